This design comes from an exercise in tuning for small area on the open sky130 flow, not from production work.
At most, simulation tests tie the RTL to the original design; equivalence was not proved.
Order is by start time. A run may have started before the one above it ended, and the first run may already hold edits.
Some runs may be left out. An edit can pass the tests and still lose a function that they never use.
Only the layout flow was run in runs 3 to 5, 15 and 16; the RTL was not checked for function there.

File: flow/design.v
module gpu_timing_gen #(
    parameter integer SYNC   = 128,
    parameter integer BP     = 88,
    parameter integer ACTIVE = 800,
    parameter integer FP     = 40,
    parameter integer D      = 1       
) (
    input  wire       clk,
    input  wire       rst,
    input  wire       en,
    output wire       sync_n,
    output wire       drawing,
    output wire       overflow,
    output reg  [9:0] coord
);
    localparam [1:0] ST_SYNC = 2'd0, ST_BP = 2'd1, ST_ACTIVE = 2'd2, ST_FP = 2'd3;
    reg [1:0] state;
    reg [9:0] ctr;
    assign overflow = en && (state == ST_SYNC) && (ctr == 10'd0);
    assign sync_n   = (state != ST_SYNC);
    assign drawing  = ((state == ST_BP) && (ctr < D)) ||
                      ((state == ST_ACTIVE) && (ctr >= D));
    always @(posedge clk) begin
        if (rst) begin
            state <= ST_SYNC;
            ctr   <= SYNC - 1;
            coord <= 10'd0;
        end else if (en) begin
            if (ctr == 10'd0) begin
                case (state)
                    ST_SYNC:   begin state <= ST_BP;     ctr <= BP - 1;     end
                    ST_BP:     begin state <= ST_ACTIVE; ctr <= ACTIVE - 1; end
                    ST_ACTIVE: begin state <= ST_FP;     ctr <= FP - 1;     end
                    default:   begin state <= ST_SYNC;   ctr <= SYNC - 1;   end
                endcase
            end else begin
                ctr <= ctr - 10'd1;
            end
            if ((state == ST_BP) && (ctr == D))
                coord <= 10'd0;
            else if ((state == ST_BP) || (state == ST_ACTIVE))
                coord <= coord + 10'd1;
        end
    end
endmodule
module gpu_rasterizer (
    input  wire       clk,
    input  wire       rst,
    input  wire       start,
    input  wire [7:0] x0,
    input  wire [7:0] y0,
    input  wire [7:0] x1,
    input  wire [7:0] y1,
    output reg        write,
    output reg  [7:0] x,
    output reg  [7:0] y,
    output reg        done
);
    localparam [1:0] S_WAIT = 2'd0, S_UPDATE = 2'd1, S_UPDATE_NEXT = 2'd2, S_DRAW = 2'd3;
    reg        [1:0]  state;
    reg        [7:0]  ex, ey;
    reg        [7:0]  dx;
    reg signed [8:0]  dy;
    reg signed [1:0]  sx, sy;
    reg signed [10:0] err;
    wire signed [8:0] diff_x = $signed({1'b0, ex}) - $signed({1'b0, x});
    wire signed [8:0] diff_y = $signed({1'b0, ey}) - $signed({1'b0, y});
    wire signed [11:0] err2 = {err, 1'b0};
    wire signed [11:0] dx_w = $signed({4'b0, dx});
    wire signed [11:0] dy_w = {{3{dy[8]}}, dy};
    wire c1 = (err2 >= dy_w);
    wire c2 = (err2 <= dx_w);
    wire [7:0] x_step = x + {{6{sx[1]}}, sx};
    wire [7:0] y_step = y + {{6{sy[1]}}, sy};
    wire signed [10:0] dx_e = $signed({3'b0, dx});
    wire signed [10:0] dy_e = {{2{dy[8]}}, dy};
    reg finish;
    always @(*) begin
        finish = 1'b0;
        if ((x == ex) && (y == ey))
            finish = 1'b1;
        else if (c1 && !c2 && (x == ex))
            finish = 1'b1;
        else if (!c1 && (y == ey))
            finish = 1'b1;
    end
    always @(posedge clk) begin
        if (rst) begin
            state <= S_WAIT;
            x <= 8'd0; y <= 8'd0; ex <= 8'd0; ey <= 8'd0;
            dx <= 8'd0; dy <= 9'sd0; sx <= 2'sd0; sy <= 2'sd0;
            err <= 11'sd0;
            write <= 1'b0;
            done  <= 1'b0;
        end else begin
            case (state)
                S_WAIT: begin
                    done <= 1'b0;
                    if (start) begin
                        x <= x0; y <= y0; ex <= x1; ey <= y1;
                        state <= S_UPDATE;
                    end
                end
                S_UPDATE: begin
                    dx <= diff_x[8] ? -diff_x[7:0] : diff_x[7:0];
                    dy <= diff_y[8] ? diff_y : -diff_y;
                    sx <= diff_x[8] ? -2'sd1 : (diff_x == 9'sd0 ? 2'sd0 : 2'sd1);
                    sy <= diff_y[8] ? -2'sd1 : (diff_y == 9'sd0 ? 2'sd0 : 2'sd1);
                    state <= S_UPDATE_NEXT;
                end
                S_UPDATE_NEXT: begin
                    err   <= dx_e + dy_e;
                    write <= 1'b1;
                    state <= S_DRAW;
                end
                S_DRAW: begin
                    if (finish) begin
                        write <= 1'b0;
                        done  <= 1'b1;
                        state <= S_WAIT;
                    end else if (c1 && c2) begin
                        x <= x_step; y <= y_step;
                        err <= err + dx_e + dy_e;
                    end else if (c1) begin
                        x <= x_step;
                        err <= err + dy_e;
                    end else begin
                        y <= y_step;
                        err <= err + dx_e;
                    end
                end
            endcase
        end
    end
endmodule
module gpu_lineset (
    input  wire        clk,
    input  wire        rst,
    input  wire        frame,
    input  wire        gate,
    input  wire        done,
    input  wire        bounds_we,
    input  wire [13:0] bounds_start,
    input  wire [13:0] bounds_end,
    output wire        rd_req,
    output wire [13:0] rd_index,
    output wire        ras_start
);
    localparam [2:0] LS_IDLE = 3'd0, LS_ARM = 3'd1, LS_READ = 3'd2,
                     LS_LATCH = 3'd3, LS_RUN = 3'd4;
    reg [2:0]  state;
    reg [13:0] counter;
    reg [13:0] start_index, end_index;
    assign rd_req    = (state == LS_READ) && gate;
    assign rd_index  = counter;
    assign ras_start = (state == LS_LATCH);
    always @(posedge clk) begin
        if (rst) begin
            state       <= LS_IDLE;
            counter     <= 14'd0;
            start_index <= 14'd0;      
            end_index   <= 14'd0;      
        end else begin
            if (bounds_we) begin
                start_index <= bounds_start;
                end_index   <= bounds_end;
            end
            if (frame) begin
                state <= LS_ARM;
            end else begin
                case (state)
                    LS_ARM: begin
                        counter <= start_index;
                        state   <= (start_index <= end_index) ? LS_READ : LS_IDLE;
                    end
                    LS_READ:  if (gate) state <= LS_LATCH;
                    LS_LATCH: state <= LS_RUN;
                    LS_RUN: begin
                        if (done) begin
                            if (counter == end_index) begin
                                counter <= start_index;
                                state   <= LS_IDLE;
                            end else begin
                                counter <= counter + 14'd1;
                                state   <= LS_READ;
                            end
                        end
                    end
                    default: ;
                endcase
            end
        end
    end
endmodule
module gpu_decoder (
    input  wire        clk,
    input  wire        rst,
    input  wire        rx_valid,
    input  wire [7:0]  rx_data,
    input  wire        frame,
    output reg         wr_req,
    output reg  [13:0] idx,
    output reg  [7:0]  x0,
    output reg  [7:0]  y0,
    output reg  [7:0]  x1,
    output reg  [7:0]  y1,
    output wire        bounds_we,
    output reg  [13:0] bs,
    output reg  [13:0] be,
    output reg         tx_valid,
    output reg  [7:0]  tx_data
);
    localparam [3:0] CMD = 4'd0, WR_IDX0 = 4'd1, WR_IDX1 = 4'd2, WR_X0 = 4'd3,
                     WR_Y0 = 4'd4, WR_X1 = 4'd5, WR_Y1 = 4'd6, BOUNDS_S0 = 4'd7,
                     BOUNDS_S1 = 4'd8, BOUNDS_E0 = 4'd9, BOUNDS_E1 = 4'd10,
                     BOUNDS_COMMIT = 4'd11, VSYNC = 4'd12;
    localparam [7:0] REPLY_PING = 8'h42, REPLY_ACK = 8'hBD;
    reg [3:0] state;
    assign bounds_we = (state == BOUNDS_COMMIT) && frame;
    always @(posedge clk) begin
        if (rst) begin
            state    <= CMD;
            idx      <= 14'd0;
            x0 <= 8'd0; y0 <= 8'd0; x1 <= 8'd0; y1 <= 8'd0;
            bs       <= 14'd0;
            be       <= 14'd0;
            wr_req   <= 1'b0;
            tx_valid <= 1'b0;
            tx_data  <= 8'd0;
        end else begin
            wr_req   <= 1'b0;
            tx_valid <= 1'b0;
            case (state)
                BOUNDS_COMMIT, VSYNC: begin
                    if (frame) begin
                        tx_valid <= 1'b1;
                        tx_data  <= REPLY_ACK;
                        state    <= CMD;
                    end
                end
                default: begin
                    if (rx_valid) begin
                        case (state)
                            CMD: begin
                                case (rx_data)
                                    8'h00: begin
                                        tx_valid <= 1'b1;
                                        tx_data  <= REPLY_PING;
                                    end
                                    8'h01:   state <= WR_IDX0;
                                    8'h02:   state <= BOUNDS_S0;
                                    8'h03:   state <= VSYNC;
                                    default: ;
                                endcase
                            end
                            WR_IDX0:   begin idx[7:0]  <= rx_data;      state <= WR_IDX1;   end
                            WR_IDX1:   begin idx[13:8] <= rx_data[5:0]; state <= WR_X0;     end
                            WR_X0:     begin x0 <= rx_data;             state <= WR_Y0;     end
                            WR_Y0:     begin y0 <= rx_data;             state <= WR_X1;     end
                            WR_X1:     begin x1 <= rx_data;             state <= WR_Y1;     end
                            WR_Y1: begin
                                y1       <= rx_data;
                                wr_req   <= 1'b1;
                                tx_valid <= 1'b1;
                                tx_data  <= REPLY_ACK;
                                state    <= CMD;
                            end
                            BOUNDS_S0: begin bs[7:0]  <= rx_data;      state <= BOUNDS_S1; end
                            BOUNDS_S1: begin bs[13:8] <= rx_data[5:0]; state <= BOUNDS_E0; end
                            BOUNDS_E0: begin be[7:0]  <= rx_data;      state <= BOUNDS_E1; end
                            BOUNDS_E1: begin be[13:8] <= rx_data[5:0]; state <= BOUNDS_COMMIT; end
                            default:   state <= CMD;
                        endcase
                    end
                end
            endcase
        end
    end
endmodule
module gpu_core (
    input  wire        clk,
    input  wire        rst,           
    input  wire        rx_valid,
    input  wire [7:0]  rx_data,
    output wire        tx_valid,
    output wire [7:0]  tx_data,
    input  wire        fill_req,
    output wire [11:0] rgb,
    output wire        hsync,
    output wire        vsync,
    output wire        de,
    output wire [9:0]  x,
    output wire [9:0]  y,
    output wire        frame,
    output wire        line,
    output wire        valid_data,
    output wire        in_bounds,
    output wire        seg_re,
    output wire        seg_we,
    output wire [13:0] seg_addr,
    output wire [31:0] seg_wdata,
    input  wire [31:0] seg_rdata,
    output wire        fb_rd_bank,
    output wire [7:0]  fb_rd_cx,
    output wire [7:0]  fb_rd_cy,
    input  wire [2:0]  fb_rdata,
    output wire        fb_we,
    output wire        fb_wr_bank,
    output wire [7:0]  fb_wr_cx,
    output wire [7:0]  fb_wr_cy,
    output wire [2:0]  fb_wdata
);
    localparam [2:0] LINE_COLOR = 3'd7;
    localparam [2:0] FILL_VALUE = 3'd0;
    wire h_sync_n, h_drawing, h_overflow;
    wire v_sync_n, v_drawing, v_overflow;
    gpu_timing_gen #(.SYNC(128), .BP(88), .ACTIVE(800), .FP(40), .D(1)) u_h (
        .clk(clk), .rst(rst), .en(1'b1),
        .sync_n(h_sync_n), .drawing(h_drawing), .overflow(h_overflow), .coord(x)
    );
    gpu_timing_gen #(.SYNC(4), .BP(23), .ACTIVE(600), .FP(1), .D(0)) u_v (
        .clk(clk), .rst(rst), .en(h_overflow),
        .sync_n(v_sync_n), .drawing(v_drawing), .overflow(v_overflow), .coord(y)
    );
    assign line       = h_overflow;
    assign frame      = v_overflow;
    assign valid_data = h_drawing && v_drawing;
    assign in_bounds  = h_drawing;
    assign hsync      = h_sync_n;
    assign vsync      = v_sync_n;
    reg selected;
    reg de_q;
    wire [9:0] cx_full = x / 10'd5;
    wire [9:0] cy_full = y / 10'd5;
    wire [7:0] rd_cx   = cx_full[7:0];
    wire [7:0] rd_cy   = cy_full[7:0];
    always @(posedge clk) begin
        if (rst) begin
            selected <= 1'b0;
            de_q     <= 1'b0;
        end else begin
            de_q <= valid_data;
            if (frame)
                selected <= ~selected;
        end
    end
    assign fb_rd_bank = ~selected;
    assign fb_rd_cx   = rd_cx;
    assign fb_rd_cy   = rd_cy;
    assign de         = de_q;
    reg [11:0] palette_rgb;
    always @(*) begin
        case ({1'b0, fb_rdata})
            4'd0:    palette_rgb = 12'h000;
            4'd1:    palette_rgb = 12'h00A;
            4'd2:    palette_rgb = 12'h0A0;
            4'd3:    palette_rgb = 12'h0AA;
            4'd4:    palette_rgb = 12'hA00;
            4'd5:    palette_rgb = 12'hA0A;
            4'd6:    palette_rgb = 12'hA50;
            4'd7:    palette_rgb = 12'hFFF;
            4'd8:    palette_rgb = 12'h555;
            4'd9:    palette_rgb = 12'h55F;
            4'd10:   palette_rgb = 12'h5F5;
            4'd11:   palette_rgb = 12'h5FF;
            4'd12:   palette_rgb = 12'hF55;
            4'd13:   palette_rgb = 12'hF5F;
            4'd14:   palette_rgb = 12'hFF5;
            default: palette_rgb = 12'hAAA;
        endcase
    end
    assign rgb = de_q ? palette_rgb : 12'h000;
    wire        ras_write, ras_done;
    wire [7:0]  ras_x, ras_y;
    wire        ls_rd_req, ls_ras_start;
    wire [13:0] ls_rd_index;
    wire        dec_wr_req, dec_bounds_we;
    wire [13:0] dec_idx, dec_bs, dec_be;
    wire [7:0]  dec_x0, dec_y0, dec_x1, dec_y1;
    gpu_rasterizer u_ras (
        .clk(clk), .rst(rst), .start(ls_ras_start),
        .x0(seg_rdata[31:24]), .y0(seg_rdata[23:16]),
        .x1(seg_rdata[15:8]),  .y1(seg_rdata[7:0]),
        .write(ras_write), .x(ras_x), .y(ras_y), .done(ras_done)
    );
    gpu_lineset u_ls (
        .clk(clk), .rst(rst), .frame(frame), .gate(v_sync_n), .done(ras_done),
        .bounds_we(dec_bounds_we), .bounds_start(dec_bs), .bounds_end(dec_be),
        .rd_req(ls_rd_req), .rd_index(ls_rd_index), .ras_start(ls_ras_start)
    );
    gpu_decoder u_dec (
        .clk(clk), .rst(rst), .rx_valid(rx_valid), .rx_data(rx_data), .frame(frame),
        .wr_req(dec_wr_req), .idx(dec_idx),
        .x0(dec_x0), .y0(dec_y0), .x1(dec_x1), .y1(dec_y1),
        .bounds_we(dec_bounds_we), .bs(dec_bs), .be(dec_be),
        .tx_valid(tx_valid), .tx_data(tx_data)
    );
    reg        pend_valid;
    reg [13:0] pend_index;
    reg [31:0] pend_seg;
    always @(posedge clk) begin
        if (rst) begin
            pend_valid <= 1'b0;
            pend_index <= 14'd0;
            pend_seg   <= 32'd0;
        end else begin
            if (dec_wr_req) begin
                pend_valid <= 1'b1;
                pend_index <= dec_idx;
                pend_seg   <= {dec_x0, dec_y0, dec_x1, dec_y1};
            end else if (pend_valid && !ls_rd_req) begin
                pend_valid <= 1'b0;
            end
        end
    end
    assign seg_re    = ls_rd_req && !rst;
    assign seg_we    = !ls_rd_req && pend_valid && !rst;
    assign seg_addr  = ls_rd_req ? ls_rd_index : pend_index;
    assign seg_wdata = pend_seg;
    assign fb_we      = (ras_write || fill_req) && !rst;
    assign fb_wr_bank = selected;
    assign fb_wr_cx   = ras_write ? ras_x : rd_cx;
    assign fb_wr_cy   = ras_write ? ras_y : rd_cy;
    assign fb_wdata   = ras_write ? LINE_COLOR : FILL_VALUE;
endmodule
File: flow/run.sh
#!/bin/bash
# synth_recipe.tcl (not shown) runs the flow's synth.tcl, then flattens the netlist and writes it again
# the make line also repeats each setting of config.mk as NAME=value (left out here)
make -C /OpenROAD-flow-scripts/flow DESIGN_CONFIG=/design/flow/config.mk WORK_HOME=/design/flow/orfs CLKGATE_MAP_FILE= SYNTH_SCRIPT=/design/flow/synth_recipe.tcl finish
File: flow/config.mk
export PLATFORM = sky130hd
export DESIGN_NAME = gpu_core
export DESIGN_NICKNAME = gpu_core
export VERILOG_FILES = /design/flow/design.v
export SDC_FILE = /design/flow/constraint.sdc
export NUM_CORES = 4
export LEC_CHECK = 0
export CAP_MARGIN = 20
export CORE_MARGIN = 2
export CORE_UTILIZATION = 40
export PLACE_DENSITY = 0.6
export SLEW_MARGIN = 20
File: flow/constraint.sdc
create_clock -name core_clock -period 10.0 [get_ports {clk}]
set_input_delay 2.0000 -clock core_clock [delete_from_list [all_inputs] [get_ports {clk}]]
set_output_delay 2.0000 -clock core_clock [all_outputs]
set_load 0.01 [all_outputs]
==> results of run 1 <==
==> cells in the final DEF (no fill, tap or decap), types with 31 or more instances in the layout <==
| cell | n |
|---|---|
| ha_1 | 128 |
| nor2_1 | 286 |
| clkdlybuf4s50_1 | 179 |
| nor3_1 | 43 |
| o21ai_0 | 108 |
| mux2i_1 | 143 |
| nand2b_1 | 35 |
| dfxtp_1 | 286 |
| nand2_1 | 215 |
| xnor2_1 | 76 |
| a21o_1 | 31 |
| clkbuf_16 | 34 |
| a21oi_1 | 176 |
| inv_1 | 107 |
| a211oi_1 | 44 |
==> synth_stat cells (6+ instances only) <==
cell       count  area, um2
a31oi_1       21        131
clkbuf_1     105        394
or2_2          6       37.5
nand2_1      215        807
o31ai_1       14        105
mux2_2        20        225
a2111oi_0      6       52.6
a22oi_1       16        120
nand4_1       17        106
mux2i_1      143       1430
nor3_1        43        215
buf_1          7       26.3
and2_1        12       75.1
or3_1         15       93.8
fa_1           8        160
o21bai_1      12       90.1
o41ai_1        6       52.6
a211oi_1      45        338
o21ai_0      108        541
a21o_1        31        233
nor2b_1       21        131
buf_2         17       85.1
inv_1        107        402
o211ai_1       6       45.0
a311oi_1      18        158
a21oi_1      176        881
dfxtp_1      287       5750
buf_4         23        173
nor2_1       286       1070
nand3_1       30        150
ha_1         128       1600
nand3b_1       9       67.6
xnor2_1       76        666
xor2_1        30        263
o21a_1        13       97.6
a211o_1        7       61.3
and3_1        26        163
o22ai_1        9       56.3
nor3b_1       12       90.1
nand2b_1      35        219
nor4_1        13       81.3
nor4bb_1       7       70.1
==> kinds of logic (layout without fill, tap and decap cells) <==
kind of cell	count (synthesis)	after routing	synth area share
fa+ha+maj	136	136	0.0960
xor+xnor	106	106	0.0506
simple gates	776	776	0.199
compound gates	537	537	0.189
buf+inv	264	367	0.0603
flops	287	287	0.313
mux	166	166	0.0926
==> layout make-up <==
type | instances | area share
multi-input combinational | 1721 | 0.536
sequential | 287 | 0.267
timing repair buffer | 196 | 0.0896
clock buffer | 51 | 0.0468
tap | 600 | 0.0349
inverter | 111 | 0.0195
clock inverter | 9 | 0.00542
==> worst min-delay path, stage by stage (launching register included) <==
cell and delay (ns):
dfxtp_1 0.31, nand2_1 0.06, a21oi_1 0.05
==> routing by layer <==
| layer | up-vias | track usage | part of all wire |
|---|---|---|---|
| met5 | - | 0 | 0.00038 |
| met4 | 4 | 0.0794 | 0.032 |
| met3 | 86 | 0.0381 | 0.049 |
| met2 | 378 | 0.374 | 0.47 |
| met1 | 7764 | 0.281 | 0.45 |
| li1 | 8129 | - | - |
==> worst paths after layout <==
check | end | startpoint | cells after the start | slack, ns
max reg2reg | u_ras.err[9]$_SDFFE_PP0P_ | u_ras.dy[8]$_SDFFE_PP0P_ | 11 | 6.07
min | u_ls.end_index[10]$_SDFFE_PP0P_ | u_dec.be[10]$_SDFFE_PP0P_ | 2 | 0.44
min reg2reg | u_ls.end_index[10]$_SDFFE_PP0P_ | u_dec.be[10]$_SDFFE_PP0P_ | 2 | 0.44
max | fb_wr_cx[0] | u_h.coord[5]$_SDFFE_PP0P_ | 15 | 2.56
==> sequential cells by signal, indices dropped and copies added (netlist names), 9 cells and up <==
signal / flops
u_h.ctr: 10
u_ls.counter: 14
u_dec.bs: 14
u_ls.end_index: 14
u_h.coord: 10
u_ras.err: 11
u_v.coord: 10
u_v.ctr: 10
u_dec.idx: 14
u_ls.start_index: 14
u_ras.dy: 9
pend_seg: 32
pend_index: 14
u_dec.be: 14
==> metrics by stage <==
step           setup slack, ns  utilization  hold slack [ns]
6_report                  2.56        0.473            0.442
5_1_grt                   2.00        0.473            0.469
4_1_cts                   2.58        0.473            0.441
3_5_place_dp              3.17        0.449            0.431
3_3_place_gp              3.17        0.448            0.419
2_1_floorplan             4.42            -            0.400
==> flow_summary_export.csv, run 1 <==
group,metric,value,unit
setup_path,crit_slowest_cell,"dfxtp_1",
clock_network,cts_tree,"built",
finish,fillers,4476,
setup_path,cp.required,8.00,ns
timing,max_slew.worst_pin.slew,1.07,ns
clock_network,clock-root-buffer,"clkbuf_16",
placement,dpl.hpwl,38000,um
finish,drive_above_1_share,0.0547,
placement,placed_cells,2915,
job,cap_violations,0,
timing,fin_crit_sh,0.744,
timing,min_period,7.44,ns
timing,skew,0.0268,ns
placement,gp_congestion,0.867,
floorplanning,die_w,218,um
route,dr.pass1.iters,6,
min_path,holdCritPathClass,"reg2reg",
floorplanning,rows,78,
floorplanning,die_y,218,um
timing,fin_tns_setup,0,ns
finish,ff_latch_area,5750,um2
finish,multi_input_area,11500,um2
route,drc,0,
route,vias,16400,
synth,synth_cells,2272,
setup_path,crit_type,"reg2out",
setup_path,path_delay_family,"compound AO/OA/AOI/OAI gates",
global_route,grtUsageTotal,0.221,
outcome,outcome,"finished clean",
timing,report.final.slew_viol_count,0,
global_route,grt_first_pass_wirelength,84800,um
setup_path,cp.arrival,5.44,ns
route,via_per_inst,5.50,
route,antenna_left,0,
global_route,grt_max_degree,82,
synth,ys_seq_area_frac,0.313,
clock_network,numCtsBuffers,34,
floorplanning,core,45400,um2
setup_path,critical_path.n_buffers_inverters,1,
global_route,grt_pass1_vias,15800,
finish,fin_nets,2534,
synth,ys_ff_latch,287,
placement,portBuffers,180,
setup_path,max_stage_delay,0.79,ns
floorplanning,start_util,0.404,
clock_network,cts_hold_buf,0,
setup_path,endpoint_kind,"primary output",
synth,synth.avg_cell_area,8.08,um2
synth,synth_cell_type_count,94,
global_route,grt-ovfl-total,0,
timing,hold_violations,0,
finish,finalNonFillerCells,2975,
synth,synth_fp_nets,2455,
route,drtIter0Drc,1226,
finish,final_area,21500,um2
clock_network,cts_sinks,287,
clock_network,clock_tree.buffer_depth,3,
route,wl,53300,um
finish,syn2layout_area_growth,17.0,%
clock_network,cts_max_level,2,
clock_network,path_clk_slew,0.06,ns
timing,max_slew_margin,0.286,
clock_network,cts_resized,0,
global_route,grt_antenna_before_repair,2,
synth,synth_top_flop_cell,"dfxtp_1",
placement,post_dp_cell_area,20400,um2
synth,yosysWarnings,6,
clock_network,worstSkewPairLatency,0.57,ns
synth,synthesis.area,18400,um2
clock_network,post_cts_buffers,0,
route,wl_per_cell,17.9,um
setup_path,cp-start-kind,"flip-flop",
synth,synth_edf_count,0,
synth,async_flop_share,0,
timing,fmaxAchievable,134,MHz
finish,diodes,0,
floorplanning,boundaryPins,181,
timing,setup_viol,0,
timing,grt_setup_unrepaired,"false",
floorplanning,dieArea,47600,um2
setup_path,path_max_fanout,22,
setup_path,cp_cell_sequence,"and2b_1 > xnor2_1 > a2111oi_1 > o21a_1 > nor4_1 > a2111oi_0 > a21o_1 > ha_1 > nor2_1 > and3_1 > o21ai_0 > nand4_1 > o41ai_1 > a31oi_1 > clkdlybuf4s50_1",
Power of run 1 is not shown: the default activity estimate is doubtful for this run.
==> run 2: changes to the inputs <==
==> flow/design.v (replaced) <==
module gpu_core (
    input  wire        clk,
    input  wire        rst,           
    input  wire        rx_valid,
    input  wire [7:0]  rx_data,
    output wire        tx_valid,
    output wire [7:0]  tx_data,
    input  wire        fill_req,
    output wire [11:0] rgb,
    output wire        hsync,
    output wire        vsync,
    output wire        de,
    output wire [9:0]  x,
    output wire [9:0]  y,
    output wire        frame,
    output wire        line,
    output wire        valid_data,
    output wire        in_bounds,
    output wire        seg_re,
    output wire        seg_we,
    output wire [13:0] seg_addr,
    output wire [31:0] seg_wdata,
    input  wire [31:0] seg_rdata,
    output wire        fb_rd_bank,
    output wire [7:0]  fb_rd_cx,
    output wire [7:0]  fb_rd_cy,
    input  wire [2:0]  fb_rdata,
    output wire        fb_we,
    output wire        fb_wr_bank,
    output wire [7:0]  fb_wr_cx,
    output wire [7:0]  fb_wr_cy,
    output wire [2:0]  fb_wdata
);
    reg [7:0] hb;
    reg       hact;
    reg [9:0] xr;
    wire h_bp     = ~hb[7] & ~(hb[6] & (hb[5] | (hb[4] & hb[3])));    
    wire x_end    = (xr == 10'd800);
    wire h_ovf    = (hb == 8'd255);
    wire h_draw   = (hb == 8'd87) | (hact & ~x_end);
    always @(posedge clk) begin
        if (rst) begin
            hb   <= 8'd128;
            hact <= 1'b0;
            xr   <= 10'd0;
        end else begin
            if (!hact) begin
                hb <= hb + 8'd1;
                if (hb == 8'd87) hact <= 1'b1;
            end else if (x_end) begin
                hact <= 1'b0;
            end
            if (hb == 8'd86)
                xr <= 10'd0;
            else if (hact | h_bp)
                xr <= xr + 10'd1;
        end
    end
    reg [4:0] vb;
    reg       vact;
    reg [9:0] yr;
    wire v_sync = vb[4] & vb[3] & vb[2];
    wire y_end  = (yr == 10'd599);
    always @(posedge clk) begin
        if (rst) begin
            vb   <= 5'd28;
            vact <= 1'b0;
            yr   <= 10'd0;
        end else if (h_ovf) begin
            if (!vact) begin
                vb <= (vb == 5'd31) ? 5'd4 : vb + 5'd1;
                if (vb == 5'd26) vact <= 1'b1;
            end else if (y_end) begin
                vact <= 1'b0;
            end
            if (vb == 5'd26)
                yr <= 10'd0;
            else if (vact | (vb < 5'd26))
                yr <= yr + 10'd1;
        end
    end
    wire frm = h_ovf & (vb == 5'd31);
    assign x          = xr;
    assign y          = yr;
    assign line       = h_ovf;
    assign frame      = frm;
    assign valid_data = h_draw & vact;
    assign in_bounds  = h_draw;
    assign hsync      = ~hb[7];
    assign vsync      = ~v_sync;
    reg selected;
    reg de_q;
    wire [9:0] cx_full = xr / 10'd5;
    wire [9:0] cy_full = yr / 10'd5;
    wire [7:0] rd_cx   = cx_full[7:0];
    wire [7:0] rd_cy   = cy_full[7:0];
    always @(posedge clk) begin
        if (rst) begin
            selected <= 1'b0;
            de_q     <= 1'b0;
        end else begin
            de_q <= valid_data;
            if (frm)
                selected <= ~selected;
        end
    end
    assign fb_rd_bank = ~selected;
    assign fb_rd_cx   = rd_cx;
    assign fb_rd_cy   = rd_cy;
    assign de         = de_q;
    reg [11:0] palette_rgb;
    always @(*) begin
        case (fb_rdata)
            3'd0:    palette_rgb = 12'h000;
            3'd1:    palette_rgb = 12'h00A;
            3'd2:    palette_rgb = 12'h0A0;
            3'd3:    palette_rgb = 12'h0AA;
            3'd4:    palette_rgb = 12'hA00;
            3'd5:    palette_rgb = 12'hA0A;
            3'd6:    palette_rgb = 12'hA50;
            default: palette_rgb = 12'hFFF;
        endcase
    end
    assign rgb = de_q ? palette_rgb : 12'h000;
    localparam [3:0] CMD = 4'd0, WR_IDX0 = 4'd1, WR_IDX1 = 4'd2, WR_X0 = 4'd3,
                     WR_Y0 = 4'd4, WR_X1 = 4'd5, WR_Y1 = 4'd6, BOUNDS_S0 = 4'd7,
                     BOUNDS_S1 = 4'd8, BOUNDS_E0 = 4'd9, BOUNDS_E1 = 4'd10,
                     BOUNDS_COMMIT = 4'd11, VSYNC = 4'd12;
    reg [3:0]  ds;
    reg [13:0] idx;
    reg [7:0]  dx0, dy0, dx1, dy1;
    reg [13:0] bs, be;
    reg        wr_req;
    reg        txv;
    reg        ack;
    wire bounds_we = (ds == BOUNDS_COMMIT) & frm;
    always @(posedge clk) begin
        if (rst) begin
            ds     <= CMD;
            wr_req <= 1'b0;
            txv    <= 1'b0;
        end else begin
            wr_req <= 1'b0;
            txv    <= 1'b0;
            case (ds)
                BOUNDS_COMMIT, VSYNC: begin
                    if (frm) begin
                        txv <= 1'b1;
                        ack <= 1'b1;
                        ds  <= CMD;
                    end
                end
                default: begin
                    if (rx_valid) begin
                        case (ds)
                            CMD: begin
                                case (rx_data)
                                    8'h00: begin txv <= 1'b1; ack <= 1'b0; end
                                    8'h01:   ds <= WR_IDX0;
                                    8'h02:   ds <= BOUNDS_S0;
                                    8'h03:   ds <= VSYNC;
                                    default: ;
                                endcase
                            end
                            WR_Y1: begin
                                wr_req <= 1'b1;
                                txv    <= 1'b1;
                                ack    <= 1'b1;
                                ds     <= CMD;
                            end
                            default: ds <= ds + 4'd1;
                        endcase
                    end
                end
            endcase
        end
    end
    always @(posedge clk) begin
        if (rx_valid) begin
            case (ds)
                WR_IDX0:   idx[7:0]  <= rx_data;
                WR_IDX1:   idx[13:8] <= rx_data[5:0];
                WR_X0:     dx0       <= rx_data;
                WR_Y0:     dy0       <= rx_data;
                WR_X1:     dx1       <= rx_data;
                WR_Y1:     dy1       <= rx_data;
                BOUNDS_S0: bs[7:0]   <= rx_data;
                BOUNDS_S1: bs[13:8]  <= rx_data[5:0];
                BOUNDS_E0: be[7:0]   <= rx_data;
                BOUNDS_E1: be[13:8]  <= rx_data[5:0];
                default: ;
            endcase
        end
    end
    assign tx_valid = txv;
    assign tx_data  = {ack, ~ack, ack, ack, ack, ack, ~ack, ack};    
    localparam [2:0] LS_IDLE = 3'd0, LS_ARM = 3'd1, LS_READ = 3'd2,
                     LS_LATCH = 3'd3, LS_RUN = 3'd4;
    reg [2:0]  ls;
    reg [13:0] counter;
    reg [13:0] start_index, end_index;
    reg        ras_done;
    wire ls_rd_req    = (ls == LS_READ) & ~v_sync;
    wire ls_ras_start = (ls == LS_LATCH);
    always @(posedge clk) begin
        if (rst) begin
            ls          <= LS_IDLE;
            start_index <= 14'd0;
            end_index   <= 14'd0;
        end else begin
            if (bounds_we) begin
                start_index <= bs;
                end_index   <= be;
            end
            if (frm) begin
                ls <= LS_ARM;
            end else begin
                case (ls)
                    LS_ARM:   ls <= (start_index <= end_index) ? LS_READ : LS_IDLE;
                    LS_READ:  if (!v_sync) ls <= LS_LATCH;
                    LS_LATCH: ls <= LS_RUN;
                    LS_RUN:   if (ras_done) ls <= (counter == end_index) ? LS_IDLE : LS_READ;
                    default: ;
                endcase
            end
        end
    end
    always @(posedge clk) begin
        if (ls == LS_ARM)
            counter <= start_index;
        else if (ls == LS_RUN && ras_done)
            counter <= counter + 14'd1;
    end
    localparam [1:0] S_WAIT = 2'd0, S_UPDATE = 2'd1, S_UPDATE_NEXT = 2'd2, S_DRAW = 2'd3;
    reg [1:0]        rs;
    reg [7:0]        rxp, ryp, rex, rey;
    reg [7:0]        rdx, rdy;          
    reg              rsx, rsy;          
    reg signed [9:0] err;
    wire ras_write = (rs == S_DRAW);
    wire [8:0] diff_x = {1'b0, rex} - {1'b0, rxp};
    wire [8:0] diff_y = {1'b0, rey} - {1'b0, ryp};
    wire signed [10:0] e2 = {err, 1'b0};
    wire signed [10:0] c1s = e2 + $signed({3'b000, rdy});
    wire signed [10:0] c2s = $signed({3'b000, rdx}) - e2;
    wire c1 = ~c1s[10];             
    wire c2 = ~c2s[10];             
    wire xe = (rxp == rex);
    wire ye = (ryp == rey);
    wire finish = (xe & ye) | (c1 & ~c2 & xe) | (~c1 & ye);
    wire draw = (rs == S_DRAW);
    wire t1 = ~draw | c1;
    wire t2 = ~draw | c2;
    wire signed [9:0] opa = draw ? err : 10'sd0;
    wire signed [9:0] opb = t1 ? ~$signed({2'b00, rdy}) : 10'sd0;
    wire signed [9:0] opc = t2 ? $signed({2'b00, rdx}) : 10'sd0;
    wire signed [9:0] err_n = opa + opb + opc + {9'd0, t1};
    always @(posedge clk) begin
        if (rst) begin
            rs       <= S_WAIT;
            ras_done <= 1'b0;
        end else begin
            ras_done <= draw & finish;
            case (rs)
                S_WAIT:        if (ls_ras_start) rs <= S_UPDATE;
                S_UPDATE:      rs <= S_UPDATE_NEXT;
                S_UPDATE_NEXT: rs <= S_DRAW;
                default:       if (finish) rs <= S_WAIT;
            endcase
        end
    end
    always @(posedge clk) begin
        case (rs)
            S_WAIT: begin
                rxp <= seg_rdata[31:24];
                ryp <= seg_rdata[23:16];
                rex <= seg_rdata[15:8];
                rey <= seg_rdata[7:0];
            end
            S_UPDATE: begin
                rdx <= diff_x[8] ? -diff_x[7:0] : diff_x[7:0];
                rdy <= diff_y[8] ? -diff_y[7:0] : diff_y[7:0];
                rsx <= diff_x[8];
                rsy <= diff_y[8];
            end
            default: ;
        endcase
        if (rs == S_UPDATE_NEXT || (draw && !finish))
            err <= err_n;
        if (draw && !finish && c1)
            rxp <= rsx ? rxp - 8'd1 : rxp + 8'd1;
        if (draw && !finish && c2)
            ryp <= rsy ? ryp - 8'd1 : ryp + 8'd1;
    end
    reg        pend_valid;
    reg [13:0] pend_index;
    reg [31:0] pend_seg;
    always @(posedge clk) begin
        if (rst)
            pend_valid <= 1'b0;
        else if (wr_req)
            pend_valid <= 1'b1;
        else if (!ls_rd_req)
            pend_valid <= 1'b0;
    end
    always @(posedge clk) begin
        if (wr_req) begin
            pend_index <= idx;
            pend_seg   <= {dx0, dy0, dx1, dy1};
        end
    end
    assign seg_re    = ls_rd_req & ~rst;
    assign seg_we    = ~ls_rd_req & pend_valid & ~rst;
    assign seg_addr  = ls_rd_req ? counter : pend_index;
    assign seg_wdata = pend_seg;
    assign fb_we      = (ras_write | fill_req) & ~rst;
    assign fb_wr_bank = selected;
    assign fb_wr_cx   = ras_write ? rxp : rd_cx;
    assign fb_wr_cy   = ras_write ? ryp : rd_cy;
    assign fb_wdata   = {3{ras_write}};
endmodule
--- a/flow/config.mk
+++ b/flow/config.mk
@@ -6,4 +6,5 @@
 export NUM_CORES = 4
 export LEC_CHECK = 0
+export ABC_AREA = 1
 export CAP_MARGIN = 20
 export CORE_MARGIN = 2
==> run 2 against run 1 <==
Effect of this change: final cell count fell by 23%; setup slack improved by 0.96 ns; clock skew fell by 0.016 ns; critical endpoint unchanged.
==> flow_summary_export.csv, run 2 <==
group,metric,value,unit
synth,synth_largest_area_cell,"edfxtp_1",
floorplanning,rows,70,
clock_network,worstSkewPairLatency,0.59,ns
timing,grt_setup_unrepaired,"false",
setup_path,endpoint_kind,"primary output",
finish,fillers,3393,
floorplanning,boundaryPins,181,
finish,multi_input_area,6430,um2
clock_network,numCtsBuffers,31,
finish,drive_above_1_share,0.0875,
global_route,grt-ovfl-total,0,
floorplanning,dieArea,39100,um2
route,drc,0,
synth,synth.avg_cell_area,9.23,um2
min_path,hold_end,"pend_seg[16]$_DFFE_PP_",
global_route,grt_max_degree,47,
synth,synth_fp_nets,1775,
synth,yosys-top-cells-count,"nand2_1, inv_1, edfxtp_1, nor2_1, o21ai_0",
synth,async_flop_share,0,
route,wl,36900,um
route,vias,11500,
clock_network,cts_sinks,273,
finish,final_area,18200,um2
timing,min_period,6.47,ns
setup_path,rrSetupSlack,5.21,ns
synth,synth_cells,1625,
synth,ys_ff_latch,273,
timing,max_slew_margin,0.347,
synth,ys_seq_area_frac,0.495,
setup_path,cp.required,8.00,ns
setup_path,path_common_cell,"nand2_1",
setup_path,r2r_end,"err[8]$_DFFE_PP_",
clock_network,cts_resized,0,
floorplanning,die_y,198,um
finish,fin_nets,1955,
clock_network,clock-root-buffer,"clkbuf_16",
outcome,outcome,"finished clean",
global_route,grt_pass1_vias,11300,
synth,synth_top_area_frac,0.390,
setup_path,reg2regPathDepth,21,
min_path,holdCritPathClass,"reg2reg",
finish,syn2layout_area_growth,21.2,%
job,cap_violations,0,
setup_path,timing.rr.start,"err[1]$_DFFE_PP_",
synth,synth_top_flop_cell,"edfxtp_1",
floorplanning,start_util,0.408,
route,dr.pass1.iters,7,
route,drtIter0Drc,627,
finish,ff_latch_area,7420,um2
synth,yosysWarnings,1,
clock_network,cts_tree,"built",
route,via_per_inst,4.99,
min_path,min_path_cells,0,
timing,skew,0.0109,ns
floorplanning,die_w,198,um
clock_network,cts_hold_buf,0,
timing,fin_crit_sh,0.647,
finish,layout_common_cells,"nand2_1, inv_1, edfxtp_1, clkdlybuf4s50_1, nor2_1",
finish,diodes,0,
timing,fmaxAchievable,154,MHz
timing,hold_violations,0,
global_route,grt_first_pass_wirelength,59700,um
setup_path,startpoint,"xr[8]$_SDFFE_PP0P_",
floorplanning,core,36800,um2
setup_path,path_max_fanout,9,
placement,gp_congestion,0.883,
setup_path,cp.arrival,4.47,ns
route,wl_per_cell,16.1,um
finish,layout_commonest_cell,"nand2_1",
synth,synth_cell_type_count,45,
route,antenna_left,0,
timing,fin_tns_setup,0,ns
synth,yosysMostFrequentCell,"nand2_1",
synth,synthesis.area,15000,um2
setup_path,max_stage_delay,0.48,ns
clock_network,clock_tree.buffer_depth,3,
synth,synthTopCellsByArea,"edfxtp_1, dfxtp_1, ha_1",
timing,max_slew.worst_pin.slew,0.972,ns
setup_path,crit_slowest_cell,"dfxtp_1",
timing,report.final.slew_viol_count,0,
global_route,grtUsageTotal,0.192,
global_route,grt_antenna_before_repair,1,
timing,setup_viol,0,
placement,post_dp_cell_area,17200,um2
min_path,min_from,"dy0[0]$_DFFE_PP_",
clock_network,post_cts_buffers,0,
synth,synth_edf_count,195,
setup_path,cp-start-kind,"flip-flop",
finish,top_register,"pend_seg",
placement,dpl.hpwl,27100,um
clock_network,path_clk_slew,0.06,ns
clock_network,cts_max_level,1,
finish,largest_register_ffs,32,
setup_path,crit_type,"reg2out",
placement,portBuffers,180,
==> run 2: cell count changes after synthesis, moves of 80 or more <==
cell / before / now
a21oi_1: 176 / 87
dfxtp_1: 287 / 78
edfxtp_1: 0 / 195
nor2_1: 286 / 140
mux2i_1: 143 / 0
clkbuf_1: 105 / 25
inv_1: 107 / 228
==> run 2: cell type report <==
cell class | instances | area share
flip-flops and latches | 273 | 0.408
clock buffers | 35 | 0.0435
inverters | 243 | 0.0502
repair buffers | 192 | 0.104
well taps | 468 | 0.0322
clock inverters | 22 | 0.00819
multi-input cells | 1064 | 0.354
==> run 2: logic make-up (layout without fill, tap and decap cells) <==
| logic type | count (synthesis) | in the layout | synth area share |
|---|---|---|---|
| AOI/OAI and AO/OA | 258 | 258 | 0.0961 |
| xor gates and xnor gates | 59 | 59 | 0.0345 |
| adders and majority gates | 103 | 103 | 0.0924 |
| buffers and inverters | 288 | 492 | 0.0772 |
| DFF | 273 | 273 | 0.495 |
| and+or+nand+nor | 644 | 644 | 0.205 |
==> run 2: worst max-delay path by stage <==
stage / slack (ns) / to
6_report: 3.53 / fb_wr_cx[0]
5_1_grt: 3.02 / fb_wr_cx[0]
4_1_cts: 3.49 / fb_wr_cx[0]
3_5_place_dp: 4.12 / fb_wr_cx[0]
3_3_place_gp: 4.23 / fb_wr_cx[0]
2_1_floorplan: 4.75 / fb_wr_cx[0]
==> run 2: layer usage <==
metal	track usage	routed length, um
met5	0	13
met4	0.0390	658
met3	0.0347	1940
met2	0.324	17400
met1	0.259	16900
==> run 2: per-stage QoR <==
stage               utilization  setup WS [ns]  std cells  hold WS [ns]
floorplan                     -           4.75       1625         0.400
global placement          0.468           4.23       2240         0.401
detailed placement        0.469           4.12       2240         0.405
CTS                       0.494           3.49       2297         0.418
global route              0.494           3.02       2297         0.423
finish                    0.494           3.53       2297         0.417
==> run 2: worst max-delay path, delay by kind of cell (launching register included) <==
family | cells | cell delay (ns)
and+or+nand+nor | 23 | 2.19
adders and majority gates | 1 | 0.21
DFF | 1 | 0.48
buffers and inverters | 4 | 0.66
AOI/OAI and AO/OA | 2 | 0.37
Power of run 2 is not shown: the default activity estimate is doubtful for this run.
==> run 3: changes to the inputs <==
--- a/flow/design.v
+++ b/flow/design.v
@@ -235,13 +235,14 @@
     reg [1:0]        rs;
     reg [7:0]        rxp, ryp, rex, rey;
-    reg [7:0]        rdx, rdy;          
-    reg              rsx, rsy;          
+    reg [7:0]        mx, my;
+    reg              rsx, rsy;
     reg signed [9:0] err;
-    wire ras_write = (rs == S_DRAW);
-    wire [8:0] diff_x = {1'b0, rex} - {1'b0, rxp};
-    wire [8:0] diff_y = {1'b0, rey} - {1'b0, ryp};
-    wire signed [10:0] e2 = {err, 1'b0};
-    wire signed [10:0] c1s = e2 + $signed({3'b000, rdy});
-    wire signed [10:0] c2s = $signed({3'b000, rdx}) - e2;
+    wire draw      = (rs == S_DRAW);
+    wire ras_write = draw;
+    wire [8:0] tx = {1'b0, rex} + {1'b0, ~rxp};      
+    wire [8:0] ty = {1'b0, rey} + {1'b0, ~ryp};
+    wire [10:0] e2  = {err, 1'b0};
+    wire [10:0] c1s = e2 + {3'b000, my} + {10'd0, ~rsy};
+    wire [10:0] c2s = {3'b000, mx} + ~e2 + {9'd0, ~rsx, rsx};
     wire c1 = ~c1s[10];             
     wire c2 = ~c2s[10];             
@@ -249,11 +250,10 @@
     wire ye = (ryp == rey);
     wire finish = (xe & ye) | (c1 & ~c2 & xe) | (~c1 & ye);
-    wire draw = (rs == S_DRAW);
     wire t1 = ~draw | c1;
     wire t2 = ~draw | c2;
-    wire signed [9:0] opa = draw ? err : 10'sd0;
-    wire signed [9:0] opb = t1 ? ~$signed({2'b00, rdy}) : 10'sd0;
-    wire signed [9:0] opc = t2 ? $signed({2'b00, rdx}) : 10'sd0;
-    wire signed [9:0] err_n = opa + opb + opc + {9'd0, t1};
+    wire [9:0] opa = draw ? err : 10'd0;
+    wire [9:0] opb = t1 ? {2'b11, ~my} : 10'd0;
+    wire [9:0] opc = t2 ? {2'b00, mx} : 10'd0;
+    wire [9:0] err_n = opa + opb + opc + {9'd0, t1 & rsy} + {9'd0, t2 & ~rsx};
     always @(posedge clk) begin
         if (rst) begin
@@ -279,8 +279,8 @@
             end
             S_UPDATE: begin
-                rdx <= diff_x[8] ? -diff_x[7:0] : diff_x[7:0];
-                rdy <= diff_y[8] ? -diff_y[7:0] : diff_y[7:0];
-                rsx <= diff_x[8];
-                rsy <= diff_y[8];
+                mx  <= tx[8] ? tx[7:0] : ~tx[7:0];
+                my  <= ty[8] ? ty[7:0] : ~ty[7:0];
+                rsx <= ~tx[8];
+                rsy <= ~ty[8];
             end
             default: ;
@@ -289,7 +289,7 @@
             err <= err_n;
         if (draw && !finish && c1)
-            rxp <= rsx ? rxp - 8'd1 : rxp + 8'd1;
+            rxp <= rxp + {{7{rsx}}, 1'b1};
         if (draw && !finish && c2)
-            ryp <= rsy ? ryp - 8'd1 : ryp + 8'd1;
+            ryp <= ryp + {{7{rsy}}, 1'b1};
     end
     reg        pend_valid;
==> flow/flow/run.sh (new file) <==
#!/bin/bash
cp standard.sh standard_sh_copy.log
export BUFFER_PORTS_ARGS="-buffer_cell sky130_fd_sc_hd__buf_1"
bash standard.sh > standard.log 2>&1
==> flow/standard.sh (new file) <==
#!/bin/bash
# synth_recipe.tcl (not shown) runs the flow's synth.tcl, then flattens the netlist and writes it again
# the make line also repeats each setting of config.mk as NAME=value (left out here)
make -C /OpenROAD-flow-scripts/flow DESIGN_CONFIG=/design/flow/config.mk WORK_HOME=/design/flow/orfs CLKGATE_MAP_FILE= SYNTH_SCRIPT=/design/flow/synth_recipe.tcl "${@:-finish}"
--- a/flow/config.mk
+++ b/flow/config.mk
@@ -10,4 +10,5 @@
 export CORE_MARGIN = 2
 export CORE_UTILIZATION = 40
+export CTS_BUF_LIST = sky130_fd_sc_hd__clkbuf_4
 export PLACE_DENSITY = 0.6
 export SLEW_MARGIN = 20
removed: flow/run.sh
==> run 3 against run 2 <==
Effect of this change: clock-buffer cell count up 88; sequential cell count unchanged; via count up 3.6%; largest cell class unchanged; highest routed layer is now met4.
==> flow_summary_export.csv, run 3 <==
group,metric,value,unit
min_path,holdCritPathClass,"reg2reg",
placement,portBuffers,180,
synth,yosys-top-cells-count,"nand2_1, inv_1, edfxtp_1, nor2_1, o21ai_0",
placement,pre_cts_ws,4.13,ns
setup_path,path_max_fanout,6,
clock_network,worstSkewPairLatency,0.78,ns
timing,fmaxAchievable,152,MHz
synth,synth_top_area_frac,0.391,
floorplanning,core,36700,um2
finish,drive_above_1_share,0.122,
timing,report.final.slew_viol_count,0,
timing,min_period,6.57,ns
timing,whs,0.408,ns
clock_network,cts_hold_buf,0,
outcome,outcome,"finished clean",
route,antenna_left,0,
finish,layout_common_cells,"nand2_1, inv_1, edfxtp_1, buf_1, nor2_1",
synth,synth_edf_count,195,
setup_path,crit_slowest_cell,"dfxtp_1",
synth,synth.avg_cell_area,9.20,um2
route,vias,11900,
job,cap_violations,0,
timing,skew,0.0658,ns
synth,synthesis.area,15000,um2
setup_path,crit_type,"reg2out",
floorplanning,die_y,197,um
floorplanning,boundaryPins,181,
setup_path,path_common_cell,"nand2_1",
route,wl,36800,um
route,drtIter0Drc,783,
synth,synth_cell_type_count,56,
setup_path,cp-start-kind,"flip-flop",
placement,gp_congestion,0.877,
setup_path,endpoint_kind,"primary output",
global_route,grt-ovfl-total,0,
synth,synthTopCellsByArea,"edfxtp_1, dfxtp_1, ha_1",
global_route,grt_pass1_vias,11400,
floorplanning,rows,70,
finish,top_register,"pend_seg",
clock_network,path_clk_slew,0.06,ns
finish,largest_register_ffs,32,
clock_network,cts_max_level,3,
setup_path,max_stage_delay,0.48,ns
clock_network,cts_resized,0,
placement,dpl.hpwl,27100,um
synth,synth_fp_nets,1784,
timing,fin_tns_setup,0,ns
floorplanning,dieArea,39000,um2
timing,setup_viol,0,
route,via_per_inst,4.99,
clock_network,cts_sinks,273,
timing,max_slew_margin,0.323,
route,wl_per_cell,15.5,um
synth,ys_seq_area_frac,0.495,
synth,yosysMostFrequentCell,"nand2_1",
synth,synth_largest_area_cell,"edfxtp_1",
timing,fin_crit_sh,0.657,
clock_network,numCtsBuffers,77,
global_route,grt_max_degree,48,
setup_path,path_delay_family,"simple AND/OR/NAND/NOR gates",
clock_network,cts_tree,"built",
floorplanning,start_util,0.408,
route,dr.pass1.iters,5,
timing,grt_setup_unrepaired,"false",
setup_path,cp.arrival,4.57,ns
clock_network,clock_tree.buffer_depth,3,
clock_network,post_cts_buffers,0,
timing,hold_violations,0,
setup_path,cp.required,8.00,ns
global_route,grt_antenna_before_repair,1,
floorplanning,die_w,197,um
synth,yosysWarnings,1,
setup_path,critical_path.n_buffers_inverters,6,
timing,max_slew.worst_pin.slew,1.01,ns
synth,async_flop_share,0,
clock_network,clock-root-buffer,"clkbuf_4",
route,drc,0,
synth,synth_top_flop_cell,"edfxtp_1",
synth,synth_cells,1627,
finish,fin_nets,2011,
global_route,grt_first_pass_wirelength,58100,um
global_route,grtUsageTotal,0.189,
finish,syn2layout_area_growth,14.4,%
timing,fin_ws,3.43,ns
finish,layout_commonest_cell,"nand2_1",
synth,ys_ff_latch,273,
-- run 3: cell types whose count changed after synthesis, sizes merged, moves of 6 or more --
cell and delta:
clkinv +6, or2 -8, a21oi -9, nor4 -7, inv -12, nand2 +7
o21ai +15, nand3 +13
-- run 3: path summary, 6_finish.rpt --
check        depth (start not counted)                from                      end  slack [ns]
max reg2reg                         28       rsx$_DFFE_PP_         err[9]$_DFFE_PP_        4.70
min reg2reg                          0    idx[2]$_DFFE_PP_  pend_index[2]$_DFFE_PP_        0.41
max                                 32  xr[7]$_SDFFE_PP0P_              fb_wr_cx[0]        3.43
min                                  0    idx[2]$_DFFE_PP_  pend_index[2]$_DFFE_PP_        0.41
-- run 3: final cells by class --
class / count / area (um2)
sequential: 273 / 7420
timing repair buffer: 192 / 766
antenna: 1 / 2.50
clock buffer: 123 / 923
tap: 468 / 586
inverter: 237 / 897
multi-input combinational: 1073 / 6440
clock inverter: 13 / 87.6
fill: 3587 / 19600
-- run 3: stage by stage --
step / area, um2 / cells / utilization
after floorplan: 15000 / 1627 / -
after global routing: 17100 / 2380 / 0.467
final: 17100 / 2380 / 0.467
after global placement: 16100 / 2243 / 0.439
after CTS: 17100 / 2379 / 0.466
after detailed placement: 16100 / 2243 / 0.439
-- run 3: per-layer routing --
metal / track usage / part of all wire / up-vias
met5: 0 / 0 / -
met2: 0.309 / 0.47 / 290
li1: - / - / 5976
met4: 0.0685 / 0.022 / 0
met3: 0.0451 / 0.059 / 59
met1: 0.245 / 0.45 / 5556
-- run 3: logic make-up (layout without fill, tap and decap cells) --
kind of cell,after synthesis,after routing,synth area share
fa+ha+maj,110,110,0.0995
simple gates,645,645,0.199
flops,273,273,0.495
buf+inv,281,565,0.0758
xor+xnor,60,60,0.0351
other cells,0,1,0
compound gates,258,258,0.0955
Power of run 3 is not shown: the default activity estimate is doubtful for this run.
==> run 4: changes to the inputs <==
==> flow/run.sh (new file) <==
#!/bin/bash
# synth_recipe.tcl (not shown) runs the flow's synth.tcl, then flattens the netlist and writes it again
# the make line also repeats each setting of config.mk as NAME=value (left out here)
make -C /OpenROAD-flow-scripts/flow DESIGN_CONFIG=/design/flow/config.mk WORK_HOME=/design/flow/orfs CLKGATE_MAP_FILE= SYNTH_SCRIPT=/design/flow/synth_recipe.tcl finish
--- a/flow/config.mk
+++ b/flow/config.mk
@@ -10,5 +10,5 @@
 export CORE_MARGIN = 2
 export CORE_UTILIZATION = 40
-export CTS_BUF_LIST = sky130_fd_sc_hd__clkbuf_4
+export CTS_BUF_LIST = sky130_fd_sc_hd__clkbuf_2 sky130_fd_sc_hd__clkbuf_4 sky130_fd_sc_hd__clkbuf_8
 export PLACE_DENSITY = 0.6
 export SLEW_MARGIN = 20
removed: flow/flow/run.sh
removed: flow/standard.sh
==> run 4 against run 3 <==
Effect of this change: sequential cell count unchanged; non-clock buffer count shrank 1; utilization rose by 3.3 points; wire length is 2.2% higher; cell area grew 7.0%; via count is 1.1% lower; synthesized cell count stayed put; clock-buffer cell count shrank 41; first-iteration DRC count grew 8.0%; setup slack worse by 0.10 ns.
==> flow_summary_export.csv, run 4 <==
group,metric,value,unit
setup_path,cp.arrival,4.67,ns
finish,fin_nets,1983,
clock_network,numCtsBuffers,50,
global_route,grt-ovfl-total,0,
job,cap_violations,0,
clock_network,clock_tree.buffer_depth,3,
clock_network,cts_sinks,273,
synth,synthesis.area,15000,um2
floorplanning,rows,70,
synth,ys_seq_area_frac,0.495,
finish,final_area,18300,um2
global_route,grt_first_pass_wirelength,60100,um
setup_path,crit_slowest_cell,"clkdlybuf4s50_1",
timing,setup_viol,0,
synth,synth.avg_cell_area,9.20,um2
clock_network,clock-root-buffer,"clkbuf_8",
route,dr.pass1.iters,5,
clock_network,cts_max_level,2,
placement,post_dp_cell_area,17200,um2
clock_network,cts_hold_buf,0,
setup_path,path_common_cell,"nand2_1",
setup_path,path_max_fanout,8,
synth,synth_top_area_frac,0.391,
global_route,grt_pass1_vias,11500,
finish,syn2layout_area_growth,22.4,%
finish,ff_latch_area,7420,um2
clock_network,worstSkewPairLatency,0.64,ns
finish,multi_input_area,6430,um2
finish,layout_commonest_cell,"nand2_1",
clock_network,cts_tree,"built",
timing,min_period,6.67,ns
synth,ys_ff_latch,273,
timing,max_slew.worst_pin.slew,1.01,ns
synth,synth_largest_area_cell,"edfxtp_1",
outcome,outcome,"finished clean",
setup_path,endpoint_kind,"primary output",
timing,skew,0.0439,ns
min_path,holdCritPathClass,"reg2reg",
setup_path,crit_type,"reg2out",
floorplanning,core,36700,um2
finish,largest_register_ffs,32,
synth,synth_top_flop_cell,"edfxtp_1",
route,drc,0,
floorplanning,dieArea,39000,um2
clock_network,path_clk_slew,0.06,ns
synth,async_flop_share,0,
placement,portBuffers,180,
route,wl,37600,um
floorplanning,start_util,0.408,
finish,fillers,3374,
timing,fin_tns_setup,0,ns
route,wl_per_cell,16.1,um
route,via_per_inst,5.03,
synth,synth_cells,1627,
route,antenna_left,0,
timing,whs,0.416,ns
setup_path,max_stage_delay,0.54,ns
floorplanning,die_w,197,um
global_route,grtUsageTotal,0.196,
setup_path,cp.required,8.00,ns
timing,fmaxAchievable,150,MHz
synth,synth_fp_nets,1784,
timing,grt_setup_unrepaired,"false",
placement,dpl.hpwl,27800,um
route,drtIter0Drc,846,
global_route,grt_antenna_before_repair,0,
floorplanning,boundaryPins,181,
synth,synthTopCellsByArea,"edfxtp_1, dfxtp_1, ha_1",
synth,synth_edf_count,195,
synth,yosys-top-cells-count,"nand2_1, inv_1, edfxtp_1, nor2_1, o21ai_0",
clock_network,post_cts_buffers,0,
synth,yosysWarnings,1,
timing,report.final.slew_viol_count,0,
setup_path,cp-start-kind,"flip-flop",
synth,yosysMostFrequentCell,"nand2_1",
finish,diodes,0,
global_route,grt_max_degree,45,
synth,synth_cell_type_count,56,
timing,fin_crit_sh,0.667,
timing,hold_violations,0,
clock_network,cts_resized,0,
timing,max_slew_margin,0.325,
finish,drive_above_1_share,0.0991,
finish,top_register,"pend_seg",
floorplanning,die_y,197,um
route,vias,11800,
placement,gp_congestion,0.858,
finish,layout_common_cells,"nand2_1, inv_1, edfxtp_1, clkdlybuf4s50_1, nor2_1",
[run 4: cell counts after synthesis]
No cell type changed its count.
[run 4: final cells by class]
| cell class | count | area share |
|---|---|---|
| inverters | 237 | 0.0490 |
| multi-input cells | 1073 | 0.351 |
| clock inverters | 11 | 0.00581 |
| repair buffers | 191 | 0.104 |
| flip-flops and latches | 273 | 0.405 |
| well taps | 468 | 0.0320 |
| clock buffers | 82 | 0.0538 |
[run 4: per-stage QoR]
stage / utilization / setup WS, ns / instances
floorplan: - / 4.65 / 1627
detailed placement: 0.469 / 3.99 / 2242
finish: 0.499 / 3.33 / 2335
global route: 0.499 / 2.81 / 2335
global placement: 0.469 / 4.19 / 2241
CTS: 0.499 / 3.31 / 2335
[run 4: final timing paths]
path / start / to / slack [ns] / cells past startpoint
hold / removal: idx[3]$_DFFE_PP_ / pend_index[3]$_DFFE_PP_ / 0.42 / 0
hold reg to reg: idx[3]$_DFFE_PP_ / pend_index[3]$_DFFE_PP_ / 0.42 / 0
setup reg to reg: rsx$_DFFE_PP_ / err[9]$_DFFE_PP_ / 4.59 / 28
setup / recovery: yr[9]$_SDFFE_PP0P_ / fb_wr_cy[0] / 3.33 / 30
[run 4: routing by layer]
metal	vias up	routed length [um]	share of wire	GRT usage
li1	5879	-	-	-
met1	5517	16600	0.44	0.252
met2	297	17800	0.47	0.328
met3	60	2170	0.058	0.0376
met4	0	1010	0.027	0.0688
met5	-	0	0	0
[run 4: critical path: cells and delay by family (launching register included)]
family | cells | cell delay, ns
buffers and inverters | 6 | 1.03
DFF | 1 | 0.48
AOI/OAI and AO/OA | 2 | 0.46
and+or+nand+nor | 21 | 1.88
adders and majority gates | 1 | 0.23
[run 4: cell families after synthesis]
family,count (synthesis),synth area share
and+or+nand+nor,645,0.199
adders and majority gates,110,0.0995
AOI/OAI and AO/OA,258,0.0955
buffers and inverters,281,0.0758
xor gates and xnor gates,60,0.0351
DFF,273,0.495
Power of run 4 is not shown: the default activity estimate is doubtful for this run.
==> run 5: changes to the inputs <==
==> flow/design.v (replaced) <==
module gpu_htiming (
    input  wire       clk,
    input  wire       rst,
    output wire       sync_n,
    output wire       drawing,
    output wire       overflow,
    output reg  [9:0] coord,
    output reg  [7:0] cnum
);
    reg [7:0] hb;
    reg [2:0] ph;
    reg       act;
    wire bp    = ~hb[7] & ~(hb[6] & (hb[5] | (hb[4] & hb[3])));    
    wire c_end = (coord == 10'd800);
    assign overflow = (hb == 8'd255);
    assign drawing  = (hb == 8'd87) | (act & ~c_end);
    assign sync_n   = ~hb[7];
    always @(posedge clk) begin
        if (rst) begin
            hb    <= 8'd128;
            act   <= 1'b0;
            coord <= 10'd0;
            cnum  <= 8'd0;
            ph    <= 3'd0;
        end else begin
            if (!act) begin
                hb <= hb + 8'd1;
                if (hb == 8'd87) act <= 1'b1;
            end else if (c_end) begin
                act <= 1'b0;
            end
            if (hb == 8'd86) begin
                coord <= 10'd0;
                cnum  <= 8'd0;
                ph    <= 3'd0;
            end else if (act | bp) begin
                coord <= coord + 10'd1;
                if (ph == 3'd4) begin
                    ph   <= 3'd0;
                    cnum <= cnum + 8'd1;
                end else begin
                    ph   <= ph + 3'd1;
                end
            end
        end
    end
endmodule
module gpu_vtiming (
    input  wire       clk,
    input  wire       rst,
    input  wire       en,
    output wire       sync_n,
    output reg        drawing,
    output wire       overflow,
    output reg  [9:0] coord,
    output reg  [7:0] cnum
);
    reg [4:0] vb;
    reg [2:0] ph;
    wire sync  = vb[4] & vb[3] & vb[2];
    wire c_end = (coord == 10'd599);
    assign sync_n   = ~sync;
    assign overflow = en & (vb == 5'd31);
    always @(posedge clk) begin
        if (rst) begin
            vb      <= 5'd28;
            drawing <= 1'b0;
            coord   <= 10'd0;
            cnum    <= 8'd0;
            ph      <= 3'd0;
        end else if (en) begin
            if (!drawing) begin
                vb <= (vb == 5'd31) ? 5'd4 : vb + 5'd1;
                if (vb == 5'd26) drawing <= 1'b1;
            end else if (c_end) begin
                drawing <= 1'b0;
            end
            if (vb == 5'd26) begin
                coord <= 10'd0;
                cnum  <= 8'd0;
                ph    <= 3'd0;
            end else if (drawing | (vb < 5'd26)) begin
                coord <= coord + 10'd1;
                if (ph == 3'd4) begin
                    ph   <= 3'd0;
                    cnum <= cnum + 8'd1;
                end else begin
                    ph   <= ph + 3'd1;
                end
            end
        end
    end
endmodule
module gpu_rasterizer (
    input  wire        clk,
    input  wire        rst,
    input  wire        start,
    input  wire [31:0] seg,
    output wire        write,
    output reg  [7:0]  x,
    output reg  [7:0]  y,
    output reg         done
);
    localparam [1:0] S_WAIT = 2'd0, S_UPDATE = 2'd1, S_UPDATE_NEXT = 2'd2, S_DRAW = 2'd3;
    reg [1:0] state;
    reg [7:0] ex, ey;
    reg [7:0] mx, my;
    reg       sx, sy;
    reg [9:0] err;
    wire draw = (state == S_DRAW);
    assign write = draw;
    wire [8:0] tx = {1'b0, ex} + {1'b0, ~x};      
    wire [8:0] ty = {1'b0, ey} + {1'b0, ~y};
    wire [10:0] e2  = {err, 1'b0};
    wire [10:0] c1s = e2 + {3'b000, my} + {10'd0, ~sy};
    wire [10:0] c2s = {3'b000, mx} + ~e2 + {9'd0, ~sx, sx};
    wire c1 = ~c1s[10];             
    wire c2 = ~c2s[10];             
    wire xe = (x == ex);
    wire ye = (y == ey);
    wire finish = xe & ye;      
    wire t1 = ~draw | c1;
    wire t2 = ~draw | c2;
    wire [9:0] opa = draw ? err : 10'd0;
    wire [9:0] opb = t1 ? {2'b11, ~my} : 10'd0;
    wire [9:0] opc = t2 ? {2'b00, mx} : 10'd0;
    wire [9:0] err_n = opa + opb + opc + {9'd0, t1 & sy} + {9'd0, t2 & ~sx};
    always @(posedge clk) begin
        if (rst) begin
            state <= S_WAIT;
            done  <= 1'b0;
        end else begin
            done <= draw & finish;
            case (state)
                S_WAIT:        if (start) state <= S_UPDATE;
                S_UPDATE:      state <= S_UPDATE_NEXT;
                S_UPDATE_NEXT: state <= S_DRAW;
                default:       if (finish) state <= S_WAIT;
            endcase
        end
    end
    always @(posedge clk) begin
        case (state)
            S_WAIT: begin
                x  <= seg[31:24];
                y  <= seg[23:16];
                ex <= seg[15:8];
                ey <= seg[7:0];
            end
            S_UPDATE: begin
                mx <= tx[8] ? tx[7:0] : ~tx[7:0];
                my <= ty[8] ? ty[7:0] : ~ty[7:0];
                sx <= ~tx[8];
                sy <= ~ty[8];
            end
            default: ;
        endcase
        if (state == S_UPDATE_NEXT || (draw && !finish))
            err <= err_n;
        if (draw && !finish && c1)
            x <= x + {{7{sx}}, 1'b1};
        if (draw && !finish && c2)
            y <= y + {{7{sy}}, 1'b1};
    end
endmodule
module gpu_lineset (
    input  wire        clk,
    input  wire        rst,
    input  wire        frame,
    input  wire        gate,
    input  wire        done,
    input  wire        bounds_we,
    input  wire [13:0] bounds_start,
    input  wire [13:0] bounds_end,
    output wire        rd_req,
    output reg  [13:0] rd_index,
    output wire        ras_start
);
    localparam [2:0] LS_IDLE = 3'd0, LS_ARM = 3'd1, LS_READ = 3'd2,
                     LS_LATCH = 3'd3, LS_RUN = 3'd4;
    reg [2:0]  state;
    reg [13:0] start_index, end_index;
    assign rd_req    = (state == LS_READ) & gate;
    assign ras_start = (state == LS_LATCH);
    always @(posedge clk) begin
        if (rst) begin
            state       <= LS_IDLE;
            start_index <= 14'd0;      
            end_index   <= 14'd0;      
        end else begin
            if (bounds_we) begin
                start_index <= bounds_start;
                end_index   <= bounds_end;
            end
            if (frame) begin
                state <= LS_ARM;
            end else begin
                case (state)
                    LS_ARM:   state <= (start_index <= end_index) ? LS_READ : LS_IDLE;
                    LS_READ:  if (gate) state <= LS_LATCH;
                    LS_LATCH: state <= LS_RUN;
                    LS_RUN:   if (done) state <= (rd_index == end_index) ? LS_IDLE : LS_READ;
                    default: ;
                endcase
            end
        end
    end
    always @(posedge clk) begin
        if (state == LS_ARM)
            rd_index <= start_index;
        else if (state == LS_RUN && done)
            rd_index <= rd_index + 14'd1;
    end
endmodule
module gpu_decoder (
    input  wire        clk,
    input  wire        rst,
    input  wire        rx_valid,
    input  wire [7:0]  rx_data,
    input  wire        frame,
    output reg         wr_req,
    output reg  [13:0] idx,
    output reg  [31:0] seg,
    output wire        bounds_we,
    output wire [13:0] bs,
    output wire [13:0] be,
    output reg         tx_valid,
    output wire [7:0]  tx_data
);
    localparam [3:0] CMD = 4'd0, WR_IDX0 = 4'd1, WR_Y1 = 4'd6, VSYNC = 4'd8,
                     BOUNDS_S0 = 4'd9, BOUNDS_COMMIT = 4'd13;
    reg [3:0] state;
    reg       ack;
    assign bounds_we = (state == BOUNDS_COMMIT) & frame;
    assign tx_data   = {ack, ~ack, ack, ack, ack, ack, ~ack, ack};    
    assign bs        = idx;
    assign be        = {seg[21:16], seg[31:24]};
    always @(posedge clk) begin
        if (rst) begin
            state    <= CMD;
            wr_req   <= 1'b0;
            tx_valid <= 1'b0;
        end else begin
            wr_req   <= 1'b0;
            tx_valid <= 1'b0;
            case (state)
                BOUNDS_COMMIT, VSYNC: begin
                    if (frame) begin
                        tx_valid <= 1'b1;
                        ack      <= 1'b1;
                        state    <= CMD;
                    end
                end
                default: begin
                    if (rx_valid) begin
                        case (state)
                            CMD: begin
                                case (rx_data)
                                    8'h00: begin tx_valid <= 1'b1; ack <= 1'b0; end
                                    8'h01:   state <= WR_IDX0;
                                    8'h02:   state <= BOUNDS_S0;
                                    8'h03:   state <= VSYNC;
                                    default: ;
                                endcase
                            end
                            WR_Y1: begin
                                wr_req   <= 1'b1;
                                tx_valid <= 1'b1;
                                ack      <= 1'b1;
                                state    <= CMD;
                            end
                            default: state <= state + 4'd1;
                        endcase
                    end
                end
            endcase
        end
    end
    always @(posedge clk) begin
        if (rx_valid) begin
            case (state)
                4'd1, 4'd9:  idx[7:0]   <= rx_data;
                4'd2, 4'd10: idx[13:8]  <= rx_data[5:0];
                4'd3, 4'd11: seg[31:24] <= rx_data;
                4'd4, 4'd12: seg[23:16] <= rx_data;
                4'd5:        seg[15:8]  <= rx_data;
                4'd6:        seg[7:0]   <= rx_data;
                default: ;
            endcase
        end
    end
endmodule
module gpu_arbiter (
    input  wire        clk,
    input  wire        rst,
    input  wire        wr_req,
    input  wire [13:0] wr_index,
    input  wire [31:0] wr_seg,
    input  wire        rd_req,
    input  wire [13:0] rd_index,
    output wire        seg_re,
    output wire        seg_we,
    output wire [13:0] seg_addr,
    output reg  [31:0] seg_wdata
);
    reg        pend_valid;
    reg [13:0] pend_index;
    always @(posedge clk) begin
        if (rst)
            pend_valid <= 1'b0;
        else if (wr_req)
            pend_valid <= 1'b1;
        else if (!rd_req)
            pend_valid <= 1'b0;
    end
    always @(posedge clk) begin
        if (wr_req) begin
            pend_index <= wr_index;
            seg_wdata  <= wr_seg;
        end
    end
    assign seg_re   = rd_req & ~rst;
    assign seg_we   = ~rd_req & pend_valid & ~rst;
    assign seg_addr = rd_req ? rd_index : pend_index;
endmodule
module gpu_fbread (
    input  wire [7:0]  xc,
    input  wire [7:0]  yc,
    input  wire        de,
    input  wire [2:0]  rdata,
    output wire [7:0]  cx,
    output wire [7:0]  cy,
    output reg  [11:0] rgb
);
    assign cx = xc;
    assign cy = yc;
    always @(*) begin
        case ({de, rdata})
            4'd8:    rgb = 12'h000;
            4'd9:    rgb = 12'h00A;
            4'd10:   rgb = 12'h0A0;
            4'd11:   rgb = 12'h0AA;
            4'd12:   rgb = 12'hA00;
            4'd13:   rgb = 12'hA0A;
            4'd14:   rgb = 12'hA50;
            4'd15:   rgb = 12'hFFF;
            default: rgb = 12'h000;
        endcase
    end
endmodule
module gpu_core (
    input  wire        clk,
    input  wire        rst,           
    input  wire        rx_valid,
    input  wire [7:0]  rx_data,
    output wire        tx_valid,
    output wire [7:0]  tx_data,
    input  wire        fill_req,
    output wire [11:0] rgb,
    output wire        hsync,
    output wire        vsync,
    output wire        de,
    output wire [9:0]  x,
    output wire [9:0]  y,
    output wire        frame,
    output wire        line,
    output wire        valid_data,
    output wire        in_bounds,
    output wire        seg_re,
    output wire        seg_we,
    output wire [13:0] seg_addr,
    output wire [31:0] seg_wdata,
    input  wire [31:0] seg_rdata,
    output wire        fb_rd_bank,
    output wire [7:0]  fb_rd_cx,
    output wire [7:0]  fb_rd_cy,
    input  wire [2:0]  fb_rdata,
    output wire        fb_we,
    output wire        fb_wr_bank,
    output wire [7:0]  fb_wr_cx,
    output wire [7:0]  fb_wr_cy,
    output wire [2:0]  fb_wdata
);
    wire h_sync_n, h_drawing, h_overflow;
    wire [7:0] xcell, ycell;
    wire v_sync_n, v_drawing, v_overflow;
    gpu_htiming u_h (
        .clk(clk), .rst(rst),
        .sync_n(h_sync_n), .drawing(h_drawing), .overflow(h_overflow), .coord(x), .cnum(xcell)
    );
    gpu_vtiming u_v (
        .clk(clk), .rst(rst), .en(h_overflow),
        .sync_n(v_sync_n), .drawing(v_drawing), .overflow(v_overflow), .coord(y), .cnum(ycell)
    );
    assign line       = h_overflow;
    assign frame      = v_overflow;
    assign valid_data = h_drawing & v_drawing;
    assign in_bounds  = h_drawing;
    assign hsync      = h_sync_n;
    assign vsync      = v_sync_n;
    reg selected;
    reg de_q;
    always @(posedge clk) begin
        if (rst) begin
            selected <= 1'b0;
            de_q     <= 1'b0;
        end else begin
            de_q <= valid_data;
            if (v_overflow)
                selected <= ~selected;
        end
    end
    wire [7:0] rd_cx, rd_cy;
    gpu_fbread u_fb (
        .xc(xcell), .yc(ycell), .de(de_q), .rdata(fb_rdata),
        .cx(rd_cx), .cy(rd_cy), .rgb(rgb)
    );
    assign fb_rd_bank = ~selected;
    assign fb_rd_cx   = rd_cx;
    assign fb_rd_cy   = rd_cy;
    assign de         = de_q;
    wire        ras_write, ras_done;
    wire [7:0]  ras_x, ras_y;
    wire        ls_rd_req, ls_ras_start;
    wire [13:0] ls_rd_index;
    wire        dec_wr_req, dec_bounds_we;
    wire [13:0] dec_idx, dec_bs, dec_be;
    wire [31:0] dec_seg;
    gpu_rasterizer u_ras (
        .clk(clk), .rst(rst), .start(ls_ras_start), .seg(seg_rdata),
        .write(ras_write), .x(ras_x), .y(ras_y), .done(ras_done)
    );
    gpu_lineset u_ls (
        .clk(clk), .rst(rst), .frame(v_overflow), .gate(v_sync_n), .done(ras_done),
        .bounds_we(dec_bounds_we), .bounds_start(dec_bs), .bounds_end(dec_be),
        .rd_req(ls_rd_req), .rd_index(ls_rd_index), .ras_start(ls_ras_start)
    );
    gpu_decoder u_dec (
        .clk(clk), .rst(rst), .rx_valid(rx_valid), .rx_data(rx_data), .frame(v_overflow),
        .wr_req(dec_wr_req), .idx(dec_idx), .seg(dec_seg),
        .bounds_we(dec_bounds_we), .bs(dec_bs), .be(dec_be),
        .tx_valid(tx_valid), .tx_data(tx_data)
    );
    gpu_arbiter u_arb (
        .clk(clk), .rst(rst), .wr_req(dec_wr_req), .wr_index(dec_idx), .wr_seg(dec_seg),
        .rd_req(ls_rd_req), .rd_index(ls_rd_index),
        .seg_re(seg_re), .seg_we(seg_we), .seg_addr(seg_addr), .seg_wdata(seg_wdata)
    );
    assign fb_we      = (ras_write | fill_req) & ~rst;
    assign fb_wr_bank = selected;
    assign fb_wr_cx   = ras_write ? ras_x : rd_cx;
    assign fb_wr_cy   = ras_write ? ras_y : rd_cy;
    assign fb_wdata   = {3{ras_write}};
endmodule
==> flow/flow/run.sh (new file) <==
#!/bin/bash
# The standard layout (standard.sh) with three changes, each tool's output in its own log:
#  - synthesis maps the logic with the area-oriented ABC script in flow/abc_area.script,
#  - without ORFS's hard adder cells (ADDER_MAP_FILE empty), so ABC optimises adders too;
#    registers are mapped exactly as in the standard synthesis,
#  - the port buffers are the smallest buffer, sky130_fd_sc_hd__buf_1.
set -u
rm -rf myscripts
cp -r "$FLOW_HOME/scripts" myscripts
cp flow/abc_area.script myscripts/abc_area.script
export BUFFER_PORTS_ARGS="-buffer_cell sky130_fd_sc_hd__buf_1"
bash standard.sh SCRIPTS_DIR="$PWD/myscripts" ADDER_MAP_FILE= finish > standard.log 2>&1
==> flow/flow/abc_area.script (new file) <==
strash
&get -n
&fraig -x
&put
scorr
dc2
strash
&get -n
&dch -f
&nf -R 1000
&put
strash
&get -n
&dch -f
&nf -R 1000
&put
==> flow/standard.sh (new file) <==
#!/bin/bash
# synth_recipe.tcl (not shown) runs the flow's synth.tcl, then flattens the netlist and writes it again
# the make line also repeats each setting of config.mk as NAME=value (left out here)
make -C /OpenROAD-flow-scripts/flow DESIGN_CONFIG=/design/flow/config.mk WORK_HOME=/design/flow/orfs CLKGATE_MAP_FILE= SYNTH_SCRIPT=/design/flow/synth_recipe.tcl "${@:-finish}"
--- a/flow/config.mk
+++ b/flow/config.mk
@@ -10,5 +10,4 @@
 export CORE_MARGIN = 2
 export CORE_UTILIZATION = 40
-export CTS_BUF_LIST = sky130_fd_sc_hd__clkbuf_2 sky130_fd_sc_hd__clkbuf_4 sky130_fd_sc_hd__clkbuf_8
 export PLACE_DENSITY = 0.6
 export SLEW_MARGIN = 20
removed: flow/run.sh
==> run 5 against run 4 <==
Effect of this change: critical endpoint is now u_ras.err[9]$_DFFE_PP_; cell area shrank 21%; critical path depth shrank 4; clock skew shrank 0.028 ns; area after synthesis shrank 18%; hold slack gained 0.0016 ns; die area shrank 17%; first-iteration DRC count shrank 24%; critical path type is now reg2reg.
==> flow_summary_export.csv, run 5 <==
group,metric,value,unit
floorplanning,die_w,179,um
setup_path,cp.arrival,6.68,ns
synth,synth_top_area_frac,0.408,
timing,setup_viol,0,
min_path,holdCritPathClass,"reg2reg",
clock_network,path_clk_slew,0.06,ns
synth,synthesis.area,12300,um2
timing,report.final.slew_viol_count,0,
route,drtIter0Drc,641,
global_route,grtUsageTotal,0.185,
route,vias,9572,
finish,drive_above_1_share,0.0396,
global_route,grt_max_degree,48,
placement,dpl.hpwl,22000,um
setup_path,crit_type,"reg2reg",
clock_network,cts_resized,0,
setup_path,endpoint_kind,"flip-flop",
global_route,grt_pass1_vias,8716,
route,wl_per_cell,16.4,um
timing,fmaxAchievable,157,MHz
global_route,grt_first_pass_wirelength,47000,um
global_route,grt_antenna_before_repair,2,
synth,ys_ff_latch,267,
timing,skew,0.0155,ns
clock_network,cts_hold_buf,0,
floorplanning,boundaryPins,181,
timing,min_period,6.37,ns
clock_network,cts_max_level,1,
clock_network,post_cts_buffers,0,
timing,fin_crit_sh,0.637,
route,drc,0,
finish,top_regs,"u_arb.seg_wdata: 32 flops, u_dec.seg: 32 flops",
synth,synthTopCellsByArea,"edfxtp_1, dfxtp_1, xnor2_1",
setup_path,cp.required,10.31,ns
timing,grt_setup_unrepaired,"false",
clock_network,cts_tree,"built",
clock_network,clock-root-buffer,"clkbuf_16",
synth,ys_seq_area_frac,0.570,
route,antenna_left,0,
placement,gp_congestion,0.890,
setup_path,path_max_fanout,14,
synth,yosys-top-cells-count,"edfxtp_1, nand2_1, nor2_1, dfxtp_1, a21oi_1",
timing,max_slew.worst_pin.slew,1.05,ns
synth,async_flop_share,0,
timing,fin_tns_setup,0,ns
synth,synth.avg_cell_area,10.2,um2
route,wl,30200,um
setup_path,cp-start-kind,"flip-flop",
finish,layout_commonest_cell,"buf_1",
floorplanning,start_util,0.404,
route,dr.pass1.iters,5,
floorplanning,rows,64,
route,via_per_inst,5.21,
synth,synth_cells,1210,
job,cap_violations,0,
outcome,outcome,"finished clean",
global_route,grt-ovfl-total,0,
floorplanning,dieArea,32200,um2
synth,synth_edf_count,167,
synth,synth_largest_area_cell,"edfxtp_1",
synth,yosysMostFrequentCell,"edfxtp_1",
clock_network,worstSkewPairLatency,0.55,ns
synth,synth_cell_type_count,51,
clock_network,cts_sinks,267,
finish,layout_common_cells,"buf_1, edfxtp_1, nand2_1, nor2_1, dfxtp_1",
timing,max_slew_margin,0.299,
synth,synth_top_flop_cell,"edfxtp_1",
timing,hold_violations,0,
synth,synth_fp_nets,1257,
clock_network,numCtsBuffers,29,
floorplanning,core,30400,um2
floorplanning,die_y,179,um
placement,portBuffers,180,
finish,syn2layout_area_growth,17.1,%
synth,yosysWarnings,8,
clock_network,clock_tree.buffer_depth,3,
finish,fin_nets,1462,
-- run 5: cell count changes in the layout (fill, tap and decap cells not counted), moves of 28 or more --
cell,change
inv_1,-212
clkdlybuf4s50_1,-180
buf_1,+179
nand2_1,-117
ha_1,-95
o21ai_0,-78
xnor2_1,+69
clkbuf_8,-55
nand3_1,-46
clkinv_1,+36
clkbuf_16,+30
nand2_2,-29
nor2b_1,+29
edfxtp_1,-28
-- run 5: path summary, 6_finish.rpt --
path,start,endpoint,slack [ns],cells past startpoint
setup reg to reg,u_ras.sy$_DFFE_PP_,u_ras.err[9]$_DFFE_PP_,3.63,26
hold reg to reg,u_dec.seg[2]$_DFFE_PP_,u_arb.seg_wdata[2]$_DFFE_PP_,0.42,0
setup / recovery,u_ras.sy$_DFFE_PP_,u_ras.err[9]$_DFFE_PP_,3.63,26
hold / removal,u_dec.seg[2]$_DFFE_PP_,u_arb.seg_wdata[2]$_DFFE_PP_,0.42,0
-- run 5: cell type report --
class / count / area (um2)
inverters: 43 / 161
fillers: 2869 / 16000
repair buffers: 191 / 759
flip-flops and latches: 267 / 7020
well taps: 396 / 495
clock inverters: 13 / 133
diodes: 2 / 5.00
multi-input cells: 883 / 5000
clock buffers: 41 / 832
-- run 5: worst max-delay path, cell delays in order, from the launching register on --
cell and delay, ns:
edfxtp_1 0.74, clkinv_1 0.21, a22oi_1 0.17, o21ai_0 0.12, o221ai_1 0.09, a21oi_1 0.10
a221o_1 0.27, o2111ai_1 0.12, xor2_1 0.14, nor2_1 0.56, nor2_1 0.17, xnor2_1 0.24
xnor2_1 0.10, and3_1 0.20, nor2_1 0.17, a31oi_1 0.15, nor2_1 0.12, nor2_1 0.07
maj3_1 0.39, maj3_1 0.41, maj3_1 0.41, maj3_1 0.41, maj3_1 0.40, nand2_1 0.08
nand2_1 0.10, a21oi_1 0.14, nor2_1 0.06
-- run 5: cells by family after synthesis --
kind of cell,after synthesis,synth area share
buffers and inverters,60,0.0235
multiplexers,2,0.00173
flip-flops,267,0.570
XOR/XNOR,124,0.0883
adder cells (fa/ha/maj),16,0.0130
AO/OA/AOI/OAI,244,0.119
AND/OR/NAND/NOR,497,0.184
-- run 5: layer usage --
layer	part of all wire	GRT usage	wire length, um
met5	0	0	0
met4	0.020	0.0460	602
met3	0.056	0.0276	1690
met2	0.45	0.292	13700
met1	0.47	0.268	14200
-- run 5: through the flow --
step	cell area [um2]	setup WS, ns	utilization	std cells	hold slack (ns)
3_5_place_dp	13400	3.66	0.442	1780	0.405
4_1_cts	14400	3.63	0.473	1834	0.419
5_1_grt	14400	3.15	0.473	1834	0.421
3_3_place_gp	13400	3.82	0.441	1780	0.401
2_1_floorplan	12300	4.47	-	1210	0.400
6_report	14400	3.63	0.473	1836	0.417
Power of run 5 is not shown: the default activity estimate is doubtful for this run.
==> run 6: changes to the inputs <==
--- a/flow/design.v
+++ b/flow/design.v
@@ -5,9 +5,7 @@
     output wire       drawing,
     output wire       overflow,
-    output reg  [9:0] coord,
-    output reg  [7:0] cnum
+    output reg  [9:0] coord
 );
     reg [7:0] hb;
-    reg [2:0] ph;
     reg       act;
     wire bp    = ~hb[7] & ~(hb[6] & (hb[5] | (hb[4] & hb[3])));    
@@ -21,6 +19,4 @@
             act   <= 1'b0;
             coord <= 10'd0;
-            cnum  <= 8'd0;
-            ph    <= 3'd0;
         end else begin
             if (!act) begin
@@ -30,17 +26,8 @@
                 act <= 1'b0;
             end
-            if (hb == 8'd86) begin
+            if (hb == 8'd86)
                 coord <= 10'd0;
-                cnum  <= 8'd0;
-                ph    <= 3'd0;
-            end else if (act | bp) begin
+            else if (act | bp)
                 coord <= coord + 10'd1;
-                if (ph == 3'd4) begin
-                    ph   <= 3'd0;
-                    cnum <= cnum + 8'd1;
-                end else begin
-                    ph   <= ph + 3'd1;
-                end
-            end
         end
     end
@@ -53,9 +40,7 @@
     output reg        drawing,
     output wire       overflow,
-    output reg  [9:0] coord,
-    output reg  [7:0] cnum
+    output reg  [9:0] coord
 );
     reg [4:0] vb;
-    reg [2:0] ph;
     wire sync  = vb[4] & vb[3] & vb[2];
     wire c_end = (coord == 10'd599);
@@ -67,6 +52,4 @@
             drawing <= 1'b0;
             coord   <= 10'd0;
-            cnum    <= 8'd0;
-            ph      <= 3'd0;
         end else if (en) begin
             if (!drawing) begin
@@ -76,17 +59,8 @@
                 drawing <= 1'b0;
             end
-            if (vb == 5'd26) begin
+            if (vb == 5'd26)
                 coord <= 10'd0;
-                cnum  <= 8'd0;
-                ph    <= 3'd0;
-            end else if (drawing | (vb < 5'd26)) begin
+            else if (drawing | (vb < 5'd26))
                 coord <= coord + 10'd1;
-                if (ph == 3'd4) begin
-                    ph   <= 3'd0;
-                    cnum <= cnum + 8'd1;
-                end else begin
-                    ph   <= ph + 3'd1;
-                end
-            end
         end
     end
@@ -325,6 +299,6 @@
 endmodule
 module gpu_fbread (
-    input  wire [7:0]  xc,
-    input  wire [7:0]  yc,
+    input  wire [9:0]  x,
+    input  wire [9:0]  y,
     input  wire        de,
     input  wire [2:0]  rdata,
@@ -333,6 +307,8 @@
     output reg  [11:0] rgb
 );
-    assign cx = xc;
-    assign cy = yc;
+    wire [9:0] cx_full = x / 10'd5;
+    wire [9:0] cy_full = y / 10'd5;
+    assign cx = cx_full[7:0];
+    assign cy = cy_full[7:0];
     always @(*) begin
         case ({de, rdata})
@@ -383,13 +359,12 @@
 );
     wire h_sync_n, h_drawing, h_overflow;
-    wire [7:0] xcell, ycell;
     wire v_sync_n, v_drawing, v_overflow;
     gpu_htiming u_h (
         .clk(clk), .rst(rst),
-        .sync_n(h_sync_n), .drawing(h_drawing), .overflow(h_overflow), .coord(x), .cnum(xcell)
+        .sync_n(h_sync_n), .drawing(h_drawing), .overflow(h_overflow), .coord(x)
     );
     gpu_vtiming u_v (
         .clk(clk), .rst(rst), .en(h_overflow),
-        .sync_n(v_sync_n), .drawing(v_drawing), .overflow(v_overflow), .coord(y), .cnum(ycell)
+        .sync_n(v_sync_n), .drawing(v_drawing), .overflow(v_overflow), .coord(y)
     );
     assign line       = h_overflow;
@@ -413,5 +388,5 @@
     wire [7:0] rd_cx, rd_cy;
     gpu_fbread u_fb (
-        .xc(xcell), .yc(ycell), .de(de_q), .rdata(fb_rdata),
+        .x(x), .y(y), .de(de_q), .rdata(fb_rdata),
         .cx(rd_cx), .cy(rd_cy), .rgb(rgb)
     );
==> flow/flow/abc_area.script (replaced) <==
strash
dc2
dch -f
amap
topo
==> run 6 against run 5 <==
Effect of this change: still clean; utilization rose by 0.67 points; register-to-register slack gained 0.33 ns; cell area shrank 3.8%; critical path depth is 11 higher; final cell count is 5.4% higher; largest cell class unchanged.
==> flow_summary_export.csv, run 6 <==
group,metric,value,unit
timing,grt_setup_unrepaired,"false",
synth,yosys-top-cells-count,"nor2_1, clkinv_1, edfxtp_1, o21ai_0, nand2_1",
synth,synth_largest_area_cell,"edfxtp_1",
finish,drive_above_1_share,0.0380,
floorplanning,rows,62,
clock_network,post_cts_buffers,0,
timing,fin_crit_sh,0.897,
synth,synth_top_flop_cell,"edfxtp_1",
synth,yosysWarnings,8,
timing,max_slew.worst_pin.slew,0.965,ns
finish,fillers,2776,
timing,fin_tns_setup,0,ns
setup_path,startpoint,"u_v.coord[8]$_SDFFE_PP0P_",
route,wl,30900,um
global_route,grt_antenna_before_repair,0,
finish,top_regs,"u_arb.seg_wdata: 32 flops, u_dec.seg: 32 flops",
setup_path,crit_type,"reg2out",
clock_network,cts_resized,0,
setup_path,cp.required,8.00,ns
synth,synth_top_area_frac,0.427,
setup_path,endpoint_kind,"primary output",
synth,synthTopCellsByArea,"edfxtp_1, dfxtp_1, nor2_1",
global_route,grt_pass1_vias,9107,
timing,hold_violations,0,
floorplanning,dieArea,30800,um2
setup_path,timing.rr.start,"u_ras.sx$_DFFE_PP_",
route,vias,10100,
global_route,grt_max_degree,57,
global_route,grt-ovfl-total,0,
clock_network,cts_hold_buf,0,
finish,finalNonFillerCells,1936,
finish,diodes,0,
job,cap_violations,0,
clock_network,numCtsBuffers,27,
clock_network,worstSkewPairLatency,0.55,ns
clock_network,cts_max_level,1,
placement,placed_cells,1885,
setup_path,crit_slowest_cell,"o21ai_0",
setup_path,critical_path.n_buffers_inverters,8,
floorplanning,start_util,0.407,
timing,min_period,8.97,ns
outcome,outcome,"finished clean",
floorplanning,die_w,175,um
min_path,holdCritPathClass,"reg2reg",
clock_network,path_clk_slew,0.06,ns
setup_path,reg2regPathDepth,33,
route,drc,0,
timing,setup_viol,0,
finish,layout_common_cells,"nor2_1, clkinv_1, buf_1, edfxtp_1, o21ai_0",
clock_network,cts_sinks,245,
synth,synth_edf_count,167,
finish,syn2layout_area_growth,17.9,%
setup_path,max_stage_delay,0.46,ns
clock_network,clock_tree.buffer_depth,3,
finish,layout_commonest_cell,"nor2_1",
floorplanning,boundaryPins,181,
timing,max_slew_margin,0.352,
placement,portBuffers,180,
setup_path,cp-start-kind,"flip-flop",
setup_path,cp.depth,37,
clock_network,clock-root-buffer,"clkbuf_16",
clock_network,cts_tree,"built",
placement,dpl.hpwl,23300,um
setup_path,cp.arrival,6.97,ns
synth,synth_cell_type_count,41,
synth,yosysMostFrequentCell,"nor2_1",
timing,whs,0.414,ns
synth,ys_ff_latch,245,
route,antenna_left,0,
route,dr.pass1.iters,5,
synth,synth_fp_nets,1370,
global_route,grtUsageTotal,0.196,
route,wl_per_cell,15.9,um
finish,fin_nets,1578,
floorplanning,die_y,175,um
setup_path,path_max_fanout,6,
route,via_per_inst,5.22,
synth,synthesis.area,11800,um2
placement,gp_congestion,0.891,
setup_path,path_delay_family,"compound AO/OA/AOI/OAI gates",
timing,skew,0.0141,ns
route,drtIter0Drc,822,
synth,ys_seq_area_frac,0.560,
setup_path,worstSetupEndpoint,"fb_wr_cy[0]",
setup_path,path_common_cell,"nor2_1",
floorplanning,core,28900,um2
global_route,grt_first_pass_wirelength,48400,um
timing,fmaxAchievable,112,MHz
setup_path,r2r_end,"u_ras.err[9]$_DFFE_PP_",
synth,synth.avg_cell_area,8.88,um2
setup_path,rrSetupSlack,3.96,ns
synth,synth_cells,1323,
synth,async_flop_share,0,
timing,report.final.slew_viol_count,0,
==> run 6: changes by cell type after synthesis, moves of 16 or more <==
cell	previous run	this run
o22ai_1	6	53
maj3_1	16	0
xnor2_1	88	0
nor2_1	153	228
nand2_1	158	140
nand3_1	26	8
nand2b_1	25	0
xor2_1	36	0
clkinv_1	43	179
dfxtp_1	100	78
o21ai_0	57	160
a21oi_1	96	118
==> run 6: cell families (layout without fill, tap and decap cells) <==
kind of cell,Yosys count,in the layout,synth area share
AND/OR/NAND/NOR,456,456,0.161
AO/OA/AOI/OAI,425,425,0.211
flip-flops,245,245,0.560
buffers and inverters,197,426,0.0683
==> run 6: metrics by stage <==
step                       util  worst slack [ns]  instance area (um2)
final                     0.480              1.03                13900
after global placement    0.447              2.12                12900
after floorplan               -              2.03                11800
after global routing      0.480            0.0451                13900
after CTS                 0.480             0.992                13800
after detailed placement  0.447              1.63                12900
==> run 6: worst min path at each step <==
stage | slack [ns] | cells after the start | endpoint | start
final | 0.41 | 0 | u_arb.seg_wdata[11]$_DFFE_PP_ | u_dec.seg[11]$_DFFE_PP_
after global routing | 0.42 | 0 | u_arb.seg_wdata[3]$_DFFE_PP_ | u_dec.seg[3]$_DFFE_PP_
after CTS | 0.41 | 0 | u_arb.seg_wdata[23]$_DFFE_PP_ | u_dec.seg[23]$_DFFE_PP_
after detailed placement | 0.40 | 0 | u_arb.seg_wdata[11]$_DFFE_PP_ | u_dec.seg[11]$_DFFE_PP_
after global placement | 0.40 | 0 | u_arb.seg_wdata[2]$_DFFE_PP_ | u_dec.seg[2]$_DFFE_PP_
after floorplan | 0.40 | 0 | u_arb.seg_wdata[0]$_DFFE_PP_ | u_dec.seg[0]$_DFFE_PP_
==> run 6: cell type report <==
cell class | instances | area, um2 | share of cell area
clock buffer | 35 | 726 | 0.0524
clock inverter | 15 | 215 | 0.0155
inverter | 179 | 672 | 0.0485
multi-input combinational | 881 | 4380 | 0.316
sequential | 245 | 6580 | 0.475
tap | 384 | 480 | 0.0347
timing repair buffer | 197 | 803 | 0.0580
==> run 6: routing by layer <==
layer / part of all wire / wire (um) / GRT usage
met1: 0.48 / 14800 / 0.286
met2: 0.44 / 13500 / 0.299
met3: 0.069 / 2120 / 0.0426
met4: 0.015 / 464 / 0.0424
met5: 0 / 0 / 0
Power of run 6 is not shown: the default activity estimate is doubtful for this run.
==> run 7: changes to the inputs <==
--- a/flow/config.mk
+++ b/flow/config.mk
@@ -10,4 +10,6 @@
 export CORE_MARGIN = 2
 export CORE_UTILIZATION = 40
+export CTS_CLUSTER_DIAMETER = 100
+export CTS_CLUSTER_SIZE = 25
 export PLACE_DENSITY = 0.6
 export SLEW_MARGIN = 20
==> run 7 against run 6 <==
Effect of this change: clock skew rose by 0.011 ns; hold slack improved by 0.013 ns; clock-buffer cell count fell by 13; sequential cell count did not move; wire length fell by 1.1%; sequential share of layout area rose by 1.7 points; setup slack got worse by 0.071 ns; largest cell class unchanged.
==> flow_summary_export.csv, run 7 <==
group,metric,value,unit
placement,dpl.hpwl,23300,um
synth,synth_edf_count,167,
timing,fin_crit_sh,0.904,
setup_path,path_max_fanout,6,
clock_network,cts_tree,"built",
min_path,min_path_cells,0,
setup_path,crit_slowest_cell,"a211oi_1",
setup_path,cp.required,8.00,ns
synth,synth.avg_cell_area,8.88,um2
clock_network,post_cts_buffers,0,
timing,grt_setup_unrepaired,"false",
route,wl,30500,um
setup_path,r2r_end,"u_ras.err[9]$_DFFE_PP_",
synth,ys_seq_area_frac,0.560,
finish,syn2layout_area_growth,13.8,%
floorplanning,core,28900,um2
finish,multi_input_area,4380,um2
setup_path,path_common_cell,"nor2_1",
finish,layout_common_cells,"nor2_1, buf_1, clkinv_1, edfxtp_1, o21ai_0",
finish,ff_latch_area,6580,um2
clock_network,clock-root-buffer,"clkbuf_16",
min_path,hold_end,"u_arb.seg_wdata[7]$_DFFE_PP_",
route,dr.pass1.iters,5,
setup_path,crit_type,"reg2out",
route,vias,10000,
floorplanning,dieArea,30800,um2
floorplanning,start_util,0.407,
placement,portBuffers,180,
timing,setup_viol,0,
finish,diodes,0,
global_route,grtUsageTotal,0.194,
clock_network,clock_tree.buffer_depth,3,
setup_path,timing.rr.start,"u_ras.sx$_DFFE_PP_",
global_route,grt_antenna_before_repair,0,
finish,top_regs,"u_arb.seg_wdata: 32 flops, u_dec.seg: 32 flops",
synth,synth_fp_nets,1370,
finish,fillers,2836,
synth,synthesis.area,11800,um2
timing,skew,0.0252,ns
finish,fin_nets,1565,
clock_network,path_clk_slew,0.10,ns
outcome,outcome,"finished clean",
floorplanning,boundaryPins,181,
route,drc,0,
synth,synth_largest_area_cell,"edfxtp_1",
clock_network,cts_resized,0,
timing,fmaxAchievable,111,MHz
setup_path,rrSetupSlack,3.96,ns
synth,synth_top_flop_cell,"edfxtp_1",
synth,ys_ff_latch,245,
synth,synthTopCellsByArea,"edfxtp_1, dfxtp_1, nor2_1",
timing,report.final.slew_viol_count,0,
clock_network,cts_hold_buf,0,
global_route,grt_max_degree,57,
floorplanning,die_y,175,um
setup_path,endpoint_kind,"primary output",
synth,yosysWarnings,8,
min_path,min_from,"u_dec.seg[7]$_DFFE_PP_",
timing,hold_violations,0,
timing,max_slew_margin,0.345,
route,drtIter0Drc,708,
placement,gp_congestion,0.891,
clock_network,cts_max_level,1,
floorplanning,die_w,175,um
global_route,grt_pass1_vias,8958,
setup_path,cp.arrival,7.04,ns
timing,min_period,9.04,ns
setup_path,cp-start-kind,"flip-flop",
synth,async_flop_share,0,
min_path,holdCritPathClass,"reg2reg",
synth,synth_top_area_frac,0.427,
global_route,grt_first_pass_wirelength,47900,um
job,cap_violations,0,
global_route,grt-ovfl-total,0,
timing,max_slew.worst_pin.slew,0.975,ns
finish,drive_above_1_share,0.0256,
route,wl_per_cell,16.0,um
clock_network,worstSkewPairLatency,0.50,ns
synth,synth_cells,1323,
clock_network,numCtsBuffers,14,
floorplanning,rows,62,
synth,yosys-top-cells-count,"nor2_1, clkinv_1, edfxtp_1, o21ai_0, nand2_1",
setup_path,max_stage_delay,0.49,ns
setup_path,reg2regPathDepth,33,
synth,yosysMostFrequentCell,"nor2_1",
synth,synth_cell_type_count,41,
timing,fin_tns_setup,0,ns
route,antenna_left,0,
finish,layout_commonest_cell,"nor2_1",
route,via_per_inst,5.25,
clock_network,cts_sinks,245,
-- run 7: cell counts after synthesis --
No cell type changed its count.
-- run 7: logic make-up (layout without fill, tap and decap cells) --
group | after synthesis | in the layout | synth area share
buf+inv | 197 | 400 | 0.0683
flops | 245 | 245 | 0.560
simple gates | 456 | 456 | 0.161
compound gates | 425 | 425 | 0.211
-- run 7: final cells by class --
type	count	share of cell area
Tap cell	384	0.0359
Timing Repair Buffer	197	0.0601
Multi-Input combinational cell	881	0.327
Inverter	179	0.0502
Clock inverter	2	0.00243
Sequential cell	245	0.492
Clock buffer	22	0.0323
-- run 7: stage by stage --
stage               setup WS [ns]  hold WS, ns  instances  utilization  cell area [um2]
floorplan                    2.03        0.400       1323            -            11800
global placement             2.12        0.402       1885        0.447            12900
detailed placement           1.63        0.405       1885        0.447            12900
CTS                          1.02        0.424       1909        0.463            13400
global route               0.0735        0.433       1910        0.464            13400
finish                      0.962        0.427       1910        0.464            13400
-- run 7: critical path: cells and delay by family, from the launching register on --
family,cells,cell delay [ns]
AND/OR/NAND/NOR,14,1.75
flip-flops,1,0.37
AO/OA/AOI/OAI,15,3.29
buffers and inverters,8,1.13
-- run 7: metal layers --
| metal | vias to the layer above | routed length, um | track usage |
|---|---|---|---|
| met5 | - | 0 | 0 |
| met3 | 32 | 1870 | 0.0372 |
| met4 | 0 | 457 | 0.0368 |
| li1 | 5128 | - | - |
| met1 | 4602 | 14800 | 0.286 |
| met2 | 263 | 13300 | 0.298 |
-- run 7: worst max path at each step --
stage	startpoint	end	slack, ns
6_report	u_v.coord[8]$_SDFFE_PP0P_	fb_wr_cy[0]	0.96
5_1_grt	u_v.coord[8]$_SDFFE_PP0P_	fb_wr_cy[0]	0.07
4_1_cts	u_v.coord[8]$_SDFFE_PP0P_	fb_wr_cy[0]	1.02
3_5_place_dp	u_v.coord[8]$_SDFFE_PP0P_	fb_wr_cy[0]	1.63
3_3_place_gp	u_v.coord[8]$_SDFFE_PP0P_	fb_wr_cy[0]	2.12
2_1_floorplan	u_v.coord[8]$_SDFFE_PP0P_	fb_wr_cy[0]	2.03
Power of run 7 is not shown: the default activity estimate is doubtful for this run.
==> run 8: changes to the inputs <==
--- a/flow/design.v
+++ b/flow/design.v
@@ -311,17 +311,10 @@
     assign cx = cx_full[7:0];
     assign cy = cy_full[7:0];
-    always @(*) begin
-        case ({de, rdata})
-            4'd8:    rgb = 12'h000;
-            4'd9:    rgb = 12'h00A;
-            4'd10:   rgb = 12'h0A0;
-            4'd11:   rgb = 12'h0AA;
-            4'd12:   rgb = 12'hA00;
-            4'd13:   rgb = 12'hA0A;
-            4'd14:   rgb = 12'hA50;
-            4'd15:   rgb = 12'hFFF;
-            default: rgb = 12'h000;
-        endcase
-    end
+    wire r_a = de & rdata[2];                                 
+    wire g_a = de & rdata[1] & (rdata[0] | ~rdata[2]);        
+    wire g_5 = de & rdata[2] & rdata[1];                      
+    wire b_a = de & rdata[0];                                 
+    wire all = de & rdata[2] & rdata[1] & rdata[0];           
+    always @(*) rgb = {r_a, all, r_a, all, g_a, g_5, g_a, g_5, b_a, all, b_a, all};
 endmodule
 module gpu_core (
==> flow/flow/abc_area.script (replaced) <==
strash
&get -n
&deepsyn -T 60
&put
dch -f
amap
topo
==> run 8 against run 7 <==
Effect of this change: still clean on timing, DRC and antenna; hold slack worse by 0.0074 ns; cell area fell by 2.0%; clock skew down 0.0080 ns; critical path depth is 8 lower; non-clock buffer count fell by 3; sequential share of layout area up 1.0 points.
==> flow_summary_export.csv, run 8 <==
group,metric,value,unit
outcome,outcome,"finished clean",
min_path,min_from,"u_dec.seg[3]$_DFFE_PP_",
timing,grt_setup_unrepaired,"false",
timing,skew,0.0172,ns
synth,synth_largest_area_cell,"edfxtp_1",
route,top_layer,"met4",
synth,synth_cells,1236,
timing,hold_violations,0,
setup_path,r2r_end,"u_ras.err[8]$_DFFE_PP_",
route,antenna_left,0,
timing,max_slew.worst_pin.slew,1.01,ns
finish,layout_common_cells,"nor2_1, buf_1, edfxtp_1, clkinv_1, nand2_1",
timing,setup_viol,0,
clock_network,cts_resized,0,
timing,report.final.slew_viol_count,0,
route,wl_met3,1490,um
min_path,holdCritPathClass,"reg2reg",
floorplanning,rows,62,
setup_path,cp.required,8.00,ns
synth,synth_cell_type_count,49,
timing,fin_tns_setup,0,ns
placement,dpl.hpwl,22900,um
timing,min_period,7.01,ns
setup_path,max_stage_delay,0.45,ns
synth,yosysWarnings,8,
synth,ys_ff_latch,245,
global_route,grt_antenna_before_repair,2,
synth,synth_top_area_frac,0.435,
synth,async_flop_share,0,
route,wl,30200,um
floorplanning,core,28500,um2
clock_network,path_clk_slew,0.10,ns
synth,synthesis.area,11500,um2
synth,yosysMostFrequentCell,"nor2_1",
clock_network,cts_tree,"built",
setup_path,endpoint_kind,"primary output",
setup_path,path_common_cell,"o21ai_0",
floorplanning,die_y,174,um
finish,syn2layout_area_growth,13.6,%
timing,fin_ws,2.99,ns
floorplanning,boundaryPins,181,
finish,fin_nets,1470,
clock_network,numCtsBuffers,14,
timing,fin_crit_sh,0.701,
synth,synth_edf_count,167,
synth,yosys-top-cells-count,"nor2_1, edfxtp_1, clkinv_1, nand2_1, o21ai_0",
placement,gp_congestion,0.881,
clock_network,worstSkewPairLatency,0.50,ns
clock_network,cts_sinks,245,
global_route,grt_first_pass_wirelength,46900,um
finish,drive_above_1_share,0.0266,
setup_path,timing.rr.start,"u_ras.sx$_DFFE_PP_",
route,drc,0,
route,drtIter0Drc,619,
clock_network,post_cts_buffers,0,
finish,top_regs,"u_arb.seg_wdata: 32 flops, u_dec.seg: 32 flops",
setup_path,cp.arrival,5.01,ns
setup_path,cp-start-kind,"flip-flop",
global_route,grt-ovfl-total,0,
synth,ys_seq_area_frac,0.570,
route,drt-met1-wl,14500,um
synth,synth.avg_cell_area,9.34,um2
setup_path,rrSetupSlack,4.58,ns
floorplanning,dieArea,30200,um2
min_path,min_path_cells,0,
clock_network,cts_max_level,1,
min_path,hold_end,"u_arb.seg_wdata[3]$_DFFE_PP_",
global_route,grtUsageTotal,0.194,
global_route,grt_pass1_vias,8650,
route,met2_length,13500,um
clock_network,clock_tree.buffer_depth,3,
route,dr.pass1.iters,5,
clock_network,cts_hold_buf,0,
floorplanning,die_w,174,um
setup_path,crit_slowest_cell,"dfxtp_1",
synth,synth_top_flop_cell,"edfxtp_1",
setup_path,crit_type,"reg2out",
clock_network,clock-root-buffer,"clkbuf_16",
synth,synthTopCellsByArea,"edfxtp_1, dfxtp_1, nor2_1",
setup_path,path_max_fanout,7,
route,wl_per_cell,16.6,um
finish,fillers,2843,
placement,pre_cts_ws,3.64,ns
synth,synth_fp_nets,1283,
setup_path,reg2regPathDepth,31,
route,vias,9642,
floorplanning,start_util,0.404,
job,cap_violations,0,
global_route,grt_max_degree,48,
timing,fmaxAchievable,143,MHz
route,via_per_inst,5.31,
placement,portBuffers,180,
finish,layout_commonest_cell,"nor2_1",
timing,max_slew_margin,0.321,
## run 8: layout make-up
type | count | area, um2 | share of cell area
Antenna cell | 2 | 5.00 | 0.000382
Multi-Input combinational cell | 808 | 4220 | 0.322
Inverter | 160 | 601 | 0.0458
Clock inverter | 4 | 47.5 | 0.00363
Sequential cell | 245 | 6580 | 0.502
Timing Repair Buffer | 194 | 782 | 0.0597
Clock buffer | 20 | 394 | 0.0301
Tap cell | 384 | 480 | 0.0367
## run 8: cells by family after synthesis
logic type | after synthesis | share of synthesized area
buffers and inverters | 183 | 0.0667
DFF | 245 | 0.570
and+or+nand+nor | 443 | 0.158
AOI/OAI and AO/OA | 365 | 0.205
## run 8: routing by layer
metal	track usage	vias up
met5	0	-
met4	0.0490	0
met1	0.285	4463
li1	-	4866
met3	0.0239	36
met2	0.304	277
## run 8: how the worst max path moves through the flow
stage,from,endpoint,cells past startpoint
floorplan,rst,u_ls.end_index[0]$_SDFFE_PP0P_,3
global placement,u_h.coord[9]$_SDFFE_PP0P_,fb_wr_cx[0],29
detailed placement,u_h.coord[9]$_SDFFE_PP0P_,fb_wr_cx[0],29
CTS,u_h.coord[9]$_SDFFE_PP0P_,fb_wr_cx[0],29
global route,u_h.coord[9]$_SDFFE_PP0P_,fb_wr_cx[0],29
finish,u_h.coord[9]$_SDFFE_PP0P_,fb_wr_cx[0],29
## run 8: per-stage QoR
step	util	hold slack (ns)	instance area [um2]	cells
4_1_cts	0.459	0.427	13100	1815
3_5_place_dp	0.443	0.405	12600	1791
5_1_grt	0.459	0.431	13100	1816
3_3_place_gp	0.443	0.401	12600	1791
6_report	0.459	0.420	13100	1817
2_1_floorplan	-	0.400	11500	1236
## run 8: worst max-delay path: cells and delay by family, from the launching register on
| kind | cells | cell delay, ns |
|---|---|---|
| flip-flops | 1 | 0.45 |
| AND/OR/NAND/NOR | 9 | 1.04 |
| AO/OA/AOI/OAI | 15 | 2.23 |
| buffers and inverters | 5 | 0.77 |
Power of run 8 is not shown: the default activity estimate is doubtful for this run.
==> run 9: changes to the inputs <==
--- a/flow/config.mk
+++ b/flow/config.mk
@@ -9,7 +9,7 @@
 export CAP_MARGIN = 20
 export CORE_MARGIN = 2
-export CORE_UTILIZATION = 40
+export CORE_UTILIZATION = 60
 export CTS_CLUSTER_DIAMETER = 100
 export CTS_CLUSTER_SIZE = 25
-export PLACE_DENSITY = 0.6
+export PLACE_DENSITY = 0.75
 export SLEW_MARGIN = 20
==> run 9 against run 8 <==
Effect of this change: via count increased by 1.0%; sequential share of layout area increased by 1.1 points; hold slack improved by 0.0050 ns; non-clock buffer count down 1; setup slack got worse by 0.040 ns; synthesized cell count is the same; register-to-register slack better by 0.09 ns.
==> flow_summary_export.csv, run 9 <==
group,metric,value,unit
setup_path,cp.required,8.00,ns
synth,synth.avg_cell_area,9.34,um2
min_path,holdCritPathClass,"reg2reg",
clock_network,cts_hold_buf,0,
synth,yosys-top-cells-count,"nor2_1, edfxtp_1, clkinv_1, nand2_1, o21ai_0",
synth,yosysWarnings,8,
route,drtIter0Drc,837,
synth,synth_edf_count,167,
global_route,grt_first_pass_wirelength,44300,um
setup_path,crit_slowest_cell,"dfxtp_1",
synth,yosysMostFrequentCell,"nor2_1",
floorplanning,dieArea,20400,um2
finish,layout_common_cells,"nor2_1, buf_1, edfxtp_1, clkinv_1, nand2_1",
setup_path,rrSetupSlack,4.67,ns
timing,skew,0.0120,ns
finish,drive_above_1_share,0.0224,
synth,synth_largest_area_cell,"edfxtp_1",
floorplanning,die_w,143,um
timing,hold_violations,0,
timing,max_slew_margin,0.380,
timing,fin_tns_setup,0,ns
outcome,outcome,"finished clean",
clock_network,cts_max_level,1,
synth,ys_ff_latch,245,
clock_network,path_clk_slew,0.10,ns
global_route,grt-ovfl-total,0,
route,vias,9740,
finish,layout_commonest_cell,"nor2_1",
route,antenna_left,0,
global_route,grt_antenna_before_repair,3,
clock_network,cts_tree,"built",
setup_path,max_stage_delay,0.45,ns
route,via_per_inst,5.85,
timing,fmaxAchievable,142,MHz
setup_path,endpoint_kind,"primary output",
clock_network,cts_sinks,245,
global_route,grtUsageTotal,0.275,
clock_network,worstSkewPairLatency,0.48,ns
floorplanning,rows,50,
route,wl,28200,um
timing,setup_viol,0,
setup_path,crit_type,"reg2out",
global_route,grt_pass1_vias,8791,
finish,fillers,1511,
job,cap_violations,0,
setup_path,critical_path.n_buffers_inverters,5,
floorplanning,start_util,0.615,
synth,synthTopCellsByArea,"edfxtp_1, dfxtp_1, nor2_1",
finish,syn2layout_area_growth,11.1,%
synth,ys_seq_area_frac,0.570,
placement,gp_congestion,0.918,
clock_network,clock_tree.buffer_depth,3,
synth,synth_cell_type_count,49,
global_route,grt_max_degree,48,
synth,synth_top_area_frac,0.435,
setup_path,path_common_cell,"o21ai_0",
clock_network,numCtsBuffers,13,
setup_path,path_delay_family,"compound AO/OA/AOI/OAI gates",
setup_path,cp-start-kind,"flip-flop",
floorplanning,core,18800,um2
setup_path,path_max_fanout,7,
timing,max_slew.worst_pin.slew,0.923,ns
synth,synth_cells,1236,
synth,synth_fp_nets,1283,
route,drc,0,
floorplanning,die_y,143,um
placement,dpl.hpwl,21000,um
synth,async_flop_share,0,
timing,report.final.slew_viol_count,0,
synth,synthesis.area,11500,um2
setup_path,cp.arrival,5.05,ns
timing,min_period,7.05,ns
floorplanning,boundaryPins,181,
route,dr.pass1.iters,5,
clock_network,clock-root-buffer,"clkbuf_16",
timing,grt_setup_unrepaired,"false",
finish,fin_nets,1468,
synth,synth_top_flop_cell,"edfxtp_1",
timing,fin_crit_sh,0.705,
clock_network,cts_resized,0,
route,wl_per_cell,17.0,um
clock_network,post_cts_buffers,0,
placement,portBuffers,180,
finish,top_regs,"u_arb.seg_wdata: 32 flops, u_dec.seg: 32 flops",
run 9: cell families (layout without fill, tap and decap cells):
group	Yosys count	in the layout	share of synthesized area
compound gates	365	365	0.205
other cells	0	3	0
simple gates	443	443	0.158
flops	245	245	0.570
buf+inv	183	375	0.0667
run 9: final cells by class:
class                   instances  area (um2)  area share
multi-input cells             808        4200       0.328
diodes                          3        7.51    0.000585
clock inverters                 2        15.0     0.00117
repair buffers                193         773      0.0603
well taps                     234         293      0.0228
clock buffers                  20         352      0.0274
flip-flops and latches        245        6580       0.513
inverters                     160         601      0.0468
run 9: per-stage QoR:
stage                util  instances  worst slack (ns)  area (um2)  hold slack (ns)
global placement    0.663       1640              3.90       12400            0.401
floorplan               -       1236              3.87       11500            0.400
finish              0.683       1665              2.95       12800            0.425
detailed placement  0.663       1640              3.60       12400            0.405
global route        0.683       1663              2.30       12800            0.433
CTS                 0.683       1662              3.05       12800            0.426
run 9: path summary, 6_finish.rpt:
check / startpoint / to / cells after the start
max reg2reg: u_ras.sx$_DFFE_PP_ / u_ras.err[8]$_DFFE_PP_ / 31
max: u_h.coord[9]$_SDFFE_PP0P_ / fb_wr_cx[0] / 29
min reg2reg: u_dec.seg[15]$_DFFE_PP_ / u_arb.seg_wdata[15]$_DFFE_PP_ / 0
min: u_dec.seg[15]$_DFFE_PP_ / u_arb.seg_wdata[15]$_DFFE_PP_ / 0
run 9: routing by layer:
metal / track usage / up-vias / part of all wire
li1: - / 4858 / -
met1: 0.406 / 4472 / 0.45
met5: 0 / - / 0.00039
met3: 0.0423 / 42 / 0.076
met4: 0.0688 / 2 / 0.021
met2: 0.430 / 366 / 0.45
Power of run 9 is not shown: the default activity estimate is doubtful for this run.
==> run 10: changes to the inputs <==
--- a/flow/design.v
+++ b/flow/design.v
@@ -5,8 +5,8 @@
     output wire       drawing,
     output wire       overflow,
+    output reg        act,           
     output reg  [9:0] coord
 );
     reg [7:0] hb;
-    reg       act;
     wire bp    = ~hb[7] & ~(hb[6] & (hb[5] | (hb[4] & hb[3])));    
     wire c_end = (coord == 10'd800);
@@ -155,4 +155,7 @@
     reg [2:0]  state;
     reg [13:0] start_index, end_index;
+    wire        arm = (state == LS_ARM);
+    wire [14:0] nxt = arm ? {1'b0, start_index} : {1'b0, rd_index} + 15'd1;
+    wire        le  = (nxt <= {1'b0, end_index});
     assign rd_req    = (state == LS_READ) & gate;
     assign ras_start = (state == LS_LATCH);
@@ -171,8 +174,8 @@
             end else begin
                 case (state)
-                    LS_ARM:   state <= (start_index <= end_index) ? LS_READ : LS_IDLE;
+                    LS_ARM:   state <= le ? LS_READ : LS_IDLE;
                     LS_READ:  if (gate) state <= LS_LATCH;
                     LS_LATCH: state <= LS_RUN;
-                    LS_RUN:   if (done) state <= (rd_index == end_index) ? LS_IDLE : LS_READ;
+                    LS_RUN:   if (done) state <= le ? LS_READ : LS_IDLE;
                     default: ;
                 endcase
@@ -181,8 +184,6 @@
     end
     always @(posedge clk) begin
-        if (state == LS_ARM)
-            rd_index <= start_index;
-        else if (state == LS_RUN && done)
-            rd_index <= rd_index + 14'd1;
+        if (arm || (state == LS_RUN && done))
+            rd_index <= nxt[13:0];
     end
 endmodule
@@ -351,9 +352,9 @@
     output wire [2:0]  fb_wdata
 );
-    wire h_sync_n, h_drawing, h_overflow;
+    wire h_sync_n, h_drawing, h_overflow, h_act;
     wire v_sync_n, v_drawing, v_overflow;
     gpu_htiming u_h (
         .clk(clk), .rst(rst),
-        .sync_n(h_sync_n), .drawing(h_drawing), .overflow(h_overflow), .coord(x)
+        .sync_n(h_sync_n), .drawing(h_drawing), .overflow(h_overflow), .act(h_act), .coord(x)
     );
     gpu_vtiming u_v (
@@ -368,11 +369,9 @@
     assign vsync      = v_sync_n;
     reg selected;
-    reg de_q;
+    wire de_q = h_act & v_drawing;
     always @(posedge clk) begin
         if (rst) begin
             selected <= 1'b0;
-            de_q     <= 1'b0;
         end else begin
-            de_q <= valid_data;
             if (v_overflow)
                 selected <= ~selected;
--- a/flow/config.mk
+++ b/flow/config.mk
@@ -10,6 +10,7 @@
 export CORE_MARGIN = 2
 export CORE_UTILIZATION = 60
-export CTS_CLUSTER_DIAMETER = 100
-export CTS_CLUSTER_SIZE = 25
+export CTS_BUF_LIST = sky130_fd_sc_hd__clkbuf_8
+export CTS_CLUSTER_DIAMETER = 60
+export CTS_CLUSTER_SIZE = 15
 export PLACE_DENSITY = 0.75
 export SLEW_MARGIN = 20
==> run 10 against run 9 <==
Effect of this change: utilization rose by 0.17 points; via count fell by 0.90%; critical path depth fell by 6; first-iteration DRC count fell by 14%; hold slack got worse by 0.0049 ns; fmax fell by 2.9%; die area fell by 0.92%; sequential cell count fell by 1; clock-buffer cell count rose by 2; cell area barely moved; critical path type unchanged; critical endpoint is now fb_wr_cy[0]; largest cell class unchanged.
==> flow_summary_export.csv, run 10 <==
group,metric,value,unit
clock_network,path_clk_slew,0.09,ns
setup_path,r2r_end,"u_ras.err[9]$_DFFE_PP_",
route,wl_met3,2190,um
route,met2_length,11900,um
synth,synthTopCellsByArea,"edfxtp_1, dfxtp_1, nor2_1",
floorplanning,core,18700,um2
clock_network,post_cts_buffers,0,
synth,ys_seq_area_frac,0.574,
route,wl_per_cell,16.1,um
route,dr.pass1.iters,5,
timing,grt_setup_unrepaired,"false",
clock_network,clock_tree.buffer_depth,3,
min_path,holdCritPathClass,"reg2reg",
global_route,grt_antenna_before_repair,2,
timing,max_slew.worst_pin.slew,1.02,ns
route,vias,9652,
setup_path,worstSetupEndpoint,"fb_wr_cy[0]",
setup_path,reg2regPathDepth,32,
global_route,grtUsageTotal,0.267,
timing,min_period,7.26,ns
clock_network,cts_max_level,1,
route,antenna_left,0,
route,drtIter0Drc,723,
global_route,grt-ovfl-total,0,
global_route,grt_max_degree,48,
setup_path,path_common_cell,"clkinv_1",
setup_path,rrSetupSlack,4.41,ns
finish,fin_nets,1474,
floorplanning,die_y,142,um
timing,fmaxAchievable,138,MHz
placement,gp_congestion,0.932,
global_route,grt_pass1_vias,8587,
setup_path,cp.arrival,5.26,ns
setup_path,timing.rr.start,"u_ras.sx$_DFFE_PP_",
synth,async_flop_share,0,
synth,synth_top_flop_cell,"edfxtp_1",
synth,synth_edf_count,167,
route,top_layer,"met4",
synth,synth_top_area_frac,0.439,
setup_path,crit_slowest_cell,"a311oi_1",
synth,synth_cell_type_count,49,
floorplanning,rows,50,
finish,layout_commonest_cell,"nor2_1",
finish,top_regs,"u_arb.seg_wdata: 32 flops, u_dec.seg: 32 flops",
finish,post-route-util,0.685,
timing,max_slew_margin,0.316,
timing,fin_crit_sh,0.726,
synth,yosysMostFrequentCell,"nor2_1",
setup_path,path_max_fanout,7,
synth,synthesis.area,11400,um2
job,cap_violations,0,
timing,skew,0.0212,ns
global_route,grt_first_pass_wirelength,42800,um
clock_network,cts_resized,0,
setup_path,cp-start-kind,"flip-flop",
finish,layout_common_cells,"nor2_1, clkinv_1, buf_1, edfxtp_1, nand2_1",
setup_path,startpoint,"u_v.coord[9]$_SDFFE_PP0P_",
synth,yosys-top-cells-count,"nor2_1, clkinv_1, edfxtp_1, nand2_1, o21ai_0",
clock_network,cts_tree,"built",
timing,hold_violations,0,
setup_path,max_stage_delay,0.60,ns
timing,setup_viol,0,
synth,ys_ff_latch,244,
synth,synth_cells,1231,
synth,synth_largest_area_cell,"edfxtp_1",
clock_network,cts_sinks,244,
setup_path,cp_cell_sequence,"clkinv_1 > nor2_1 > clkinv_1 > o21ai_0 > a31oi_1 > a311oi_1 > a21oi_1 > a311oi_1 > clkinv_1 > o22ai_1 > clkinv_1 > nor2_1 > clkinv_1 > nor2_1 > a21oi_1 > nor3_1 > nor3_1 > nand2_1 > a21oi_1 > o21ai_0 > nor2_1 > a21oi_1 > buf_1",
clock_network,cts_hold_buf,0,
synth,synth.avg_cell_area,9.28,um2
clock_network,worstSkewPairLatency,0.52,ns
route,wl,27100,um
outcome,outcome,"finished clean",
clock_network,clock-root-buffer,"clkbuf_8",
min_path,min_path_cells,0,
setup_path,crit_type,"reg2out",
setup_path,cp.required,8.00,ns
synth,synth_fp_nets,1278,
floorplanning,die_w,142,um
route,via_per_inst,5.76,
placement,portBuffers,180,
route,drt-met1-wl,12200,um
timing,report.final.slew_viol_count,0,
finish,syn2layout_area_growth,12.1,%
timing,fin_tns_setup,0,ns
floorplanning,dieArea,20200,um2
finish,drive_above_1_share,0.0305,
floorplanning,boundaryPins,181,
route,drc,0,
synth,yosysWarnings,8,
placement,dpl.hpwl,19800,um
floorplanning,start_util,0.611,
finish,fillers,1552,
clock_network,numCtsBuffers,21,
setup_path,endpoint_kind,"primary output",
## run 10: cell types whose count changed in the layout (fill, tap and decap cells not counted), sizes merged, moves of 11 or more
cell | before | now
a21oi | 82 | 66
nor2 | 229 | 210
o22a | 6 | 19
and3 | 3 | 19
a32o | 30 | 2
nand2 | 129 | 118
o22ai | 29 | 64
clkinv | 160 | 190
## run 10: cell families after synthesis
family,share of synthesized area
flip-flops,0.574
AND/OR/NAND/NOR,0.151
AO/OA/AOI/OAI,0.199
buffers and inverters,0.0772
## run 10: worst min-delay path by stage
stage,startpoint,endpoint,slack (ns)
after global routing,u_dec.seg[7]$_DFFE_PP_,u_arb.seg_wdata[7]$_DFFE_PP_,0.43
final,u_dec.seg[9]$_DFFE_PP_,u_arb.seg_wdata[9]$_DFFE_PP_,0.42
after floorplan,u_dec.seg[0]$_DFFE_PP_,u_arb.seg_wdata[0]$_DFFE_PP_,0.40
after global placement,u_dec.seg[6]$_DFFE_PP_,u_arb.seg_wdata[6]$_DFFE_PP_,0.40
after detailed placement,u_dec.seg[14]$_DFFE_PP_,u_arb.seg_wdata[14]$_DFFE_PP_,0.40
after CTS,u_dec.seg[7]$_DFFE_PP_,u_arb.seg_wdata[7]$_DFFE_PP_,0.42
## run 10: stage by stage
step           instance area [um2]  hold WS [ns]  setup slack (ns)  std cells
2_1_floorplan                11400         0.400              3.86       1231
3_5_place_dp                 12300         0.405              3.45       1637
6_report                     12800         0.420              2.74       1677
5_1_grt                      12800         0.430              2.16       1675
4_1_cts                      12800         0.421              2.81       1674
3_3_place_gp                 12300         0.401              3.68       1637
## run 10: cell type report
class / instances / area, um2 / share of cell area
timing repair buffer: 196 / 803 / 0.0627
inverter: 190 / 713 / 0.0557
sequential: 244 / 6560 / 0.512
multi-input combinational: 774 / 3990 / 0.312
clock inverter: 15 / 143 / 0.0111
tap: 234 / 293 / 0.0228
antenna: 2 / 5.00 / 0.000391
clock buffer: 22 / 303 / 0.0236
## run 10: layer usage
layer	global-route usage	vias up
met5	0	-
li1	-	4813
met3	0.0471	55
met2	0.418	363
met1	0.387	4421
met4	0.0768	0
## run 10: worst max-delay path, delay by kind of cell (launching register included)
kind            cells  cell delay, ns
simple gates        7            1.14
flops               1            0.45
compound gates     10            2.22
buf+inv             6            0.93
Power of run 10 is not shown: the default activity estimate is doubtful for this run.
==> run 11: changes to the inputs <==
--- a/flow/config.mk
+++ b/flow/config.mk
@@ -9,8 +9,7 @@
 export CAP_MARGIN = 20
 export CORE_MARGIN = 2
-export CORE_UTILIZATION = 60
-export CTS_BUF_LIST = sky130_fd_sc_hd__clkbuf_8
-export CTS_CLUSTER_DIAMETER = 60
-export CTS_CLUSTER_SIZE = 15
-export PLACE_DENSITY = 0.75
+export CORE_UTILIZATION = 70
+export CTS_CLUSTER_DIAMETER = 100
+export CTS_CLUSTER_SIZE = 25
+export PLACE_DENSITY = 0.85
 export SLEW_MARGIN = 20
==> run 11 against run 10 <==
Effect of this change: critical path depth fell by 3; synthesized cell count unchanged; cell area is 0.97% lower; setup slack gained 0.13 ns; clock-buffer cell count down 2; sequential share of layout area is 0.50 points higher; largest cell class unchanged; critical endpoint unchanged; first-iteration DRC count is 43% higher; non-clock buffer count decreased by 4; critical path type unchanged; hold slack better by 0.0061 ns; register-to-register slack got worse by 0.10 ns.
==> flow_summary_export.csv, run 11 <==
group,metric,value,unit
synth,synthTopCellsByArea,"edfxtp_1, dfxtp_1, nor2_1",
synth,synth_largest_area_cell,"edfxtp_1",
placement,portBuffers,180,
clock_network,cts_tree,"built",
global_route,grt_pass1_vias,9041,
setup_path,cp.required,8.00,ns
setup_path,cp_cell_sequence,"clkinv_1 > nor2_1 > clkinv_1 > o21ai_0 > a31oi_1 > a311oi_1 > a21oi_1 > a311oi_1 > clkinv_1 > o22ai_1 > clkinv_1 > nor2_1 > nor2_1 > o21ai_0 > o21ai_0 > a2111o_1 > o21ai_0 > nor2_1 > a21oi_1 > buf_1",
timing,fmaxAchievable,140,MHz
floorplanning,die_w,132,um
route,via_per_inst,5.97,
min_path,min_from,"u_dec.seg[8]$_DFFE_PP_",
timing,report.final.slew_viol_count,0,
synth,synth_top_area_frac,0.439,
global_route,grt_first_pass_wirelength,45000,um
timing,setup_viol,0,
timing,skew,0.0132,ns
clock_network,cts_resized,0,
finish,syn2layout_area_growth,11.0,%
synth,synth_cell_type_count,49,
timing,grt_setup_unrepaired,"false",
timing,whs,0.426,ns
setup_path,reg2regPathDepth,30,
setup_path,path_delay_family,"compound AO/OA/AOI/OAI gates",
clock_network,post_cts_buffers,0,
setup_path,cp-start-kind,"flip-flop",
route,wl,28200,um
min_path,holdCritPathClass,"reg2reg",
setup_path,timing.rr.start,"u_ras.sy$_DFFE_PP_",
route,vias,9800,
clock_network,cts_max_level,1,
global_route,grtUsageTotal,0.321,
outcome,outcome,"finished clean",
finish,post-route-util,0.796,
min_path,min_path_cells,0,
global_route,grt-ovfl-total,0,
floorplanning,core,15900,um2
timing,max_slew_margin,0.258,
route,antenna_left,0,
floorplanning,boundaryPins,181,
placement,gp_congestion,0.950,
timing,min_period,7.14,ns
setup_path,max_stage_delay,0.60,ns
synth,yosys-top-cells-count,"nor2_1, clkinv_1, edfxtp_1, nand2_1, o21ai_0",
global_route,grt_antenna_before_repair,1,
setup_path,critical_path.n_buffers_inverters,5,
clock_network,cts_hold_buf,0,
clock_network,numCtsBuffers,13,
floorplanning,start_util,0.717,
setup_path,r2r_end,"u_ras.err[8]$_DFFE_PP_",
synth,yosysWarnings,8,
floorplanning,rows,46,
clock_network,clock_tree.buffer_depth,3,
timing,fin_crit_sh,0.714,
route,dr.pass1.iters,7,
setup_path,crit_slowest_cell,"a311oi_1",
placement,pre_cts_ws,3.50,ns
route,drc,0,
global_route,grt_max_degree,48,
clock_network,clock-root-buffer,"clkbuf_16",
setup_path,cp.arrival,5.14,ns
timing,hold_violations,0,
synth,synth_edf_count,167,
clock_network,path_clk_slew,0.09,ns
setup_path,endpoint_kind,"primary output",
finish,layout_common_cells,"nor2_1, clkinv_1, buf_1, edfxtp_1, nand2_1",
clock_network,cts_sinks,244,
floorplanning,die_y,132,um
synth,ys_ff_latch,244,
synth,synth.avg_cell_area,9.28,um2
clock_network,worstSkewPairLatency,0.48,ns
finish,top_regs,"u_arb.seg_wdata: 32 flops, u_dec.seg: 32 flops",
synth,synth_top_flop_cell,"edfxtp_1",
job,cap_violations,0,
finish,drive_above_1_share,0.0218,
timing,fin_ws,2.86,ns
synth,async_flop_share,0,
synth,synthesis.area,11400,um2
synth,synth_cells,1231,
finish,fin_nets,1462,
floorplanning,dieArea,17400,um2
route,drtIter0Drc,1031,
setup_path,rrSetupSlack,4.31,ns
synth,ys_seq_area_frac,0.574,
min_path,hold_end,"u_arb.seg_wdata[8]$_DFFE_PP_",
timing,fin_tns_setup,0,ns
setup_path,path_max_fanout,7,
finish,layout_commonest_cell,"nor2_1",
route,wl_per_cell,17.2,um
synth,yosysMostFrequentCell,"nor2_1",
placement,dpl.hpwl,20400,um
setup_path,crit_type,"reg2out",
synth,synth_fp_nets,1278,
timing,max_slew.worst_pin.slew,1.11,ns
## run 11: metal layers
| metal | wire (um) | track usage | vias to the layer above |
|---|---|---|---|
| met3 | 2370 | 0.0573 | 51 |
| met2 | 13400 | 0.533 | 430 |
| li1 | - | - | 4774 |
| met1 | 11700 | 0.439 | 4545 |
| met5 | 0 | 0 | - |
| met4 | 648 | 0.0972 | 0 |
## run 11: metrics by stage
| stage | instances | cell area (um2) |
|---|---|---|
| global route | 1638 | 12700 |
| detailed placement | 1616 | 12300 |
| global placement | 1616 | 12300 |
| finish | 1641 | 12700 |
| floorplan | 1231 | 11400 |
| CTS | 1638 | 12700 |
## run 11: logic make-up (layout without fill, tap and decap cells)
logic type | count (synthesis) | in the layout | synth area share
compound gates | 361 | 361 | 0.199
other cells | 0 | 3 | 0
buf+inv | 213 | 404 | 0.0772
flops | 244 | 244 | 0.574
simple gates | 413 | 413 | 0.151
## run 11: worst max-delay path by stage
stage	start	end	slack (ns)	depth (start not counted)
after floorplan	u_v.coord[9]$_SDFFE_PP0P_	fb_wr_cy[0]	3.86	22
after global placement	u_v.coord[9]$_SDFFE_PP0P_	fb_wr_cy[0]	3.65	23
after detailed placement	u_v.coord[9]$_SDFFE_PP0P_	fb_wr_cy[0]	3.50	20
after CTS	u_v.coord[9]$_SDFFE_PP0P_	fb_wr_cy[0]	2.96	23
after global routing	u_v.coord[8]$_SDFFE_PP0P_	fb_wr_cy[0]	2.33	25
final	u_v.coord[9]$_SDFFE_PP0P_	fb_wr_cy[0]	2.86	20
## run 11: layout make-up
cell class	count	area, um2
multi-input cells	774	4000
clock inverters	2	17.5
fillers	1081	3250
repair buffers	192	766
well taps	216	270
clock buffers	20	352
inverters	190	713
flip-flops and latches	244	6560
diodes	3	7.51
Power of run 11 is not shown: the default activity estimate is doubtful for this run.
==> run 12: changes to the inputs <==
--- a/flow/design.v
+++ b/flow/design.v
@@ -78,5 +78,6 @@
     localparam [1:0] S_WAIT = 2'd0, S_UPDATE = 2'd1, S_UPDATE_NEXT = 2'd2, S_DRAW = 2'd3;
     reg [1:0] state;
-    reg [7:0] ex, ey;
+    reg [7:0] emaj;                 
+    reg       xmaj;                 
     reg [7:0] mx, my;
     reg       sx, sy;
@@ -84,6 +85,6 @@
     wire draw = (state == S_DRAW);
     assign write = draw;
-    wire [8:0] tx = {1'b0, ex} + {1'b0, ~x};      
-    wire [8:0] ty = {1'b0, ey} + {1'b0, ~y};
+    wire [8:0] tx = {1'b0, seg[15:8]} + {1'b0, ~x};      
+    wire [8:0] ty = {1'b0, seg[7:0]}  + {1'b0, ~y};
     wire [10:0] e2  = {err, 1'b0};
     wire [10:0] c1s = e2 + {3'b000, my} + {10'd0, ~sy};
@@ -91,7 +92,5 @@
     wire c1 = ~c1s[10];             
     wire c2 = ~c2s[10];             
-    wire xe = (x == ex);
-    wire ye = (y == ey);
-    wire finish = xe & ye;      
+    wire finish = ((xmaj ? x : y) == emaj);
     wire t1 = ~draw | c1;
     wire t2 = ~draw | c2;
@@ -117,8 +116,6 @@
         case (state)
             S_WAIT: begin
-                x  <= seg[31:24];
-                y  <= seg[23:16];
-                ex <= seg[15:8];
-                ey <= seg[7:0];
+                x <= seg[31:24];
+                y <= seg[23:16];
             end
             S_UPDATE: begin
@@ -128,4 +125,8 @@
                 sy <= ~ty[8];
             end
+            S_UPDATE_NEXT: begin
+                xmaj <= ~err_n[9];
+                emaj <= err_n[9] ? seg[7:0] : seg[15:8];
+            end
             default: ;
         endcase
--- a/flow/config.mk
+++ b/flow/config.mk
@@ -7,5 +7,5 @@
 export LEC_CHECK = 0
 export ABC_AREA = 1
-export CAP_MARGIN = 20
+export CAP_MARGIN = 0
 export CORE_MARGIN = 2
 export CORE_UTILIZATION = 70
@@ -13,3 +13,3 @@
 export CTS_CLUSTER_SIZE = 25
 export PLACE_DENSITY = 0.85
-export SLEW_MARGIN = 20
+export SLEW_MARGIN = 0
==> run 12 against run 11 <==
Effect of this change: still clean on timing, DRC and antenna; critical path depth rose by 4; die area is 0.84% lower; cell area is 0.92% lower; fmax rose by 5.3%; first-iteration DRC count is 14% higher; utilization decreased by 0.16 points.
==> flow_summary_export.csv, run 12 <==
group,metric,value,unit
finish,finalNonFillerCells,1631,
synth,synth.avg_cell_area,9.25,um2
floorplanning,start_util,0.716,
setup_path,rrSetupSlack,3.43,ns
finish,top_regs,"u_arb.seg_wdata: 32 flops, u_dec.seg: 32 flops",
global_route,grt-ovfl-total,0,
timing,skew,0.0276,ns
timing,fin_tns_setup,0,ns
timing,fmaxAchievable,148,MHz
route,antenna_left,0,
global_route,grtUsageTotal,0.337,
setup_path,r2r_end,"u_ras.emaj[1]$_DFFE_PP_",
route,drtIter0Drc,1175,
placement,portBuffers,180,
route,drc,0,
synth,synth_top_area_frac,0.424,
global_route,grt_pass1_vias,9288,
global_route,grt_first_pass_wirelength,47100,um
min_path,min_from,"u_dec.seg[7]$_DFFE_PP_",
setup_path,endpoint_kind,"primary output",
finish,layout_commonest_cell,"nor2_1",
timing,grt_setup_unrepaired,"false",
synth,async_flop_share,0,
timing,report.final.slew_viol_count,0,
synth,ys_ff_latch,237,
clock_network,cts_hold_buf,0,
synth,synthTopCellsByArea,"edfxtp_1, dfxtp_1, nor2_1",
synth,yosys-top-cells-count,"nor2_1, edfxtp_1, clkinv_1, nand2_1, o21ai_0",
synth,synth_top_flop_cell,"edfxtp_1",
placement,gp_congestion,0.935,
route,vias,10100,
synth,yosysWarnings,8,
timing,max_slew_margin,0.194,
synth,synth_fp_nets,1272,
timing,max_slew.worst_pin.slew,1.21,ns
clock_network,numCtsBuffers,13,
clock_network,clock_tree.buffer_depth,3,
synth,ys_seq_area_frac,0.560,
finish,syn2layout_area_growth,11.0,%
synth,synth_edf_count,160,
min_path,min_path_cells,0,
route,wl_per_cell,18.3,um
outcome,outcome,"finished clean",
finish,layout_common_cells,"nor2_1, buf_1, edfxtp_1, clkinv_1, nand2_1",
clock_network,cts_resized,0,
setup_path,path_max_fanout,5,
clock_network,cts_tree,"built",
synth,synthesis.area,11300,um2
synth,yosysMostFrequentCell,"nor2_1",
route,wl,29800,um
synth,synth_cell_type_count,46,
clock_network,clock-root-buffer,"clkbuf_16",
job,cap_violations,0,
timing,fin_crit_sh,0.678,
floorplanning,dieArea,17200,um2
min_path,hold_end,"u_arb.seg_wdata[7]$_DFFE_PP_",
min_path,holdCritPathClass,"reg2reg",
clock_network,path_clk_slew,0.09,ns
setup_path,cp-start-kind,"flip-flop",
placement,placed_cells,1610,
floorplanning,core,15800,um2
global_route,grt_max_degree,48,
route,via_per_inst,6.22,
route,dr.pass1.iters,6,
clock_network,worstSkewPairLatency,0.49,ns
timing,min_period,6.78,ns
floorplanning,boundaryPins,181,
clock_network,cts_max_level,1,
synth,synth_largest_area_cell,"edfxtp_1",
floorplanning,die_w,131,um
placement,dpl.hpwl,21700,um
setup_path,cp.required,8.00,ns
setup_path,startpoint,"u_v.coord[9]$_SDFFE_PP0P_",
floorplanning,rows,46,
setup_path,reg2regPathDepth,32,
finish,fin_nets,1456,
setup_path,cp.arrival,4.78,ns
setup_path,timing.rr.start,"u_ras.sx$_DFFE_PP_",
global_route,grt_antenna_before_repair,1,
clock_network,cts_sinks,237,
finish,drive_above_1_share,0.0219,
floorplanning,die_y,131,um
timing,setup_viol,0,
clock_network,post_cts_buffers,0,
synth,synth_cells,1225,
timing,hold_violations,0,
setup_path,crit_type,"reg2out",
==> run 12: cell count changes in the layout (fill, tap and decap cells not counted), moves of 7 or more <==
cell / previous run / this run
a21oi_1: 66 / 82
a32o_1: 2 / 21
and3_1: 19 / 10
clkinv_1: 190 / 140
edfxtp_1: 167 / 160
nand2_1: 118 / 126
nor2_1: 209 / 232
o22a_1: 19 / 26
o22ai_1: 64 / 36
o32ai_1: 10 / 3
or2_0: 2 / 12
==> run 12: routing by layer <==
metal,GRT usage,share of wire,up-vias
li1,-,-,4799
met1,0.458,0.39,4647
met2,0.565,0.47,602
met3,0.0602,0.11,92
met4,0.0930,0.028,0
met5,0,0,-
==> run 12: worst max-delay path: stages (launching register included) <==
cell	delay [ns]
dfxtp_1	0.40
clkinv_1	0.12
nor2_1	0.32
clkinv_1	0.21
nor2_1	0.21
nor2_1	0.09
nor2_1	0.09
a2111oi_0	0.09
a211oi_1	0.55
nand2_1	0.18
clkinv_1	0.11
nor3_1	0.05
nor3_1	0.33
clkinv_1	0.16
or2_0	0.24
nand3_1	0.09
nand3_1	0.09
o21ai_0	0.18
nor2_1	0.09
a211oi_1	0.20
nor2_1	0.06
o21ai_0	0.11
nor2_1	0.08
a21oi_1	0.12
buf_1	0.16
==> run 12: layout make-up <==
class / instances / area [um2]
Antenna cell: 1 / 2.50
Clock buffer: 18 / 344
Clock inverter: 2 / 15.0
Fill cell: 1101 / 3250
Inverter: 140 / 526
Multi-Input combinational cell: 825 / 4300
Sequential cell: 237 / 6350
Tap cell: 216 / 270
Timing Repair Buffer: 192 / 766
==> run 12: logic make-up after synthesis <==
logic type,after synthesis,synth area share
AND/OR/NAND/NOR,447,0.164
AO/OA/AOI/OAI,376,0.214
flip-flops,237,0.560
buffers and inverters,163,0.0613
XOR/XNOR,2,0.00155
==> run 12: worst max-delay path by stage <==
stage,end,cells after the start
final,fb_wr_cy[0],24
after global routing,u_ras.emaj[1]$_DFFE_PP_,32
after CTS,fb_wr_cy[0],24
after detailed placement,u_ras.emaj[1]$_DFFE_PP_,32
after global placement,fb_wr_cy[0],24
after floorplan,fb_wr_cy[0],21
==> run 12: stage by stage <==
step	utilization	area, um2	worst slack [ns]	hold WS, ns
after floorplan	-	11300	4.34	0.400
after CTS	0.794	12600	3.31	0.427
final	0.794	12600	3.22	0.426
after detailed placement	0.772	12200	3.72	0.405
after global placement	0.772	12200	3.94	0.400
after global routing	0.794	12600	2.61	0.431
Power of run 12 is not shown: the default activity estimate is doubtful for this run.
==> run 13: changes to the inputs <==
--- a/flow/config.mk
+++ b/flow/config.mk
@@ -7,9 +7,9 @@
 export LEC_CHECK = 0
 export ABC_AREA = 1
-export CAP_MARGIN = 0
+export CAP_MARGIN = 20
 export CORE_MARGIN = 2
 export CORE_UTILIZATION = 70
 export CTS_CLUSTER_DIAMETER = 100
-export CTS_CLUSTER_SIZE = 25
+export CTS_CLUSTER_SIZE = 30
 export PLACE_DENSITY = 0.85
-export SLEW_MARGIN = 0
+export SLEW_MARGIN = 20
==> run 13 against run 12 <==
Effect of this change: sequential cell count did not move; wire length fell by 1.8%; highest routed layer unchanged; utilization rose by 0.13 points; still clean; largest cell class unchanged; hold slack improved by 0.0033 ns.
==> flow_summary_export.csv, run 13 <==
group,metric,value,unit
synth,yosysWarnings,8,
timing,max_slew.worst_pin.slew,0.932,ns
synth,synthMuxAreaShare,0,
route,drc,0,
synth,synth_cells,1225,
floorplanning,rows,46,
synth,synth_top_area_frac,0.424,
route,antenna_left,0,
route,wl,29300,um
route,vias,10000,
synth,synth_largest_area_cell,"edfxtp_1",
placement,gp_congestion,0.935,
floorplanning,core,15800,um2
synth,synthSimpleGateAreaFrac,0.164,
synth,ys_ff_latch,237,
placement,post_dp_cell_area,12200,um2
clock_network,cts_tree,"built",
timing,hold_violations,0,
setup_path,cp.arrival,4.78,ns
setup_path,cp-start-kind,"flip-flop",
floorplanning,die_w,131,um
synth,async_flop_share,0,
finish,top_regs,"u_arb.seg_wdata: 32 flops, u_dec.seg: 32 flops",
timing,fmaxAchievable,148,MHz
setup_path,cp.required,8.00,ns
finish,syn2layout_area_growth,11.2,%
route,drtIter0Drc,1094,
finish,diodes,0,
synth,synthAdderAreaFrac,0,
setup_path,path_max_fanout,5,
clock_network,cts_resized,0,
finish,final_area,12600,um2
timing,fin_tns_setup,0,ns
clock_network,clock-root-buffer,"clkbuf_16",
clock_network,cts_hold_buf,0,
synth,synth_top_flop_cell,"edfxtp_1",
global_route,grt_antenna_before_repair,0,
global_route,grt-ovfl-total,0,
global_route,grt_pass1_vias,9261,
timing,setup_viol,0,
min_path,holdCritPathClass,"reg2reg",
synth,synth_comb_area_leader,"compound AO/OA/AOI/OAI gates",
placement,dpl.hpwl,21700,um
clock_network,cts_sinks,237,
floorplanning,die_y,131,um
timing,max_slew_margin,0.376,
clock_network,post_cts_buffers,0,
synth,synth_edf_count,160,
synth,synth_cell_type_count,46,
route,dr.pass1.iters,5,
clock_network,path_clk_slew,0.10,ns
job,cap_violations,0,
synth,synthTopCellsByArea,"edfxtp_1, dfxtp_1, nor2_1",
synth,synth_compound_area_frac,0.214,
setup_path,endpoint_kind,"primary output",
outcome,outcome,"finished clean",
timing,grt_setup_unrepaired,"false",
finish,fin_nets,1455,
route,via_per_inst,6.14,
timing,report.final.slew_viol_count,0,
synth,synth_xor_area_frac,0.00155,
global_route,grtUsageTotal,0.333,
synth,synth_fp_nets,1272,
global_route,grt_max_degree,48,
synth,ys_seq_area_frac,0.560,
clock_network,numCtsBuffers,12,
clock_network,worstSkewPairLatency,0.49,ns
timing,fin_crit_sh,0.678,
finish,layout_common_cells,"nor2_1, buf_1, edfxtp_1, clkinv_1, nand2_1",
timing,skew,0.0274,ns
route,wl_per_cell,18.0,um
synth,yosysMostFrequentCell,"nor2_1",
global_route,grt_first_pass_wirelength,46300,um
timing,min_period,6.78,ns
clock_network,clock_tree.buffer_depth,3,
setup_path,crit_type,"reg2out",
synth,yosys-top-cells-count,"nor2_1, edfxtp_1, clkinv_1, nand2_1, o21ai_0",
placement,portBuffers,180,
clock_network,cts_max_level,1,
floorplanning,dieArea,17200,um2
finish,drive_above_1_share,0.0226,
finish,layout_commonest_cell,"nor2_1",
synth,synth.avg_cell_area,9.25,um2
floorplanning,boundaryPins,181,
synth,synthesis.area,11300,um2
floorplanning,start_util,0.716,
==> run 13: final timing paths <==
check / start / endpoint / slack (ns) / depth (start not counted)
hold reg to reg: u_dec.seg[15]$_DFFE_PP_ / u_arb.seg_wdata[15]$_DFFE_PP_ / 0.43 / 0
setup / recovery: u_v.coord[9]$_SDFFE_PP0P_ / fb_wr_cy[0] / 3.22 / 24
hold / removal: u_dec.seg[15]$_DFFE_PP_ / u_arb.seg_wdata[15]$_DFFE_PP_ / 0.43 / 0
setup reg to reg: u_ras.sx$_DFFE_PP_ / u_ras.emaj[1]$_DFFE_PP_ / 3.41 / 32
==> run 13: metal layers <==
layer / up-vias / track usage / routed length (um)
li1: 4787 / - / -
met1: 4603 / 0.450 / 11600
met2: 551 / 0.561 / 14000
met3: 66 / 0.0571 / 2970
met4: 0 / 0.0924 / 746
met5: - / 0 / 0
==> run 13: critical path: stages, from the launching register on <==
cell	delay [ns]
dfxtp_1	0.40
clkinv_1	0.12
nor2_1	0.32
clkinv_1	0.21
nor2_1	0.21
nor2_1	0.09
nor2_1	0.09
a2111oi_0	0.09
a211oi_1	0.53
nor2_1	0.11
nor2_1	0.16
nor3_1	0.07
nor3_1	0.33
clkinv_1	0.16
or2_0	0.24
nand3_1	0.09
nand3_1	0.09
o21ai_0	0.18
nor2_1	0.10
a211oi_1	0.20
nor2_1	0.05
o21ai_0	0.11
nor2_1	0.08
a21oi_1	0.12
buf_1	0.17
==> run 13: cells by family after synthesis <==
group	after synthesis
buffers and inverters	163
xor gates and xnor gates	2
AOI/OAI and AO/OA	376
and+or+nand+nor	447
DFF	237
==> run 13: final cells by class <==
cell class | instances | area (um2)
fill | 1097 | 3230
inverter | 140 | 526
tap | 216 | 270
clock inverter | 2 | 36.3
clock buffer | 17 | 344
sequential | 237 | 6350
multi-input combinational | 825 | 4300
timing repair buffer | 192 | 766
==> run 13: through the flow <==
stage	instances	worst slack, ns	hold WS (ns)	util
after floorplan	1225	4.34	0.400	-
after global placement	1610	3.94	0.400	0.772
after detailed placement	1610	3.72	0.405	0.772
after CTS	1629	3.30	0.430	0.796
after global routing	1629	2.66	0.434	0.796
final	1629	3.22	0.430	0.796
Power of run 13 is not shown: the default activity estimate is doubtful for this run.
==> run 14: changes to the inputs <==
--- a/flow/config.mk
+++ b/flow/config.mk
@@ -11,5 +11,5 @@
 export CORE_UTILIZATION = 70
 export CTS_CLUSTER_DIAMETER = 100
-export CTS_CLUSTER_SIZE = 30
+export CTS_CLUSTER_SIZE = 25
 export PLACE_DENSITY = 0.85
 export SLEW_MARGIN = 20
==> run 14 against run 13 <==
Effect of this change: critical endpoint unchanged; sequential share of layout area increased by 0.075 points; via count increased by 0.88%; cell area decreased by 0.15%; largest cell class unchanged; setup slack got worse by 0.020 ns; critical path depth decreased by 2; die area unchanged; hold slack got worse by 0.0032 ns; first-iteration DRC count increased by 8.6%.
==> flow_summary_export.csv, run 14 <==
group,metric,value,unit
outcome,outcome,"finished clean",
timing,min_period,6.80,ns
setup_path,endpoint_kind,"primary output",
synth,synth_top_area_frac,0.424,
floorplanning,core,15800,um2
synth,yosysMostFrequentCell,"nor2_1",
floorplanning,rows,46,
setup_path,crit_type,"reg2out",
floorplanning,start_util,0.716,
synth,ys_ff_latch,237,
synth,synth.avg_cell_area,9.25,um2
finish,final_area,12600,um2
synth,yosys-top-cells-count,"nor2_1, edfxtp_1, clkinv_1, nand2_1, o21ai_0",
timing,skew,0.0231,ns
timing,grt_setup_unrepaired,"false",
clock_network,post_cts_buffers,0,
finish,fillers,1100,
finish,drive_above_1_share,0.0219,
floorplanning,die_w,131,um
global_route,grt_first_pass_wirelength,47100,um
route,drc,0,
finish,top_regs,"u_arb.seg_wdata: 32 flops, u_dec.seg: 32 flops",
synth,synth_cells,1225,
placement,post_dp_cell_area,12200,um2
timing,fin_crit_sh,0.680,
setup_path,cp.required,8.00,ns
route,top_layer,"met4",
placement,dpl.hpwl,21700,um
route,vias,10100,
setup_path,rrSetupSlack,3.39,ns
timing,max_slew_margin,0.344,
timing,hold_violations,0,
placement,portBuffers,180,
clock_network,clock_tree.buffer_depth,3,
synth,ys_seq_area_frac,0.560,
floorplanning,die_y,131,um
placement,gp_congestion,0.935,
route,drtIter0Drc,1188,
setup_path,path_max_fanout,5,
synth,synth_edf_count,160,
clock_network,cts_sinks,237,
route,met2_length,14300,um
setup_path,cp.arrival,4.80,ns
finish,layout_common_cells,"nor2_1, buf_1, edfxtp_1, clkinv_1, nand2_1",
synth,synthesis.area,11300,um2
clock_network,numCtsBuffers,13,
global_route,grt_max_degree,48,
synth,synth_largest_area_cell,"edfxtp_1",
clock_network,cts_hold_buf,0,
job,cap_violations,0,
floorplanning,dieArea,17200,um2
synth,yosysWarnings,8,
clock_network,cts_resized,0,
synth,synth_cell_type_count,46,
route,via_per_inst,6.19,
floorplanning,boundaryPins,181,
route,antenna_left,0,
clock_network,path_clk_slew,0.09,ns
route,wl_met3,3290,um
synth,async_flop_share,0,
route,dr.pass1.iters,6,
finish,fin_nets,1456,
min_path,holdCritPathClass,"reg2reg",
setup_path,cp-start-kind,"flip-flop",
synth,synth_top_flop_cell,"edfxtp_1",
timing,report.final.slew_viol_count,0,
synth,synthTopCellsByArea,"edfxtp_1, dfxtp_1, nor2_1",
clock_network,worstSkewPairLatency,0.48,ns
route,drt-met1-wl,11500,um
global_route,grt-ovfl-total,0,
global_route,grt_pass1_vias,9288,
clock_network,cts_tree,"built",
finish,syn2layout_area_growth,11.0,%
finish,layout_commonest_cell,"nor2_1",
clock_network,clock-root-buffer,"clkbuf_16",
clock_network,cts_max_level,1,
global_route,grtUsageTotal,0.337,
route,wl,29800,um
route,wl_per_cell,18.3,um
timing,fin_tns_setup,0,ns
synth,synth_fp_nets,1272,
timing,max_slew.worst_pin.slew,0.980,ns
timing,setup_viol,0,
global_route,grt_antenna_before_repair,1,
timing,fmaxAchievable,147,MHz
run 14: routing by layer:
layer  vias to the layer above  GRT usage
li1                       4807          -
met1                      4641      0.458
met2                       572      0.565
met3                        75     0.0602
met4                         0     0.0930
met5                         -          0
run 14: critical path, stage by stage (launching register included):
cell and delay (ns):
dfxtp_1 0.40, clkinv_1 0.12, nor2_1 0.32, clkinv_1 0.21, nor2_1 0.21, clkinv_1 0.19, a2111oi_0 0.59, a211oi_1 0.21
nand2_1 0.16, nor2_1 0.07, nor3_1 0.27, clkinv_1 0.16, or2_0 0.24, nand3_1 0.09, nand3_1 0.09, o21ai_0 0.18
nor2_1 0.10, a211oi_1 0.20, nor2_1 0.05, o21ai_0 0.12, nor2_1 0.08, a21oi_1 0.12, buf_1 0.16
run 14: cell families (layout without fill, tap and decap cells):
group	after synthesis	in the layout	share of synthesized area
simple gates	447	447	0.164
xor+xnor	2	2	0.00155
other cells	0	1	0
compound gates	376	376	0.214
flops	237	237	0.560
buf+inv	163	352	0.0613
run 14: area by class of cell:
type / instances / area, um2 / share of cell area
flip-flops and latches: 237 / 6350 / 0.505
well taps: 216 / 270 / 0.0215
diodes: 1 / 2.50 / 0.000199
multi-input cells: 825 / 4300 / 0.342
clock buffers: 18 / 344 / 0.0274
repair buffers: 192 / 766 / 0.0609
clock inverters: 2 / 15.0 / 0.00119
inverters: 140 / 526 / 0.0418
run 14: per-stage QoR:
step                      instances   util  hold slack [ns]  worst slack, ns
after floorplan                1225      -            0.400             4.34
after global placement         1610  0.772            0.400             3.94
after detailed placement       1610  0.772            0.405             3.72
after CTS                      1630  0.794            0.427             3.31
after global routing           1630  0.794            0.431             2.61
final                          1631  0.795            0.426             3.20
run 14: worst paths after layout:
check                                 endpoint  depth (start not counted)                       from
hold / removal    u_arb.seg_wdata[7]$_DFFE_PP_                          0     u_dec.seg[7]$_DFFE_PP_
setup / recovery                   fb_wr_cy[0]                         22  u_v.coord[9]$_SDFFE_PP0P_
setup reg to reg       u_ras.emaj[1]$_DFFE_PP_                         32         u_ras.sx$_DFFE_PP_
hold reg to reg   u_arb.seg_wdata[7]$_DFFE_PP_                          0     u_dec.seg[7]$_DFFE_PP_
Power of run 14 is not shown: the default activity estimate is doubtful for this run.
==> run 15: changes to the inputs <==
--- a/flow/design.v
+++ b/flow/design.v
@@ -80,5 +80,6 @@
     reg [7:0] emaj;                 
     reg       xmaj;                 
-    reg [7:0] mx, my;
+    reg [7:0] mxn, my;              
+    wire [7:0] mx = ~mxn;
     reg       sx, sy;
     reg [9:0] err;
@@ -120,5 +121,5 @@
             end
             S_UPDATE: begin
-                mx <= tx[8] ? tx[7:0] : ~tx[7:0];
+                mxn <= tx[8] ? ~tx[7:0] : tx[7:0];
                 my <= ty[8] ? ty[7:0] : ~ty[7:0];
                 sx <= ~tx[8];
@@ -155,5 +156,7 @@
                      LS_LATCH = 3'd3, LS_RUN = 3'd4;
     reg [2:0]  state;
-    reg [13:0] start_index, end_index;
+    reg [13:0] start_n, end_n;        
+    wire [13:0] start_index = ~start_n;
+    wire [13:0] end_index   = ~end_n;
     wire        arm = (state == LS_ARM);
     wire [14:0] nxt = arm ? {1'b0, start_index} : {1'b0, rd_index} + 15'd1;
@@ -164,10 +167,10 @@
         if (rst) begin
             state       <= LS_IDLE;
-            start_index <= 14'd0;      
-            end_index   <= 14'd0;      
+            start_n     <= 14'h3fff;   
+            end_n       <= 14'h3fff;   
         end else begin
             if (bounds_we) begin
-                start_index <= bounds_start;
-                end_index   <= bounds_end;
+                start_n     <= ~bounds_start;
+                end_n       <= ~bounds_end;
             end
             if (frame) begin
==> flow/flow/run.sh (replaced) <==
#!/bin/bash
# The standard layout (standard.sh) with these changes, each tool's output in its own log:
#  - synthesis maps the logic with the area-oriented ABC script in flow/abc_area.script,
#  - without ORFS's hard adder cells (ADDER_MAP_FILE empty), so ABC optimises adders too;
#    registers are mapped exactly as in the standard synthesis,
#  - the port buffers are the smallest buffer, sky130_fd_sc_hd__buf_1,
#  - clock tree synthesis clusters up to 25 sinks within 100 um and adds no dummy loads.
set -u
rm -rf myscripts
cp -r "$FLOW_HOME/scripts" myscripts
cp flow/abc_area.script myscripts/abc_area.script
export BUFFER_PORTS_ARGS="-buffer_cell sky130_fd_sc_hd__buf_1"
export CTS_ARGS="-sink_clustering_enable -repair_clock_nets -sink_clustering_size 25 -sink_clustering_max_diameter 100 -dont_use_dummy_load"
bash standard.sh SCRIPTS_DIR="$PWD/myscripts" ADDER_MAP_FILE= finish > standard.log 2>&1
--- a/flow/config.mk
+++ b/flow/config.mk
@@ -10,6 +10,4 @@
 export CORE_MARGIN = 2
 export CORE_UTILIZATION = 70
-export CTS_CLUSTER_DIAMETER = 100
-export CTS_CLUSTER_SIZE = 25
 export PLACE_DENSITY = 0.85
 export SLEW_MARGIN = 20
==> run 15 against run 14 <==
Effect of this change: utilization shrank 0.38 points; clock skew rose by 0.0063 ns; area after synthesis decreased by 0.71%; sequential cell count stayed put; clock-buffer cell count shrank 5; via count down 1.9%; wire length decreased by 4.9%; global-route usage decreased by 1.1 points; sequential share of layout area increased by 0.43 points.
==> flow_summary_export.csv, run 15 <==
group,metric,value,unit
route,drc,0,
timing,fin_crit_sh,0.756,
clock_network,cts_resized,0,
clock_network,worstSkewPairLatency,0.48,ns
timing,max_slew.worst_pin.slew,1.06,ns
route,via_per_inst,6.18,
floorplanning,die_y,131,um
job,cap_violations,0,
timing,whs,0.426,ns
synth,yosys-top-cells-count,"nor2_1, edfxtp_1, clkinv_1, a21oi_1, nand2_1",
finish,syn2layout_area_growth,10.8,%
clock_network,cts_sinks,237,
setup_path,path_max_fanout,6,
finish,fin_nets,1435,
setup_path,rrSetupSlack,3.40,ns
placement,dpl.hpwl,20400,um
synth,synth_fp_nets,1250,
min_path,holdCritPathClass,"reg2reg",
synth,synth_top_area_frac,0.427,
synth,ys_seq_area_frac,0.564,
outcome,outcome,"finished clean",
setup_path,crit_slowest_cell,"dfxtp_1",
route,wl_per_cell,17.7,um
floorplanning,boundaryPins,181,
finish,layout_commonest_cell,"nor2_1",
finish,top_regs,"u_arb.seg_wdata: 32 flops, u_dec.seg: 32 flops",
setup_path,cp-start-kind,"flip-flop",
route,top_layer,"met4",
timing,setup_viol,0,
floorplanning,rows,46,
finish,final_area,12500,um2
timing,fmaxAchievable,132,MHz
timing,min_period,7.56,ns
clock_network,numCtsBuffers,13,
route,dr.pass1.iters,5,
global_route,grt_antenna_before_repair,0,
placement,gp_congestion,0.940,
setup_path,endpoint_kind,"primary output",
setup_path,cp.required,8.00,ns
global_route,grt_max_degree,48,
route,wl_met3,2700,um
clock_network,cts_hold_buf,0,
floorplanning,core,15800,um2
floorplanning,die_w,131,um
placement,portBuffers,180,
finish,layout_common_cells,"nor2_1, buf_1, edfxtp_1, clkinv_1, a21oi_1",
route,drtIter0Drc,874,
route,vias,9902,
synth,yosysMostFrequentCell,"nor2_1",
route,antenna_left,0,
synth,synth.avg_cell_area,9.35,um2
route,met2_length,13500,um
floorplanning,dieArea,17100,um2
placement,post_dp_cell_area,12100,um2
global_route,grtUsageTotal,0.326,
timing,max_slew_margin,0.290,
global_route,grt_first_pass_wirelength,43500,um
clock_network,clock-root-buffer,"clkbuf_16",
synth,synth_cell_type_count,42,
timing,grt_setup_unrepaired,"false",
setup_path,crit_type,"reg2out",
synth,synthTopCellsByArea,"edfxtp_1, dfxtp_1, nor2_1",
floorplanning,start_util,0.713,
clock_network,clock_tree.buffer_depth,3,
clock_network,path_clk_slew,0.09,ns
timing,report.final.slew_viol_count,0,
timing,fin_tns_setup,0,ns
synth,synthesis.area,11300,um2
clock_network,cts_max_level,1,
global_route,grt-ovfl-total,0,
finish,post-route-util,0.791,
finish,diodes,0,
synth,ys_ff_latch,237,
clock_network,post_cts_buffers,0,
global_route,grt_pass1_vias,8684,
synth,synth_cells,1203,
synth,yosysWarnings,8,
route,wl,28400,um
synth,synth_edf_count,160,
timing,skew,0.0293,ns
finish,fillers,1098,
synth,synth_largest_area_cell,"edfxtp_1",
setup_path,cp.arrival,5.56,ns
synth,synth_top_flop_cell,"edfxtp_1",
synth,async_flop_share,0,
finish,drive_above_1_share,0.0224,
timing,hold_violations,0,
clock_network,cts_tree,"built",
setup_path,path_common_cell,"nor2_1",
route,drt-met1-wl,11500,um
setup_path,max_stage_delay,0.41,ns
==> run 15: stage by stage <==
| stage | cells | setup slack, ns |
|---|---|---|
| floorplan | 1203 | 3.29 |
| global placement | 1588 | 3.54 |
| detailed placement | 1589 | 3.15 |
| CTS | 1602 | 2.58 |
| global route | 1602 | 1.78 |
| finish | 1602 | 2.44 |
==> run 15: worst paths after layout <==
| check | startpoint | endpoint | depth (start not counted) |
|---|---|---|---|
| max | u_v.coord[9]$_SDFFE_PP0P_ | fb_wr_cy[0] | 32 |
| min | u_dec.seg[2]$_DFFE_PP_ | u_arb.seg_wdata[2]$_DFFE_PP_ | 0 |
| max reg2reg | u_ras.sx$_DFFE_PP_ | u_ras.emaj[3]$_DFFE_PP_ | 34 |
| min reg2reg | u_dec.seg[2]$_DFFE_PP_ | u_arb.seg_wdata[2]$_DFFE_PP_ | 0 |
==> run 15: metal layers <==
| metal | up-vias | GRT usage |
|---|---|---|
| met5 | - | 0 |
| met4 | 0 | 0.0807 |
| met3 | 63 | 0.0521 |
| met2 | 554 | 0.540 |
| met1 | 4545 | 0.458 |
| li1 | 4740 | - |
==> run 15: cells by family (layout without fill, tap and decap cells) <==
group	count (synthesis)	after routing	share of synthesized area
buffers and inverters	160	343	0.0607
xor gates and xnor gates	1	1	0.000779
AOI/OAI and AO/OA	399	399	0.223
and+or+nand+nor	406	406	0.152
DFF	237	237	0.564
==> run 15: cell type report <==
class / count / area (um2) / area share
sequential: 237 / 6350 / 0.509
multi-input combinational: 806 / 4240 / 0.340
timing repair buffer: 193 / 771 / 0.0618
inverter: 137 / 514 / 0.0412
clock buffer: 13 / 325 / 0.0261
tap: 216 / 270 / 0.0217
==> run 15: worst max-delay path: cells and delay by family, from the launching register on <==
kind | cells | cell delay, ns
buffers and inverters | 3 | 0.35
AO/OA/AOI/OAI | 11 | 1.94
AND/OR/NAND/NOR | 18 | 2.37
flip-flops | 1 | 0.41
Power of run 15 is not shown: the default activity estimate is doubtful for this run.
==> run 16: changes to the inputs <==
--- a/flow/config.mk
+++ b/flow/config.mk
@@ -9,5 +9,5 @@
 export CAP_MARGIN = 20
 export CORE_MARGIN = 2
-export CORE_UTILIZATION = 70
-export PLACE_DENSITY = 0.85
+export CORE_UTILIZATION = 80
+export PLACE_DENSITY = 0.92
 export SLEW_MARGIN = 20
==> run 16 against run 15 <==
Effect of this change: still clean; cell area fell by 0.36%; global-route usage rose by 12 points; first-iteration DRC count rose by 120%; largest cell class unchanged; clock skew rose by 0.025 ns; die area fell by 12%; synthesized cell count did not move; via count rose by 10%; area after synthesis did not move; final cell count fell by 2.2%; hold slack got worse by 0.00093 ns; utilization rose by 11 points.
==> flow_summary_export.csv, run 16 <==
group,metric,value,unit
setup_path,path_max_fanout,6,
global_route,grtUsageTotal,0.451,
timing,max_slew_margin,0.374,
timing,fmaxAchievable,130,MHz
synth,synth_cell_type_count,42,
job,cap_violations,0,
finish,drive_above_1_share,0.0224,
clock_network,cts_hold_buf,0,
setup_path,max_stage_delay,0.42,ns
global_route,grt-ovfl-total,0,
placement,gp_congestion,0.939,
clock_network,clock_tree.buffer_depth,3,
timing,fin_tns_setup,0,ns
clock_network,clock-root-buffer,"clkbuf_16",
timing,fin_ws,2.33,ns
outcome,outcome,"finished clean",
synth,synth.avg_cell_area,9.35,um2
finish,top_regs,"u_arb.seg_wdata: 32 flops, u_dec.seg: 32 flops",
clock_network,cts_resized,0,
global_route,grt_pass1_vias,10200,
setup_path,critical_path.n_buffers_inverters,4,
route,wl,34100,um
route,wl_per_cell,21.8,um
synth,ys_seq_area_frac,0.564,
synth,synth_top_flop_cell,"edfxtp_1",
timing,min_period,7.67,ns
finish,layout_commonest_cell,"nor2_1",
floorplanning,die_w,123,um
floorplanning,core,13800,um2
floorplanning,boundaryPins,181,
floorplanning,start_util,0.814,
synth,synth_top_area_frac,0.427,
clock_network,numCtsBuffers,13,
setup_path,cp.arrival,5.67,ns
floorplanning,rows,43,
finish,syn2layout_area_growth,10.4,%
timing,hold_violations,0,
clock_network,cts_sinks,237,
floorplanning,die_y,123,um
synth,async_flop_share,0,
synth,yosysWarnings,8,
setup_path,endpoint_kind,"primary output",
setup_path,crit_slowest_cell,"dfxtp_1",
synth,synth_fp_nets,1250,
finish,ff_latch_area,6350,um2
synth,synth_edf_count,160,
finish,layout_common_cells,"nor2_1, buf_1, edfxtp_1, clkinv_1, a21oi_1",
setup_path,cp.required,8.00,ns
finish,fin_nets,1434,
synth,yosys-top-cells-count,"nor2_1, edfxtp_1, clkinv_1, a21oi_1, nand2_1",
synth,synthesis.area,11300,um2
finish,post-route-util,0.899,
setup_path,path_common_cell,"nor2_1",
route,drc,0,
finish,multi_input_area,4240,um2
clock_network,worstSkewPairLatency,0.48,ns
setup_path,path_delay_family,"simple AND/OR/NAND/NOR gates",
route,drtIter0Drc,1941,
placement,dpl.hpwl,23400,um
clock_network,cts_max_level,1,
clock_network,cts_tree,"built",
finish,fillers,616,
timing,fin_crit_sh,0.767,
placement,portBuffers,180,
timing,report.final.slew_viol_count,0,
global_route,grt_first_pass_wirelength,51700,um
setup_path,crit_type,"reg2out",
route,dr.pass1.iters,6,
clock_network,path_clk_slew,0.10,ns
placement,pre_cts_ws,3.05,ns
route,via_per_inst,6.97,
synth,synth_cells,1203,
global_route,grt_antenna_before_repair,1,
synth,synthTopCellsByArea,"edfxtp_1, dfxtp_1, nor2_1",
timing,skew,0.0546,ns
timing,max_slew.worst_pin.slew,0.929,ns
route,antenna_left,0,
route,vias,10900,
min_path,holdCritPathClass,"reg2reg",
clock_network,post_cts_buffers,0,
synth,synth_largest_area_cell,"edfxtp_1",
timing,grt_setup_unrepaired,"false",
synth,ys_ff_latch,237,
global_route,grt_max_degree,48,
floorplanning,dieArea,15000,um2
synth,yosysMostFrequentCell,"nor2_1",
timing,setup_viol,0,
setup_path,cp-start-kind,"flip-flop",
==> run 16: per-layer routing <==
| metal | global-route usage | wire length [um] |
|---|---|---|
| met2 | 0.743 | 16200 |
| met4 | 0.233 | 2180 |
| met1 | 0.556 | 11100 |
| met5 | 0 | 0 |
| met3 | 0.107 | 4720 |
==> run 16: final timing paths <==
check                       startpoint                           end  depth (start not counted)  slack (ns)
max reg2reg         u_ras.sx$_DFFE_PP_       u_ras.emaj[4]$_DFFE_PP_                         34        3.36
max          u_v.coord[9]$_SDFFE_PP0P_                   fb_wr_cy[0]                         33        2.33
min             u_dec.seg[0]$_DFFE_PP_  u_arb.seg_wdata[0]$_DFFE_PP_                          0        0.43
min reg2reg     u_dec.seg[0]$_DFFE_PP_  u_arb.seg_wdata[0]$_DFFE_PP_                          0        0.43
==> run 16: logic make-up (layout without fill, tap and decap cells) <==
kind of cell / after synthesis / after routing / share of synthesized area
and+or+nand+nor: 406 / 406 / 0.152
DFF: 237 / 237 / 0.564
buffers and inverters: 160 / 342 / 0.0607
xor gates and xnor gates: 1 / 1 / 0.000779
AOI/OAI and AO/OA: 399 / 399 / 0.223
other: 0 / 1 / 0
==> run 16: worst reg2reg max path, delay by kind of cell (launching register included) <==
kind	cells	cell delay (ns)
AND/OR/NAND/NOR	18	2.89
AO/OA/AOI/OAI	14	2.42
flip-flops	1	0.57
buffers and inverters	2	0.53
==> run 16: layout make-up <==
cell class / instances / area share
Clock buffer: 13 / 0.0262
Inverter: 137 / 0.0414
Sequential cell: 237 / 0.511
Multi-Input combinational cell: 806 / 0.342
Timing Repair Buffer: 192 / 0.0616
Tap cell: 180 / 0.0181
Antenna cell: 1 / 0.000201
==> run 16: stage by stage <==
step                instances  hold WS (ns)  instance area [um2]
detailed placement       1552         0.405                12100
CTS                      1565         0.426                12400
finish                   1566         0.425                12400
global route             1566         0.440                12400
global placement         1552         0.401                12100
floorplan                1203         0.400                11300
Power of run 16 is not shown: the default activity estimate is doubtful for this run.
==> run 17: changes to the inputs <==
--- a/flow/design.v
+++ b/flow/design.v
@@ -78,14 +78,13 @@
     localparam [1:0] S_WAIT = 2'd0, S_UPDATE = 2'd1, S_UPDATE_NEXT = 2'd2, S_DRAW = 2'd3;
     reg [1:0] state;
-    reg [7:0] emaj;                 
-    reg       xmaj;                 
-    reg [7:0] mxn, my;              
-    wire [7:0] mx = ~mxn;
-    reg       sx, sy;
     reg [9:0] err;
     wire draw = (state == S_DRAW);
     assign write = draw;
-    wire [8:0] tx = {1'b0, seg[15:8]} + {1'b0, ~x};      
-    wire [8:0] ty = {1'b0, seg[7:0]}  + {1'b0, ~y};
+    wire [8:0] tx = {1'b0, seg[15:8]} + {1'b0, ~seg[31:24]};    
+    wire [8:0] ty = {1'b0, seg[7:0]}  + {1'b0, ~seg[23:16]};
+    wire [7:0] mx = tx[8] ? tx[7:0] : ~tx[7:0];
+    wire [7:0] my = ty[8] ? ty[7:0] : ~ty[7:0];
+    wire       sx = ~tx[8];
+    wire       sy = ~ty[8];
     wire [10:0] e2  = {err, 1'b0};
     wire [10:0] c1s = e2 + {3'b000, my} + {10'd0, ~sy};
@@ -93,5 +92,5 @@
     wire c1 = ~c1s[10];             
     wire c2 = ~c2s[10];             
-    wire finish = ((xmaj ? x : y) == emaj);
+    wire finish = (x == seg[15:8]) & (y == seg[7:0]);
     wire t1 = ~draw | c1;
     wire t2 = ~draw | c2;
@@ -115,21 +114,8 @@
     end
     always @(posedge clk) begin
-        case (state)
-            S_WAIT: begin
-                x <= seg[31:24];
-                y <= seg[23:16];
-            end
-            S_UPDATE: begin
-                mxn <= tx[8] ? ~tx[7:0] : tx[7:0];
-                my <= ty[8] ? ty[7:0] : ~ty[7:0];
-                sx <= ~tx[8];
-                sy <= ~ty[8];
-            end
-            S_UPDATE_NEXT: begin
-                xmaj <= ~err_n[9];
-                emaj <= err_n[9] ? seg[7:0] : seg[15:8];
-            end
-            default: ;
-        endcase
+        if (state == S_WAIT) begin
+            x <= seg[31:24];
+            y <= seg[23:16];
+        end
         if (state == S_UPDATE_NEXT || (draw && !finish))
             err <= err_n;
@@ -275,14 +261,12 @@
     input  wire        wr_req,
     input  wire [13:0] wr_index,
-    input  wire [31:0] wr_seg,
     input  wire        rd_req,
     input  wire [13:0] rd_index,
     output wire        seg_re,
     output wire        seg_we,
-    output wire [13:0] seg_addr,
-    output reg  [31:0] seg_wdata
+    output wire [13:0] seg_addr
 );
-    reg        pend_valid;
-    reg [13:0] pend_index;
+    reg       pend_valid;
+    reg [7:0] pend_lo;
     always @(posedge clk) begin
         if (rst)
@@ -294,12 +278,10 @@
     end
     always @(posedge clk) begin
-        if (wr_req) begin
-            pend_index <= wr_index;
-            seg_wdata  <= wr_seg;
-        end
+        if (wr_req)
+            pend_lo <= wr_index[7:0];
     end
     assign seg_re   = rd_req & ~rst;
     assign seg_we   = ~rd_req & pend_valid & ~rst;
-    assign seg_addr = rd_req ? rd_index : pend_index;
+    assign seg_addr = rd_req ? rd_index : {wr_index[13:8], pend_lo};
 endmodule
 module gpu_fbread (
@@ -414,8 +396,9 @@
     );
     gpu_arbiter u_arb (
-        .clk(clk), .rst(rst), .wr_req(dec_wr_req), .wr_index(dec_idx), .wr_seg(dec_seg),
+        .clk(clk), .rst(rst), .wr_req(dec_wr_req), .wr_index(dec_idx),
         .rd_req(ls_rd_req), .rd_index(ls_rd_index),
-        .seg_re(seg_re), .seg_we(seg_we), .seg_addr(seg_addr), .seg_wdata(seg_wdata)
+        .seg_re(seg_re), .seg_we(seg_we), .seg_addr(seg_addr)
     );
+    assign seg_wdata = dec_seg;
     assign fb_we      = (ras_write | fill_req) & ~rst;
     assign fb_wr_bank = selected;
==> flow/flow/run.sh (replaced) <==
#!/bin/bash
# The standard layout (standard.sh) with these changes, each tool's output in its own log:
#  - synthesis maps the logic with the area-oriented ABC script in flow/abc_area.script,
#  - without ORFS's hard adder cells (ADDER_MAP_FILE empty), so ABC optimises adders too;
#    registers are mapped exactly as in the standard synthesis,
#  - the port buffers are the smallest buffer, sky130_fd_sc_hd__buf_1,
#  - clock tree synthesis clusters up to 20 sinks within 80 um behind clkbuf_8 leaf buffers and adds no dummy loads.
set -u
rm -rf myscripts
cp -r "$FLOW_HOME/scripts" myscripts
cp flow/abc_area.script myscripts/abc_area.script
export BUFFER_PORTS_ARGS="-buffer_cell sky130_fd_sc_hd__buf_1"
export CTS_ARGS="-sink_clustering_enable -repair_clock_nets -sink_clustering_size 20 -sink_clustering_max_diameter 80 -sink_clustering_buffer sky130_fd_sc_hd__clkbuf_8 -dont_use_dummy_load"
bash standard.sh SCRIPTS_DIR="$PWD/myscripts" ADDER_MAP_FILE= finish > standard.log 2>&1
--- a/flow/config.mk
+++ b/flow/config.mk
@@ -9,5 +9,5 @@
 export CAP_MARGIN = 20
 export CORE_MARGIN = 2
-export CORE_UTILIZATION = 80
-export PLACE_DENSITY = 0.92
+export CORE_UTILIZATION = 70
+export PLACE_DENSITY = 0.85
 export SLEW_MARGIN = 20
==> run 17 against run 16 <==
Effect of this change: hold slack improved by 0.022 ns; via count fell by 14%; clock-buffer cell count rose by 4; clock skew fell by 0.032 ns; non-clock buffer count rose by 3; wire length fell by 24%; sequential share of layout area fell by 9.9 points; die area fell by 5.4%; critical path type is now in2reg.
==> flow_summary_export.csv, run 17 <==
group,metric,value,unit
route,wl,26100,um
synth,ys_ff_latch,172,
timing,max_slew_margin,0.298,
finish,fin_nets,1374,
finish,largest_register_ffs,32,
clock_network,worstSkewPairLatency,0.44,ns
floorplanning,start_util,0.710,
timing,skew,0.0222,ns
job,cap_violations,0,
setup_path,crit_type,"in2reg",
setup_path,path_delay_family,"compound AO/OA/AOI/OAI gates",
global_route,grtUsageTotal,0.361,
floorplanning,die_w,119,um
clock_network,cts_sinks,172,
setup_path,cp-start-kind,"input pin",
timing,min_period,9.23,ns
route,antenna_left,0,
timing,fin_ws,0.774,ns
synth,synth_cell_type_count,45,
setup_path,endpoint_kind,"flip-flop",
synth,synth_largest_area_cell,"edfxtp_1",
clock_network,numCtsBuffers,17,
global_route,grt-ovfl-total,0,
floorplanning,boundaryPins,181,
synth,yosysWarnings,8,
placement,portBuffers,180,
setup_path,cp.depth,58,
global_route,grt_first_pass_wirelength,40600,um
placement,dpl.hpwl,18600,um
route,wl_per_cell,17.4,um
finish,multi_input_area,4260,um2
outcome,outcome,"finished clean",
finish,top_register,"u_dec.seg",
finish,syn2layout_area_growth,14.7,%
setup_path,cp.arrival,9.39,ns
route,via_per_inst,6.25,
synth,synth.avg_cell_area,8.18,um2
global_route,grt_pass1_vias,8219,
timing,report.final.slew_viol_count,0,
synth,yosysMostFrequentCell,"nor2_1",
setup_path,path_max_fanout,9,
finish,diodes,0,
timing,whs,0.448,ns
synth,synth_fp_nets,1183,
clock_network,cts_hold_buf,0,
clock_network,post_cts_buffers,0,
synth,synthesis.area,9290,um2
timing,hold_violations,0,
global_route,grt_max_degree,41,
setup_path,cp.required,10.16,ns
timing,setup_viol,0,
finish,fillers,898,
finish,layout_commonest_cell,"nor2_1",
route,drtIter0Drc,1127,
setup_path,max_stage_delay,0.26,ns
finish,drive_above_1_share,0.0400,
synth,synth_edf_count,95,
min_path,holdCritPathClass,"reg2reg",
finish,ff_latch_area,4390,um2
floorplanning,die_y,119,um
synth,synthTopCellsByArea,"edfxtp_1, dfxtp_1, nor2_1",
timing,fmaxAchievable,108,MHz
timing,fin_crit_sh,0.923,
global_route,grt_antenna_before_repair,0,
min_path,min_path_cells,0,
synth,synth_top_flop_cell,"edfxtp_1",
clock_network,path_clk_slew,0.07,ns
finish,layout_common_cells,"nor2_1, buf_1, clkinv_1, nand2_1, edfxtp_1",
placement,gp_congestion,0.986,
clock_network,cts_tree,"built",
placement,pre_cts_ws,-0.306,ns
synth,yosys-top-cells-count,"nor2_1, clkinv_1, nand2_1, edfxtp_1, o21ai_0",
setup_path,critical_path.n_buffers_inverters,7,
setup_path,crit_slowest_cell,"a222oi_1",
synth,synth_top_area_frac,0.307,
route,vias,9384,
clock_network,clock-root-buffer,"clkbuf_16",
floorplanning,core,13100,um2
setup_path,reg2regPathDepth,39,
synth,async_flop_share,0,
clock_network,cts_max_level,4,
synth,ys_seq_area_frac,0.473,
synth,synth_cells,1136,
clock_network,clock_tree.buffer_depth,2,
route,drc,0,
setup_path,path_common_cell,"nand2_1",
floorplanning,rows,42,
route,dr.pass1.iters,6,
timing,max_slew.worst_pin.slew,1.04,ns
floorplanning,dieArea,14200,um2
==> run 17: changes by cell type after synthesis, moves of 9 or more <==
| cell | previous run | this run |
|---|---|---|
| o21ai_0 | 108 | 86 |
| nor2_1 | 207 | 221 |
| o22ai_1 | 33 | 47 |
| a21oi_1 | 112 | 84 |
| o22a_1 | 30 | 21 |
| clkinv_1 | 137 | 152 |
| edfxtp_1 | 160 | 95 |
==> run 17: logic make-up (layout without fill, tap and decap cells) <==
group,after synthesis,count (layout),share of synthesized area
simple gates,430,430,0.196
compound gates,356,356,0.249
xor+xnor,3,3,0.00283
buf+inv,175,364,0.0796
flops,172,172,0.473
==> run 17: final cells by class <==
| type | count | area share |
|---|---|---|
| inverters | 152 | 0.0535 |
| clock buffers | 17 | 0.0399 |
| repair buffers | 195 | 0.0746 |
| flip-flops and latches | 172 | 0.412 |
| well taps | 176 | 0.0207 |
| multi-input cells | 789 | 0.399 |
==> run 17: metal layers <==
layer | routed length, um | global-route usage | vias up
met5 | 0 | 0 | -
met1 | 10700 | 0.498 | 4229
met4 | 671 | 0.119 | 0
li1 | - | - | 4466
met2 | 12000 | 0.570 | 602
met3 | 2740 | 0.0814 | 87
==> run 17: through the flow <==
step,std cells,setup TNS (ns),area [um2],utilization
after floorplan,1136,0,9290,-
after global placement,1483,0,10100,0.774
after detailed placement,1483,-0.458,10100,0.774
after CTS,1500,0,10600,0.807
after global routing,1501,-0.110,10700,0.815
final,1501,0,10700,0.815
==> run 17: path summary, 6_finish.rpt <==
kind / start / endpoint / slack [ns]
setup / recovery: seg_rdata[9] / u_ras.err[9]$_DFFE_PP_ / 0.77
hold / removal: u_dec.idx[1]$_DFFE_PP_ / u_arb.pend_lo[1]$_DFFE_PP_ / 0.45
setup reg to reg: u_ras.err[3]$_DFFE_PP_ / u_ras.err[9]$_DFFE_PP_ / 4.23
hold reg to reg: u_dec.idx[1]$_DFFE_PP_ / u_arb.pend_lo[1]$_DFFE_PP_ / 0.45
==> run 17: what timing repair did <==
item / CTS / global route
setup endpoints to repair: 1 / 4
pin swaps: 0 / 5
gates resized for setup: 1 / 29
hold endpoints to repair: 0 / 0
Power of run 17 is not shown: the default activity estimate is doubtful for this run.
==> run 18: changes to the inputs <==
==> flow/flow/run.sh (replaced) <==
#!/bin/bash
# The standard layout (standard.sh) with these changes, each tool's output in its own log:
#  - synthesis maps the logic with the area-oriented ABC script in flow/abc_area.script,
#  - without ORFS's hard adder cells (ADDER_MAP_FILE empty), so ABC optimises adders too;
#    registers are mapped exactly as in the standard synthesis,
#  - the port buffers are the smallest buffer, sky130_fd_sc_hd__buf_1,
#  - clock tree synthesis clusters up to 30 sinks within 120 um and adds no dummy loads.
set -u
rm -rf myscripts
cp -r "$FLOW_HOME/scripts" myscripts
cp flow/abc_area.script myscripts/abc_area.script
export BUFFER_PORTS_ARGS="-buffer_cell sky130_fd_sc_hd__buf_1"
export CTS_ARGS="-sink_clustering_enable -repair_clock_nets -sink_clustering_size 30 -sink_clustering_max_diameter 120 -dont_use_dummy_load"
bash standard.sh SCRIPTS_DIR="$PWD/myscripts" ADDER_MAP_FILE= finish > standard.log 2>&1
==> run 18 against run 17 <==
Effect of this change: still clean on timing, DRC and antenna; first-iteration DRC count did not move; die area unchanged; register-to-register slack barely moved; clock skew stayed put; sequential share of layout area unchanged; synthesized cell count is the same; clock-buffer cell count unchanged; sequential cell count unchanged; global-route usage unchanged; setup slack stayed put; hold slack stayed put; cell area unchanged.
==> flow_summary_export.csv, run 18 <==
group,metric,value,unit
outcome,outcome,"finished clean",
clock_network,numCtsBuffers,17,
timing,min_period,9.23,ns
synth,ys_ff_latch,172,
global_route,grtUsageTotal,0.361,
route,wl_per_cell,17.4,um
timing,setup_viol,0,
finish,drive_above_1_share,0.0400,
finish,syn2layout_area_growth,14.7,%
setup_path,path_max_fanout,9,
clock_network,cts_tree,"built",
synth,yosysWarnings,8,
finish,layout_common_cells,"nor2_1, buf_1, clkinv_1, nand2_1, edfxtp_1",
finish,diodes,0,
setup_path,path_common_cell,"nand2_1",
clock_network,clock_tree.buffer_depth,2,
route,drtIter0Drc,1127,
timing,skew,0.0222,ns
synth,synth.avg_cell_area,8.18,um2
setup_path,path_delay_family,"compound AO/OA/AOI/OAI gates",
route,wl,26100,um
setup_path,crit_type,"in2reg",
setup_path,cp.arrival,9.39,ns
clock_network,path_clk_slew,0.07,ns
clock_network,clock-root-buffer,"clkbuf_16",
timing,fin_tns_setup,0,ns
synth,async_flop_share,0,
clock_network,worstSkewPairLatency,0.44,ns
timing,fin_crit_sh,0.923,
route,via_per_inst,6.25,
timing,max_slew.worst_pin.slew,1.04,ns
clock_network,cts_sinks,172,
global_route,grt-ovfl-total,0,
min_path,holdCritPathClass,"reg2reg",
synth,synth_cell_type_count,45,
synth,synth_fp_nets,1183,
route,vias,9384,
synth,yosys-top-cells-count,"nor2_1, clkinv_1, nand2_1, edfxtp_1, o21ai_0",
setup_path,max_stage_delay,0.26,ns
placement,dpl.hpwl,18600,um
setup_path,cp.depth,58,
setup_path,critical_path.n_buffers_inverters,7,
synth,synth_largest_area_cell,"edfxtp_1",
global_route,grt_max_degree,41,
clock_network,post_cts_buffers,0,
setup_path,reg2regPathDepth,39,
finish,largest_register_ffs,32,
floorplanning,start_util,0.710,
placement,gp_congestion,0.986,
finish,finalNonFillerCells,1501,
global_route,grt_antenna_before_repair,0,
finish,fin_nets,1374,
floorplanning,die_w,119,um
timing,report.final.slew_viol_count,0,
floorplanning,rows,42,
synth,synth_top_flop_cell,"edfxtp_1",
synth,synthTopCellsByArea,"edfxtp_1, dfxtp_1, nor2_1",
floorplanning,dieArea,14200,um2
synth,synth_cells,1136,
floorplanning,die_y,119,um
job,cap_violations,0,
timing,max_slew_margin,0.298,
clock_network,cts_max_level,4,
finish,top_register,"u_dec.seg",
timing,hold_violations,0,
setup_path,cp.required,10.16,ns
placement,placed_cells,1483,
setup_path,cp-start-kind,"input pin",
synth,ys_seq_area_frac,0.473,
timing,fmaxAchievable,108,MHz
floorplanning,core,13100,um2
route,drc,0,
global_route,grt_pass1_vias,8219,
setup_path,crit_slowest_cell,"a222oi_1",
setup_path,endpoint_kind,"flip-flop",
floorplanning,boundaryPins,181,
global_route,grt_first_pass_wirelength,40600,um
synth,yosysMostFrequentCell,"nor2_1",
placement,pre_cts_ws,-0.306,ns
synth,synthesis.area,9290,um2
route,dr.pass1.iters,6,
synth,synth_edf_count,95,
route,antenna_left,0,
finish,layout_commonest_cell,"nor2_1",
placement,portBuffers,180,
synth,synth_top_area_frac,0.307,
min_path,min_path_cells,0,
timing,fin_ws,0.774,ns
## run 18: cell counts in the layout (fill, tap and decap cells not counted)
No cell type changed its count.
## run 18: cell families after synthesis
logic type	synth area share
AND/OR/NAND/NOR	0.196
XOR/XNOR	0.00283
buffers and inverters	0.0796
AO/OA/AOI/OAI	0.249
flip-flops	0.473
## run 18: final cells by class
type,count,area (um2)
Timing Repair Buffer,195,796
Sequential cell,172,4390
Tap cell,176,220
Inverter,152,571
Fill cell,898,2420
Multi-Input combinational cell,789,4260
Clock buffer,17,425
## run 18: metrics by stage
step                area (um2)   util  hold slack (ns)
global placement         10100  0.774            0.432
global route             10700  0.815            0.461
detailed placement       10100  0.774            0.441
CTS                      10600  0.807            0.447
floorplan                 9290      -            0.427
finish                   10700  0.815            0.448
## run 18: layer usage
metal / share of wire / wire (um) / global-route usage / up-vias
met2: 0.46 / 12000 / 0.570 / 602
met4: 0.026 / 671 / 0.119 / 0
li1: - / - / - / 4466
met1: 0.41 / 10700 / 0.498 / 4229
met3: 0.11 / 2740 / 0.0814 / 87
met5: 0 / 0 / 0 / -
## run 18: path summary, 6_finish.rpt
path | startpoint | slack, ns | endpoint
setup / recovery | seg_rdata[9] | 0.77 | u_ras.err[9]$_DFFE_PP_
hold / removal | u_dec.idx[1]$_DFFE_PP_ | 0.45 | u_arb.pend_lo[1]$_DFFE_PP_
setup reg to reg | u_ras.err[3]$_DFFE_PP_ | 4.23 | u_ras.err[9]$_DFFE_PP_
hold reg to reg | u_dec.idx[1]$_DFFE_PP_ | 0.45 | u_arb.pend_lo[1]$_DFFE_PP_
## run 18: repair_timing
action	CTS	global route
hold buffers	0	0
resized for setup	1	29
pin swaps	0	5
setup endpoints to repair	1	4
Power of run 18 is not shown: the default activity estimate is doubtful for this run.
==> run 19: changes to the inputs <==
==> flow/flow/run.sh (replaced) <==
#!/bin/bash
# The standard layout (standard.sh) with these changes, each tool's output in its own log:
#  - synthesis maps the logic with the area-oriented ABC script in flow/abc_area.script,
#  - without ORFS's hard adder cells (ADDER_MAP_FILE empty), so ABC optimises adders too;
#    registers are mapped exactly as in the standard synthesis,
#  - the port buffers are the smallest buffer, sky130_fd_sc_hd__buf_1,
#  - clock tree synthesis clusters up to 25 sinks within 100 um and adds no dummy loads.
set -u
rm -rf myscripts
cp -r "$FLOW_HOME/scripts" myscripts
cp flow/abc_area.script myscripts/abc_area.script
export BUFFER_PORTS_ARGS="-buffer_cell sky130_fd_sc_hd__buf_1"
export CTS_ARGS="-sink_clustering_enable -repair_clock_nets -sink_clustering_size 25 -sink_clustering_max_diameter 100 -dont_use_dummy_load"
bash standard.sh SCRIPTS_DIR="$PWD/myscripts" ADDER_MAP_FILE= finish > standard.log 2>&1
--- a/flow/config.mk
+++ b/flow/config.mk
@@ -9,5 +9,5 @@
 export CAP_MARGIN = 20
 export CORE_MARGIN = 2
-export CORE_UTILIZATION = 70
-export PLACE_DENSITY = 0.85
+export CORE_UTILIZATION = 65
+export PLACE_DENSITY = 0.8
 export SLEW_MARGIN = 20
==> run 19 against run 18 <==
Effect of this change: final cell count increased by 0.87%; critical path type unchanged; sequential cell count unchanged; largest cell class unchanged; critical path depth is the same; synthesized cell count unchanged; area after synthesis unchanged; cell area up 0.23%; highest routed layer unchanged; global-route usage decreased by 3.5 points; fmax is 1.4% higher; register-to-register slack gained 0.10 ns.
==> flow_summary_export.csv, run 19 <==
group,metric,value,unit
setup_path,max_stage_delay,0.25,ns
synth,synthTopCellsByArea,"edfxtp_1, dfxtp_1, nor2_1",
timing,min_period,9.10,ns
finish,largest_register_ffs,32,
synth,ys_seq_area_frac,0.473,
synth,synth_largest_area_cell,"edfxtp_1",
route,dr.pass1.iters,7,
floorplanning,core,13900,um2
setup_path,cp.required,10.15,ns
finish,layout_commonest_cell,"nor2_1",
clock_network,clock_tree.buffer_depth,2,
setup_path,crit_type,"in2reg",
clock_network,cts_hold_buf,0,
route,via_per_inst,6.06,
timing,report.final.slew_viol_count,0,
floorplanning,boundaryPins,181,
finish,diodes,0,
finish,drive_above_1_share,0.0420,
timing,grt_setup_unrepaired,"false",
finish,top_register,"u_dec.seg",
placement,gp_congestion,0.964,
finish,final_area,10700,um2
placement,post_dp_cell_area,10200,um2
min_path,holdCritPathClass,"reg2reg",
clock_network,clock-root-buffer,"clkbuf_16",
setup_path,path_max_fanout,7,
global_route,grt_max_degree,41,
timing,skew,0.0207,ns
global_route,met2_usage,0.516,
clock_network,cts_sinks,172,
clock_network,cts_tree,"built",
setup_path,crit_slowest_cell,"a32o_1",
synth,synthesis.area,9290,um2
timing,fin_ws,0.902,ns
finish,syn2layout_area_growth,15.0,%
placement,portBuffers,180,
synth,synth.avg_cell_area,8.18,um2
clock_network,path_clk_slew,0.07,ns
setup_path,path_common_cell,"nor2_1",
global_route,grt_antenna_before_repair,0,
timing,setup_viol,0,
synth,ys_ff_latch,172,
placement,pre_cts_ws,-0.251,ns
finish,fin_nets,1383,
global_route,grtUsageTotal,0.326,
synth,yosysMostFrequentCell,"nor2_1",
route,wl,25200,um
finish,layout_common_cells,"nor2_1, buf_1, clkinv_1, nand2_1, edfxtp_1",
setup_path,endpoint_kind,"flip-flop",
synth,synth_edf_count,95,
setup_path,cp.arrival,9.25,ns
timing,max_slew.worst_pin.slew,1.09,ns
setup_path,cp-start-kind,"input pin",
route,drc,0,
floorplanning,dieArea,15300,um2
outcome,outcome,"finished clean",
floorplanning,die_y,124,um
synth,synth_top_area_frac,0.307,
synth,synth_cells,1136,
timing,hold_violations,0,
global_route,grt_first_pass_wirelength,38600,um
placement,dpl.hpwl,18300,um
clock_network,numCtsBuffers,17,
global_route,grt.met3_usage,0.0549,
synth,synth_top_flop_cell,"edfxtp_1",
route,antenna_left,0,
global_route,grt-ovfl-total,0,
global_route,grt_busiest_layer,"met2",
timing,whs,0.450,ns
synth,yosysWarnings,8,
synth,synth_fp_nets,1183,
synth,yosys-top-cells-count,"nor2_1, clkinv_1, nand2_1, edfxtp_1, o21ai_0",
synth,async_flop_share,0,
floorplanning,rows,43,
synth,synth_cell_type_count,45,
global_route,grt_pass1_vias,7950,
route,wl_per_cell,16.6,um
floorplanning,start_util,0.667,
clock_network,cts_max_level,4,
global_route,met1_usage,0.460,
clock_network,worstSkewPairLatency,0.43,ns
timing,fmaxAchievable,110,MHz
timing,max_slew_margin,0.270,
route,vias,9174,
job,cap_violations,0,
route,drtIter0Drc,893,
timing,fin_crit_sh,0.910,
floorplanning,die_w,124,um
## run 19: cell types whose count changed in the layout (fill, tap and decap cells not counted), sizes merged
| cell | before | now |
|---|---|---|
| buf | 195 | 203 |
| inv | 1 | 2 |
| clkbuf | 17 | 18 |
| clkinv | 151 | 150 |
## run 19: layout make-up
type	count	area, um2
clock buffers	17	425
flip-flops and latches	172	4390
inverters	152	571
repair buffers	204	848
fillers	1070	3250
well taps	180	225
multi-input cells	789	4220
## run 19: final timing paths
kind	start	end	slack (ns)	cells after the start
setup reg to reg	u_ras.err[3]$_DFFE_PP_	u_ras.err[9]$_DFFE_PP_	4.33	39
hold / removal	u_dec.idx[1]$_DFFE_PP_	u_arb.pend_lo[1]$_DFFE_PP_	0.45	0
hold reg to reg	u_dec.idx[1]$_DFFE_PP_	u_arb.pend_lo[1]$_DFFE_PP_	0.45	0
setup / recovery	seg_rdata[9]	u_ras.err[9]$_DFFE_PP_	0.90	58
## run 19: logic make-up after synthesis
group,count (synthesis),share of synthesized area
DFF,172,0.473
AOI/OAI and AO/OA,356,0.249
and+or+nand+nor,430,0.196
buffers and inverters,175,0.0796
xor gates and xnor gates,3,0.00283
## run 19: worst max-delay path: cells and delay by family
family / cells / cell delay [ns]
buffers and inverters: 7 / 0.74
and+or+nand+nor: 22 / 2.49
AOI/OAI and AO/OA: 28 / 3.87
xor gates and xnor gates: 1 / 0.18
## run 19: repair_timing
action | 4_1_cts | 5_1_grt
setup buffers | 0 | 4
gates resized for setup | 0 | 23
hold endpoints to repair | 0 | 0
endpoints found under the setup margin | 0 | 4
## run 19: layer usage
metal  part of all wire  wire, um
met1               0.43     10800
met2               0.46     11600
met3              0.086      2160
met4              0.021       537
met5                  0         0
## run 19: through the flow
stage               setup TNS, ns  utilization  std cells
detailed placement         -0.349        0.730       1492
floorplan                       0            -       1136
global route                    0        0.767       1514
CTS                             0        0.761       1509
finish                          0        0.767       1514
global placement                0        0.729       1490
Power of run 19 is not shown: the default activity estimate is doubtful for this run.
==> run 20: changes to the inputs <==
--- a/flow/config.mk
+++ b/flow/config.mk
@@ -9,5 +9,5 @@
 export CAP_MARGIN = 20
 export CORE_MARGIN = 2
-export CORE_UTILIZATION = 65
-export PLACE_DENSITY = 0.8
+export CORE_UTILIZATION = 60
+export PLACE_DENSITY = 0.75
 export SLEW_MARGIN = 20
==> run 20 against run 19 <==
Effect of this change: sequential cell count is the same; wire length shrank 1.9%; cell area is the same; sequential share of layout area is the same; area after synthesis is the same; critical path depth is the same; setup slack gained 0.027 ns; synthesized cell count is the same; final cell count grew 0.26%; global-route usage shrank 2.6 points; utilization shrank 6.1 points; via count shrank 2.4%; largest cell class unchanged; highest routed layer unchanged.
==> flow_summary_export.csv, run 20 <==
group,metric,value,unit
finish,largest_register_ffs,32,
placement,dpl.hpwl,18300,um
timing,min_period,9.07,ns
synth,synth_top_area_frac,0.307,
outcome,outcome,"finished clean",
synth,ys_ff_latch,172,
clock_network,cts_tree,"built",
timing,skew,0.0267,ns
placement,post_dp_cell_area,10200,um2
route,wl_per_cell,16.3,um
finish,layout_commonest_cell,"nor2_1",
floorplanning,dieArea,16500,um2
clock_network,cts_max_level,4,
floorplanning,start_util,0.614,
timing,fmaxAchievable,110,MHz
finish,post-route-util,0.706,
finish,final_area,10700,um2
setup_path,cp-start-kind,"input pin",
clock_network,cts_hold_buf,0,
setup_path,max_stage_delay,0.25,ns
timing,max_slew_margin,0.401,
synth,yosys-top-cells-count,"nor2_1, clkinv_1, nand2_1, edfxtp_1, o21ai_0",
setup_path,cp.arrival,9.21,ns
route,wl,24700,um
placement,gp_congestion,0.904,
route,drc,0,
synth,synth_top_flop_cell,"edfxtp_1",
clock_network,path_clk_slew,0.05,ns
finish,diodes,0,
route,dr.pass1.iters,5,
synth,yosysMostFrequentCell,"nor2_1",
route,antenna_left,0,
finish,syn2layout_area_growth,15.0,%
synth,synth.avg_cell_area,8.18,um2
global_route,grt_max_degree,41,
floorplanning,core,15100,um2
route,vias,8951,
finish,layout_common_cells,"nor2_1, buf_1, clkinv_1, nand2_1, edfxtp_1",
setup_path,endpoint_kind,"flip-flop",
finish,drive_above_1_share,0.0414,
floorplanning,die_y,128,um
synth,synth_largest_area_cell,"edfxtp_1",
synth,yosysWarnings,8,
timing,hold_violations,0,
route,via_per_inst,5.90,
floorplanning,boundaryPins,181,
finish,fin_nets,1379,
setup_path,crit_type,"in2reg",
synth,synthTopCellsByArea,"edfxtp_1, dfxtp_1, nor2_1",
global_route,grt_antenna_before_repair,0,
global_route,grt_first_pass_wirelength,38700,um
global_route,grt_pass1_vias,7778,
clock_network,numCtsBuffers,17,
floorplanning,rows,45,
setup_path,crit_slowest_cell,"a32o_1",
setup_path,cp.required,10.14,ns
synth,synth_cells,1136,
min_path,holdCritPathClass,"reg2reg",
floorplanning,die_w,128,um
placement,portBuffers,180,
timing,max_slew.worst_pin.slew,0.894,ns
synth,ys_seq_area_frac,0.473,
timing,setup_viol,0,
finish,top_register,"u_dec.seg",
clock_network,clock_tree.buffer_depth,2,
timing,report.final.slew_viol_count,0,
global_route,grtUsageTotal,0.300,
synth,synthesis.area,9290,um2
clock_network,worstSkewPairLatency,0.43,ns
synth,synth_cell_type_count,45,
clock_network,clock-root-buffer,"clkbuf_16",
timing,fin_crit_sh,0.907,
synth,synth_edf_count,95,
synth,async_flop_share,0,
finish,fillers,1275,
setup_path,path_max_fanout,13,
job,cap_violations,0,
route,drtIter0Drc,861,
synth,synth_fp_nets,1183,
global_route,grt-ovfl-total,0,
clock_network,cts_sinks,172,
==> run 20: cell counts after synthesis <==
Identical to the previous run, type by type.
==> run 20: cells by family after synthesis <==
| logic type | synth area share |
|---|---|
| XOR/XNOR | 0.00283 |
| AND/OR/NAND/NOR | 0.196 |
| buffers and inverters | 0.0796 |
| AO/OA/AOI/OAI | 0.249 |
| flip-flops | 0.473 |
==> run 20: layout make-up <==
class	instances	area (um2)	area share
inverter	152	571	0.0534
tap	188	235	0.0220
clock buffer	17	425	0.0398
timing repair buffer	200	823	0.0770
multi-input combinational	789	4240	0.397
sequential	172	4390	0.411
==> run 20: final timing paths <==
check | from | slack [ns] | end | cells past startpoint
max | seg_rdata[9] | 0.93 | u_ras.err[9]$_DFFE_PP_ | 58
min | u_dec.idx[7]$_DFFE_PP_ | 0.45 | u_arb.pend_lo[7]$_DFFE_PP_ | 0
max reg2reg | u_ras.err[3]$_DFFE_PP_ | 4.45 | u_ras.err[9]$_DFFE_PP_ | 39
min reg2reg | u_dec.idx[7]$_DFFE_PP_ | 0.45 | u_arb.pend_lo[7]$_DFFE_PP_ | 0
==> run 20: metal layers <==
layer / global-route usage / wire (um) / vias up
li1: - / - / 4494
met1: 0.436 / 11500 / 4075
met2: 0.467 / 11000 / 347
met3: 0.0511 / 1770 / 35
met4: 0.0866 / 409 / 0
met5: 0 / 0 / -
==> run 20: worst max-delay path, delay by kind of cell <==
family,cells,cell delay (ns)
XOR/XNOR,1,0.14
buffers and inverters,7,0.90
AND/OR/NAND/NOR,22,2.41
AO/OA/AOI/OAI,28,3.74
==> run 20: through the flow <==
stage	worst slack (ns)	TNS, ns	instances	hold slack, ns
3_5_place_dp	-0.0115	-0.0115	1501	0.438
4_1_cts	0.395	0	1518	0.443
3_3_place_gp	0.299	0	1500	0.435
6_report	0.929	0	1518	0.449
2_1_floorplan	0.153	0	1136	0.427
5_1_grt	-0.0635	-0.0635	1518	0.456
==> run 20: what timing repair did <==
action | CTS | global route
setup buffers | 0 | 0
resized for setup | 0 | 24
endpoints found under the setup margin | 0 | 4
Power of run 20 is not shown: the default activity estimate is doubtful for this run.
==> run 21: changes to the inputs <==
==> flow/flow/run.sh (replaced) <==
#!/bin/bash
# The standard layout (standard.sh) with these changes, each tool's output in its own log:
#  - synthesis maps the logic with the area-oriented ABC script in flow/abc_area.script,
#  - without ORFS's hard adder cells (ADDER_MAP_FILE empty), so ABC optimises adders too;
#    registers are mapped exactly as in the standard synthesis,
#  - the port buffers are the smallest buffer, sky130_fd_sc_hd__buf_1.
set -u
rm -rf myscripts
cp -r "$FLOW_HOME/scripts" myscripts
cp flow/abc_area.script myscripts/abc_area.script
export BUFFER_PORTS_ARGS="-buffer_cell sky130_fd_sc_hd__buf_1"
bash standard.sh SCRIPTS_DIR="$PWD/myscripts" ADDER_MAP_FILE= finish > standard.log 2>&1
--- a/flow/config.mk
+++ b/flow/config.mk
@@ -9,5 +9,8 @@
 export CAP_MARGIN = 20
 export CORE_MARGIN = 2
-export CORE_UTILIZATION = 60
-export PLACE_DENSITY = 0.75
+export CORE_UTILIZATION = 70
+export CTS_BUF_LIST = sky130_fd_sc_hd__clkbuf_8 sky130_fd_sc_hd__clkbuf_16
+export CTS_CLUSTER_DIAMETER = 80
+export CTS_CLUSTER_SIZE = 25
+export PLACE_DENSITY = 0.85
 export SLEW_MARGIN = 20
==> run 21 against run 20 <==
Effect of this change: first-iteration DRC count rose by 34%; synthesized cell count did not move; clock skew fell by 0.016 ns; highest routed layer unchanged.
==> flow_summary_export.csv, run 21 <==
group,metric,value,unit
outcome,outcome,"finished clean",
clock_network,worstSkewPairLatency,0.45,ns
finish,final_area,10900,um2
clock_network,cts_sinks,172,
synth,async_flop_share,0,
timing,max_slew_margin,0.274,
synth,ys_seq_area_frac,0.473,
synth,synth_largest_area_cell,"edfxtp_1",
finish,layout_commonest_cell,"nor2_1",
timing,hold_violations,0,
synth,yosysMostFrequentCell,"nor2_1",
setup_path,max_stage_delay,0.25,ns
finish,multi_input_area,4240,um2
timing,min_period,9.19,ns
min_path,holdCritPathClass,"reg2reg",
synth,synth_top_flop_cell,"edfxtp_1",
finish,diodes,0,
synth,synth_top_area_frac,0.307,
clock_network,clock-root-buffer,"clkbuf_16",
synth,synth_edf_count,95,
placement,post_dp_cell_area,10100,um2
global_route,grt_first_pass_wirelength,42000,um
synth,yosys-top-cells-count,"nor2_1, clkinv_1, nand2_1, edfxtp_1, o21ai_0",
job,cap_violations,0,
floorplanning,start_util,0.710,
synth,synth_cells,1136,
route,via_per_inst,6.31,
route,dr.pass1.iters,7,
global_route,grt_antenna_before_repair,0,
synth,synth.avg_cell_area,8.18,um2
finish,fillers,831,
placement,placed_cells,1483,
setup_path,endpoint_kind,"flip-flop",
placement,portBuffers,180,
global_route,grt_pass1_vias,8434,
finish,layout_common_cells,"nor2_1, buf_1, clkinv_1, nand2_1, edfxtp_1",
setup_path,path_max_fanout,9,
clock_network,post_cts_buffers,0,
route,vias,9575,
setup_path,crit_type,"in2reg",
timing,whs,0.456,ns
floorplanning,dieArea,14200,um2
synth,yosysWarnings,8,
timing,fmaxAchievable,109,MHz
finish,ff_latch_area,4390,um2
timing,skew,0.0109,ns
clock_network,clock_tree.buffer_depth,2,
setup_path,cp.required,10.19,ns
timing,setup_viol,0,
floorplanning,core,13100,um2
finish,fin_nets,1375,
floorplanning,boundaryPins,181,
placement,gp_congestion,0.986,
synth,synthesis.area,9290,um2
finish,drive_above_1_share,0.0485,
finish,largest_register_ffs,32,
setup_path,reg2regPathDepth,39,
finish,syn2layout_area_growth,16.9,%
route,wl,26800,um
synth,synthTopCellsByArea,"edfxtp_1, dfxtp_1, nor2_1",
timing,max_slew.worst_pin.slew,1.08,ns
timing,fin_crit_sh,0.919,
timing,fin_ws,0.807,ns
global_route,grtUsageTotal,0.372,
placement,dpl.hpwl,18600,um
route,drc,0,
route,antenna_left,0,
synth,synth_cell_type_count,45,
floorplanning,die_w,119,um
finish,finalNonFillerCells,1517,
clock_network,cts_tree,"built",
finish,top_register,"u_dec.seg",
global_route,grt_max_degree,41,
synth,synth_fp_nets,1183,
clock_network,path_clk_slew,0.08,ns
clock_network,numCtsBuffers,17,
clock_network,cts_max_level,4,
setup_path,path_common_cell,"nor2_1",
synth,ys_ff_latch,172,
floorplanning,rows,42,
route,drtIter0Drc,1152,
route,wl_per_cell,17.6,um
setup_path,cp.arrival,9.39,ns
timing,report.final.slew_viol_count,0,
setup_path,crit_slowest_cell,"a32o_1",
min_path,min_path_cells,0,
setup_path,cp-start-kind,"input pin",
placement,pre_cts_ws,-0.306,ns
global_route,grt-ovfl-total,0,
floorplanning,die_y,119,um
-- run 21: cell counts after synthesis --
Identical to the previous run, type by type.
-- run 21: timing repair --
item	CTS	global route
setup endpoints to repair	1	4
pin swaps	0	4
endpoints found under the hold margin	0	0
hold buffers	0	0
gates resized for setup	1	26
-- run 21: layout make-up --
class,count,share of cell area
repair buffers,196,0.0737
well taps,176,0.0203
flip-flops and latches,172,0.404
clock inverters,15,0.0198
clock buffers,17,0.0391
multi-input cells,789,0.390
inverters,152,0.0525
-- run 21: worst paths after layout --
| check | endpoint | start | slack (ns) |
|---|---|---|---|
| min | u_arb.pend_lo[1]$_DFFE_PP_ | u_dec.idx[1]$_DFFE_PP_ | 0.46 |
| min reg2reg | u_arb.pend_lo[1]$_DFFE_PP_ | u_dec.idx[1]$_DFFE_PP_ | 0.46 |
| max reg2reg | u_ras.err[9]$_DFFE_PP_ | u_ras.err[3]$_DFFE_PP_ | 4.22 |
| max | u_ras.err[9]$_DFFE_PP_ | seg_rdata[9] | 0.81 |
-- run 21: routing by layer --
layer,vias up,global-route usage,share of wire
met5,-,0,0
met4,0,0.121,0.027
met3,82,0.0833,0.11
met2,650,0.603,0.47
met1,4365,0.500,0.39
li1,4478,-,-
-- run 21: cell families after synthesis --
family	synth area share
flip-flops	0.473
AND/OR/NAND/NOR	0.196
AO/OA/AOI/OAI	0.249
XOR/XNOR	0.00283
buffers and inverters	0.0796
-- run 21: worst max-delay path, delay by kind of cell --
family	cells	cell delay (ns)
AOI/OAI and AO/OA	28	3.89
xor gates and xnor gates	1	0.17
buffers and inverters	7	0.80
and+or+nand+nor	22	2.51
-- run 21: stage by stage --
stage / TNS (ns) / util
after floorplan: 0 / -
after global placement: 0 / 0.774
after detailed placement: -0.458 / 0.774
after CTS: 0 / 0.823
after global routing: -0.0372 / 0.831
final: 0 / 0.831
Power of run 21 is not shown: the default activity estimate is doubtful for this run.
==> run 22: changes to the inputs <==
--- a/flow/config.mk
+++ b/flow/config.mk
@@ -10,7 +10,7 @@
 export CORE_MARGIN = 2
 export CORE_UTILIZATION = 70
-export CTS_BUF_LIST = sky130_fd_sc_hd__clkbuf_8 sky130_fd_sc_hd__clkbuf_16
-export CTS_CLUSTER_DIAMETER = 80
-export CTS_CLUSTER_SIZE = 25
+export CTS_BUF_LIST = sky130_fd_sc_hd__clkbuf_8
+export CTS_CLUSTER_DIAMETER = 60
+export CTS_CLUSTER_SIZE = 20
 export PLACE_DENSITY = 0.85
 export SLEW_MARGIN = 20
==> run 22 against run 21 <==
Effect of this change: wire length fell by 0.99%; non-clock buffer count stayed put; clock-buffer cell count did not move; still clean on timing, DRC and antenna; sequential cell count unchanged; register-to-register slack lost 0.09 ns; sequential share of layout area grew 0.72 points; die area did not move; clock skew up 0.0036 ns; critical path depth unchanged; cell area shrank 1.7%; utilization fell by 1.4 points; global-route usage decreased by 0.20 points.
==> flow_summary_export.csv, run 22 <==
group,metric,value,unit
setup_path,cp.arrival,9.48,ns
setup_path,r2r_end,"u_ras.err[9]$_DFFE_PP_",
floorplanning,start_util,0.710,
timing,fin_tns_setup,0,ns
placement,gp_congestion,0.986,
timing,min_period,9.25,ns
synth,synthMuxAreaShare,0,
global_route,grt_antenna_before_repair,0,
synth,synthTopCellsByArea,"edfxtp_1, dfxtp_1, nor2_1",
finish,syn2layout_area_growth,14.9,%
synth,ys_ff_latch,172,
setup_path,cp.required,10.23,ns
finish,top_register,"u_dec.seg",
floorplanning,dieArea,14200,um2
finish,fin_nets,1375,
synth,synthSimpleGateAreaFrac,0.196,
setup_path,max_stage_delay,0.29,ns
synth,yosys-top-cells-count,"nor2_1, clkinv_1, nand2_1, edfxtp_1, o21ai_0",
setup_path,crit_slowest_cell,"a222oi_1",
setup_path,cp-start-kind,"input pin",
timing,hold_violations,0,
floorplanning,rows,42,
clock_network,cts_sinks,172,
setup_path,rrSetupSlack,4.13,ns
timing,setup_viol,0,
job,cap_violations,0,
global_route,grt_first_pass_wirelength,41800,um
synth,synth_edf_count,95,
setup_path,reg2regPathDepth,39,
global_route,grtUsageTotal,0.370,
synth,synth_fp_nets,1183,
synth,synth_compound_area_frac,0.249,
clock_network,path_clk_slew,0.11,ns
route,drtIter0Drc,1095,
global_route,grt-ovfl-total,0,
timing,report.final.slew_viol_count,0,
synth,synth_xor_area_frac,0.00283,
clock_network,cts_max_level,4,
clock_network,numCtsBuffers,17,
outcome,outcome,"finished clean",
setup_path,worstSetupEndpoint,"u_ras.err[9]$_DFFE_PP_",
global_route,grt_pass1_vias,8513,
global_route,grt_max_degree,41,
clock_network,cts_tree,"built",
route,vias,9422,
clock_network,clock-root-buffer,"clkbuf_8",
finish,layout_commonest_cell,"nor2_1",
synth,synth_cell_type_count,45,
synth,synth.avg_cell_area,8.18,um2
floorplanning,core,13100,um2
setup_path,endpoint_kind,"flip-flop",
floorplanning,die_w,119,um
setup_path,path_max_fanout,9,
timing,max_slew_margin,0.277,
synth,ys_seq_area_frac,0.473,
placement,dpl.hpwl,18600,um
finish,largest_register_ffs,32,
placement,portBuffers,180,
timing,fmaxAchievable,108,MHz
timing,fin_crit_sh,0.925,
finish,diodes,0,
route,via_per_inst,6.21,
finish,fillers,882,
synth,synth_comb_area_leader,"compound AO/OA/AOI/OAI gates",
setup_path,timing.rr.start,"u_ras.err[3]$_DFFE_PP_",
synth,yosysWarnings,8,
clock_network,clock_tree.buffer_depth,2,
clock_network,cts_hold_buf,0,
timing,skew,0.0146,ns
clock_network,worstSkewPairLatency,0.48,ns
setup_path,startpoint,"seg_rdata[9]",
synth,synthesis.area,9290,um2
clock_network,post_cts_buffers,0,
finish,layout_common_cells,"nor2_1, buf_1, clkinv_1, nand2_1, edfxtp_1",
finish,drive_above_1_share,0.0492,
synth,synth_top_area_frac,0.307,
synth,synth_largest_area_cell,"edfxtp_1",
route,antenna_left,0,
synth,synth_cells,1136,
setup_path,crit_type,"in2reg",
min_path,holdCritPathClass,"reg2reg",
synth,synthAdderAreaFrac,0,
timing,max_slew.worst_pin.slew,1.07,ns
route,dr.pass1.iters,6,
floorplanning,die_y,119,um
synth,yosysMostFrequentCell,"nor2_1",
route,wl,26500,um
floorplanning,boundaryPins,181,
route,wl_per_cell,17.5,um
synth,async_flop_share,0,
synth,synth_top_flop_cell,"edfxtp_1",
route,drc,0,
==> run 22: cell counts after synthesis <==
Identical to the previous run, type by type.
==> run 22: routing by layer <==
| layer | track usage | part of all wire | up-vias |
|---|---|---|---|
| li1 | - | - | 4484 |
| met1 | 0.495 | 0.40 | 4236 |
| met2 | 0.597 | 0.47 | 604 |
| met3 | 0.0800 | 0.11 | 98 |
| met4 | 0.139 | 0.030 | 0 |
| met5 | 0 | 0 | - |
==> run 22: logic make-up (layout without fill, tap and decap cells) <==
family	count (synthesis)	count (layout)
flip-flops	172	172
XOR/XNOR	3	3
AO/OA/AOI/OAI	356	356
buffers and inverters	175	380
AND/OR/NAND/NOR	430	430
==> run 22: stage by stage <==
step                area (um2)  hold WS, ns  utilization  instances  setup WS [ns]
floorplan                 9290        0.427            -       1136          0.153
global placement         10100        0.432        0.774       1483          0.149
detailed placement       10100        0.441        0.774       1483         -0.306
CTS                      10600        0.463        0.809       1515         0.0768
global route             10700        0.473        0.816       1517        -0.0516
finish                   10700        0.462        0.816       1517          0.751
==> run 22: cell type report <==
class                   instances  area, um2  share of cell area
inverters                     152        571              0.0534
multi-input cells             789       4240               0.397
clock inverters                15        215              0.0202
well taps                     176        220              0.0206
repair buffers                196        801              0.0750
flip-flops and latches        172       4390               0.411
clock buffers                  17        234              0.0219
==> run 22: timing repair <==
action                     in CTS  in global routing
setup endpoints to repair       1                  4
resized for setup               1                 26
pin swaps                       0                  5
==> run 22: how the worst min path moves through the flow <==
| stage | slack, ns | endpoint | start | cells after the start |
|---|---|---|---|---|
| 2_1_floorplan | 0.43 | u_arb.pend_lo[0]$_DFFE_PP_ | u_dec.idx[0]$_DFFE_PP_ | 0 |
| 3_3_place_gp | 0.43 | u_arb.pend_lo[5]$_DFFE_PP_ | u_dec.idx[5]$_DFFE_PP_ | 0 |
| 3_5_place_dp | 0.44 | u_arb.pend_lo[3]$_DFFE_PP_ | u_dec.idx[3]$_DFFE_PP_ | 0 |
| 4_1_cts | 0.46 | u_arb.pend_lo[1]$_DFFE_PP_ | u_dec.idx[1]$_DFFE_PP_ | 0 |
| 5_1_grt | 0.47 | u_arb.pend_lo[0]$_DFFE_PP_ | u_dec.idx[0]$_DFFE_PP_ | 0 |
| 6_report | 0.46 | u_arb.pend_lo[1]$_DFFE_PP_ | u_dec.idx[1]$_DFFE_PP_ | 0 |
==> run 22: worst max-delay path, delay by kind of cell <==
family          cells  cell delay, ns
compound gates     28            4.02
xor+xnor            1            0.18
buf+inv             7            0.79
simple gates       22            2.49
Power of run 22 is not shown: the default activity estimate is doubtful for this run.
==> run 23: changes to the inputs <==
--- a/flow/flow/run.sh
+++ b/flow/flow/run.sh
@@ -4,5 +4,9 @@
 #  - without ORFS's hard adder cells (ADDER_MAP_FILE empty), so ABC optimises adders too;
 #    registers are mapped exactly as in the standard synthesis,
-#  - the port buffers are the smallest buffer, sky130_fd_sc_hd__buf_1.
+#  - the port buffers are the smallest buffer, sky130_fd_sc_hd__buf_1,
+#  - timing-driven global placement does not keep its trial repairs (GPL_KEEP_OVERFLOW 0);
+#    the resizer step after placement still repairs every slew and capacitance violation,
+#  - clock tree synthesis uses clkbuf_8, clusters up to 20 sinks within 60 um and adds no
+#    dummy loads.
 set -u
 rm -rf myscripts
@@ -10,3 +14,5 @@
 cp flow/abc_area.script myscripts/abc_area.script
 export BUFFER_PORTS_ARGS="-buffer_cell sky130_fd_sc_hd__buf_1"
+export GPL_KEEP_OVERFLOW=0
+export CTS_ARGS="-sink_clustering_enable -repair_clock_nets -sink_clustering_size 20 -sink_clustering_max_diameter 60 -buf_list sky130_fd_sc_hd__clkbuf_8 -dont_use_dummy_load"
 bash standard.sh SCRIPTS_DIR="$PWD/myscripts" ADDER_MAP_FILE= finish > standard.log 2>&1
==> flow/config.mk (replaced) <==
export PLATFORM = sky130hd
export DESIGN_NAME = gpu_core
export DESIGN_NICKNAME = gpu_core
export VERILOG_FILES = /design/flow/design.v
export SDC_FILE = /design/flow/constraint.sdc
export NUM_CORES = 4
export LEC_CHECK = 0
export ABC_AREA = 1
export CAP_MARGIN = 0
export CORE_MARGIN = 2
export CORE_UTILIZATION = 60
export PLACE_DENSITY = 0.75
export SLEW_MARGIN = 0
==> run 23 against run 22 <==
Effect of this change: still clean on timing, DRC and antenna; sequential cell count unchanged; wire length decreased by 6.5%; fmax about the same; area after synthesis unchanged; global-route usage decreased by 7.5 points; cell area decreased by 1.5%; critical path depth decreased by 2; synthesized cell count unchanged; non-clock buffer count decreased by 2; clock skew increased by 0.013 ns; register-to-register slack improved by 0.02 ns; critical endpoint unchanged.
==> flow_summary_export.csv, run 23 <==
group,metric,value,unit
outcome,outcome,"finished clean",
placement,portBuffers,180,
clock_network,cts_sinks,172,
setup_path,endpoint_kind,"flip-flop",
setup_path,timing.rr.start,"u_ras.err[3]$_DFFE_PP_",
finish,largest_register_ffs,32,
timing,skew,0.0277,ns
timing,fin_tns_setup,0,ns
synth,yosysMostFrequentCell,"nor2_1",
finish,drive_above_1_share,0.0446,
synth,synth_fp_nets,1183,
finish,final_area,10500,um2
clock_network,numCtsBuffers,17,
timing,report.final.slew_viol_count,0,
global_route,grt_first_pass_wirelength,38600,um
setup_path,max_stage_delay,0.29,ns
global_route,grt_max_degree,42,
synth,async_flop_share,0,
route,via_per_inst,5.98,
timing,fin_crit_sh,0.925,
clock_network,cts_tree,"built",
placement,post_dp_cell_area,10100,um2
clock_network,clock-root-buffer,"clkbuf_8",
floorplanning,boundaryPins,181,
setup_path,path_common_cell,"nand2_1",
min_path,holdCritPathClass,"reg2reg",
finish,diodes,0,
clock_network,cts_hold_buf,0,
synth,yosys-top-cells-count,"nor2_1, clkinv_1, nand2_1, edfxtp_1, o21ai_0",
global_route,grtUsageTotal,0.296,
timing,min_period,9.25,ns
setup_path,cp-start-kind,"input pin",
route,drtIter0Drc,721,
global_route,grt-ovfl-total,0,
route,dr.pass1.iters,6,
synth,synth_cells,1136,
setup_path,r2r_end,"u_ras.err[9]$_DFFE_PP_",
clock_network,clock_tree.buffer_depth,2,
floorplanning,core,15100,um2
setup_path,startpoint,"seg_rdata[25]",
clock_network,path_clk_slew,0.07,ns
placement,dpl.hpwl,18300,um
global_route,grt_antenna_before_repair,0,
route,wl,24800,um
setup_path,path_max_fanout,12,
synth,synth_edf_count,95,
synth,synth_top_flop_cell,"edfxtp_1",
finish,layout_commonest_cell,"nor2_1",
timing,setup_viol,0,
timing,max_slew.worst_pin.slew,1.34,ns
synth,synthTopCellsByArea,"edfxtp_1, dfxtp_1, nor2_1",
floorplanning,start_util,0.614,
floorplanning,die_w,128,um
synth,ys_ff_latch,172,
route,vias,9048,
timing,hold_violations,0,
placement,gp_congestion,0.953,
synth,synthesis.area,9290,um2
setup_path,reg2regPathDepth,37,
setup_path,crit_slowest_cell,"a222oi_1",
timing,max_slew_margin,0.0979,
floorplanning,die_y,128,um
finish,top_register,"u_dec.seg",
floorplanning,dieArea,16500,um2
job,cap_violations,0,
clock_network,worstSkewPairLatency,0.45,ns
floorplanning,rows,45,
synth,synth_top_area_frac,0.307,
finish,fin_nets,1373,
route,drc,0,
synth,synth_largest_area_cell,"edfxtp_1",
setup_path,cp.arrival,9.41,ns
finish,post-route-util,0.694,
setup_path,worstSetupEndpoint,"u_ras.err[9]$_DFFE_PP_",
setup_path,rrSetupSlack,4.15,ns
setup_path,cp.required,10.16,ns
synth,synth.avg_cell_area,8.18,um2
finish,layout_common_cells,"nor2_1, buf_1, clkinv_1, nand2_1, edfxtp_1",
finish,syn2layout_area_growth,13.2,%
timing,fmaxAchievable,108,MHz
route,wl_per_cell,16.4,um
synth,yosysWarnings,8,
setup_path,crit_type,"in2reg",
timing,whs,0.448,ns
clock_network,cts_max_level,4,
global_route,grt_pass1_vias,7717,
synth,synth_cell_type_count,45,
synth,ys_seq_area_frac,0.473,
route,antenna_left,0,
-- run 23: cell count changes in the layout (fill, tap and decap cells not counted), moves of 2 or more --
| cell | change |
|---|---|
| nor2_1 | -4 |
| a21oi_1 | -2 |
| buf_4 | -3 |
| nor2_2 | +3 |
| a21oi_2 | +2 |
| clkinv_1 | -2 |
| nor3_1 | +2 |
| inv_6 | -2 |
| clkinv_8 | -6 |
| inv_8 | -4 |
| nor2b_1 | -2 |
| nor3_2 | -2 |
-- run 23: logic make-up (layout without fill, tap and decap cells) --
family | after synthesis | in the layout | share of synthesized area
simple gates | 430 | 430 | 0.196
buf+inv | 175 | 363 | 0.0796
compound gates | 356 | 356 | 0.249
flops | 172 | 172 | 0.473
xor+xnor | 3 | 3 | 0.00283
-- run 23: repair_timing --
item | in CTS | in global routing
pin swaps | 0 | 4
setup buffers | 0 | 10
gates resized for setup | 8 | 36
endpoints found under the setup margin | 4 | 5
-- run 23: layout make-up --
cell class	instances	area [um2]
clock buffers	17	234
fillers	1286	4630
inverters	152	579
multi-input cells	789	4290
flip-flops and latches	172	4390
well taps	188	235
repair buffers	194	790
-- run 23: stage by stage --
step	worst slack, ns	cells
2_1_floorplan	0.153	1136
3_3_place_gp	-1.42	1481
3_5_place_dp	-1.41	1484
4_1_cts	0.0256	1501
5_1_grt	-0.0884	1512
6_report	0.747	1512
-- run 23: worst max-delay path: cells and delay by family --
| family | cells | cell delay (ns) |
|---|---|---|
| AO/OA/AOI/OAI | 28 | 4.19 |
| AND/OR/NAND/NOR | 20 | 2.24 |
| buffers and inverters | 7 | 0.79 |
| XOR/XNOR | 1 | 0.19 |
-- run 23: worst min path at each step --
stage	depth (start not counted)	slack (ns)	from	to
6_report	0	0.45	u_dec.idx[7]$_DFFE_PP_	u_arb.pend_lo[7]$_DFFE_PP_
5_1_grt	0	0.47	u_dec.idx[1]$_DFFE_PP_	u_arb.pend_lo[1]$_DFFE_PP_
4_1_cts	0	0.45	u_dec.idx[7]$_DFFE_PP_	u_arb.pend_lo[7]$_DFFE_PP_
3_5_place_dp	0	0.44	u_dec.idx[4]$_DFFE_PP_	u_arb.pend_lo[4]$_DFFE_PP_
3_3_place_gp	0	0.44	u_dec.idx[3]$_DFFE_PP_	u_arb.pend_lo[3]$_DFFE_PP_
2_1_floorplan	0	0.43	u_dec.idx[0]$_DFFE_PP_	u_arb.pend_lo[0]$_DFFE_PP_
-- run 23: routing by layer --
metal	vias to the layer above	GRT usage	wire length (um)
li1	4479	-	-
met1	4138	0.436	11700
met2	398	0.450	10900
met3	33	0.0553	1810
met4	0	0.0808	329
met5	-	0	0
Power of run 23 is not shown: the default activity estimate is doubtful for this run.
==> run 24: changes to the inputs <==
--- a/flow/config.mk
+++ b/flow/config.mk
@@ -7,7 +7,7 @@
 export LEC_CHECK = 0
 export ABC_AREA = 1
-export CAP_MARGIN = 0
+export CAP_MARGIN = 20
 export CORE_MARGIN = 2
 export CORE_UTILIZATION = 60
 export PLACE_DENSITY = 0.75
-export SLEW_MARGIN = 0
+export SLEW_MARGIN = 20
==> run 24 against run 23 <==
Effect of this change: area after synthesis unchanged; hold slack better by 0.0021 ns; final cell count about the same; sequential share of layout area up 0.095 points; non-clock buffer count down 1; sequential cell count unchanged; global-route usage up 0.17 points; clock-buffer cell count unchanged.
==> flow_summary_export.csv, run 24 <==
group,metric,value,unit
outcome,outcome,"finished clean",
route,dr.pass1.iters,7,
synth,synth_largest_area_cell,"edfxtp_1",
synth,synthTopCellsByArea,"edfxtp_1, dfxtp_1, nor2_1",
route,wl,24800,um
global_route,grt-ovfl-total,0,
synth,synth_cell_type_count,45,
floorplanning,die_y,128,um
synth,async_flop_share,0,
route,drtIter0Drc,690,
finish,syn2layout_area_growth,12.9,%
synth,synthesis.area,9290,um2
setup_path,max_stage_delay,0.30,ns
placement,placed_cells,1485,
setup_path,crit_slowest_cell,"a222oi_1",
synth,yosys-top-cells-count,"nor2_1, clkinv_1, nand2_1, edfxtp_1, o21ai_0",
finish,fin_nets,1372,
clock_network,worstSkewPairLatency,0.48,ns
floorplanning,boundaryPins,181,
clock_network,path_clk_slew,0.09,ns
finish,layout_common_cells,"nor2_1, buf_1, clkinv_1, nand2_1, edfxtp_1",
route,vias,9067,
finish,drive_above_1_share,0.0438,
placement,portBuffers,180,
timing,report.final.slew_viol_count,0,
finish,top_register,"u_dec.seg",
clock_network,cts_max_level,4,
setup_path,path_max_fanout,15,
route,wl_per_cell,16.4,um
global_route,grt_max_degree,42,
floorplanning,start_util,0.614,
min_path,holdCritPathClass,"reg2reg",
global_route,grt_antenna_before_repair,0,
setup_path,path_common_cell,"nor2_1",
route,antenna_left,0,
clock_network,cts_sinks,172,
synth,yosysMostFrequentCell,"nor2_1",
timing,max_slew.worst_pin.slew,1.08,ns
global_route,grtUsageTotal,0.297,
placement,dpl.hpwl,18300,um
synth,synth_fp_nets,1183,
placement,gp_congestion,0.953,
timing,fin_crit_sh,0.927,
route,via_per_inst,6.00,
synth,ys_seq_area_frac,0.473,
setup_path,cp.required,10.19,ns
synth,synth_cells,1136,
floorplanning,die_w,128,um
setup_path,cp-start-kind,"input pin",
synth,synth.avg_cell_area,8.18,um2
finish,diodes,0,
timing,max_slew_margin,0.271,
clock_network,cts_tree,"built",
setup_path,cp.arrival,9.46,ns
synth,synth_edf_count,95,
timing,fmaxAchievable,108,MHz
global_route,grt_pass1_vias,7803,
finish,finalNonFillerCells,1511,
synth,ys_ff_latch,172,
synth,synth_top_flop_cell,"edfxtp_1",
finish,largest_register_ffs,32,
synth,synth_top_area_frac,0.307,
timing,skew,0.0389,ns
floorplanning,rows,45,
clock_network,numCtsBuffers,17,
clock_network,clock-root-buffer,"clkbuf_8",
job,cap_violations,0,
floorplanning,core,15100,um2
timing,setup_viol,0,
clock_network,clock_tree.buffer_depth,2,
setup_path,crit_type,"in2reg",
synth,yosysWarnings,8,
finish,layout_commonest_cell,"nor2_1",
route,drc,0,
timing,hold_violations,0,
setup_path,endpoint_kind,"flip-flop",
timing,min_period,9.27,ns
floorplanning,dieArea,16500,um2
global_route,grt_first_pass_wirelength,38500,um
run 24: changes by cell type in the layout (fill, tap and decap cells not counted), sizes merged:
cell      change
buf           -1
clkinv        -1
clkinvlp      -1
inv           +2
run 24: per-layer routing:
layer	global-route usage	vias up	wire length (um)
met5	0	-	0
met4	0.0918	0	399
met3	0.0553	40	2110
met2	0.447	457	10800
li1	-	4459	-
met1	0.439	4111	11400
run 24: stage by stage:
| stage | cell area [um2] | util | TNS [ns] | hold slack [ns] | setup WS (ns) |
|---|---|---|---|---|---|
| finish | 10500 | 0.693 | 0 | 0.450 | 0.730 |
| global route | 10500 | 0.693 | -0.0702 | 0.461 | -0.0702 |
| CTS | 10300 | 0.683 | 0 | 0.449 | 0.0317 |
| detailed placement | 10100 | 0.667 | -1.87 | 0.439 | -0.809 |
| global placement | 10000 | 0.663 | -4.88 | 0.436 | -1.42 |
| floorplan | 9290 | - | 0 | 0.427 | 0.153 |
run 24: cells by family after synthesis:
| kind of cell | synth area share |
|---|---|
| simple gates | 0.196 |
| compound gates | 0.249 |
| xor+xnor | 0.00283 |
| buf+inv | 0.0796 |
| flops | 0.473 |
run 24: critical path, delay by kind of cell:
kind / cells / cell delay (ns)
simple gates: 22 / 2.59
compound gates: 26 / 3.86
xor+xnor: 1 / 0.19
buf+inv: 7 / 0.79
run 24: timing repair:
item | 4_1_cts | 5_1_grt
hold buffers | 0 | 0
resized for setup | 5 | 30
pin swaps | 0 | 7
setup endpoints to repair | 2 | 5
setup buffers | 0 | 9
run 24: area by class of cell:
class,instances,area (um2)
Clock buffer,17,234
Fill cell,1288,4650
Inverter,152,577
Multi-Input combinational cell,789,4280
Sequential cell,172,4390
Tap cell,188,235
Timing Repair Buffer,193,776
run 24: worst paths after layout:
kind | end | start | cells past startpoint | slack (ns)
max | u_ras.err[9]$_DFFE_PP_ | seg_rdata[25] | 56 | 0.73
max reg2reg | u_ras.err[9]$_DFFE_PP_ | u_ras.err[3]$_DFFE_PP_ | 37 | 4.24
min | u_arb.pend_lo[4]$_DFFE_PP_ | u_dec.idx[4]$_DFFE_PP_ | 0 | 0.45
min reg2reg | u_arb.pend_lo[4]$_DFFE_PP_ | u_dec.idx[4]$_DFFE_PP_ | 0 | 0.45
Power of run 24 is not shown: the default activity estimate is doubtful for this run.
==> run 25: changes to the inputs <==
--- a/flow/design.v
+++ b/flow/design.v
@@ -74,5 +74,5 @@
     output reg  [7:0]  x,
     output reg  [7:0]  y,
-    output reg         done
+    output wire        last
 );
     localparam [1:0] S_WAIT = 2'd0, S_UPDATE = 2'd1, S_UPDATE_NEXT = 2'd2, S_DRAW = 2'd3;
@@ -93,4 +93,5 @@
     wire c2 = ~c2s[10];             
     wire finish = (x == seg[15:8]) & (y == seg[7:0]);
+    assign last = draw & finish;
     wire t1 = ~draw | c1;
     wire t2 = ~draw | c2;
@@ -102,7 +103,5 @@
         if (rst) begin
             state <= S_WAIT;
-            done  <= 1'b0;
         end else begin
-            done <= draw & finish;
             case (state)
                 S_WAIT:        if (start) state <= S_UPDATE;
@@ -131,5 +130,5 @@
     input  wire        frame,
     input  wire        gate,
-    input  wire        done,
+    input  wire        last,          
     input  wire        bounds_we,
     input  wire [13:0] bounds_start,
@@ -140,5 +139,5 @@
 );
     localparam [2:0] LS_IDLE = 3'd0, LS_ARM = 3'd1, LS_READ = 3'd2,
-                     LS_LATCH = 3'd3, LS_RUN = 3'd4;
+                     LS_LATCH = 3'd3, LS_RUN = 3'd4, LS_DONE = 3'd5;
     reg [2:0]  state;
     reg [13:0] start_n, end_n;        
@@ -166,6 +165,6 @@
                     LS_ARM:   state <= le ? LS_READ : LS_IDLE;
                     LS_READ:  if (gate) state <= LS_LATCH;
-                    LS_LATCH: state <= LS_RUN;
-                    LS_RUN:   if (done) state <= le ? LS_READ : LS_IDLE;
+                    LS_LATCH, LS_RUN: state <= last ? LS_DONE : LS_RUN;
+                    LS_DONE:  state <= le ? LS_READ : LS_IDLE;
                     default: ;
                 endcase
@@ -174,5 +173,5 @@
     end
     always @(posedge clk) begin
-        if (arm || (state == LS_RUN && done))
+        if (arm || state == LS_DONE)
             rd_index <= nxt[13:0];
     end
@@ -373,5 +372,5 @@
     assign fb_rd_cy   = rd_cy;
     assign de         = de_q;
-    wire        ras_write, ras_done;
+    wire        ras_write, ras_last;
     wire [7:0]  ras_x, ras_y;
     wire        ls_rd_req, ls_ras_start;
@@ -382,8 +381,8 @@
     gpu_rasterizer u_ras (
         .clk(clk), .rst(rst), .start(ls_ras_start), .seg(seg_rdata),
-        .write(ras_write), .x(ras_x), .y(ras_y), .done(ras_done)
+        .write(ras_write), .x(ras_x), .y(ras_y), .last(ras_last)
     );
     gpu_lineset u_ls (
-        .clk(clk), .rst(rst), .frame(v_overflow), .gate(v_sync_n), .done(ras_done),
+        .clk(clk), .rst(rst), .frame(v_overflow), .gate(v_sync_n), .last(ras_last),
         .bounds_we(dec_bounds_we), .bounds_start(dec_bs), .bounds_end(dec_be),
         .rd_req(ls_rd_req), .rd_index(ls_rd_index), .ras_start(ls_ras_start)
--- a/flow/config.mk
+++ b/flow/config.mk
@@ -7,7 +7,7 @@
 export LEC_CHECK = 0
 export ABC_AREA = 1
-export CAP_MARGIN = 20
+export CAP_MARGIN = 0
 export CORE_MARGIN = 2
 export CORE_UTILIZATION = 60
 export PLACE_DENSITY = 0.75
-export SLEW_MARGIN = 20
+export SLEW_MARGIN = 0
==> run 25 against run 24 <==
Effect of this change: global-route usage is 0.060 points lower; setup slack better by 0.38 ns; hold slack worse by 0.0053 ns; clock skew is 0.0093 ns lower; die area is 0.58% lower; non-clock buffer count is 12 lower; register-to-register slack worse by 0.34 ns; utilization is 1.5 points lower; sequential share of layout area is 0.74 points higher; cell area is 2.2% lower; critical path type unchanged; critical endpoint unchanged.
==> flow_summary_export.csv, run 25 <==
group,metric,value,unit
outcome,outcome,"finished clean",
synth,synth_largest_area_cell,"edfxtp_1",
setup_path,crit_type,"in2reg",
synth,synthAdderAreaFrac,0,
setup_path,cp.arrival,9.14,ns
placement,portBuffers,180,
synth,async_flop_share,0,
placement,gp_congestion,0.901,
synth,synth_top_area_frac,0.309,
clock_network,clock-root-buffer,"clkbuf_8",
setup_path,crit_slowest_cell,"nor2b_1",
synth,synthSimpleGateAreaFrac,0.189,
synth,synth_compound_area_frac,0.260,
clock_network,numCtsBuffers,17,
global_route,grt-ovfl-total,0,
route,antenna_left,0,
timing,fin_crit_sh,0.889,
min_path,holdCritPathClass,"reg2reg",
clock_network,cts_sinks,171,
timing,min_period,8.89,ns
job,cap_violations,0,
synth,synth_comb_area_leader,"compound AO/OA/AOI/OAI gates",
synth,synthesis.area,9240,um2
finish,diodes,0,
timing,report.final.slew_viol_count,0,
route,wl,24300,um
synth,ys_ff_latch,171,
floorplanning,core,15100,um2
synth,synth_cells,1125,
floorplanning,die_y,128,um
setup_path,reg2regPathDepth,26,
route,wl_per_cell,16.3,um
setup_path,path_common_cell,"nor2_1",
finish,largest_register_ffs,32,
global_route,grtUsageTotal,0.297,
finish,drive_above_1_share,0.0192,
placement,dpl.hpwl,17900,um
synth,synthTopCellsByArea,"edfxtp_1, dfxtp_1, nor2_1",
timing,fmaxAchievable,112,MHz
route,dr.pass1.iters,5,
floorplanning,rows,45,
synth,ys_seq_area_frac,0.473,
timing,max_slew.worst_pin.slew,1.28,ns
setup_path,endpoint_kind,"flip-flop",
synth,synthMuxAreaShare,0,
global_route,grt_pass1_vias,7834,
timing,skew,0.0296,ns
global_route,grt_max_degree,41,
synth,yosys-top-cells-count,"nor2_1, clkinv_1, nand2_1, a21oi_1, edfxtp_1",
route,drc,0,
floorplanning,boundaryPins,181,
finish,layout_common_cells,"nor2_1, buf_1, clkinv_1, nand2_1, a21oi_1",
clock_network,post_cts_buffers,0,
global_route,grt_antenna_before_repair,0,
synth,yosysWarnings,8,
min_path,min_path_cells,0,
synth,synth_cell_type_count,44,
synth,synth_edf_count,95,
clock_network,cts_hold_buf,0,
setup_path,path_max_fanout,15,
finish,syn2layout_area_growth,11.1,%
clock_network,worstSkewPairLatency,0.46,ns
finish,post-route-util,0.678,
floorplanning,die_w,128,um
route,drtIter0Drc,799,
clock_network,cts_tree,"built",
synth,synth.avg_cell_area,8.21,um2
timing,setup_viol,0,
global_route,grt_first_pass_wirelength,38600,um
clock_network,cts_resized,0,
synth,yosysMostFrequentCell,"nor2_1",
synth,synth_xor_area_frac,0.000948,
floorplanning,dieArea,16400,um2
clock_network,cts_max_level,4,
clock_network,clock_tree.buffer_depth,2,
timing,hold_violations,0,
finish,fin_nets,1349,
floorplanning,start_util,0.610,
clock_network,path_clk_slew,0.08,ns
finish,layout_commonest_cell,"nor2_1",
setup_path,cp.required,10.25,ns
route,vias,8852,
setup_path,cp-start-kind,"input pin",
route,via_per_inst,5.95,
timing,max_slew_margin,0.143,
synth,synth_fp_nets,1172,
setup_path,max_stage_delay,0.25,ns
finish,top_register,"u_dec.seg",
synth,synth_top_flop_cell,"edfxtp_1",
-- run 25: cell families after synthesis --
group	after synthesis
flops	171
compound gates	369
simple gates	417
buf+inv	167
xor+xnor	1
-- run 25: final cells by class --
class / instances / area, um2
sequential: 171 / 4370
inverter: 144 / 541
timing repair buffer: 181 / 683
tap: 188 / 235
multi-input combinational: 787 / 4200
clock buffer: 17 / 234
fill: 1301 / 4880
-- run 25: routing by layer --
metal,up-vias,share of wire,track usage
met5,-,0,0
met4,0,0.017,0.0840
met3,38,0.069,0.0476
met2,341,0.44,0.459
met1,4039,0.47,0.435
li1,4434,-,-
-- run 25: worst paths after layout --
kind                              startpoint                         end  slack, ns
setup / recovery                seg_rdata[9]      u_ras.err[9]$_DFFE_PP_       1.11
hold / removal        u_dec.idx[5]$_DFFE_PP_  u_arb.pend_lo[5]$_DFFE_PP_       0.44
setup reg to reg  u_ls.state[0]$_SDFFE_PP0P_  u_ls.state[1]$_SDFFE_PP0P_       3.90
hold reg to reg       u_dec.idx[5]$_DFFE_PP_  u_arb.pend_lo[5]$_DFFE_PP_       0.44
-- run 25: per-stage QoR --
step           instances  setup TNS [ns]  hold slack [ns]  instance area (um2)  setup slack [ns]
2_1_floorplan       1125               0            0.427                 9240              1.21
3_3_place_gp        1470          -0.516            0.436                 9980            -0.307
3_5_place_dp        1471          -0.643            0.438                 9990            -0.394
4_1_cts             1488               0            0.446                10200            0.0374
5_1_grt             1488        -0.00832            0.471                10300          -0.00832
6_report            1488               0            0.445                10300              1.11
-- run 25: critical path: cells and delay by family --
kind / cells / cell delay (ns)
compound gates: 25 / 3.91
simple gates: 22 / 2.50
buf+inv: 5 / 0.69
Power of run 25 is not shown: the default activity estimate is doubtful for this run.
==> run 26: changes to the inputs <==
--- a/flow/design.v
+++ b/flow/design.v
@@ -68,17 +68,13 @@
 module gpu_rasterizer (
     input  wire        clk,
-    input  wire        rst,
-    input  wire        start,
+    input  wire        load,          
+    input  wire        update_next,
+    input  wire        draw,
     input  wire [31:0] seg,
-    output wire        write,
     output reg  [7:0]  x,
     output reg  [7:0]  y,
-    output wire        last
+    output wire        finish
 );
-    localparam [1:0] S_WAIT = 2'd0, S_UPDATE = 2'd1, S_UPDATE_NEXT = 2'd2, S_DRAW = 2'd3;
-    reg [1:0] state;
     reg [9:0] err;
-    wire draw = (state == S_DRAW);
-    assign write = draw;
     wire [8:0] tx = {1'b0, seg[15:8]} + {1'b0, ~seg[31:24]};    
     wire [8:0] ty = {1'b0, seg[7:0]}  + {1'b0, ~seg[23:16]};
@@ -92,6 +88,5 @@
     wire c1 = ~c1s[10];             
     wire c2 = ~c2s[10];             
-    wire finish = (x == seg[15:8]) & (y == seg[7:0]);
-    assign last = draw & finish;
+    assign finish = (x == seg[15:8]) & (y == seg[7:0]);
     wire t1 = ~draw | c1;
     wire t2 = ~draw | c2;
@@ -101,21 +96,9 @@
     wire [9:0] err_n = opa + opb + opc + {9'd0, t1 & sy} + {9'd0, t2 & ~sx};
     always @(posedge clk) begin
-        if (rst) begin
-            state <= S_WAIT;
-        end else begin
-            case (state)
-                S_WAIT:        if (start) state <= S_UPDATE;
-                S_UPDATE:      state <= S_UPDATE_NEXT;
-                S_UPDATE_NEXT: state <= S_DRAW;
-                default:       if (finish) state <= S_WAIT;
-            endcase
-        end
-    end
-    always @(posedge clk) begin
-        if (state == S_WAIT) begin
+        if (load) begin
             x <= seg[31:24];
             y <= seg[23:16];
         end
-        if (state == S_UPDATE_NEXT || (draw && !finish))
+        if (update_next || (draw && !finish))
             err <= err_n;
         if (draw && !finish && c1)
@@ -130,5 +113,5 @@
     input  wire        frame,
     input  wire        gate,
-    input  wire        last,          
+    input  wire        finish,        
     input  wire        bounds_we,
     input  wire [13:0] bounds_start,
@@ -136,8 +119,11 @@
     output wire        rd_req,
     output reg  [13:0] rd_index,
-    output wire        ras_start
+    output wire        ras_busy,      
+    output wire        ras_update_next,
+    output wire        ras_draw
 );
     localparam [2:0] LS_IDLE = 3'd0, LS_ARM = 3'd1, LS_READ = 3'd2,
-                     LS_LATCH = 3'd3, LS_RUN = 3'd4, LS_DONE = 3'd5;
+                     LS_LATCH = 3'd3, LS_UPDATE = 3'd4, LS_UPDATE_NEXT = 3'd5,
+                     LS_DRAW = 3'd6, LS_DONE = 3'd7;
     reg [2:0]  state;
     reg [13:0] start_n, end_n;        
@@ -147,6 +133,8 @@
     wire [14:0] nxt = arm ? {1'b0, start_index} : {1'b0, rd_index} + 15'd1;
     wire        le  = (nxt <= {1'b0, end_index});
-    assign rd_req    = (state == LS_READ) & gate;
-    assign ras_start = (state == LS_LATCH);
+    assign rd_req          = (state == LS_READ) & gate;
+    assign ras_busy        = state[2] & ~(state[1] & state[0]);
+    assign ras_update_next = (state == LS_UPDATE_NEXT);
+    assign ras_draw        = (state == LS_DRAW);
     always @(posedge clk) begin
         if (rst) begin
@@ -165,6 +153,9 @@
                     LS_ARM:   state <= le ? LS_READ : LS_IDLE;
                     LS_READ:  if (gate) state <= LS_LATCH;
-                    LS_LATCH, LS_RUN: state <= last ? LS_DONE : LS_RUN;
-                    LS_DONE:  state <= le ? LS_READ : LS_IDLE;
+                    LS_LATCH:       state <= LS_UPDATE;
+                    LS_UPDATE:      state <= LS_UPDATE_NEXT;
+                    LS_UPDATE_NEXT: state <= LS_DRAW;
+                    LS_DRAW:        if (finish) state <= LS_DONE;
+                    LS_DONE:        state <= le ? LS_READ : LS_IDLE;
                     default: ;
                 endcase
@@ -372,7 +363,7 @@
     assign fb_rd_cy   = rd_cy;
     assign de         = de_q;
-    wire        ras_write, ras_last;
+    wire        ras_write, ras_finish, ras_update_next, ras_busy;
     wire [7:0]  ras_x, ras_y;
-    wire        ls_rd_req, ls_ras_start;
+    wire        ls_rd_req;
     wire [13:0] ls_rd_index;
     wire        dec_wr_req, dec_bounds_we;
@@ -380,11 +371,12 @@
     wire [31:0] dec_seg;
     gpu_rasterizer u_ras (
-        .clk(clk), .rst(rst), .start(ls_ras_start), .seg(seg_rdata),
-        .write(ras_write), .x(ras_x), .y(ras_y), .last(ras_last)
+        .clk(clk), .load(~ras_busy), .update_next(ras_update_next),
+        .draw(ras_write), .seg(seg_rdata), .x(ras_x), .y(ras_y), .finish(ras_finish)
     );
     gpu_lineset u_ls (
-        .clk(clk), .rst(rst), .frame(v_overflow), .gate(v_sync_n), .last(ras_last),
+        .clk(clk), .rst(rst), .frame(v_overflow), .gate(v_sync_n), .finish(ras_finish),
         .bounds_we(dec_bounds_we), .bounds_start(dec_bs), .bounds_end(dec_be),
-        .rd_req(ls_rd_req), .rd_index(ls_rd_index), .ras_start(ls_ras_start)
+        .rd_req(ls_rd_req), .rd_index(ls_rd_index),
+        .ras_update_next(ras_update_next), .ras_draw(ras_write), .ras_busy(ras_busy)
     );
     gpu_decoder u_dec (
==> run 26 against run 25 <==
Effect of this change: setup slack worse by 0.29 ns; die area is 0.19% lower; area after synthesis decreased by 0.19%; hold slack better by 0.022 ns; sequential share of layout area decreased by 1.2 points; fmax fell by 3.2%; critical path type unchanged; wire length up 1.0%; cell area increased by 2.1%; utilization grew 1.7 points; register-to-register slack better by 0.27 ns.
==> flow_summary_export.csv, run 26 <==
group,metric,value,unit
floorplanning,dieArea,16400,um2
clock_network,worstSkewPairLatency,0.46,ns
route,wl_per_cell,16.3,um
synth,synth_top_area_frac,0.309,
clock_network,clock_tree.buffer_depth,2,
setup_path,rrSetupSlack,4.17,ns
floorplanning,die_y,128,um
setup_path,timing.rr.start,"u_ls.state[2]$_SDFFE_PP0P_",
route,drc,0,
setup_path,endpoint_kind,"flip-flop",
synth,async_flop_share,0,
floorplanning,rows,45,
finish,fin_nets,1363,
route,drtIter0Drc,847,
timing,fin_crit_sh,0.918,
synth,yosysMostFrequentCell,"nor2_1",
synth,synth_xor_area_frac,0.000950,
synth,synthAdderAreaFrac,0,
clock_network,clock-root-buffer,"clkbuf_8",
timing,min_period,9.18,ns
setup_path,r2r_end,"u_ras.err[9]$_DFFE_PP_",
synth,ys_seq_area_frac,0.470,
placement,portBuffers,180,
timing,max_slew_margin,0.0910,
finish,layout_common_cells,"nor2_1, buf_1, clkinv_1, nand2_1, edfxtp_1",
synth,synth_edf_count,95,
route,wl,24500,um
finish,diodes,0,
setup_path,crit_type,"in2reg",
finish,largest_register_ffs,32,
global_route,grtUsageTotal,0.296,
setup_path,worstSetupEndpoint,"u_ras.err[9]$_DFFE_PP_",
clock_network,path_clk_slew,0.07,ns
global_route,grt_max_degree,39,
job,cap_violations,0,
floorplanning,boundaryPins,181,
synth,yosysWarnings,8,
finish,post-route-util,0.694,
synth,synth_cell_type_count,45,
synth,synth_top_flop_cell,"edfxtp_1",
timing,max_slew.worst_pin.slew,1.35,ns
finish,drive_above_1_share,0.0518,
synth,synthTopCellsByArea,"edfxtp_1, dfxtp_1, nor2_1",
floorplanning,core,15100,um2
synth,synth.avg_cell_area,8.17,um2
setup_path,path_max_fanout,13,
global_route,grt_antenna_before_repair,0,
global_route,grt-ovfl-total,0,
finish,syn2layout_area_growth,13.6,%
synth,synth_largest_area_cell,"edfxtp_1",
synth,synth_fp_nets,1176,
synth,synth_compound_area_frac,0.264,
clock_network,cts_tree,"built",
outcome,outcome,"finished clean",
synth,ys_ff_latch,169,
setup_path,max_stage_delay,0.33,ns
route,dr.pass1.iters,5,
timing,hold_violations,0,
clock_network,numCtsBuffers,17,
finish,finalNonFillerCells,1502,
synth,synth_comb_area_leader,"compound AO/OA/AOI/OAI gates",
synth,synth_cells,1129,
clock_network,cts_sinks,169,
finish,top_register,"u_dec.seg",
synth,synthMuxAreaShare,0,
route,via_per_inst,5.96,
clock_network,cts_max_level,4,
placement,gp_congestion,0.942,
setup_path,path_delay_family,"compound AO/OA/AOI/OAI gates",
placement,dpl.hpwl,18500,um
setup_path,crit_slowest_cell,"o31ai_2",
setup_path,critical_path.n_buffers_inverters,10,
setup_path,cp.depth,65,
timing,report.final.slew_viol_count,0,
timing,skew,0.0400,ns
setup_path,cp.arrival,9.36,ns
finish,layout_commonest_cell,"nor2_1",
synth,yosys-top-cells-count,"nor2_1, clkinv_1, nand2_1, a21oi_1, edfxtp_1",
min_path,holdCritPathClass,"reg2reg",
global_route,grt_pass1_vias,7858,
setup_path,startpoint,"seg_rdata[9]",
route,antenna_left,0,
setup_path,cp.required,10.18,ns
synth,synthesis.area,9220,um2
route,vias,8953,
floorplanning,start_util,0.611,
floorplanning,die_w,128,um
setup_path,cp-start-kind,"input pin",
setup_path,reg2regPathDepth,30,
timing,setup_viol,0,
placement,placed_cells,1476,
min_path,min_from,"u_dec.idx[0]$_DFFE_PP_",
synth,synthSimpleGateAreaFrac,0.183,
timing,fmaxAchievable,109,MHz
global_route,grt_first_pass_wirelength,38300,um
## run 26: logic make-up after synthesis
logic type / after synthesis
XOR/XNOR: 1
AND/OR/NAND/NOR: 402
AO/OA/AOI/OAI: 378
flip-flops: 169
buffers and inverters: 179
## run 26: worst min-delay path by stage
stage | to | slack (ns) | cells past startpoint
after global routing | u_arb.pend_lo[0]$_DFFE_PP_ | 0.49 | 0
after floorplan | u_arb.pend_lo[0]$_DFFE_PP_ | 0.43 | 0
final | u_arb.pend_lo[0]$_DFFE_PP_ | 0.47 | 0
after detailed placement | u_arb.pend_lo[5]$_DFFE_PP_ | 0.44 | 0
after CTS | u_arb.pend_lo[5]$_DFFE_PP_ | 0.47 | 0
after global placement | u_arb.pend_lo[5]$_DFFE_PP_ | 0.44 | 0
## run 26: area by class of cell
| cell class | count | area [um2] |
|---|---|---|
| clock buffer | 17 | 234 |
| tap | 188 | 235 |
| inverter | 156 | 593 |
| fill | 1286 | 4610 |
| sequential | 169 | 4330 |
| multi-input combinational | 781 | 4300 |
| timing repair buffer | 191 | 783 |
## run 26: what timing repair did
item,in CTS,in global routing
gates resized for setup,12,47
endpoints found under the setup margin,5,5
setup buffers,0,9
pin swaps,0,10
cloned,0,0
hold buffers,0,0
## run 26: through the flow
stage               setup TNS (ns)  cell area (um2)  worst slack, ns  hold slack (ns)
floorplan                        0             9220            0.151            0.427
global placement             -3.73             9960            -1.04            0.438
detailed placement           -5.28            10000            -1.36            0.437
CTS                              0            10300           0.0373            0.473
global route                -0.201            10500          -0.0963            0.487
finish                           0            10500            0.819            0.466
## run 26: per-layer routing
metal / up-vias / GRT usage / wire (um)
met2: 363 / 0.455 / 10900
met5: - / 0 / 0
li1: 4445 / - / -
met1: 4112 / 0.432 / 11300
met3: 33 / 0.0538 / 1900
met4: 0 / 0.0873 / 415
Power of run 26 is not shown: the default activity estimate is doubtful for this run.
==> run 27: changes to the inputs <==
--- a/flow/design.v
+++ b/flow/design.v
@@ -174,5 +174,5 @@
     input  wire [7:0]  rx_data,
     input  wire        frame,
-    output reg         wr_req,
+    output wire        wr_req,
     output reg  [13:0] idx,
     output reg  [31:0] seg,
@@ -180,53 +180,40 @@
     output wire [13:0] bs,
     output wire [13:0] be,
-    output reg         tx_valid,
+    output wire        tx_valid,
     output wire [7:0]  tx_data
 );
-    localparam [3:0] CMD = 4'd0, WR_IDX0 = 4'd1, WR_Y1 = 4'd6, VSYNC = 4'd8,
-                     BOUNDS_S0 = 4'd9, BOUNDS_COMMIT = 4'd13;
+    localparam [3:0] CMD = 4'd0, WR_IDX0 = 4'd1, WR_Y1 = 4'd6, WR_ACK = 4'd7,
+                     VSYNC = 4'd8, BOUNDS_S0 = 4'd9, BOUNDS_COMMIT = 4'd13,
+                     ACK = 4'd14;
     reg [3:0] state;
-    reg       ack;
+    reg       ping;
     assign bounds_we = (state == BOUNDS_COMMIT) & frame;
-    assign tx_data   = {ack, ~ack, ack, ack, ack, ack, ~ack, ack};    
+    assign wr_req    = (state == WR_ACK);
+    assign tx_valid  = ping | wr_req | (state == ACK);
+    assign tx_data   = {~ping, ping, ~ping, ~ping, ~ping, ~ping, ping, ~ping};    
     assign bs        = idx;
     assign be        = {seg[21:16], seg[31:24]};
     always @(posedge clk) begin
         if (rst) begin
-            state    <= CMD;
-            wr_req   <= 1'b0;
-            tx_valid <= 1'b0;
+            state <= CMD;
+            ping  <= 1'b0;
         end else begin
-            wr_req   <= 1'b0;
-            tx_valid <= 1'b0;
+            ping <= 1'b0;
             case (state)
-                BOUNDS_COMMIT, VSYNC: begin
-                    if (frame) begin
-                        tx_valid <= 1'b1;
-                        ack      <= 1'b1;
-                        state    <= CMD;
-                    end
-                end
-                default: begin
+                BOUNDS_COMMIT, VSYNC: if (frame) state <= ACK;
+                CMD, WR_ACK, ACK: begin
+                    state <= CMD;
                     if (rx_valid) begin
-                        case (state)
-                            CMD: begin
-                                case (rx_data)
-                                    8'h00: begin tx_valid <= 1'b1; ack <= 1'b0; end
-                                    8'h01:   state <= WR_IDX0;
-                                    8'h02:   state <= BOUNDS_S0;
-                                    8'h03:   state <= VSYNC;
-                                    default: ;
-                                endcase
-                            end
-                            WR_Y1: begin
-                                wr_req   <= 1'b1;
-                                tx_valid <= 1'b1;
-                                ack      <= 1'b1;
-                                state    <= CMD;
-                            end
-                            default: state <= state + 4'd1;
+                        case (rx_data)
+                            8'h00:   ping  <= 1'b1;
+                            8'h01:   state <= WR_IDX0;
+                            8'h02:   state <= BOUNDS_S0;
+                            8'h03:   state <= VSYNC;
+                            default: ;
                         endcase
                     end
                 end
+                WR_Y1:   if (rx_valid) state <= WR_ACK;
+                default: if (rx_valid) state <= state + 4'd1;
             endcase
         end
==> run 27 against run 26 <==
Effect of this change: utilization is 1.5 points lower; via count up 0.56%; die area decreased by 1.3%; final cell count down 0.20%; largest cell class unchanged; sequential cell count fell by 2; hold slack got worse by 0.065 ns; still clean.
==> flow_summary_export.csv, run 27 <==
group,metric,value,unit
outcome,outcome,"finished clean",
global_route,grt_pass1_vias,7872,
floorplanning,die_y,127,um
setup_path,max_stage_delay,0.47,ns
setup_path,path_max_fanout,16,
global_route,grt_antenna_before_repair,0,
synth,yosys-top-cells-count,"nor2_1, clkinv_1, nand2_1, a21oi_1, o21ai_0",
synth,async_flop_share,0,
synth,synth_top_flop_cell,"edfxtp_1",
finish,fin_nets,1360,
route,via_per_inst,6.01,
clock_network,cts_max_level,4,
synth,synth_fp_nets,1178,
route,drc,0,
clock_network,cts_sinks,167,
finish,post-route-util,0.679,
timing,min_period,8.82,ns
job,cap_violations,0,
setup_path,cp.required,10.18,ns
clock_network,clock_tree.buffer_depth,2,
finish,largest_register_ffs,32,
synth,ys_seq_area_frac,0.471,
min_path,min_path_cells,1,
floorplanning,start_util,0.605,
setup_path,crit_slowest_cell,"o21ai_2",
synth,synth_cells,1131,
placement,dpl.hpwl,18800,um
timing,fin_crit_sh,0.882,
setup_path,path_common_cell,"nor2_1",
floorplanning,core,15000,um2
synth,synth_top_area_frac,0.310,
finish,diodes,0,
setup_path,cp.arrival,9.00,ns
synth,synthesis.area,9090,um2
timing,skew,0.0370,ns
timing,hold_violations,0,
route,vias,9003,
finish,syn2layout_area_growth,12.3,%
synth,yosysMostFrequentCell,"nor2_1",
synth,synth_edf_count,94,
setup_path,rrSetupSlack,4.80,ns
timing,setup_viol,0,
placement,gp_congestion,1.00,
route,antenna_left,0,
finish,drive_above_1_share,0.0236,
clock_network,path_clk_slew,0.09,ns
floorplanning,boundaryPins,181,
synth,synthTopCellsByArea,"edfxtp_1, dfxtp_1, nor2_1",
clock_network,worstSkewPairLatency,0.47,ns
timing,max_slew.worst_pin.slew,1.40,ns
setup_path,timing.rr.start,"u_ls.state[2]$_SDFFE_PP0P_",
min_path,min_from,"u_dec.idx[3]$_DFFE_PP_",
setup_path,reg2regPathDepth,20,
timing,fin_tns_setup,0,ns
floorplanning,dieArea,16200,um2
synth,synth_cell_type_count,45,
setup_path,cp-start-kind,"input pin",
setup_path,crit_type,"in2reg",
synth,ys_ff_latch,167,
timing,report.final.slew_viol_count,0,
global_route,grt_max_degree,25,
finish,layout_common_cells,"nor2_1, buf_1, nand2_1, clkinv_1, a21oi_1",
floorplanning,rows,45,
clock_network,cts_resized,1,
clock_network,numCtsBuffers,17,
synth,yosysWarnings,8,
floorplanning,die_w,127,um
route,wl_per_cell,16.5,um
min_path,holdCritPathClass,"reg2reg",
placement,portBuffers,180,
timing,max_slew_margin,0.0644,
clock_network,clock-root-buffer,"clkbuf_8",
setup_path,endpoint_kind,"flip-flop",
route,drtIter0Drc,792,
clock_network,cts_tree,"built",
min_path,hold_end,"u_ls.start_n[3]$_SDFFE_PP1P_",
route,dr.pass1.iters,5,
finish,layout_commonest_cell,"nor2_1",
global_route,grt-ovfl-total,0,
synth,synth_largest_area_cell,"edfxtp_1",
clock_network,post_cts_buffers,0,
global_route,grtUsageTotal,0.302,
synth,synth.avg_cell_area,8.04,um2
finish,fillers,1305,
global_route,grt_first_pass_wirelength,38400,um
clock_network,cts_hold_buf,0,
timing,fmaxAchievable,113,MHz
finish,top_register,"u_dec.seg",
setup_path,r2r_end,"u_ras.err[8]$_DFFE_PP_",
timing,grt_setup_unrepaired,"false",
route,wl,24700,um
==> run 27: cell count changes after synthesis, sizes merged, moves of 5 or more <==
cell,previous run,this run
o21ai,93,105
nand2,97,124
a21oi,95,110
clkinv,156,124
nor4,1,12
o221ai,32,8
o31ai,7,1
a222oi,2,7
or2,5,14
and3,19,13
==> run 27: how the worst max path moves through the flow <==
stage                             from                      to  slack (ns)
after CTS                 seg_rdata[8]  u_ras.err[8]$_DFFE_PP_        0.51
after global routing      seg_rdata[8]  u_ras.err[8]$_DFFE_PP_        0.16
after detailed placement  seg_rdata[8]  u_ras.err[8]$_DFFE_PP_       -0.48
after global placement    seg_rdata[8]  u_ras.err[8]$_DFFE_PP_        0.03
final                     seg_rdata[0]  u_ras.err[8]$_DFFE_PP_        1.18
after floorplan           seg_rdata[8]  u_ras.err[8]$_DFFE_PP_        1.17
==> run 27: logic make-up after synthesis <==
group                  Yosys count  synth area share
AOI/OAI and AO/OA              377             0.255
DFF                            167             0.471
buffers and inverters          146            0.0693
and+or+nand+nor                441             0.204
==> run 27: cell type report <==
type / count / area, um2 / area share
Timing Repair Buffer: 185 / 777 / 0.0761
Multi-Input combinational cell: 818 / 4210 / 0.412
Sequential cell: 167 / 4280 / 0.419
Inverter: 124 / 473 / 0.0463
Clock buffer: 17 / 234 / 0.0229
Tap cell: 188 / 235 / 0.0230
==> run 27: critical path, delay by kind of cell <==
family | cells | cell delay (ns)
AOI/OAI and AO/OA | 21 | 3.68
and+or+nand+nor | 18 | 2.44
buffers and inverters | 4 | 0.84
==> run 27: layer usage <==
metal | global-route usage | up-vias | part of all wire
met5 | 0 | - | 0
met4 | 0.131 | 0 | 0.036
met3 | 0.0415 | 73 | 0.073
met2 | 0.470 | 399 | 0.44
met1 | 0.425 | 4059 | 0.45
li1 | - | 4472 | -
==> run 27: per-stage QoR <==
step	hold WS, ns	cell area, um2	worst slack (ns)	std cells
detailed placement	0.436	9950	-0.483	1481
finish	0.401	10200	1.18	1499
CTS	0.406	10200	0.512	1498
global placement	0.431	9840	0.0314	1477
floorplan	0.420	9090	1.17	1131
global route	0.428	10200	0.162	1499
Power of run 27 is not shown: the default activity estimate is doubtful for this run.
==> run 28: changes to the inputs <==
--- a/flow/design.v
+++ b/flow/design.v
@@ -5,8 +5,9 @@
     output wire       drawing,
     output wire       overflow,
-    output reg        act,           
+    output wire       act,           
     output reg  [9:0] coord
 );
     reg [7:0] hb;
+    assign act = (hb == 8'd88) & (coord <= 10'd800);
     wire bp    = ~hb[7] & ~(hb[6] & (hb[5] | (hb[4] & hb[3])));    
     wire c_end = (coord == 10'd800);
@@ -17,13 +18,8 @@
         if (rst) begin
             hb    <= 8'd128;
-            act   <= 1'b0;
             coord <= 10'd0;
         end else begin
-            if (!act) begin
+            if (!act)
                 hb <= hb + 8'd1;
-                if (hb == 8'd87) act <= 1'b1;
-            end else if (c_end) begin
-                act <= 1'b0;
-            end
             if (hb == 8'd86)
                 coord <= 10'd0;
@@ -38,5 +34,5 @@
     input  wire       en,
     output wire       sync_n,
-    output reg        drawing,
+    output wire       drawing,
     output wire       overflow,
     output reg  [9:0] coord
@@ -44,5 +40,5 @@
     reg [4:0] vb;
     wire sync  = vb[4] & vb[3] & vb[2];
-    wire c_end = (coord == 10'd599);
+    assign drawing = (vb == 5'd27) & (coord != 10'd600);
     assign sync_n   = ~sync;
     assign overflow = en & (vb == 5'd31);
@@ -50,13 +46,8 @@
         if (rst) begin
             vb      <= 5'd28;
-            drawing <= 1'b0;
             coord   <= 10'd0;
         end else if (en) begin
-            if (!drawing) begin
+            if (!drawing)
                 vb <= (vb == 5'd31) ? 5'd4 : vb + 5'd1;
-                if (vb == 5'd26) drawing <= 1'b1;
-            end else if (c_end) begin
-                drawing <= 1'b0;
-            end
             if (vb == 5'd26)
                 coord <= 10'd0;
==> run 28 against run 27 <==
Effect of this change: sequential share of layout area is essentially flat; hold slack gained 0.046 ns; clock-buffer cell count is the same; global-route usage shrank 0.13 points; cell area shrank 0.83%; clock skew shrank 0.011 ns; area after synthesis shrank 0.26%; still clean on timing, DRC and antenna; final cell count grew 1.2%; via count shrank 0.83%; first-iteration DRC count grew 6.4%; non-clock buffer count shrank 2.
==> flow_summary_export.csv, run 28 <==
group,metric,value,unit
timing,max_slew_margin,0.178,
synth,synth_cells,1155,
route,wl_per_cell,16.1,um
finish,ff_latch_area,4240,um2
synth,synth_top_flop_cell,"edfxtp_1",
synth,yosysMostFrequentCell,"nor2_1",
clock_network,cts_hold_buf,0,
setup_path,path_common_cell,"o21ai_0",
outcome,outcome,"finished clean",
clock_network,clock_tree.buffer_depth,2,
setup_path,cp-start-kind,"input pin",
route,drtIter0Drc,843,
global_route,grt_first_pass_wirelength,38300,um
min_path,holdCritPathClass,"reg2reg",
global_route,grt_pass1_vias,7837,
setup_path,crit_slowest_cell,"o21ai_2",
placement,portBuffers,180,
finish,fin_nets,1382,
clock_network,worstSkewPairLatency,0.45,ns
synth,synthesis.area,9070,um2
floorplanning,start_util,0.619,
floorplanning,die_y,127,um
finish,syn2layout_area_growth,11.7,%
timing,max_slew.worst_pin.slew,1.22,ns
timing,report.final.slew_viol_count,0,
clock_network,numCtsBuffers,17,
synth,yosysWarnings,8,
setup_path,crit_type,"in2reg",
setup_path,endpoint_kind,"flip-flop",
timing,min_period,8.56,ns
synth,synth_edf_count,94,
synth,ys_seq_area_frac,0.468,
finish,top_register,"u_dec.seg",
synth,synth_fp_nets,1202,
setup_path,rrSetupSlack,5.14,ns
job,cap_violations,0,
synth,synthTopCellsByArea,"edfxtp_1, dfxtp_1, nor2_1",
clock_network,cts_tree,"built",
global_route,grtUsageTotal,0.300,
floorplanning,die_w,127,um
route,dr.pass1.iters,5,
synth,synth.avg_cell_area,7.85,um2
global_route,grt_antenna_before_repair,0,
placement,dpl.hpwl,19300,um
floorplanning,boundaryPins,181,
floorplanning,dieArea,16100,um2
finish,diodes,0,
synth,ys_ff_latch,165,
placement,post_dp_cell_area,9890,um2
timing,skew,0.0263,ns
finish,layout_commonest_cell,"nor2_1",
clock_network,cts_resized,0,
synth,synth_cell_type_count,38,
clock_network,cts_sinks,165,
route,antenna_left,0,
timing,grt_setup_unrepaired,"false",
finish,final_area,10100,um2
synth,async_flop_share,0,
floorplanning,core,14600,um2
setup_path,cp.required,10.30,ns
finish,multi_input_area,4210,um2
synth,synth_largest_area_cell,"edfxtp_1",
finish,drive_above_1_share,0.0203,
route,vias,8928,
synth,synth_top_area_frac,0.311,
route,drc,0,
setup_path,max_stage_delay,0.39,ns
finish,fillers,1285,
timing,fin_crit_sh,0.856,
clock_network,cts_max_level,4,
finish,largest_register_ffs,32,
placement,gp_congestion,0.960,
clock_network,clock-root-buffer,"clkbuf_8",
global_route,grt_max_degree,33,
timing,fin_tns_setup,0,ns
clock_network,post_cts_buffers,0,
timing,setup_viol,0,
synth,yosys-top-cells-count,"nor2_1, clkinv_1, nand2_1, a21oi_1, o21ai_0",
clock_network,path_clk_slew,0.08,ns
setup_path,cp.arrival,8.86,ns
route,wl,24400,um
global_route,grt-ovfl-total,0,
setup_path,path_max_fanout,13,
finish,layout_common_cells,"nor2_1, buf_1, clkinv_1, nand2_1, a21oi_1",
timing,hold_violations,0,
timing,fmaxAchievable,117,MHz
floorplanning,rows,44,
route,via_per_inst,5.89,
timing,whs,0.447,ns
## run 28: cell types whose count changed in the layout (fill, tap and decap cells not counted), moves of 4 or more
cell | before | now
or2_0 | 14 | 7
o21a_1 | 5 | 10
a21oi_1 | 110 | 116
a211oi_1 | 15 | 20
a221oi_1 | 5 | 9
nor2_1 | 217 | 258
clkinv_1 | 122 | 129
o22ai_1 | 50 | 35
a222oi_1 | 7 | 1
nor4_1 | 12 | 5
## run 28: layout make-up
class / instances / share of cell area
well taps: 184 / 0.0227
repair buffers: 183 / 0.0716
flip-flops and latches: 165 / 0.419
inverters: 129 / 0.0478
clock buffers: 17 / 0.0231
multi-input cells: 839 / 0.416
## run 28: critical path: cells and delay by family
kind	cells	cell delay, ns
AOI/OAI and AO/OA	21	3.23
and+or+nand+nor	22	2.78
buffers and inverters	4	0.85
## run 28: metal layers
metal,routed length (um),track usage,vias to the layer above
met3,1970,0.0696,33
li1,-,-,4493
met5,0,0,-
met2,11400,0.502,378
met4,391,0.0795,0
met1,10600,0.397,4024
## run 28: worst paths after layout
kind,start,endpoint,depth (start not counted)
max,seg_rdata[8],u_ras.err[8]$_DFFE_PP_,47
min reg2reg,u_dec.seg[30]$_DFFE_PP_,u_ls.end_n[6]$_SDFFE_PP1P_,1
max reg2reg,u_ls.state[2]$_SDFFE_PP0P_,u_ras.err[8]$_DFFE_PP_,22
min,u_dec.seg[30]$_DFFE_PP_,u_ls.end_n[6]$_SDFFE_PP1P_,1
## run 28: metrics by stage
step	cells	worst slack (ns)	utilization
after floorplan	1155	1.78	-
after global placement	1497	0.785	0.670
after detailed placement	1500	0.501	0.675
after CTS	1517	0.936	0.691
after global routing	1517	0.128	0.692
final	1517	1.44	0.692
## run 28: cell families after synthesis
logic type,synth area share
and+or+nand+nor,0.212
buffers and inverters,0.0716
AOI/OAI and AO/OA,0.249
DFF,0.468
Power of run 28 is not shown: the default activity estimate is doubtful for this run.

separate check: timing with driven ports:
No port has a modelled driver above. Below, the same layouts with a new extraction and two added sets of constraints. Step 1: set_driving_cell puts a clkbuf_16 on clk and a buf_2 on each other input, an assumption about the parent block. Step 2 adds t to the input delays and takes it off the output delays; t is the mean of the earliest and latest rising clock arrival at the registers after step 1. Input paths then give back, and output paths get back, about the clock's delay inside the block. Three values: no drivers, after step 1, after step 2; two values: the first two.
run | t (ns) | slack for setup (ns) | worst hold slack (ns) | clock arrival spread, ns | worst slew at a driven data input, ns
run 1 | 0.606 | 2.565 / 2.512 / 3.118 | 0.442 / 0.442 / 0.442 | 0.028 / 0.028 | 0.10
run 2 | 0.634 | 3.526 / 3.472 / 4.106 | 0.417 / 0.417 / 0.417 | 0.012 / 0.012 | 0.05
run 3 | 0.794 | 3.429 / 3.381 / 4.175 | 0.408 / 0.408 / 0.408 | 0.067 / 0.066 | 0.04
run 4 | 0.667 | 3.328 / 3.281 / 3.948 | 0.416 / 0.416 / 0.416 | 0.048 / 0.048 | 0.05
run 5 | 0.594 | 3.628 / 3.628 / 3.628 | 0.417 / 0.417 / 0.417 | 0.019 / 0.020 | 0.08
run 6 | 0.596 | 1.032 / 0.981 / 1.577 | 0.414 / 0.414 / 0.414 | 0.016 / 0.016 | 0.06
run 7 | 0.534 | 0.962 / 0.911 / 1.446 | 0.427 / 0.427 / 0.427 | 0.028 / 0.029 | 0.06
run 8 | 0.542 | 2.993 / 2.943 / 3.486 | 0.420 / 0.420 / 0.420 | 0.021 / 0.021 | 0.09
run 9 | 0.518 | 2.953 / 2.904 / 3.423 | 0.425 / 0.425 / 0.425 | 0.013 / 0.013 | 0.08
run 10 | 0.553 | 2.739 / 2.698 / 3.252 | 0.420 / 0.420 / 0.420 | 0.026 / 0.025 | 0.07
run 11 | 0.522 | 2.864 / 2.818 / 3.340 | 0.426 / 0.426 / 0.426 | 0.014 / 0.014 | 0.09
run 12 | 0.516 | 3.224 / 3.184 / 3.433 | 0.426 / 0.426 / 0.426 | 0.028 / 0.027 | 0.08
run 13 | 0.524 | 3.224 / 3.176 / 3.410 | 0.430 / 0.430 / 0.430 | 0.027 / 0.027 | 0.08
run 14 | 0.514 | 3.204 / 3.163 / 3.388 | 0.426 / 0.426 / 0.426 | 0.023 / 0.023 | 0.08
run 15 | 0.506 | 2.438 / 2.395 / 2.901 | 0.426 / 0.426 / 0.426 | 0.031 / 0.031 | 0.07
run 16 | 0.502 | 2.328 / 2.282 / 2.784 | 0.425 / 0.425 / 0.425 | 0.057 / 0.057 | 0.10
run 17 | 0.475 | 0.774 / 0.797 / 0.323 | 0.448 / 0.448 / 0.448 | 0.027 / 0.027 | 0.04
run 18 | 0.475 | 0.774 / 0.797 / 0.323 | 0.448 / 0.448 / 0.448 | 0.027 / 0.027 | 0.04
run 19 | 0.466 | 0.902 / 0.924 / 0.458 | 0.450 / 0.450 / 0.450 | 0.021 / 0.020 | 0.05
run 20 | 0.457 | 0.929 / 0.949 / 0.492 | 0.449 / 0.449 / 0.449 | 0.030 / 0.030 | 0.04
run 21 | 0.489 | 0.807 / 0.830 / 0.341 | 0.456 / 0.456 / 0.456 | 0.012 / 0.012 | 0.05
run 22 | 0.516 | 0.751 / 0.768 / 0.253 | 0.462 / 0.462 / 0.462 | 0.015 / 0.015 | 0.04
run 23 | 0.472 | 0.747 / 0.765 / 0.293 | 0.448 / 0.448 / 0.448 | 0.028 / 0.028 | 0.04
run 24 | 0.501 | 0.730 / 0.748 / 0.247 | 0.450 / 0.450 / 0.450 | 0.045 / 0.046 | 0.04
run 25 | 0.488 | 1.110 / 1.121 / 0.632 | 0.445 / 0.445 / 0.445 | 0.033 / 0.033 | 0.03
run 26 | 0.482 | 0.819 / 0.838 / 0.356 | 0.466 / 0.466 / 0.466 | 0.044 / 0.044 | 0.04
run 27 | 0.489 | 1.183 / 1.171 / 0.682 | 0.401 / 0.401 / 0.401 | 0.048 / 0.048 | 0.05
run 28 | 0.477 | 1.443 / 1.457 / 0.980 | 0.447 / 0.447 / 0.447 | 0.026 / 0.026 | 0.04
After both steps setup and hold are still met in every run listed. The setup slack of run 27, which loses most, moves by -0.012 ns with the drivers and by -0.501 ns with both steps.
